This is an optimization exercise on Yosys and OpenROAD, whose aim is small area, a short achievable clock period and few clock cycles per item, not a production implementation.
The RTL was checked by simulation tests, not by an equivalence proof against the original design.
Order is by start time. A run may have started before the one above it ended, and the first run may already hold edits.
Not every run is shown, and edits may drop behaviour that the tests do not exercise.
Power and IR drop assume default switching activity.

**flow/design.v**
```verilog
module dxt_expand565 (
    input  wire [15:0] c,
    output wire [7:0]  r,
    output wire [7:0]  g,
    output wire [7:0]  b
);
    assign r = {c[15:11], c[15:13]};
    assign g = {c[10:5],  c[10:9]};
    assign b = {c[4:0],   c[4:2]};
endmodule
module dxt_color_palette (
    input  wire [15:0] c0,
    input  wire [15:0] c1,
    input  wire        four_mode,
    output wire [31:0] p0,
    output wire [31:0] p1,
    output wire [31:0] p2,
    output wire [31:0] p3
);
    wire [7:0] r0, g0, b0, r1, g1, b1;
    dxt_expand565 u_e0 (.c(c0), .r(r0), .g(g0), .b(b0));
    dxt_expand565 u_e1 (.c(c1), .r(r1), .g(g1), .b(b1));
    wire [10:0] r2n = 11'd4 * r0 + 11'd2 * r1 + 11'd3;
    wire [10:0] g2n = 11'd4 * g0 + 11'd2 * g1 + 11'd3;
    wire [10:0] b2n = 11'd4 * b0 + 11'd2 * b1 + 11'd3;
    wire [10:0] r3n = 11'd2 * r0 + 11'd4 * r1 + 11'd3;
    wire [10:0] g3n = 11'd2 * g0 + 11'd4 * g1 + 11'd3;
    wire [10:0] b3n = 11'd2 * b0 + 11'd4 * b1 + 11'd3;
    wire [10:0] r2q = r2n / 11'd6;
    wire [10:0] g2q = g2n / 11'd6;
    wire [10:0] b2q = b2n / 11'd6;
    wire [10:0] r3q = r3n / 11'd6;
    wire [10:0] g3q = g3n / 11'd6;
    wire [10:0] b3q = b3n / 11'd6;
    wire [8:0]  r2hn = r0 + r1 + 9'd1;
    wire [8:0]  g2hn = g0 + g1 + 9'd1;
    wire [8:0]  b2hn = b0 + b1 + 9'd1;
    wire [8:0]  r2hq = r2hn / 9'd2;
    wire [8:0]  g2hq = g2hn / 9'd2;
    wire [8:0]  b2hq = b2hn / 9'd2;
    wire [7:0]  r2f = r2q[7:0];
    wire [7:0]  g2f = g2q[7:0];
    wire [7:0]  b2f = b2q[7:0];
    wire [7:0]  r3f = r3q[7:0];
    wire [7:0]  g3f = g3q[7:0];
    wire [7:0]  b3f = b3q[7:0];
    wire [7:0]  r2h = r2hq[7:0];
    wire [7:0]  g2h = g2hq[7:0];
    wire [7:0]  b2h = b2hq[7:0];
    assign p0 = {8'hFF, b0, g0, r0};
    assign p1 = {8'hFF, b1, g1, r1};
    assign p2 = four_mode ? {8'hFF, b2f, g2f, r2f} : {8'hFF, b2h, g2h, r2h};
    assign p3 = four_mode ? {8'hFF, b3f, g3f, r3f} : 32'h0000_0000;
endmodule
module dxt_alpha_palette (
    input  wire [7:0]  a0,
    input  wire [7:0]  a1,
    output wire [63:0] pal
);
    wire eight = a0 > a1;
    wire [11:0] e2n = 12'd12 * a0 + 12'd2  * a1 + 12'd7;
    wire [11:0] e3n = 12'd10 * a0 + 12'd4  * a1 + 12'd7;
    wire [11:0] e4n = 12'd8  * a0 + 12'd6  * a1 + 12'd7;
    wire [11:0] e5n = 12'd6  * a0 + 12'd8  * a1 + 12'd7;
    wire [11:0] e6n = 12'd4  * a0 + 12'd10 * a1 + 12'd7;
    wire [11:0] e7n = 12'd2  * a0 + 12'd12 * a1 + 12'd7;
    wire [11:0] e2q = e2n / 12'd14;
    wire [11:0] e3q = e3n / 12'd14;
    wire [11:0] e4q = e4n / 12'd14;
    wire [11:0] e5q = e5n / 12'd14;
    wire [11:0] e6q = e6n / 12'd14;
    wire [11:0] e7q = e7n / 12'd14;
    wire [11:0] s2n = 12'd8 * a0 + 12'd2 * a1 + 12'd5;
    wire [11:0] s3n = 12'd6 * a0 + 12'd4 * a1 + 12'd5;
    wire [11:0] s4n = 12'd4 * a0 + 12'd6 * a1 + 12'd5;
    wire [11:0] s5n = 12'd2 * a0 + 12'd8 * a1 + 12'd5;
    wire [11:0] s2q = s2n / 12'd10;
    wire [11:0] s3q = s3n / 12'd10;
    wire [11:0] s4q = s4n / 12'd10;
    wire [11:0] s5q = s5n / 12'd10;
    wire [7:0]  e2 = e2q[7:0];
    wire [7:0]  e3 = e3q[7:0];
    wire [7:0]  e4 = e4q[7:0];
    wire [7:0]  e5 = e5q[7:0];
    wire [7:0]  e6 = e6q[7:0];
    wire [7:0]  e7 = e7q[7:0];
    wire [7:0]  s2 = s2q[7:0];
    wire [7:0]  s3 = s3q[7:0];
    wire [7:0]  s4 = s4q[7:0];
    wire [7:0]  s5 = s5q[7:0];
    assign pal[7:0]   = a0;
    assign pal[15:8]  = a1;
    assign pal[23:16] = eight ? e2 : s2;
    assign pal[31:24] = eight ? e3 : s3;
    assign pal[39:32] = eight ? e4 : s4;
    assign pal[47:40] = eight ? e5 : s5;
    assign pal[55:48] = eight ? e6 : 8'd0;
    assign pal[63:56] = eight ? e7 : 8'd255;
endmodule
module dxt_block_decoder (
    input  wire         clk,
    input  wire         rst,         
    input  wire         in_valid,
    output wire         in_ready,
    input  wire         in_fmt,      
    input  wire [127:0] in_data,
    output reg          out_valid,
    input  wire         out_ready,
    output reg  [511:0] out_px
);
    wire [15:0] c0   = in_fmt ? in_data[79:64]  : in_data[15:0];
    wire [15:0] c1   = in_fmt ? in_data[95:80]  : in_data[31:16];
    wire [31:0] csel = in_fmt ? in_data[127:96] : in_data[63:32];
    wire [7:0]  a0   = in_data[7:0];
    wire [7:0]  a1   = in_data[15:8];
    wire [47:0] asel = in_data[63:16];
    wire        four_mode = in_fmt | (c0 > c1);
    wire [31:0] cp [0:3];
    wire [63:0] apal;
    wire [7:0]  ap [0:7];
    dxt_color_palette u_cpal (
        .c0(c0), .c1(c1), .four_mode(four_mode),
        .p0(cp[0]), .p1(cp[1]), .p2(cp[2]), .p3(cp[3])
    );
    dxt_alpha_palette u_apal (.a0(a0), .a1(a1), .pal(apal));
    genvar i;
    generate
        for (i = 0; i < 8; i = i + 1) begin : g_ap
            assign ap[i] = apal[8*i+7:8*i];
        end
    endgenerate
    wire [511:0] px;
    genvar k;
    generate
        for (k = 0; k < 16; k = k + 1) begin : g_px
            wire [1:0]  ci  = csel[2*k+1:2*k];
            wire [2:0]  ai  = asel[3*k+2:3*k];
            wire [31:0] col = cp[ci];
            wire [7:0]  alp = ap[ai];
            assign px[32*k +: 32] = in_fmt ? {alp, col[23:0]} : col;
        end
    endgenerate
    assign in_ready = !out_valid || out_ready;
    always @(posedge clk) begin
        if (rst) begin
            out_valid <= 1'b0;
        end else if (in_ready) begin
            out_valid <= in_valid;
        end
    end
    always @(posedge clk) begin
        if (in_ready && in_valid)
            out_px <= px;
    end
endmodule
```
**flow/run.sh**
```bash
#!/bin/bash
# synth_recipe.tcl (not shown) runs the flow's synth.tcl, then flattens the netlist and writes it again
# the make line also repeats each setting of config.mk as NAME=value (left out here)
make -C /OpenROAD-flow-scripts/flow DESIGN_CONFIG=/design/flow/config.mk WORK_HOME=/design/flow/orfs CLKGATE_MAP_FILE= SYNTH_SCRIPT=/design/flow/synth_recipe.tcl finish
```
**flow/config.mk**
```make
export PLATFORM = sky130hd
export DESIGN_NAME = dxt_block_decoder
export DESIGN_NICKNAME = dxt_block_decoder
export VERILOG_FILES = /design/flow/design.v
export SDC_FILE = /design/flow/constraint.sdc
export NUM_CORES = 4
export LEC_CHECK = 0
export CAP_MARGIN = 20
export CORE_MARGIN = 2
export CORE_UTILIZATION = 40
export SLEW_MARGIN = 20
```
**flow/constraint.sdc**
```tcl
create_clock -name core_clock -period 12.0 [get_ports {clk}]
set_input_delay 2.4000 -clock core_clock [delete_from_list [all_inputs] [get_ports {clk}]]
set_output_delay 2.4000 -clock core_clock [all_outputs]
set_load 0.01 [all_outputs]
```
==> summary.txt, run 1 <==
Final Skew = 0.03014 ns
antenna violations before repair = 32
critical path class = in -> reg
crit end category = flop
Root Driver = clkbuf_16
highest clock rate = 86.62 MHz
share of the synthesized area in the top cell type = 0.2302
Total GRT Usage = 0.3700
Fillers = 15809
Port Buf Inserts = 646
grt peak-use layer = met2
Commonest cells post-synth = nand2_1 (947), nor2_1 (738), o21ai_0 (671)
vias in the first global route = 68826
total wire length = 330.5 mm
Min-Delay Path Class = reg -> reg
most used cell along the critical path = buf_4
die area = 0.1703 mm2
setup violators final = 0
Ports = 647
DR vias/cell = 6.878
Avg Inst Size Synth = 7.985 um2
Final Hold Vio Count = 0
initial core utilization = 0.4039
DR iter-0 viols = 11101
Tcrit/Tclk final = 0.9621
met3 Track Usage GR = 0.1092
Synth Net Count = 8799
Worst EP arrival = 11.99 ns
Sequential Power Share = 0.111
Slew Limit Fails = 0
TritonCTS Buffers = 67
maxcap violations = 0
Unique masters post-synth = 143
CTS tree = done
outcome = timing/DRC/antenna clean
top_reg_cell synth = edfxtp_1
register area share after synthesis = 0.2305
Sw Pwr = 0.01449 W
largest cells by area after synthesis = edfxtp_1 (23%), mux4_2 (6.3%), nand2_1 (5.3%)
layout cell share with drive strength beyond 1 = 0.1250
Synth Instances = 8364
maximum number of pins on one net before global-route repair = 152
Final min period = 11.54 ns
Slew headroom = 0.1743
Site Rows = 149
Post-synth EDFFs = 512
die height = 412.6 um
die width = 412.6 um
slowest CP cell = o21ai_0
P_int = 0.01138 W
crit path launch type = input port
clock group share of total power = 0.088
GR Util met1 = 0.5049
Synth Register Bits = 513
VDD IR max = 0.3869 mV
crit-path max cell delay = 0.53 ns
post-route ant nets = 0
M2 GR Usage = 0.5274
most common cell in the netlist = nand2_1
Net Sw Frac = 0.5602
crit path max fanout = 15
HPWL after DPL = 244.5 mm
Sinks on Clock Net = 513
Synthesis Warnings = 1
Cell Pwr Density = 325.9 mW/mm2
number of nets in the layout = 9261
core area = 0.1654 mm2
combinational share of power = 0.801
fraction of registers with async set/reset = 0
drt wl/cell = 29.84 um
RSZ-0062 raised after global routing = no
Tightest Pin Transition = 1.236 ns
TritonRoute pass-1 iters = 8
Leakage = 28.59 nW
dpl cell area = 0.07687 mm2
total vias in the final route = 76196
Critical Path RT = 12.44 ns
Synth area leader = edfxtp_1
Worst-Skew Late Latency = 0.71 ns
global route overflow = 0
Setup TNS = 0 ns
clock-pin slew on the worst setup and hold paths = 0.07 ns
final worst setup slack = 0.4552 ns
CTS H-tree lvls = 3
final instance area = 0.07940 mm2
P&R area growth vs syn = 18.88%
Place WS = -0.07873 ns
CTS max path bufs = 3
Final GP Congestion = 1.012
drt drc = 0
first-pass GRT wire length = 472.6 mm
Cell Area, Synth = 0.06679 mm2
power groups by stage:
stage	combinational (W)	clock (W)	sequential [W]
2_1_floorplan	0.0127	0	0.00292
3_3_place_gp	0.0196	0	0.00288
3_5_place_dp	0.0197	0	0.00287
4_1_cts	0.0198	0.00230	0.00285
5_1_grt	0.0218	0.00237	0.00287
6_report	0.0207	0.00229	0.00286
path summary, 6_finish.rpt:
check                         start                     end  slack, ns  cells after the start
max                      in_data[9]    out_px[24]$_DFFE_PP_       0.46                     36
min          out_valid$_SDFFE_PP0N_  out_valid$_SDFFE_PP0N_       0.55                      2
max reg2reg  out_valid$_SDFFE_PP0N_    out_px[95]$_DFFE_PP_       8.56                      4
min reg2reg  out_valid$_SDFFE_PP0N_  out_valid$_SDFFE_PP0N_       0.55                      2
kinds of logic (layout without fill, tap and decap cells):
group                    count (synthesis)  count (layout)  share of synthesized area
buffers and inverters                  838            1354                    0.04873
other                                    0               9                          0
flip-flops                             513             513                     0.2305
AO/OA/AOI/OAI                         3153            3153                     0.3204
multiplexers                           422             422                    0.09999
adder cells (fa/ha/maj)                315             315                    0.06089
AND/OR/NAND/NOR                       2818            2818                     0.1980
XOR/XNOR                               305             305                    0.04152
sequential cells by signal (all words and copies together), names as in the netlist:
signal and count:
out_px 512, out_valid 1
area by class of cell:
class	instances	area, um2	area share
diodes	9	22.52	0.0002837
clock buffers	75	1707	0.02150
clock inverters	48	715.7	0.009014
inverters	176	660.6	0.008321
multi-input cells	7013	48640	0.6126
flip-flops and latches	513	15390	0.1939
well taps	2189	2739	0.03450
repair buffers	1055	9517	0.1199
cell usage in the layout (no fill, tap or decap), drive strengths merged, types with 66 or more instances in the layout:
| cell type | instances |
|---|---|
| a221oi | 100 |
| mux4 | 187 |
| o21a | 89 |
| a21oi | 670 |
| o211ai | 161 |
| xnor2 | 237 |
| inv | 176 |
| nand2 | 950 |
| nor2b | 72 |
| nand3 | 235 |
| a31oi | 228 |
| edfxtp | 512 |
| nand2b | 70 |
| mux2 | 72 |
| a21o | 80 |
| mux2i | 163 |
| o22ai | 87 |
| or3 | 66 |
| nor2 | 743 |
| and3 | 66 |
| o21ai | 741 |
| or2 | 70 |
| nor3 | 226 |
| clkdlybuf4s50 | 631 |
| nand4 | 73 |
| buf | 423 |
| clkbuf | 76 |
| a211oi | 154 |
| o31ai | 74 |
| ha | 281 |
stage by stage:
step	utilization	hold WS [ns]	std cells	power, W
floorplan	-	0.5929	8364	0.01566
global placement	0.4648	0.5480	10943	0.02246
detailed placement	0.4648	0.5746	10943	0.02258
CTS	0.4795	0.5679	11066	0.02494
global route	0.4800	0.5844	11071	0.02705
finish	0.4801	0.5520	11078	0.02587
timing repair:
action                                  4_1_cts  5_1_grt
endpoints found under the setup margin        0       29
setup buffers                                 0        0
endpoints found under the hold margin         0        0
hold buffers                                  0        0
gates resized for setup                       0        6
worst max-delay path: cells and delay by family:
family,cells,cell delay [ns]
AO/OA/AOI/OAI,16,4.25
adder cells (fa/ha/maj),4,1.57
buffers and inverters,8,1.80
multiplexers,1,0.12
AND/OR/NAND/NOR,7,1.83
metal layers:
| metal | vias up | wire length, um |
|---|---|---|
| li1 | 33311 | - |
| met1 | 36663 | 132500 |
| met2 | 5203 | 134800 |
| met3 | 995 | 43540 |
| met4 | 24 | 19480 |
| met5 | - | 180 |
Testbench counts, summed over its fixed seeds: cycles 3,208, items 3,200.
==> run 2: changes to the inputs <==
==> flow/design.v (replaced) <==
module dxt_color_step (
    input  wire [7:0] x0,
    input  wire [7:0] x1,
    input  wire       four,
    output wire       neg,       
    output wire [7:0] wx         
);
    function automatic [6:0] div3;
        input [7:0] dd;
        begin
            case (dd)
                8'd0: div3 = 7'd0;
                8'd1: div3 = 7'd0;
                8'd2: div3 = 7'd1;
                8'd3: div3 = 7'd1;
                8'd4: div3 = 7'd1;
                8'd5: div3 = 7'd2;
                8'd6: div3 = 7'd2;
                8'd7: div3 = 7'd2;
                8'd8: div3 = 7'd3;
                8'd9: div3 = 7'd3;
                8'd10: div3 = 7'd3;
                8'd11: div3 = 7'd4;
                8'd12: div3 = 7'd4;
                8'd13: div3 = 7'd4;
                8'd14: div3 = 7'd5;
                8'd15: div3 = 7'd5;
                8'd16: div3 = 7'd5;
                8'd17: div3 = 7'd6;
                8'd18: div3 = 7'd6;
                8'd19: div3 = 7'd6;
                8'd20: div3 = 7'd7;
                8'd21: div3 = 7'd7;
                8'd22: div3 = 7'd7;
                8'd23: div3 = 7'd8;
                8'd24: div3 = 7'd8;
                8'd25: div3 = 7'd8;
                8'd26: div3 = 7'd9;
                8'd27: div3 = 7'd9;
                8'd28: div3 = 7'd9;
                8'd29: div3 = 7'd10;
                8'd30: div3 = 7'd10;
                8'd31: div3 = 7'd10;
                8'd32: div3 = 7'd11;
                8'd33: div3 = 7'd11;
                8'd34: div3 = 7'd11;
                8'd35: div3 = 7'd12;
                8'd36: div3 = 7'd12;
                8'd37: div3 = 7'd12;
                8'd38: div3 = 7'd13;
                8'd39: div3 = 7'd13;
                8'd40: div3 = 7'd13;
                8'd41: div3 = 7'd14;
                8'd42: div3 = 7'd14;
                8'd43: div3 = 7'd14;
                8'd44: div3 = 7'd15;
                8'd45: div3 = 7'd15;
                8'd46: div3 = 7'd15;
                8'd47: div3 = 7'd16;
                8'd48: div3 = 7'd16;
                8'd49: div3 = 7'd16;
                8'd50: div3 = 7'd17;
                8'd51: div3 = 7'd17;
                8'd52: div3 = 7'd17;
                8'd53: div3 = 7'd18;
                8'd54: div3 = 7'd18;
                8'd55: div3 = 7'd18;
                8'd56: div3 = 7'd19;
                8'd57: div3 = 7'd19;
                8'd58: div3 = 7'd19;
                8'd59: div3 = 7'd20;
                8'd60: div3 = 7'd20;
                8'd61: div3 = 7'd20;
                8'd62: div3 = 7'd21;
                8'd63: div3 = 7'd21;
                8'd64: div3 = 7'd21;
                8'd65: div3 = 7'd22;
                8'd66: div3 = 7'd22;
                8'd67: div3 = 7'd22;
                8'd68: div3 = 7'd23;
                8'd69: div3 = 7'd23;
                8'd70: div3 = 7'd23;
                8'd71: div3 = 7'd24;
                8'd72: div3 = 7'd24;
                8'd73: div3 = 7'd24;
                8'd74: div3 = 7'd25;
                8'd75: div3 = 7'd25;
                8'd76: div3 = 7'd25;
                8'd77: div3 = 7'd26;
                8'd78: div3 = 7'd26;
                8'd79: div3 = 7'd26;
                8'd80: div3 = 7'd27;
                8'd81: div3 = 7'd27;
                8'd82: div3 = 7'd27;
                8'd83: div3 = 7'd28;
                8'd84: div3 = 7'd28;
                8'd85: div3 = 7'd28;
                8'd86: div3 = 7'd29;
                8'd87: div3 = 7'd29;
                8'd88: div3 = 7'd29;
                8'd89: div3 = 7'd30;
                8'd90: div3 = 7'd30;
                8'd91: div3 = 7'd30;
                8'd92: div3 = 7'd31;
                8'd93: div3 = 7'd31;
                8'd94: div3 = 7'd31;
                8'd95: div3 = 7'd32;
                8'd96: div3 = 7'd32;
                8'd97: div3 = 7'd32;
                8'd98: div3 = 7'd33;
                8'd99: div3 = 7'd33;
                8'd100: div3 = 7'd33;
                8'd101: div3 = 7'd34;
                8'd102: div3 = 7'd34;
                8'd103: div3 = 7'd34;
                8'd104: div3 = 7'd35;
                8'd105: div3 = 7'd35;
                8'd106: div3 = 7'd35;
                8'd107: div3 = 7'd36;
                8'd108: div3 = 7'd36;
                8'd109: div3 = 7'd36;
                8'd110: div3 = 7'd37;
                8'd111: div3 = 7'd37;
                8'd112: div3 = 7'd37;
                8'd113: div3 = 7'd38;
                8'd114: div3 = 7'd38;
                8'd115: div3 = 7'd38;
                8'd116: div3 = 7'd39;
                8'd117: div3 = 7'd39;
                8'd118: div3 = 7'd39;
                8'd119: div3 = 7'd40;
                8'd120: div3 = 7'd40;
                8'd121: div3 = 7'd40;
                8'd122: div3 = 7'd41;
                8'd123: div3 = 7'd41;
                8'd124: div3 = 7'd41;
                8'd125: div3 = 7'd42;
                8'd126: div3 = 7'd42;
                8'd127: div3 = 7'd42;
                8'd128: div3 = 7'd43;
                8'd129: div3 = 7'd43;
                8'd130: div3 = 7'd43;
                8'd131: div3 = 7'd44;
                8'd132: div3 = 7'd44;
                8'd133: div3 = 7'd44;
                8'd134: div3 = 7'd45;
                8'd135: div3 = 7'd45;
                8'd136: div3 = 7'd45;
                8'd137: div3 = 7'd46;
                8'd138: div3 = 7'd46;
                8'd139: div3 = 7'd46;
                8'd140: div3 = 7'd47;
                8'd141: div3 = 7'd47;
                8'd142: div3 = 7'd47;
                8'd143: div3 = 7'd48;
                8'd144: div3 = 7'd48;
                8'd145: div3 = 7'd48;
                8'd146: div3 = 7'd49;
                8'd147: div3 = 7'd49;
                8'd148: div3 = 7'd49;
                8'd149: div3 = 7'd50;
                8'd150: div3 = 7'd50;
                8'd151: div3 = 7'd50;
                8'd152: div3 = 7'd51;
                8'd153: div3 = 7'd51;
                8'd154: div3 = 7'd51;
                8'd155: div3 = 7'd52;
                8'd156: div3 = 7'd52;
                8'd157: div3 = 7'd52;
                8'd158: div3 = 7'd53;
                8'd159: div3 = 7'd53;
                8'd160: div3 = 7'd53;
                8'd161: div3 = 7'd54;
                8'd162: div3 = 7'd54;
                8'd163: div3 = 7'd54;
                8'd164: div3 = 7'd55;
                8'd165: div3 = 7'd55;
                8'd166: div3 = 7'd55;
                8'd167: div3 = 7'd56;
                8'd168: div3 = 7'd56;
                8'd169: div3 = 7'd56;
                8'd170: div3 = 7'd57;
                8'd171: div3 = 7'd57;
                8'd172: div3 = 7'd57;
                8'd173: div3 = 7'd58;
                8'd174: div3 = 7'd58;
                8'd175: div3 = 7'd58;
                8'd176: div3 = 7'd59;
                8'd177: div3 = 7'd59;
                8'd178: div3 = 7'd59;
                8'd179: div3 = 7'd60;
                8'd180: div3 = 7'd60;
                8'd181: div3 = 7'd60;
                8'd182: div3 = 7'd61;
                8'd183: div3 = 7'd61;
                8'd184: div3 = 7'd61;
                8'd185: div3 = 7'd62;
                8'd186: div3 = 7'd62;
                8'd187: div3 = 7'd62;
                8'd188: div3 = 7'd63;
                8'd189: div3 = 7'd63;
                8'd190: div3 = 7'd63;
                8'd191: div3 = 7'd64;
                8'd192: div3 = 7'd64;
                8'd193: div3 = 7'd64;
                8'd194: div3 = 7'd65;
                8'd195: div3 = 7'd65;
                8'd196: div3 = 7'd65;
                8'd197: div3 = 7'd66;
                8'd198: div3 = 7'd66;
                8'd199: div3 = 7'd66;
                8'd200: div3 = 7'd67;
                8'd201: div3 = 7'd67;
                8'd202: div3 = 7'd67;
                8'd203: div3 = 7'd68;
                8'd204: div3 = 7'd68;
                8'd205: div3 = 7'd68;
                8'd206: div3 = 7'd69;
                8'd207: div3 = 7'd69;
                8'd208: div3 = 7'd69;
                8'd209: div3 = 7'd70;
                8'd210: div3 = 7'd70;
                8'd211: div3 = 7'd70;
                8'd212: div3 = 7'd71;
                8'd213: div3 = 7'd71;
                8'd214: div3 = 7'd71;
                8'd215: div3 = 7'd72;
                8'd216: div3 = 7'd72;
                8'd217: div3 = 7'd72;
                8'd218: div3 = 7'd73;
                8'd219: div3 = 7'd73;
                8'd220: div3 = 7'd73;
                8'd221: div3 = 7'd74;
                8'd222: div3 = 7'd74;
                8'd223: div3 = 7'd74;
                8'd224: div3 = 7'd75;
                8'd225: div3 = 7'd75;
                8'd226: div3 = 7'd75;
                8'd227: div3 = 7'd76;
                8'd228: div3 = 7'd76;
                8'd229: div3 = 7'd76;
                8'd230: div3 = 7'd77;
                8'd231: div3 = 7'd77;
                8'd232: div3 = 7'd77;
                8'd233: div3 = 7'd78;
                8'd234: div3 = 7'd78;
                8'd235: div3 = 7'd78;
                8'd236: div3 = 7'd79;
                8'd237: div3 = 7'd79;
                8'd238: div3 = 7'd79;
                8'd239: div3 = 7'd80;
                8'd240: div3 = 7'd80;
                8'd241: div3 = 7'd80;
                8'd242: div3 = 7'd81;
                8'd243: div3 = 7'd81;
                8'd244: div3 = 7'd81;
                8'd245: div3 = 7'd82;
                8'd246: div3 = 7'd82;
                8'd247: div3 = 7'd82;
                8'd248: div3 = 7'd83;
                8'd249: div3 = 7'd83;
                8'd250: div3 = 7'd83;
                8'd251: div3 = 7'd84;
                8'd252: div3 = 7'd84;
                8'd253: div3 = 7'd84;
                8'd254: div3 = 7'd85;
                8'd255: div3 = 7'd85;
                default: div3 = 7'd0;
            endcase
        end
    endfunction
    wire [8:0] d10 = {1'b0, x1} - {1'b0, x0};
    wire [7:0] d01 = x0 - x1;
    assign neg = d10[8];
    wire [7:0] dd = neg ? d01 : d10[7:0];
    wire [7:0] u  = {1'b0, div3(dd)};
    wire [7:0] h  = neg ? {1'b0, dd[7:1]} : ({1'b0, dd[7:1]} + {7'd0, dd[0]});
    wire [7:0] w  = four ? u : h;
    assign wx = w ^ {8{neg}};
endmodule
module dxt_alpha_step (
    input  wire [7:0] a0,
    input  wire [7:0] a1,
    input  wire       eight,
    output wire [5:0] t2,
    output wire [6:0] t3,
    output wire [7:0] t4
);
    function automatic [5:0] f7_1;
        input [7:0] dd;
        begin
            case (dd)
                8'd0: f7_1 = 6'd0;
                8'd1: f7_1 = 6'd0;
                8'd2: f7_1 = 6'd0;
                8'd3: f7_1 = 6'd0;
                8'd4: f7_1 = 6'd1;
                8'd5: f7_1 = 6'd1;
                8'd6: f7_1 = 6'd1;
                8'd7: f7_1 = 6'd1;
                8'd8: f7_1 = 6'd1;
                8'd9: f7_1 = 6'd1;
                8'd10: f7_1 = 6'd1;
                8'd11: f7_1 = 6'd2;
                8'd12: f7_1 = 6'd2;
                8'd13: f7_1 = 6'd2;
                8'd14: f7_1 = 6'd2;
                8'd15: f7_1 = 6'd2;
                8'd16: f7_1 = 6'd2;
                8'd17: f7_1 = 6'd2;
                8'd18: f7_1 = 6'd3;
                8'd19: f7_1 = 6'd3;
                8'd20: f7_1 = 6'd3;
                8'd21: f7_1 = 6'd3;
                8'd22: f7_1 = 6'd3;
                8'd23: f7_1 = 6'd3;
                8'd24: f7_1 = 6'd3;
                8'd25: f7_1 = 6'd4;
                8'd26: f7_1 = 6'd4;
                8'd27: f7_1 = 6'd4;
                8'd28: f7_1 = 6'd4;
                8'd29: f7_1 = 6'd4;
                8'd30: f7_1 = 6'd4;
                8'd31: f7_1 = 6'd4;
                8'd32: f7_1 = 6'd5;
                8'd33: f7_1 = 6'd5;
                8'd34: f7_1 = 6'd5;
                8'd35: f7_1 = 6'd5;
                8'd36: f7_1 = 6'd5;
                8'd37: f7_1 = 6'd5;
                8'd38: f7_1 = 6'd5;
                8'd39: f7_1 = 6'd6;
                8'd40: f7_1 = 6'd6;
                8'd41: f7_1 = 6'd6;
                8'd42: f7_1 = 6'd6;
                8'd43: f7_1 = 6'd6;
                8'd44: f7_1 = 6'd6;
                8'd45: f7_1 = 6'd6;
                8'd46: f7_1 = 6'd7;
                8'd47: f7_1 = 6'd7;
                8'd48: f7_1 = 6'd7;
                8'd49: f7_1 = 6'd7;
                8'd50: f7_1 = 6'd7;
                8'd51: f7_1 = 6'd7;
                8'd52: f7_1 = 6'd7;
                8'd53: f7_1 = 6'd8;
                8'd54: f7_1 = 6'd8;
                8'd55: f7_1 = 6'd8;
                8'd56: f7_1 = 6'd8;
                8'd57: f7_1 = 6'd8;
                8'd58: f7_1 = 6'd8;
                8'd59: f7_1 = 6'd8;
                8'd60: f7_1 = 6'd9;
                8'd61: f7_1 = 6'd9;
                8'd62: f7_1 = 6'd9;
                8'd63: f7_1 = 6'd9;
                8'd64: f7_1 = 6'd9;
                8'd65: f7_1 = 6'd9;
                8'd66: f7_1 = 6'd9;
                8'd67: f7_1 = 6'd10;
                8'd68: f7_1 = 6'd10;
                8'd69: f7_1 = 6'd10;
                8'd70: f7_1 = 6'd10;
                8'd71: f7_1 = 6'd10;
                8'd72: f7_1 = 6'd10;
                8'd73: f7_1 = 6'd10;
                8'd74: f7_1 = 6'd11;
                8'd75: f7_1 = 6'd11;
                8'd76: f7_1 = 6'd11;
                8'd77: f7_1 = 6'd11;
                8'd78: f7_1 = 6'd11;
                8'd79: f7_1 = 6'd11;
                8'd80: f7_1 = 6'd11;
                8'd81: f7_1 = 6'd12;
                8'd82: f7_1 = 6'd12;
                8'd83: f7_1 = 6'd12;
                8'd84: f7_1 = 6'd12;
                8'd85: f7_1 = 6'd12;
                8'd86: f7_1 = 6'd12;
                8'd87: f7_1 = 6'd12;
                8'd88: f7_1 = 6'd13;
                8'd89: f7_1 = 6'd13;
                8'd90: f7_1 = 6'd13;
                8'd91: f7_1 = 6'd13;
                8'd92: f7_1 = 6'd13;
                8'd93: f7_1 = 6'd13;
                8'd94: f7_1 = 6'd13;
                8'd95: f7_1 = 6'd14;
                8'd96: f7_1 = 6'd14;
                8'd97: f7_1 = 6'd14;
                8'd98: f7_1 = 6'd14;
                8'd99: f7_1 = 6'd14;
                8'd100: f7_1 = 6'd14;
                8'd101: f7_1 = 6'd14;
                8'd102: f7_1 = 6'd15;
                8'd103: f7_1 = 6'd15;
                8'd104: f7_1 = 6'd15;
                8'd105: f7_1 = 6'd15;
                8'd106: f7_1 = 6'd15;
                8'd107: f7_1 = 6'd15;
                8'd108: f7_1 = 6'd15;
                8'd109: f7_1 = 6'd16;
                8'd110: f7_1 = 6'd16;
                8'd111: f7_1 = 6'd16;
                8'd112: f7_1 = 6'd16;
                8'd113: f7_1 = 6'd16;
                8'd114: f7_1 = 6'd16;
                8'd115: f7_1 = 6'd16;
                8'd116: f7_1 = 6'd17;
                8'd117: f7_1 = 6'd17;
                8'd118: f7_1 = 6'd17;
                8'd119: f7_1 = 6'd17;
                8'd120: f7_1 = 6'd17;
                8'd121: f7_1 = 6'd17;
                8'd122: f7_1 = 6'd17;
                8'd123: f7_1 = 6'd18;
                8'd124: f7_1 = 6'd18;
                8'd125: f7_1 = 6'd18;
                8'd126: f7_1 = 6'd18;
                8'd127: f7_1 = 6'd18;
                8'd128: f7_1 = 6'd18;
                8'd129: f7_1 = 6'd18;
                8'd130: f7_1 = 6'd19;
                8'd131: f7_1 = 6'd19;
                8'd132: f7_1 = 6'd19;
                8'd133: f7_1 = 6'd19;
                8'd134: f7_1 = 6'd19;
                8'd135: f7_1 = 6'd19;
                8'd136: f7_1 = 6'd19;
                8'd137: f7_1 = 6'd20;
                8'd138: f7_1 = 6'd20;
                8'd139: f7_1 = 6'd20;
                8'd140: f7_1 = 6'd20;
                8'd141: f7_1 = 6'd20;
                8'd142: f7_1 = 6'd20;
                8'd143: f7_1 = 6'd20;
                8'd144: f7_1 = 6'd21;
                8'd145: f7_1 = 6'd21;
                8'd146: f7_1 = 6'd21;
                8'd147: f7_1 = 6'd21;
                8'd148: f7_1 = 6'd21;
                8'd149: f7_1 = 6'd21;
                8'd150: f7_1 = 6'd21;
                8'd151: f7_1 = 6'd22;
                8'd152: f7_1 = 6'd22;
                8'd153: f7_1 = 6'd22;
                8'd154: f7_1 = 6'd22;
                8'd155: f7_1 = 6'd22;
                8'd156: f7_1 = 6'd22;
                8'd157: f7_1 = 6'd22;
                8'd158: f7_1 = 6'd23;
                8'd159: f7_1 = 6'd23;
                8'd160: f7_1 = 6'd23;
                8'd161: f7_1 = 6'd23;
                8'd162: f7_1 = 6'd23;
                8'd163: f7_1 = 6'd23;
                8'd164: f7_1 = 6'd23;
                8'd165: f7_1 = 6'd24;
                8'd166: f7_1 = 6'd24;
                8'd167: f7_1 = 6'd24;
                8'd168: f7_1 = 6'd24;
                8'd169: f7_1 = 6'd24;
                8'd170: f7_1 = 6'd24;
                8'd171: f7_1 = 6'd24;
                8'd172: f7_1 = 6'd25;
                8'd173: f7_1 = 6'd25;
                8'd174: f7_1 = 6'd25;
                8'd175: f7_1 = 6'd25;
                8'd176: f7_1 = 6'd25;
                8'd177: f7_1 = 6'd25;
                8'd178: f7_1 = 6'd25;
                8'd179: f7_1 = 6'd26;
                8'd180: f7_1 = 6'd26;
                8'd181: f7_1 = 6'd26;
                8'd182: f7_1 = 6'd26;
                8'd183: f7_1 = 6'd26;
                8'd184: f7_1 = 6'd26;
                8'd185: f7_1 = 6'd26;
                8'd186: f7_1 = 6'd27;
                8'd187: f7_1 = 6'd27;
                8'd188: f7_1 = 6'd27;
                8'd189: f7_1 = 6'd27;
                8'd190: f7_1 = 6'd27;
                8'd191: f7_1 = 6'd27;
                8'd192: f7_1 = 6'd27;
                8'd193: f7_1 = 6'd28;
                8'd194: f7_1 = 6'd28;
                8'd195: f7_1 = 6'd28;
                8'd196: f7_1 = 6'd28;
                8'd197: f7_1 = 6'd28;
                8'd198: f7_1 = 6'd28;
                8'd199: f7_1 = 6'd28;
                8'd200: f7_1 = 6'd29;
                8'd201: f7_1 = 6'd29;
                8'd202: f7_1 = 6'd29;
                8'd203: f7_1 = 6'd29;
                8'd204: f7_1 = 6'd29;
                8'd205: f7_1 = 6'd29;
                8'd206: f7_1 = 6'd29;
                8'd207: f7_1 = 6'd30;
                8'd208: f7_1 = 6'd30;
                8'd209: f7_1 = 6'd30;
                8'd210: f7_1 = 6'd30;
                8'd211: f7_1 = 6'd30;
                8'd212: f7_1 = 6'd30;
                8'd213: f7_1 = 6'd30;
                8'd214: f7_1 = 6'd31;
                8'd215: f7_1 = 6'd31;
                8'd216: f7_1 = 6'd31;
                8'd217: f7_1 = 6'd31;
                8'd218: f7_1 = 6'd31;
                8'd219: f7_1 = 6'd31;
                8'd220: f7_1 = 6'd31;
                8'd221: f7_1 = 6'd32;
                8'd222: f7_1 = 6'd32;
                8'd223: f7_1 = 6'd32;
                8'd224: f7_1 = 6'd32;
                8'd225: f7_1 = 6'd32;
                8'd226: f7_1 = 6'd32;
                8'd227: f7_1 = 6'd32;
                8'd228: f7_1 = 6'd33;
                8'd229: f7_1 = 6'd33;
                8'd230: f7_1 = 6'd33;
                8'd231: f7_1 = 6'd33;
                8'd232: f7_1 = 6'd33;
                8'd233: f7_1 = 6'd33;
                8'd234: f7_1 = 6'd33;
                8'd235: f7_1 = 6'd34;
                8'd236: f7_1 = 6'd34;
                8'd237: f7_1 = 6'd34;
                8'd238: f7_1 = 6'd34;
                8'd239: f7_1 = 6'd34;
                8'd240: f7_1 = 6'd34;
                8'd241: f7_1 = 6'd34;
                8'd242: f7_1 = 6'd35;
                8'd243: f7_1 = 6'd35;
                8'd244: f7_1 = 6'd35;
                8'd245: f7_1 = 6'd35;
                8'd246: f7_1 = 6'd35;
                8'd247: f7_1 = 6'd35;
                8'd248: f7_1 = 6'd35;
                8'd249: f7_1 = 6'd36;
                8'd250: f7_1 = 6'd36;
                8'd251: f7_1 = 6'd36;
                8'd252: f7_1 = 6'd36;
                8'd253: f7_1 = 6'd36;
                8'd254: f7_1 = 6'd36;
                8'd255: f7_1 = 6'd36;
                default: f7_1 = 6'd0;
            endcase
        end
    endfunction
    function automatic [6:0] f7_2;
        input [7:0] dd;
        begin
            case (dd)
                8'd0: f7_2 = 7'd0;
                8'd1: f7_2 = 7'd0;
                8'd2: f7_2 = 7'd1;
                8'd3: f7_2 = 7'd1;
                8'd4: f7_2 = 7'd1;
                8'd5: f7_2 = 7'd1;
                8'd6: f7_2 = 7'd2;
                8'd7: f7_2 = 7'd2;
                8'd8: f7_2 = 7'd2;
                8'd9: f7_2 = 7'd3;
                8'd10: f7_2 = 7'd3;
                8'd11: f7_2 = 7'd3;
                8'd12: f7_2 = 7'd3;
                8'd13: f7_2 = 7'd4;
                8'd14: f7_2 = 7'd4;
                8'd15: f7_2 = 7'd4;
                8'd16: f7_2 = 7'd5;
                8'd17: f7_2 = 7'd5;
                8'd18: f7_2 = 7'd5;
                8'd19: f7_2 = 7'd5;
                8'd20: f7_2 = 7'd6;
                8'd21: f7_2 = 7'd6;
                8'd22: f7_2 = 7'd6;
                8'd23: f7_2 = 7'd7;
                8'd24: f7_2 = 7'd7;
                8'd25: f7_2 = 7'd7;
                8'd26: f7_2 = 7'd7;
                8'd27: f7_2 = 7'd8;
                8'd28: f7_2 = 7'd8;
                8'd29: f7_2 = 7'd8;
                8'd30: f7_2 = 7'd9;
                8'd31: f7_2 = 7'd9;
                8'd32: f7_2 = 7'd9;
                8'd33: f7_2 = 7'd9;
                8'd34: f7_2 = 7'd10;
                8'd35: f7_2 = 7'd10;
                8'd36: f7_2 = 7'd10;
                8'd37: f7_2 = 7'd11;
                8'd38: f7_2 = 7'd11;
                8'd39: f7_2 = 7'd11;
                8'd40: f7_2 = 7'd11;
                8'd41: f7_2 = 7'd12;
                8'd42: f7_2 = 7'd12;
                8'd43: f7_2 = 7'd12;
                8'd44: f7_2 = 7'd13;
                8'd45: f7_2 = 7'd13;
                8'd46: f7_2 = 7'd13;
                8'd47: f7_2 = 7'd13;
                8'd48: f7_2 = 7'd14;
                8'd49: f7_2 = 7'd14;
                8'd50: f7_2 = 7'd14;
                8'd51: f7_2 = 7'd15;
                8'd52: f7_2 = 7'd15;
                8'd53: f7_2 = 7'd15;
                8'd54: f7_2 = 7'd15;
                8'd55: f7_2 = 7'd16;
                8'd56: f7_2 = 7'd16;
                8'd57: f7_2 = 7'd16;
                8'd58: f7_2 = 7'd17;
                8'd59: f7_2 = 7'd17;
                8'd60: f7_2 = 7'd17;
                8'd61: f7_2 = 7'd17;
                8'd62: f7_2 = 7'd18;
                8'd63: f7_2 = 7'd18;
                8'd64: f7_2 = 7'd18;
                8'd65: f7_2 = 7'd19;
                8'd66: f7_2 = 7'd19;
                8'd67: f7_2 = 7'd19;
                8'd68: f7_2 = 7'd19;
                8'd69: f7_2 = 7'd20;
                8'd70: f7_2 = 7'd20;
                8'd71: f7_2 = 7'd20;
                8'd72: f7_2 = 7'd21;
                8'd73: f7_2 = 7'd21;
                8'd74: f7_2 = 7'd21;
                8'd75: f7_2 = 7'd21;
                8'd76: f7_2 = 7'd22;
                8'd77: f7_2 = 7'd22;
                8'd78: f7_2 = 7'd22;
                8'd79: f7_2 = 7'd23;
                8'd80: f7_2 = 7'd23;
                8'd81: f7_2 = 7'd23;
                8'd82: f7_2 = 7'd23;
                8'd83: f7_2 = 7'd24;
                8'd84: f7_2 = 7'd24;
                8'd85: f7_2 = 7'd24;
                8'd86: f7_2 = 7'd25;
                8'd87: f7_2 = 7'd25;
                8'd88: f7_2 = 7'd25;
                8'd89: f7_2 = 7'd25;
                8'd90: f7_2 = 7'd26;
                8'd91: f7_2 = 7'd26;
                8'd92: f7_2 = 7'd26;
                8'd93: f7_2 = 7'd27;
                8'd94: f7_2 = 7'd27;
                8'd95: f7_2 = 7'd27;
                8'd96: f7_2 = 7'd27;
                8'd97: f7_2 = 7'd28;
                8'd98: f7_2 = 7'd28;
                8'd99: f7_2 = 7'd28;
                8'd100: f7_2 = 7'd29;
                8'd101: f7_2 = 7'd29;
                8'd102: f7_2 = 7'd29;
                8'd103: f7_2 = 7'd29;
                8'd104: f7_2 = 7'd30;
                8'd105: f7_2 = 7'd30;
                8'd106: f7_2 = 7'd30;
                8'd107: f7_2 = 7'd31;
                8'd108: f7_2 = 7'd31;
                8'd109: f7_2 = 7'd31;
                8'd110: f7_2 = 7'd31;
                8'd111: f7_2 = 7'd32;
                8'd112: f7_2 = 7'd32;
                8'd113: f7_2 = 7'd32;
                8'd114: f7_2 = 7'd33;
                8'd115: f7_2 = 7'd33;
                8'd116: f7_2 = 7'd33;
                8'd117: f7_2 = 7'd33;
                8'd118: f7_2 = 7'd34;
                8'd119: f7_2 = 7'd34;
                8'd120: f7_2 = 7'd34;
                8'd121: f7_2 = 7'd35;
                8'd122: f7_2 = 7'd35;
                8'd123: f7_2 = 7'd35;
                8'd124: f7_2 = 7'd35;
                8'd125: f7_2 = 7'd36;
                8'd126: f7_2 = 7'd36;
                8'd127: f7_2 = 7'd36;
                8'd128: f7_2 = 7'd37;
                8'd129: f7_2 = 7'd37;
                8'd130: f7_2 = 7'd37;
                8'd131: f7_2 = 7'd37;
                8'd132: f7_2 = 7'd38;
                8'd133: f7_2 = 7'd38;
                8'd134: f7_2 = 7'd38;
                8'd135: f7_2 = 7'd39;
                8'd136: f7_2 = 7'd39;
                8'd137: f7_2 = 7'd39;
                8'd138: f7_2 = 7'd39;
                8'd139: f7_2 = 7'd40;
                8'd140: f7_2 = 7'd40;
                8'd141: f7_2 = 7'd40;
                8'd142: f7_2 = 7'd41;
                8'd143: f7_2 = 7'd41;
                8'd144: f7_2 = 7'd41;
                8'd145: f7_2 = 7'd41;
                8'd146: f7_2 = 7'd42;
                8'd147: f7_2 = 7'd42;
                8'd148: f7_2 = 7'd42;
                8'd149: f7_2 = 7'd43;
                8'd150: f7_2 = 7'd43;
                8'd151: f7_2 = 7'd43;
                8'd152: f7_2 = 7'd43;
                8'd153: f7_2 = 7'd44;
                8'd154: f7_2 = 7'd44;
                8'd155: f7_2 = 7'd44;
                8'd156: f7_2 = 7'd45;
                8'd157: f7_2 = 7'd45;
                8'd158: f7_2 = 7'd45;
                8'd159: f7_2 = 7'd45;
                8'd160: f7_2 = 7'd46;
                8'd161: f7_2 = 7'd46;
                8'd162: f7_2 = 7'd46;
                8'd163: f7_2 = 7'd47;
                8'd164: f7_2 = 7'd47;
                8'd165: f7_2 = 7'd47;
                8'd166: f7_2 = 7'd47;
                8'd167: f7_2 = 7'd48;
                8'd168: f7_2 = 7'd48;
                8'd169: f7_2 = 7'd48;
                8'd170: f7_2 = 7'd49;
                8'd171: f7_2 = 7'd49;
                8'd172: f7_2 = 7'd49;
                8'd173: f7_2 = 7'd49;
                8'd174: f7_2 = 7'd50;
                8'd175: f7_2 = 7'd50;
                8'd176: f7_2 = 7'd50;
                8'd177: f7_2 = 7'd51;
                8'd178: f7_2 = 7'd51;
                8'd179: f7_2 = 7'd51;
                8'd180: f7_2 = 7'd51;
                8'd181: f7_2 = 7'd52;
                8'd182: f7_2 = 7'd52;
                8'd183: f7_2 = 7'd52;
                8'd184: f7_2 = 7'd53;
                8'd185: f7_2 = 7'd53;
                8'd186: f7_2 = 7'd53;
                8'd187: f7_2 = 7'd53;
                8'd188: f7_2 = 7'd54;
                8'd189: f7_2 = 7'd54;
                8'd190: f7_2 = 7'd54;
                8'd191: f7_2 = 7'd55;
                8'd192: f7_2 = 7'd55;
                8'd193: f7_2 = 7'd55;
                8'd194: f7_2 = 7'd55;
                8'd195: f7_2 = 7'd56;
                8'd196: f7_2 = 7'd56;
                8'd197: f7_2 = 7'd56;
                8'd198: f7_2 = 7'd57;
                8'd199: f7_2 = 7'd57;
                8'd200: f7_2 = 7'd57;
                8'd201: f7_2 = 7'd57;
                8'd202: f7_2 = 7'd58;
                8'd203: f7_2 = 7'd58;
                8'd204: f7_2 = 7'd58;
                8'd205: f7_2 = 7'd59;
                8'd206: f7_2 = 7'd59;
                8'd207: f7_2 = 7'd59;
                8'd208: f7_2 = 7'd59;
                8'd209: f7_2 = 7'd60;
                8'd210: f7_2 = 7'd60;
                8'd211: f7_2 = 7'd60;
                8'd212: f7_2 = 7'd61;
                8'd213: f7_2 = 7'd61;
                8'd214: f7_2 = 7'd61;
                8'd215: f7_2 = 7'd61;
                8'd216: f7_2 = 7'd62;
                8'd217: f7_2 = 7'd62;
                8'd218: f7_2 = 7'd62;
                8'd219: f7_2 = 7'd63;
                8'd220: f7_2 = 7'd63;
                8'd221: f7_2 = 7'd63;
                8'd222: f7_2 = 7'd63;
                8'd223: f7_2 = 7'd64;
                8'd224: f7_2 = 7'd64;
                8'd225: f7_2 = 7'd64;
                8'd226: f7_2 = 7'd65;
                8'd227: f7_2 = 7'd65;
                8'd228: f7_2 = 7'd65;
                8'd229: f7_2 = 7'd65;
                8'd230: f7_2 = 7'd66;
                8'd231: f7_2 = 7'd66;
                8'd232: f7_2 = 7'd66;
                8'd233: f7_2 = 7'd67;
                8'd234: f7_2 = 7'd67;
                8'd235: f7_2 = 7'd67;
                8'd236: f7_2 = 7'd67;
                8'd237: f7_2 = 7'd68;
                8'd238: f7_2 = 7'd68;
                8'd239: f7_2 = 7'd68;
                8'd240: f7_2 = 7'd69;
                8'd241: f7_2 = 7'd69;
                8'd242: f7_2 = 7'd69;
                8'd243: f7_2 = 7'd69;
                8'd244: f7_2 = 7'd70;
                8'd245: f7_2 = 7'd70;
                8'd246: f7_2 = 7'd70;
                8'd247: f7_2 = 7'd71;
                8'd248: f7_2 = 7'd71;
                8'd249: f7_2 = 7'd71;
                8'd250: f7_2 = 7'd71;
                8'd251: f7_2 = 7'd72;
                8'd252: f7_2 = 7'd72;
                8'd253: f7_2 = 7'd72;
                8'd254: f7_2 = 7'd73;
                8'd255: f7_2 = 7'd73;
                default: f7_2 = 7'd0;
            endcase
        end
    endfunction
    function automatic [6:0] f7_3;
        input [7:0] dd;
        begin
            case (dd)
                8'd0: f7_3 = 7'd0;
                8'd1: f7_3 = 7'd0;
                8'd2: f7_3 = 7'd1;
                8'd3: f7_3 = 7'd1;
                8'd4: f7_3 = 7'd2;
                8'd5: f7_3 = 7'd2;
                8'd6: f7_3 = 7'd3;
                8'd7: f7_3 = 7'd3;
                8'd8: f7_3 = 7'd3;
                8'd9: f7_3 = 7'd4;
                8'd10: f7_3 = 7'd4;
                8'd11: f7_3 = 7'd5;
                8'd12: f7_3 = 7'd5;
                8'd13: f7_3 = 7'd6;
                8'd14: f7_3 = 7'd6;
                8'd15: f7_3 = 7'd6;
                8'd16: f7_3 = 7'd7;
                8'd17: f7_3 = 7'd7;
                8'd18: f7_3 = 7'd8;
                8'd19: f7_3 = 7'd8;
                8'd20: f7_3 = 7'd9;
                8'd21: f7_3 = 7'd9;
                8'd22: f7_3 = 7'd9;
                8'd23: f7_3 = 7'd10;
                8'd24: f7_3 = 7'd10;
                8'd25: f7_3 = 7'd11;
                8'd26: f7_3 = 7'd11;
                8'd27: f7_3 = 7'd12;
                8'd28: f7_3 = 7'd12;
                8'd29: f7_3 = 7'd12;
                8'd30: f7_3 = 7'd13;
                8'd31: f7_3 = 7'd13;
                8'd32: f7_3 = 7'd14;
                8'd33: f7_3 = 7'd14;
                8'd34: f7_3 = 7'd15;
                8'd35: f7_3 = 7'd15;
                8'd36: f7_3 = 7'd15;
                8'd37: f7_3 = 7'd16;
                8'd38: f7_3 = 7'd16;
                8'd39: f7_3 = 7'd17;
                8'd40: f7_3 = 7'd17;
                8'd41: f7_3 = 7'd18;
                8'd42: f7_3 = 7'd18;
                8'd43: f7_3 = 7'd18;
                8'd44: f7_3 = 7'd19;
                8'd45: f7_3 = 7'd19;
                8'd46: f7_3 = 7'd20;
                8'd47: f7_3 = 7'd20;
                8'd48: f7_3 = 7'd21;
                8'd49: f7_3 = 7'd21;
                8'd50: f7_3 = 7'd21;
                8'd51: f7_3 = 7'd22;
                8'd52: f7_3 = 7'd22;
                8'd53: f7_3 = 7'd23;
                8'd54: f7_3 = 7'd23;
                8'd55: f7_3 = 7'd24;
                8'd56: f7_3 = 7'd24;
                8'd57: f7_3 = 7'd24;
                8'd58: f7_3 = 7'd25;
                8'd59: f7_3 = 7'd25;
                8'd60: f7_3 = 7'd26;
                8'd61: f7_3 = 7'd26;
                8'd62: f7_3 = 7'd27;
                8'd63: f7_3 = 7'd27;
                8'd64: f7_3 = 7'd27;
                8'd65: f7_3 = 7'd28;
                8'd66: f7_3 = 7'd28;
                8'd67: f7_3 = 7'd29;
                8'd68: f7_3 = 7'd29;
                8'd69: f7_3 = 7'd30;
                8'd70: f7_3 = 7'd30;
                8'd71: f7_3 = 7'd30;
                8'd72: f7_3 = 7'd31;
                8'd73: f7_3 = 7'd31;
                8'd74: f7_3 = 7'd32;
                8'd75: f7_3 = 7'd32;
                8'd76: f7_3 = 7'd33;
                8'd77: f7_3 = 7'd33;
                8'd78: f7_3 = 7'd33;
                8'd79: f7_3 = 7'd34;
                8'd80: f7_3 = 7'd34;
                8'd81: f7_3 = 7'd35;
                8'd82: f7_3 = 7'd35;
                8'd83: f7_3 = 7'd36;
                8'd84: f7_3 = 7'd36;
                8'd85: f7_3 = 7'd36;
                8'd86: f7_3 = 7'd37;
                8'd87: f7_3 = 7'd37;
                8'd88: f7_3 = 7'd38;
                8'd89: f7_3 = 7'd38;
                8'd90: f7_3 = 7'd39;
                8'd91: f7_3 = 7'd39;
                8'd92: f7_3 = 7'd39;
                8'd93: f7_3 = 7'd40;
                8'd94: f7_3 = 7'd40;
                8'd95: f7_3 = 7'd41;
                8'd96: f7_3 = 7'd41;
                8'd97: f7_3 = 7'd42;
                8'd98: f7_3 = 7'd42;
                8'd99: f7_3 = 7'd42;
                8'd100: f7_3 = 7'd43;
                8'd101: f7_3 = 7'd43;
                8'd102: f7_3 = 7'd44;
                8'd103: f7_3 = 7'd44;
                8'd104: f7_3 = 7'd45;
                8'd105: f7_3 = 7'd45;
                8'd106: f7_3 = 7'd45;
                8'd107: f7_3 = 7'd46;
                8'd108: f7_3 = 7'd46;
                8'd109: f7_3 = 7'd47;
                8'd110: f7_3 = 7'd47;
                8'd111: f7_3 = 7'd48;
                8'd112: f7_3 = 7'd48;
                8'd113: f7_3 = 7'd48;
                8'd114: f7_3 = 7'd49;
                8'd115: f7_3 = 7'd49;
                8'd116: f7_3 = 7'd50;
                8'd117: f7_3 = 7'd50;
                8'd118: f7_3 = 7'd51;
                8'd119: f7_3 = 7'd51;
                8'd120: f7_3 = 7'd51;
                8'd121: f7_3 = 7'd52;
                8'd122: f7_3 = 7'd52;
                8'd123: f7_3 = 7'd53;
                8'd124: f7_3 = 7'd53;
                8'd125: f7_3 = 7'd54;
                8'd126: f7_3 = 7'd54;
                8'd127: f7_3 = 7'd54;
                8'd128: f7_3 = 7'd55;
                8'd129: f7_3 = 7'd55;
                8'd130: f7_3 = 7'd56;
                8'd131: f7_3 = 7'd56;
                8'd132: f7_3 = 7'd57;
                8'd133: f7_3 = 7'd57;
                8'd134: f7_3 = 7'd57;
                8'd135: f7_3 = 7'd58;
                8'd136: f7_3 = 7'd58;
                8'd137: f7_3 = 7'd59;
                8'd138: f7_3 = 7'd59;
                8'd139: f7_3 = 7'd60;
                8'd140: f7_3 = 7'd60;
                8'd141: f7_3 = 7'd60;
                8'd142: f7_3 = 7'd61;
                8'd143: f7_3 = 7'd61;
                8'd144: f7_3 = 7'd62;
                8'd145: f7_3 = 7'd62;
                8'd146: f7_3 = 7'd63;
                8'd147: f7_3 = 7'd63;
                8'd148: f7_3 = 7'd63;
                8'd149: f7_3 = 7'd64;
                8'd150: f7_3 = 7'd64;
                8'd151: f7_3 = 7'd65;
                8'd152: f7_3 = 7'd65;
                8'd153: f7_3 = 7'd66;
                8'd154: f7_3 = 7'd66;
                8'd155: f7_3 = 7'd66;
                8'd156: f7_3 = 7'd67;
                8'd157: f7_3 = 7'd67;
                8'd158: f7_3 = 7'd68;
                8'd159: f7_3 = 7'd68;
                8'd160: f7_3 = 7'd69;
                8'd161: f7_3 = 7'd69;
                8'd162: f7_3 = 7'd69;
                8'd163: f7_3 = 7'd70;
                8'd164: f7_3 = 7'd70;
                8'd165: f7_3 = 7'd71;
                8'd166: f7_3 = 7'd71;
                8'd167: f7_3 = 7'd72;
                8'd168: f7_3 = 7'd72;
                8'd169: f7_3 = 7'd72;
                8'd170: f7_3 = 7'd73;
                8'd171: f7_3 = 7'd73;
                8'd172: f7_3 = 7'd74;
                8'd173: f7_3 = 7'd74;
                8'd174: f7_3 = 7'd75;
                8'd175: f7_3 = 7'd75;
                8'd176: f7_3 = 7'd75;
                8'd177: f7_3 = 7'd76;
                8'd178: f7_3 = 7'd76;
                8'd179: f7_3 = 7'd77;
                8'd180: f7_3 = 7'd77;
                8'd181: f7_3 = 7'd78;
                8'd182: f7_3 = 7'd78;
                8'd183: f7_3 = 7'd78;
                8'd184: f7_3 = 7'd79;
                8'd185: f7_3 = 7'd79;
                8'd186: f7_3 = 7'd80;
                8'd187: f7_3 = 7'd80;
                8'd188: f7_3 = 7'd81;
                8'd189: f7_3 = 7'd81;
                8'd190: f7_3 = 7'd81;
                8'd191: f7_3 = 7'd82;
                8'd192: f7_3 = 7'd82;
                8'd193: f7_3 = 7'd83;
                8'd194: f7_3 = 7'd83;
                8'd195: f7_3 = 7'd84;
                8'd196: f7_3 = 7'd84;
                8'd197: f7_3 = 7'd84;
                8'd198: f7_3 = 7'd85;
                8'd199: f7_3 = 7'd85;
                8'd200: f7_3 = 7'd86;
                8'd201: f7_3 = 7'd86;
                8'd202: f7_3 = 7'd87;
                8'd203: f7_3 = 7'd87;
                8'd204: f7_3 = 7'd87;
                8'd205: f7_3 = 7'd88;
                8'd206: f7_3 = 7'd88;
                8'd207: f7_3 = 7'd89;
                8'd208: f7_3 = 7'd89;
                8'd209: f7_3 = 7'd90;
                8'd210: f7_3 = 7'd90;
                8'd211: f7_3 = 7'd90;
                8'd212: f7_3 = 7'd91;
                8'd213: f7_3 = 7'd91;
                8'd214: f7_3 = 7'd92;
                8'd215: f7_3 = 7'd92;
                8'd216: f7_3 = 7'd93;
                8'd217: f7_3 = 7'd93;
                8'd218: f7_3 = 7'd93;
                8'd219: f7_3 = 7'd94;
                8'd220: f7_3 = 7'd94;
                8'd221: f7_3 = 7'd95;
                8'd222: f7_3 = 7'd95;
                8'd223: f7_3 = 7'd96;
                8'd224: f7_3 = 7'd96;
                8'd225: f7_3 = 7'd96;
                8'd226: f7_3 = 7'd97;
                8'd227: f7_3 = 7'd97;
                8'd228: f7_3 = 7'd98;
                8'd229: f7_3 = 7'd98;
                8'd230: f7_3 = 7'd99;
                8'd231: f7_3 = 7'd99;
                8'd232: f7_3 = 7'd99;
                8'd233: f7_3 = 7'd100;
                8'd234: f7_3 = 7'd100;
                8'd235: f7_3 = 7'd101;
                8'd236: f7_3 = 7'd101;
                8'd237: f7_3 = 7'd102;
                8'd238: f7_3 = 7'd102;
                8'd239: f7_3 = 7'd102;
                8'd240: f7_3 = 7'd103;
                8'd241: f7_3 = 7'd103;
                8'd242: f7_3 = 7'd104;
                8'd243: f7_3 = 7'd104;
                8'd244: f7_3 = 7'd105;
                8'd245: f7_3 = 7'd105;
                8'd246: f7_3 = 7'd105;
                8'd247: f7_3 = 7'd106;
                8'd248: f7_3 = 7'd106;
                8'd249: f7_3 = 7'd107;
                8'd250: f7_3 = 7'd107;
                8'd251: f7_3 = 7'd108;
                8'd252: f7_3 = 7'd108;
                8'd253: f7_3 = 7'd108;
                8'd254: f7_3 = 7'd109;
                8'd255: f7_3 = 7'd109;
                default: f7_3 = 7'd0;
            endcase
        end
    endfunction
    function automatic [5:0] f5_1;
        input [7:0] dd;
        begin
            case (dd)
                8'd0: f5_1 = 6'd0;
                8'd1: f5_1 = 6'd0;
                8'd2: f5_1 = 6'd0;
                8'd3: f5_1 = 6'd1;
                8'd4: f5_1 = 6'd1;
                8'd5: f5_1 = 6'd1;
                8'd6: f5_1 = 6'd1;
                8'd7: f5_1 = 6'd1;
                8'd8: f5_1 = 6'd2;
                8'd9: f5_1 = 6'd2;
                8'd10: f5_1 = 6'd2;
                8'd11: f5_1 = 6'd2;
                8'd12: f5_1 = 6'd2;
                8'd13: f5_1 = 6'd3;
                8'd14: f5_1 = 6'd3;
                8'd15: f5_1 = 6'd3;
                8'd16: f5_1 = 6'd3;
                8'd17: f5_1 = 6'd3;
                8'd18: f5_1 = 6'd4;
                8'd19: f5_1 = 6'd4;
                8'd20: f5_1 = 6'd4;
                8'd21: f5_1 = 6'd4;
                8'd22: f5_1 = 6'd4;
                8'd23: f5_1 = 6'd5;
                8'd24: f5_1 = 6'd5;
                8'd25: f5_1 = 6'd5;
                8'd26: f5_1 = 6'd5;
                8'd27: f5_1 = 6'd5;
                8'd28: f5_1 = 6'd6;
                8'd29: f5_1 = 6'd6;
                8'd30: f5_1 = 6'd6;
                8'd31: f5_1 = 6'd6;
                8'd32: f5_1 = 6'd6;
                8'd33: f5_1 = 6'd7;
                8'd34: f5_1 = 6'd7;
                8'd35: f5_1 = 6'd7;
                8'd36: f5_1 = 6'd7;
                8'd37: f5_1 = 6'd7;
                8'd38: f5_1 = 6'd8;
                8'd39: f5_1 = 6'd8;
                8'd40: f5_1 = 6'd8;
                8'd41: f5_1 = 6'd8;
                8'd42: f5_1 = 6'd8;
                8'd43: f5_1 = 6'd9;
                8'd44: f5_1 = 6'd9;
                8'd45: f5_1 = 6'd9;
                8'd46: f5_1 = 6'd9;
                8'd47: f5_1 = 6'd9;
                8'd48: f5_1 = 6'd10;
                8'd49: f5_1 = 6'd10;
                8'd50: f5_1 = 6'd10;
                8'd51: f5_1 = 6'd10;
                8'd52: f5_1 = 6'd10;
                8'd53: f5_1 = 6'd11;
                8'd54: f5_1 = 6'd11;
                8'd55: f5_1 = 6'd11;
                8'd56: f5_1 = 6'd11;
                8'd57: f5_1 = 6'd11;
                8'd58: f5_1 = 6'd12;
                8'd59: f5_1 = 6'd12;
                8'd60: f5_1 = 6'd12;
                8'd61: f5_1 = 6'd12;
                8'd62: f5_1 = 6'd12;
                8'd63: f5_1 = 6'd13;
                8'd64: f5_1 = 6'd13;
                8'd65: f5_1 = 6'd13;
                8'd66: f5_1 = 6'd13;
                8'd67: f5_1 = 6'd13;
                8'd68: f5_1 = 6'd14;
                8'd69: f5_1 = 6'd14;
                8'd70: f5_1 = 6'd14;
                8'd71: f5_1 = 6'd14;
                8'd72: f5_1 = 6'd14;
                8'd73: f5_1 = 6'd15;
                8'd74: f5_1 = 6'd15;
                8'd75: f5_1 = 6'd15;
                8'd76: f5_1 = 6'd15;
                8'd77: f5_1 = 6'd15;
                8'd78: f5_1 = 6'd16;
                8'd79: f5_1 = 6'd16;
                8'd80: f5_1 = 6'd16;
                8'd81: f5_1 = 6'd16;
                8'd82: f5_1 = 6'd16;
                8'd83: f5_1 = 6'd17;
                8'd84: f5_1 = 6'd17;
                8'd85: f5_1 = 6'd17;
                8'd86: f5_1 = 6'd17;
                8'd87: f5_1 = 6'd17;
                8'd88: f5_1 = 6'd18;
                8'd89: f5_1 = 6'd18;
                8'd90: f5_1 = 6'd18;
                8'd91: f5_1 = 6'd18;
                8'd92: f5_1 = 6'd18;
                8'd93: f5_1 = 6'd19;
                8'd94: f5_1 = 6'd19;
                8'd95: f5_1 = 6'd19;
                8'd96: f5_1 = 6'd19;
                8'd97: f5_1 = 6'd19;
                8'd98: f5_1 = 6'd20;
                8'd99: f5_1 = 6'd20;
                8'd100: f5_1 = 6'd20;
                8'd101: f5_1 = 6'd20;
                8'd102: f5_1 = 6'd20;
                8'd103: f5_1 = 6'd21;
                8'd104: f5_1 = 6'd21;
                8'd105: f5_1 = 6'd21;
                8'd106: f5_1 = 6'd21;
                8'd107: f5_1 = 6'd21;
                8'd108: f5_1 = 6'd22;
                8'd109: f5_1 = 6'd22;
                8'd110: f5_1 = 6'd22;
                8'd111: f5_1 = 6'd22;
                8'd112: f5_1 = 6'd22;
                8'd113: f5_1 = 6'd23;
                8'd114: f5_1 = 6'd23;
                8'd115: f5_1 = 6'd23;
                8'd116: f5_1 = 6'd23;
                8'd117: f5_1 = 6'd23;
                8'd118: f5_1 = 6'd24;
                8'd119: f5_1 = 6'd24;
                8'd120: f5_1 = 6'd24;
                8'd121: f5_1 = 6'd24;
                8'd122: f5_1 = 6'd24;
                8'd123: f5_1 = 6'd25;
                8'd124: f5_1 = 6'd25;
                8'd125: f5_1 = 6'd25;
                8'd126: f5_1 = 6'd25;
                8'd127: f5_1 = 6'd25;
                8'd128: f5_1 = 6'd26;
                8'd129: f5_1 = 6'd26;
                8'd130: f5_1 = 6'd26;
                8'd131: f5_1 = 6'd26;
                8'd132: f5_1 = 6'd26;
                8'd133: f5_1 = 6'd27;
                8'd134: f5_1 = 6'd27;
                8'd135: f5_1 = 6'd27;
                8'd136: f5_1 = 6'd27;
                8'd137: f5_1 = 6'd27;
                8'd138: f5_1 = 6'd28;
                8'd139: f5_1 = 6'd28;
                8'd140: f5_1 = 6'd28;
                8'd141: f5_1 = 6'd28;
                8'd142: f5_1 = 6'd28;
                8'd143: f5_1 = 6'd29;
                8'd144: f5_1 = 6'd29;
                8'd145: f5_1 = 6'd29;
                8'd146: f5_1 = 6'd29;
                8'd147: f5_1 = 6'd29;
                8'd148: f5_1 = 6'd30;
                8'd149: f5_1 = 6'd30;
                8'd150: f5_1 = 6'd30;
                8'd151: f5_1 = 6'd30;
                8'd152: f5_1 = 6'd30;
                8'd153: f5_1 = 6'd31;
                8'd154: f5_1 = 6'd31;
                8'd155: f5_1 = 6'd31;
                8'd156: f5_1 = 6'd31;
                8'd157: f5_1 = 6'd31;
                8'd158: f5_1 = 6'd32;
                8'd159: f5_1 = 6'd32;
                8'd160: f5_1 = 6'd32;
                8'd161: f5_1 = 6'd32;
                8'd162: f5_1 = 6'd32;
                8'd163: f5_1 = 6'd33;
                8'd164: f5_1 = 6'd33;
                8'd165: f5_1 = 6'd33;
                8'd166: f5_1 = 6'd33;
                8'd167: f5_1 = 6'd33;
                8'd168: f5_1 = 6'd34;
                8'd169: f5_1 = 6'd34;
                8'd170: f5_1 = 6'd34;
                8'd171: f5_1 = 6'd34;
                8'd172: f5_1 = 6'd34;
                8'd173: f5_1 = 6'd35;
                8'd174: f5_1 = 6'd35;
                8'd175: f5_1 = 6'd35;
                8'd176: f5_1 = 6'd35;
                8'd177: f5_1 = 6'd35;
                8'd178: f5_1 = 6'd36;
                8'd179: f5_1 = 6'd36;
                8'd180: f5_1 = 6'd36;
                8'd181: f5_1 = 6'd36;
                8'd182: f5_1 = 6'd36;
                8'd183: f5_1 = 6'd37;
                8'd184: f5_1 = 6'd37;
                8'd185: f5_1 = 6'd37;
                8'd186: f5_1 = 6'd37;
                8'd187: f5_1 = 6'd37;
                8'd188: f5_1 = 6'd38;
                8'd189: f5_1 = 6'd38;
                8'd190: f5_1 = 6'd38;
                8'd191: f5_1 = 6'd38;
                8'd192: f5_1 = 6'd38;
                8'd193: f5_1 = 6'd39;
                8'd194: f5_1 = 6'd39;
                8'd195: f5_1 = 6'd39;
                8'd196: f5_1 = 6'd39;
                8'd197: f5_1 = 6'd39;
                8'd198: f5_1 = 6'd40;
                8'd199: f5_1 = 6'd40;
                8'd200: f5_1 = 6'd40;
                8'd201: f5_1 = 6'd40;
                8'd202: f5_1 = 6'd40;
                8'd203: f5_1 = 6'd41;
                8'd204: f5_1 = 6'd41;
                8'd205: f5_1 = 6'd41;
                8'd206: f5_1 = 6'd41;
                8'd207: f5_1 = 6'd41;
                8'd208: f5_1 = 6'd42;
                8'd209: f5_1 = 6'd42;
                8'd210: f5_1 = 6'd42;
                8'd211: f5_1 = 6'd42;
                8'd212: f5_1 = 6'd42;
                8'd213: f5_1 = 6'd43;
                8'd214: f5_1 = 6'd43;
                8'd215: f5_1 = 6'd43;
                8'd216: f5_1 = 6'd43;
                8'd217: f5_1 = 6'd43;
                8'd218: f5_1 = 6'd44;
                8'd219: f5_1 = 6'd44;
                8'd220: f5_1 = 6'd44;
                8'd221: f5_1 = 6'd44;
                8'd222: f5_1 = 6'd44;
                8'd223: f5_1 = 6'd45;
                8'd224: f5_1 = 6'd45;
                8'd225: f5_1 = 6'd45;
                8'd226: f5_1 = 6'd45;
                8'd227: f5_1 = 6'd45;
                8'd228: f5_1 = 6'd46;
                8'd229: f5_1 = 6'd46;
                8'd230: f5_1 = 6'd46;
                8'd231: f5_1 = 6'd46;
                8'd232: f5_1 = 6'd46;
                8'd233: f5_1 = 6'd47;
                8'd234: f5_1 = 6'd47;
                8'd235: f5_1 = 6'd47;
                8'd236: f5_1 = 6'd47;
                8'd237: f5_1 = 6'd47;
                8'd238: f5_1 = 6'd48;
                8'd239: f5_1 = 6'd48;
                8'd240: f5_1 = 6'd48;
                8'd241: f5_1 = 6'd48;
                8'd242: f5_1 = 6'd48;
                8'd243: f5_1 = 6'd49;
                8'd244: f5_1 = 6'd49;
                8'd245: f5_1 = 6'd49;
                8'd246: f5_1 = 6'd49;
                8'd247: f5_1 = 6'd49;
                8'd248: f5_1 = 6'd50;
                8'd249: f5_1 = 6'd50;
                8'd250: f5_1 = 6'd50;
                8'd251: f5_1 = 6'd50;
                8'd252: f5_1 = 6'd50;
                8'd253: f5_1 = 6'd51;
                8'd254: f5_1 = 6'd51;
                8'd255: f5_1 = 6'd51;
                default: f5_1 = 6'd0;
            endcase
        end
    endfunction
    function automatic [6:0] f5_2;
        input [7:0] dd;
        begin
            case (dd)
                8'd0: f5_2 = 7'd0;
                8'd1: f5_2 = 7'd0;
                8'd2: f5_2 = 7'd1;
                8'd3: f5_2 = 7'd1;
                8'd4: f5_2 = 7'd2;
                8'd5: f5_2 = 7'd2;
                8'd6: f5_2 = 7'd2;
                8'd7: f5_2 = 7'd3;
                8'd8: f5_2 = 7'd3;
                8'd9: f5_2 = 7'd4;
                8'd10: f5_2 = 7'd4;
                8'd11: f5_2 = 7'd4;
                8'd12: f5_2 = 7'd5;
                8'd13: f5_2 = 7'd5;
                8'd14: f5_2 = 7'd6;
                8'd15: f5_2 = 7'd6;
                8'd16: f5_2 = 7'd6;
                8'd17: f5_2 = 7'd7;
                8'd18: f5_2 = 7'd7;
                8'd19: f5_2 = 7'd8;
                8'd20: f5_2 = 7'd8;
                8'd21: f5_2 = 7'd8;
                8'd22: f5_2 = 7'd9;
                8'd23: f5_2 = 7'd9;
                8'd24: f5_2 = 7'd10;
                8'd25: f5_2 = 7'd10;
                8'd26: f5_2 = 7'd10;
                8'd27: f5_2 = 7'd11;
                8'd28: f5_2 = 7'd11;
                8'd29: f5_2 = 7'd12;
                8'd30: f5_2 = 7'd12;
                8'd31: f5_2 = 7'd12;
                8'd32: f5_2 = 7'd13;
                8'd33: f5_2 = 7'd13;
                8'd34: f5_2 = 7'd14;
                8'd35: f5_2 = 7'd14;
                8'd36: f5_2 = 7'd14;
                8'd37: f5_2 = 7'd15;
                8'd38: f5_2 = 7'd15;
                8'd39: f5_2 = 7'd16;
                8'd40: f5_2 = 7'd16;
                8'd41: f5_2 = 7'd16;
                8'd42: f5_2 = 7'd17;
                8'd43: f5_2 = 7'd17;
                8'd44: f5_2 = 7'd18;
                8'd45: f5_2 = 7'd18;
                8'd46: f5_2 = 7'd18;
                8'd47: f5_2 = 7'd19;
                8'd48: f5_2 = 7'd19;
                8'd49: f5_2 = 7'd20;
                8'd50: f5_2 = 7'd20;
                8'd51: f5_2 = 7'd20;
                8'd52: f5_2 = 7'd21;
                8'd53: f5_2 = 7'd21;
                8'd54: f5_2 = 7'd22;
                8'd55: f5_2 = 7'd22;
                8'd56: f5_2 = 7'd22;
                8'd57: f5_2 = 7'd23;
                8'd58: f5_2 = 7'd23;
                8'd59: f5_2 = 7'd24;
                8'd60: f5_2 = 7'd24;
                8'd61: f5_2 = 7'd24;
                8'd62: f5_2 = 7'd25;
                8'd63: f5_2 = 7'd25;
                8'd64: f5_2 = 7'd26;
                8'd65: f5_2 = 7'd26;
                8'd66: f5_2 = 7'd26;
                8'd67: f5_2 = 7'd27;
                8'd68: f5_2 = 7'd27;
                8'd69: f5_2 = 7'd28;
                8'd70: f5_2 = 7'd28;
                8'd71: f5_2 = 7'd28;
                8'd72: f5_2 = 7'd29;
                8'd73: f5_2 = 7'd29;
                8'd74: f5_2 = 7'd30;
                8'd75: f5_2 = 7'd30;
                8'd76: f5_2 = 7'd30;
                8'd77: f5_2 = 7'd31;
                8'd78: f5_2 = 7'd31;
                8'd79: f5_2 = 7'd32;
                8'd80: f5_2 = 7'd32;
                8'd81: f5_2 = 7'd32;
                8'd82: f5_2 = 7'd33;
                8'd83: f5_2 = 7'd33;
                8'd84: f5_2 = 7'd34;
                8'd85: f5_2 = 7'd34;
                8'd86: f5_2 = 7'd34;
                8'd87: f5_2 = 7'd35;
                8'd88: f5_2 = 7'd35;
                8'd89: f5_2 = 7'd36;
                8'd90: f5_2 = 7'd36;
                8'd91: f5_2 = 7'd36;
                8'd92: f5_2 = 7'd37;
                8'd93: f5_2 = 7'd37;
                8'd94: f5_2 = 7'd38;
                8'd95: f5_2 = 7'd38;
                8'd96: f5_2 = 7'd38;
                8'd97: f5_2 = 7'd39;
                8'd98: f5_2 = 7'd39;
                8'd99: f5_2 = 7'd40;
                8'd100: f5_2 = 7'd40;
                8'd101: f5_2 = 7'd40;
                8'd102: f5_2 = 7'd41;
                8'd103: f5_2 = 7'd41;
                8'd104: f5_2 = 7'd42;
                8'd105: f5_2 = 7'd42;
                8'd106: f5_2 = 7'd42;
                8'd107: f5_2 = 7'd43;
                8'd108: f5_2 = 7'd43;
                8'd109: f5_2 = 7'd44;
                8'd110: f5_2 = 7'd44;
                8'd111: f5_2 = 7'd44;
                8'd112: f5_2 = 7'd45;
                8'd113: f5_2 = 7'd45;
                8'd114: f5_2 = 7'd46;
                8'd115: f5_2 = 7'd46;
                8'd116: f5_2 = 7'd46;
                8'd117: f5_2 = 7'd47;
                8'd118: f5_2 = 7'd47;
                8'd119: f5_2 = 7'd48;
                8'd120: f5_2 = 7'd48;
                8'd121: f5_2 = 7'd48;
                8'd122: f5_2 = 7'd49;
                8'd123: f5_2 = 7'd49;
                8'd124: f5_2 = 7'd50;
                8'd125: f5_2 = 7'd50;
                8'd126: f5_2 = 7'd50;
                8'd127: f5_2 = 7'd51;
                8'd128: f5_2 = 7'd51;
                8'd129: f5_2 = 7'd52;
                8'd130: f5_2 = 7'd52;
                8'd131: f5_2 = 7'd52;
                8'd132: f5_2 = 7'd53;
                8'd133: f5_2 = 7'd53;
                8'd134: f5_2 = 7'd54;
                8'd135: f5_2 = 7'd54;
                8'd136: f5_2 = 7'd54;
                8'd137: f5_2 = 7'd55;
                8'd138: f5_2 = 7'd55;
                8'd139: f5_2 = 7'd56;
                8'd140: f5_2 = 7'd56;
                8'd141: f5_2 = 7'd56;
                8'd142: f5_2 = 7'd57;
                8'd143: f5_2 = 7'd57;
                8'd144: f5_2 = 7'd58;
                8'd145: f5_2 = 7'd58;
                8'd146: f5_2 = 7'd58;
                8'd147: f5_2 = 7'd59;
                8'd148: f5_2 = 7'd59;
                8'd149: f5_2 = 7'd60;
                8'd150: f5_2 = 7'd60;
                8'd151: f5_2 = 7'd60;
                8'd152: f5_2 = 7'd61;
                8'd153: f5_2 = 7'd61;
                8'd154: f5_2 = 7'd62;
                8'd155: f5_2 = 7'd62;
                8'd156: f5_2 = 7'd62;
                8'd157: f5_2 = 7'd63;
                8'd158: f5_2 = 7'd63;
                8'd159: f5_2 = 7'd64;
                8'd160: f5_2 = 7'd64;
                8'd161: f5_2 = 7'd64;
                8'd162: f5_2 = 7'd65;
                8'd163: f5_2 = 7'd65;
                8'd164: f5_2 = 7'd66;
                8'd165: f5_2 = 7'd66;
                8'd166: f5_2 = 7'd66;
                8'd167: f5_2 = 7'd67;
                8'd168: f5_2 = 7'd67;
                8'd169: f5_2 = 7'd68;
                8'd170: f5_2 = 7'd68;
                8'd171: f5_2 = 7'd68;
                8'd172: f5_2 = 7'd69;
                8'd173: f5_2 = 7'd69;
                8'd174: f5_2 = 7'd70;
                8'd175: f5_2 = 7'd70;
                8'd176: f5_2 = 7'd70;
                8'd177: f5_2 = 7'd71;
                8'd178: f5_2 = 7'd71;
                8'd179: f5_2 = 7'd72;
                8'd180: f5_2 = 7'd72;
                8'd181: f5_2 = 7'd72;
                8'd182: f5_2 = 7'd73;
                8'd183: f5_2 = 7'd73;
                8'd184: f5_2 = 7'd74;
                8'd185: f5_2 = 7'd74;
                8'd186: f5_2 = 7'd74;
                8'd187: f5_2 = 7'd75;
                8'd188: f5_2 = 7'd75;
                8'd189: f5_2 = 7'd76;
                8'd190: f5_2 = 7'd76;
                8'd191: f5_2 = 7'd76;
                8'd192: f5_2 = 7'd77;
                8'd193: f5_2 = 7'd77;
                8'd194: f5_2 = 7'd78;
                8'd195: f5_2 = 7'd78;
                8'd196: f5_2 = 7'd78;
                8'd197: f5_2 = 7'd79;
                8'd198: f5_2 = 7'd79;
                8'd199: f5_2 = 7'd80;
                8'd200: f5_2 = 7'd80;
                8'd201: f5_2 = 7'd80;
                8'd202: f5_2 = 7'd81;
                8'd203: f5_2 = 7'd81;
                8'd204: f5_2 = 7'd82;
                8'd205: f5_2 = 7'd82;
                8'd206: f5_2 = 7'd82;
                8'd207: f5_2 = 7'd83;
                8'd208: f5_2 = 7'd83;
                8'd209: f5_2 = 7'd84;
                8'd210: f5_2 = 7'd84;
                8'd211: f5_2 = 7'd84;
                8'd212: f5_2 = 7'd85;
                8'd213: f5_2 = 7'd85;
                8'd214: f5_2 = 7'd86;
                8'd215: f5_2 = 7'd86;
                8'd216: f5_2 = 7'd86;
                8'd217: f5_2 = 7'd87;
                8'd218: f5_2 = 7'd87;
                8'd219: f5_2 = 7'd88;
                8'd220: f5_2 = 7'd88;
                8'd221: f5_2 = 7'd88;
                8'd222: f5_2 = 7'd89;
                8'd223: f5_2 = 7'd89;
                8'd224: f5_2 = 7'd90;
                8'd225: f5_2 = 7'd90;
                8'd226: f5_2 = 7'd90;
                8'd227: f5_2 = 7'd91;
                8'd228: f5_2 = 7'd91;
                8'd229: f5_2 = 7'd92;
                8'd230: f5_2 = 7'd92;
                8'd231: f5_2 = 7'd92;
                8'd232: f5_2 = 7'd93;
                8'd233: f5_2 = 7'd93;
                8'd234: f5_2 = 7'd94;
                8'd235: f5_2 = 7'd94;
                8'd236: f5_2 = 7'd94;
                8'd237: f5_2 = 7'd95;
                8'd238: f5_2 = 7'd95;
                8'd239: f5_2 = 7'd96;
                8'd240: f5_2 = 7'd96;
                8'd241: f5_2 = 7'd96;
                8'd242: f5_2 = 7'd97;
                8'd243: f5_2 = 7'd97;
                8'd244: f5_2 = 7'd98;
                8'd245: f5_2 = 7'd98;
                8'd246: f5_2 = 7'd98;
                8'd247: f5_2 = 7'd99;
                8'd248: f5_2 = 7'd99;
                8'd249: f5_2 = 7'd100;
                8'd250: f5_2 = 7'd100;
                8'd251: f5_2 = 7'd100;
                8'd252: f5_2 = 7'd101;
                8'd253: f5_2 = 7'd101;
                8'd254: f5_2 = 7'd102;
                8'd255: f5_2 = 7'd102;
                default: f5_2 = 7'd0;
            endcase
        end
    endfunction
    function automatic [7:0] f5_3;
        input [7:0] dd;
        begin
            case (dd)
                8'd0: f5_3 = 8'd0;
                8'd1: f5_3 = 8'd1;
                8'd2: f5_3 = 8'd1;
                8'd3: f5_3 = 8'd2;
                8'd4: f5_3 = 8'd2;
                8'd5: f5_3 = 8'd3;
                8'd6: f5_3 = 8'd4;
                8'd7: f5_3 = 8'd4;
                8'd8: f5_3 = 8'd5;
                8'd9: f5_3 = 8'd5;
                8'd10: f5_3 = 8'd6;
                8'd11: f5_3 = 8'd7;
                8'd12: f5_3 = 8'd7;
                8'd13: f5_3 = 8'd8;
                8'd14: f5_3 = 8'd8;
                8'd15: f5_3 = 8'd9;
                8'd16: f5_3 = 8'd10;
                8'd17: f5_3 = 8'd10;
                8'd18: f5_3 = 8'd11;
                8'd19: f5_3 = 8'd11;
                8'd20: f5_3 = 8'd12;
                8'd21: f5_3 = 8'd13;
                8'd22: f5_3 = 8'd13;
                8'd23: f5_3 = 8'd14;
                8'd24: f5_3 = 8'd14;
                8'd25: f5_3 = 8'd15;
                8'd26: f5_3 = 8'd16;
                8'd27: f5_3 = 8'd16;
                8'd28: f5_3 = 8'd17;
                8'd29: f5_3 = 8'd17;
                8'd30: f5_3 = 8'd18;
                8'd31: f5_3 = 8'd19;
                8'd32: f5_3 = 8'd19;
                8'd33: f5_3 = 8'd20;
                8'd34: f5_3 = 8'd20;
                8'd35: f5_3 = 8'd21;
                8'd36: f5_3 = 8'd22;
                8'd37: f5_3 = 8'd22;
                8'd38: f5_3 = 8'd23;
                8'd39: f5_3 = 8'd23;
                8'd40: f5_3 = 8'd24;
                8'd41: f5_3 = 8'd25;
                8'd42: f5_3 = 8'd25;
                8'd43: f5_3 = 8'd26;
                8'd44: f5_3 = 8'd26;
                8'd45: f5_3 = 8'd27;
                8'd46: f5_3 = 8'd28;
                8'd47: f5_3 = 8'd28;
                8'd48: f5_3 = 8'd29;
                8'd49: f5_3 = 8'd29;
                8'd50: f5_3 = 8'd30;
                8'd51: f5_3 = 8'd31;
                8'd52: f5_3 = 8'd31;
                8'd53: f5_3 = 8'd32;
                8'd54: f5_3 = 8'd32;
                8'd55: f5_3 = 8'd33;
                8'd56: f5_3 = 8'd34;
                8'd57: f5_3 = 8'd34;
                8'd58: f5_3 = 8'd35;
                8'd59: f5_3 = 8'd35;
                8'd60: f5_3 = 8'd36;
                8'd61: f5_3 = 8'd37;
                8'd62: f5_3 = 8'd37;
                8'd63: f5_3 = 8'd38;
                8'd64: f5_3 = 8'd38;
                8'd65: f5_3 = 8'd39;
                8'd66: f5_3 = 8'd40;
                8'd67: f5_3 = 8'd40;
                8'd68: f5_3 = 8'd41;
                8'd69: f5_3 = 8'd41;
                8'd70: f5_3 = 8'd42;
                8'd71: f5_3 = 8'd43;
                8'd72: f5_3 = 8'd43;
                8'd73: f5_3 = 8'd44;
                8'd74: f5_3 = 8'd44;
                8'd75: f5_3 = 8'd45;
                8'd76: f5_3 = 8'd46;
                8'd77: f5_3 = 8'd46;
                8'd78: f5_3 = 8'd47;
                8'd79: f5_3 = 8'd47;
                8'd80: f5_3 = 8'd48;
                8'd81: f5_3 = 8'd49;
                8'd82: f5_3 = 8'd49;
                8'd83: f5_3 = 8'd50;
                8'd84: f5_3 = 8'd50;
                8'd85: f5_3 = 8'd51;
                8'd86: f5_3 = 8'd52;
                8'd87: f5_3 = 8'd52;
                8'd88: f5_3 = 8'd53;
                8'd89: f5_3 = 8'd53;
                8'd90: f5_3 = 8'd54;
                8'd91: f5_3 = 8'd55;
                8'd92: f5_3 = 8'd55;
                8'd93: f5_3 = 8'd56;
                8'd94: f5_3 = 8'd56;
                8'd95: f5_3 = 8'd57;
                8'd96: f5_3 = 8'd58;
                8'd97: f5_3 = 8'd58;
                8'd98: f5_3 = 8'd59;
                8'd99: f5_3 = 8'd59;
                8'd100: f5_3 = 8'd60;
                8'd101: f5_3 = 8'd61;
                8'd102: f5_3 = 8'd61;
                8'd103: f5_3 = 8'd62;
                8'd104: f5_3 = 8'd62;
                8'd105: f5_3 = 8'd63;
                8'd106: f5_3 = 8'd64;
                8'd107: f5_3 = 8'd64;
                8'd108: f5_3 = 8'd65;
                8'd109: f5_3 = 8'd65;
                8'd110: f5_3 = 8'd66;
                8'd111: f5_3 = 8'd67;
                8'd112: f5_3 = 8'd67;
                8'd113: f5_3 = 8'd68;
                8'd114: f5_3 = 8'd68;
                8'd115: f5_3 = 8'd69;
                8'd116: f5_3 = 8'd70;
                8'd117: f5_3 = 8'd70;
                8'd118: f5_3 = 8'd71;
                8'd119: f5_3 = 8'd71;
                8'd120: f5_3 = 8'd72;
                8'd121: f5_3 = 8'd73;
                8'd122: f5_3 = 8'd73;
                8'd123: f5_3 = 8'd74;
                8'd124: f5_3 = 8'd74;
                8'd125: f5_3 = 8'd75;
                8'd126: f5_3 = 8'd76;
                8'd127: f5_3 = 8'd76;
                8'd128: f5_3 = 8'd77;
                8'd129: f5_3 = 8'd77;
                8'd130: f5_3 = 8'd78;
                8'd131: f5_3 = 8'd79;
                8'd132: f5_3 = 8'd79;
                8'd133: f5_3 = 8'd80;
                8'd134: f5_3 = 8'd80;
                8'd135: f5_3 = 8'd81;
                8'd136: f5_3 = 8'd82;
                8'd137: f5_3 = 8'd82;
                8'd138: f5_3 = 8'd83;
                8'd139: f5_3 = 8'd83;
                8'd140: f5_3 = 8'd84;
                8'd141: f5_3 = 8'd85;
                8'd142: f5_3 = 8'd85;
                8'd143: f5_3 = 8'd86;
                8'd144: f5_3 = 8'd86;
                8'd145: f5_3 = 8'd87;
                8'd146: f5_3 = 8'd88;
                8'd147: f5_3 = 8'd88;
                8'd148: f5_3 = 8'd89;
                8'd149: f5_3 = 8'd89;
                8'd150: f5_3 = 8'd90;
                8'd151: f5_3 = 8'd91;
                8'd152: f5_3 = 8'd91;
                8'd153: f5_3 = 8'd92;
                8'd154: f5_3 = 8'd92;
                8'd155: f5_3 = 8'd93;
                8'd156: f5_3 = 8'd94;
                8'd157: f5_3 = 8'd94;
                8'd158: f5_3 = 8'd95;
                8'd159: f5_3 = 8'd95;
                8'd160: f5_3 = 8'd96;
                8'd161: f5_3 = 8'd97;
                8'd162: f5_3 = 8'd97;
                8'd163: f5_3 = 8'd98;
                8'd164: f5_3 = 8'd98;
                8'd165: f5_3 = 8'd99;
                8'd166: f5_3 = 8'd100;
                8'd167: f5_3 = 8'd100;
                8'd168: f5_3 = 8'd101;
                8'd169: f5_3 = 8'd101;
                8'd170: f5_3 = 8'd102;
                8'd171: f5_3 = 8'd103;
                8'd172: f5_3 = 8'd103;
                8'd173: f5_3 = 8'd104;
                8'd174: f5_3 = 8'd104;
                8'd175: f5_3 = 8'd105;
                8'd176: f5_3 = 8'd106;
                8'd177: f5_3 = 8'd106;
                8'd178: f5_3 = 8'd107;
                8'd179: f5_3 = 8'd107;
                8'd180: f5_3 = 8'd108;
                8'd181: f5_3 = 8'd109;
                8'd182: f5_3 = 8'd109;
                8'd183: f5_3 = 8'd110;
                8'd184: f5_3 = 8'd110;
                8'd185: f5_3 = 8'd111;
                8'd186: f5_3 = 8'd112;
                8'd187: f5_3 = 8'd112;
                8'd188: f5_3 = 8'd113;
                8'd189: f5_3 = 8'd113;
                8'd190: f5_3 = 8'd114;
                8'd191: f5_3 = 8'd115;
                8'd192: f5_3 = 8'd115;
                8'd193: f5_3 = 8'd116;
                8'd194: f5_3 = 8'd116;
                8'd195: f5_3 = 8'd117;
                8'd196: f5_3 = 8'd118;
                8'd197: f5_3 = 8'd118;
                8'd198: f5_3 = 8'd119;
                8'd199: f5_3 = 8'd119;
                8'd200: f5_3 = 8'd120;
                8'd201: f5_3 = 8'd121;
                8'd202: f5_3 = 8'd121;
                8'd203: f5_3 = 8'd122;
                8'd204: f5_3 = 8'd122;
                8'd205: f5_3 = 8'd123;
                8'd206: f5_3 = 8'd124;
                8'd207: f5_3 = 8'd124;
                8'd208: f5_3 = 8'd125;
                8'd209: f5_3 = 8'd125;
                8'd210: f5_3 = 8'd126;
                8'd211: f5_3 = 8'd127;
                8'd212: f5_3 = 8'd127;
                8'd213: f5_3 = 8'd128;
                8'd214: f5_3 = 8'd128;
                8'd215: f5_3 = 8'd129;
                8'd216: f5_3 = 8'd130;
                8'd217: f5_3 = 8'd130;
                8'd218: f5_3 = 8'd131;
                8'd219: f5_3 = 8'd131;
                8'd220: f5_3 = 8'd132;
                8'd221: f5_3 = 8'd133;
                8'd222: f5_3 = 8'd133;
                8'd223: f5_3 = 8'd134;
                8'd224: f5_3 = 8'd134;
                8'd225: f5_3 = 8'd135;
                8'd226: f5_3 = 8'd136;
                8'd227: f5_3 = 8'd136;
                8'd228: f5_3 = 8'd137;
                8'd229: f5_3 = 8'd137;
                8'd230: f5_3 = 8'd138;
                8'd231: f5_3 = 8'd139;
                8'd232: f5_3 = 8'd139;
                8'd233: f5_3 = 8'd140;
                8'd234: f5_3 = 8'd140;
                8'd235: f5_3 = 8'd141;
                8'd236: f5_3 = 8'd142;
                8'd237: f5_3 = 8'd142;
                8'd238: f5_3 = 8'd143;
                8'd239: f5_3 = 8'd143;
                8'd240: f5_3 = 8'd144;
                8'd241: f5_3 = 8'd145;
                8'd242: f5_3 = 8'd145;
                8'd243: f5_3 = 8'd146;
                8'd244: f5_3 = 8'd146;
                8'd245: f5_3 = 8'd147;
                8'd246: f5_3 = 8'd148;
                8'd247: f5_3 = 8'd148;
                8'd248: f5_3 = 8'd149;
                8'd249: f5_3 = 8'd149;
                8'd250: f5_3 = 8'd150;
                8'd251: f5_3 = 8'd151;
                8'd252: f5_3 = 8'd151;
                8'd253: f5_3 = 8'd152;
                8'd254: f5_3 = 8'd152;
                8'd255: f5_3 = 8'd153;
                default: f5_3 = 8'd0;
            endcase
        end
    endfunction
    wire [8:0] d10 = {1'b0, a1} - {1'b0, a0};
    wire [7:0] d01 = a0 - a1;
    wire [7:0] dd  = d10[8] ? d01 : d10[7:0];
    assign t2 = eight ? f7_1(dd) : f5_1(dd);
    assign t3 = eight ? f7_2(dd) : f5_2(dd);
    assign t4 = eight ? {1'b0, f7_3(dd)} : f5_3(dd);
endmodule
module dxt_block_decoder (
    input  wire         clk,
    input  wire         rst,         
    input  wire         in_valid,
    output wire         in_ready,
    input  wire         in_fmt,      
    input  wire [127:0] in_data,
    output reg          out_valid,
    input  wire         out_ready,
    output wire [511:0] out_px
);
    wire [15:0] c0   = in_fmt ? in_data[79:64]  : in_data[15:0];
    wire [15:0] c1   = in_fmt ? in_data[95:80]  : in_data[31:16];
    wire [31:0] csel = in_fmt ? in_data[127:96] : in_data[63:32];
    wire [7:0]  a0   = in_data[7:0];
    wire [7:0]  a1   = in_data[15:8];
    wire [47:0] asel = in_data[63:16];
    wire four  = in_fmt | (c0 > c1);
    wire eight = in_fmt & (a0 > a1);
    wire [7:0] r0 = {c0[15:11], c0[15:13]};
    wire [7:0] g0 = {c0[10:5],  c0[10:9]};
    wire [7:0] b0 = {c0[4:0],   c0[4:2]};
    wire [7:0] r1 = {c1[15:11], c1[15:13]};
    wire [7:0] g1 = {c1[10:5],  c1[10:9]};
    wire [7:0] b1 = {c1[4:0],   c1[4:2]};
    wire       rn, gn, bn;
    wire [7:0] rw, gw, bw;
    dxt_color_step u_sr (.x0(r0), .x1(r1), .four(four), .neg(rn), .wx(rw));
    dxt_color_step u_sg (.x0(g0), .x1(g1), .four(four), .neg(gn), .wx(gw));
    dxt_color_step u_sb (.x0(b0), .x1(b1), .four(four), .neg(bn), .wx(bw));
    wire [5:0] t2;
    wire [6:0] t3;
    wire [7:0] t4;
    dxt_alpha_step u_sa (.a0(a0), .a1(a1), .eight(eight), .t2(t2), .t3(t3), .t4(t4));
    wire [47:0] asx;
    genvar k;
    generate
        for (k = 0; k < 16; k = k + 1) begin : g_as
            wire t = !four && csel[2*k+1:2*k] == 2'd3;
            assign asx[3*k +: 3] = in_fmt ? asel[3*k +: 3] : {2'b11, !t};
        end
    endgenerate
    reg [15:0] c0_q, c1_q;
    reg [7:0]  rw_q, gw_q, bw_q;
    reg        rn_q, gn_q, bn_q, four_q;
    reg [7:0]  a0_q, a1_q;
    reg        eight_q;
    reg [5:0]  t2_q;
    reg [6:0]  t3_q;
    reg [7:0]  t4_q;
    reg [31:0] cs_q;
    reg [47:0] as_q;
    assign in_ready = !out_valid || out_ready;
    always @(posedge clk) begin
        if (rst)
            out_valid <= 1'b0;
        else if (in_ready)
            out_valid <= in_valid;
    end
    always @(posedge clk) begin
        if (in_ready) begin
            c0_q    <= c0;
            c1_q    <= c1;
            rw_q    <= rw;
            gw_q    <= gw;
            bw_q    <= bw;
            rn_q    <= rn;
            gn_q    <= gn;
            bn_q    <= bn;
            four_q  <= four;
            a0_q    <= a0;
            a1_q    <= a1;
            eight_q <= eight;
            t2_q    <= t2;
            t3_q    <= t3;
            t4_q    <= t4;
            cs_q    <= csel;
            as_q    <= asx;
        end
    end
    wire [7:0] r0q = {c0_q[15:11], c0_q[15:13]};
    wire [7:0] g0q = {c0_q[10:5],  c0_q[10:9]};
    wire [7:0] b0q = {c0_q[4:0],   c0_q[4:2]};
    wire [7:0] r1q = {c1_q[15:11], c1_q[15:13]};
    wire [7:0] g1q = {c1_q[10:5],  c1_q[10:9]};
    wire [7:0] b1q = {c1_q[4:0],   c1_q[4:2]};
    wire [7:0] r2 = r0q + rw_q + {7'd0, rn_q};
    wire [7:0] g2 = g0q + gw_q + {7'd0, gn_q};
    wire [7:0] b2 = b0q + bw_q + {7'd0, bn_q};
    wire [7:0] r3 = (r1q + ~rw_q + {7'd0, !rn_q}) & {8{four_q}};
    wire [7:0] g3 = (g1q + ~gw_q + {7'd0, !gn_q}) & {8{four_q}};
    wire [7:0] b3 = (b1q + ~bw_q + {7'd0, !bn_q}) & {8{four_q}};
    wire [23:0] e0 = {b0q, g0q, r0q};
    wire [23:0] e1 = {b1q, g1q, r1q};
    wire [23:0] e2 = {b2, g2, r2};
    wire [23:0] e3 = {b3, g3, r3};
    wire [7:0] t2e = {2'b00, t2_q};
    wire [7:0] t3e = {1'b0, t3_q};
    wire [7:0] ap2 = eight_q ? a0_q - t2e  : a0_q + t2e;
    wire [7:0] ap3 = eight_q ? a0_q - t3e  : a0_q + t3e;
    wire [7:0] ap4 = eight_q ? a0_q - t4_q : a0_q + t4_q;
    wire [7:0] ap5 = eight_q ? a1_q + t4_q : a1_q - t2e;
    wire [7:0] ap6 = eight_q ? a1_q + t3e  : 8'd0;
    wire [7:0] ap7 = eight_q ? a1_q + t2e  : 8'd255;
    wire [63:0] apal = {ap7, ap6, ap5, ap4, ap3, ap2, a1_q, a0_q};
    generate
        for (k = 0; k < 16; k = k + 1) begin : g_px
            wire [1:0] ci = cs_q[2*k +: 2];
            wire [2:0] ai = as_q[3*k +: 3];
            reg  [23:0] col;
            always @(*) begin
                case (ci)
                    2'd0: col = e0;
                    2'd1: col = e1;
                    2'd2: col = e2;
                    default: col = e3;
                endcase
            end
            wire [7:0] alp = apal[8*ai +: 8];
            assign out_px[32*k +: 32] = {alp, col};
        end
    endgenerate
endmodule
==> summary.txt, run 2 <==
outcome = timing/DRC/antenna clean
fraction of registers with async set/reset = 0 (unchanged)
initial core utilization = 0.4042 (about the same)
global route overflow = 0 (unchanged)
number of nets in the layout = 4609 (-50%)
Final Hold Vio Count = 0 (unchanged)
crit path launch type = input port
Cell Pwr Density = 286.6 mW/mm2 (-12%)
Tcrit/Tclk final = 0.6962 (-0.2659)
crit-path cells = buf_6 > buf_4 > mux2i_1 > inv_1 > ha_1 > a21oi_1 > o21a_1 > nand2_2 > inv_2 > mux2_2 > ha_1 > ha_1 > inv_1 > ha_1 > mux2i_1 > a221o_1 > or3_1 > a221oi_1
Sinks on Clock Net = 179 (-65%)
Worst EP arrival = 8.65 ns (-3.34 ns)
crit end category = flop
top_reg_cell synth = edfxtp_1
placed instance count = 5525 (-50%)
Setup TNS = 0 ns (unchanged)
Root Driver = clkbuf_16
vias in the first global route = 37009 (-46%)
maxcap violations = 0 (unchanged)
Leakage = 16.77 nW (-41%)
clock-pin slew on the worst setup and hold paths = 0.08 ns (about the same)
largest register by flop count = as_q
Synth Net Count = 4355 (-51%)
DR vias/cell = 7.227 (+5.1%)
reg2reg setup slack = 9.26 ns (+0.70 ns)
crit-path max cell delay = 0.64 ns (+0.11 ns)
Synth area leader = mux4_2
layout cell share with drive strength beyond 1 = 0.2187 (+0.09367)
share of the synthesized area in the top cell type = 0.3278 (+0.09760)
max reg flops = 48 (-91%)
core area = 0.09671 mm2 (-42%)
total vias in the final route = 40213 (-47%)
largest cells by area after synthesis = mux4_2 (33%), edfxtp_1 (14%), ha_1 (5.7%)
most used cell along the critical path = ha_1
crit path buf inv count = 5 (-3)
Total GRT Usage = 0.3585 (-0.01149)
Final GP Congestion = 1.019 (+0.72%)
total wire length = 185.5 mm (-44%)
DR iter-0 viols = 6614 (-40%)
Post-synth EDFFs = 178 (-65%)
most common cell in the netlist = mux4_2
Unique masters post-synth = 105 (-27%)
crit path max fanout = 54 (+39)
Fillers = 8916 (-44%)
Slew Limit Fails = 0 (unchanged)
CTS max path bufs = 2 (-1)
register area share after synthesis = 0.1372 (-0.09326)
final worst setup slack = 3.646 ns (+3.191 ns)
Avg Inst Size Synth = 9.729 um2 (+22%)
hold buffers post-CTS = 0 (unchanged)
Commonest cells post-synth = mux4_2 (569), clkbuf_1 (395), a21oi_1 (373)
Port Buf Inserts = 646 (unchanged)
die height = 316.6 um (-23%)
post-CTS sizing = 0 (unchanged)
die area = 0.1002 mm2 (-41%)
setup violators final = 0 (unchanged)
antenna violations before repair = 5 (-84%)
commonest non-fill, non-tap cell in the layout = clkdlybuf4s50_1
maximum number of pins on one net before global-route repair = 79 (-48%)
Place WS = 3.292 ns (+3.371 ns)
post-route ant nets = 0 (unchanged)
Worst-Skew Late Latency = 0.50 ns (-0.21 ns)
largest registers = as_q: 48 flops, cs_q: 32 flops
CTS tree = done
Site Rows = 114 (-23%)
Final Skew = 0.01543 ns (-0.01472 ns)
Synth Instances = 4018 (-52%)
TritonRoute pass-1 iters = 8 (unchanged)
Layout Cells excl Fill = 5564 (-50%)
Slew headroom = 0.2216 (+0.04728)
TritonCTS Buffers = 17 (-75%)
Min-Delay Path Class = reg -> reg
first-pass GRT wire length = 265.5 mm (-44%)
P&R area growth vs syn = 19.91%
Ports = 647 (unchanged)
drt drc = 0 (unchanged)
Tightest Pin Transition = 1.168 ns (-0.06793 ns)
die width = 316.6 um (-23%)
drt wl/cell = 33.34 um (+12%)
Cell Area, Synth = 0.03909 mm2 (-41%)
Post-CTS Setup Inserts = 0 (unchanged)
RSZ-0062 raised after global routing = no
critical path class = in -> reg
highest clock rate = 119.7 MHz (+38%)
Synthesis Warnings = 3 (+2)
CP delay by family, top = buffers and inverters
slowest CP cell = buf_4
Critical Path RT = 12.29 ns (-0.15 ns)
CTS H-tree lvls = 4 (+1)
most frequent cells in the layout = clkdlybuf4s50_1 (645), mux4_2 (569), a21oi_1 (372), nor2_1 (211)
HPWL after DPL = 135.2 mm (-45%)
Final min period = 8.354 ns (-3.191 ns)
Synth Register Bits = 179 (-65%)
VDD IR max = 0.1737 mV (-55%)
run 2: changes by cell type after synthesis, moves of 81 or more:
cell      before  now
ha_1         281  178
clkbuf_1     573  395
a221oi_1      97   16
nor2_1       738  214
o211ai_1     159   57
nand3_1      235   79
a21oi_1      660  373
edfxtp_1     512  178
o21ai_0      671  166
mux4_2       187  569
nand2_1      947  196
a31oi_1      225   37
xnor2_1      230   94
nor3_1       220   69
run 2: final cells by class:
type | count | area, um2 | area share
Inverter | 204 | 765.7 | 0.01634
Sequential cell | 179 | 5365 | 0.1145
Clock buffer | 17 | 425.4 | 0.009075
Multi-Input combinational cell | 3102 | 31160 | 0.6647
Tap cell | 1276 | 1597 | 0.03406
Timing Repair Buffer | 768 | 7411 | 0.1581
Antenna cell | 3 | 7.507 | 0.0001602
Clock inverter | 15 | 145.1 | 0.003096
run 2: path summary, 6_finish.rpt:
path | startpoint | to | depth (start not counted)
max | in_fmt | gw_q[3]$_DFFE_PP_ | 18
min | out_valid$_SDFFE_PP0P_ | out_valid$_SDFFE_PP0P_ | 3
max reg2reg | out_valid$_SDFFE_PP0P_ | as_q[47]$_SDFFCE_PN1P_ | 4
min reg2reg | out_valid$_SDFFE_PP0P_ | out_valid$_SDFFE_PP0P_ | 3
run 2: stage by stage:
step	total power, W	hold slack (ns)	cell area, um2	util
2_1_floorplan	0.007648	2.469	39090	-
3_3_place_gp	0.01236	1.121	46200	0.4777
3_5_place_dp	0.01243	1.115	46220	0.4780
4_1_cts	0.01305	1.138	46790	0.4839
5_1_grt	0.01389	1.207	46870	0.4846
6_report	0.01343	1.100	46880	0.4847
run 2: where the power goes:
group	internal, W	leakage [nW]	switching (W)
Sequential	0.000842	1.81	0.000268
Clock	0.000291	0.278	0.000304
Combinational	0.00542	14.7	0.00631
Total	0.00655	16.8	0.00688
run 2: logic make-up after synthesis:
logic type	after synthesis	synth area share
adder cells (fa/ha/maj)	211	0.07208
AND/OR/NAND/NOR	819	0.1015
XOR/XNOR	135	0.03185
buffers and inverters	737	0.07291
AO/OA/AOI/OAI	1159	0.1989
multiplexers	778	0.3856
flip-flops	179	0.1372
run 2: worst min-delay path: stages, from the launching register on:
cell and delay [ns]:
dfxtp_1 0.39, nand2b_4 0.16, buf_4 0.33, a21oi_1 0.20
run 2: metal layers:
layer / vias to the layer above / wire length, um / global-route usage
li1: 16336 / - / -
met1: 19735 / 68180 / 0.4769
met2: 3471 / 80210 / 0.5319
met3: 665 / 24700 / 0.1038
met4: 6 / 12310 / 0.1820
met5: - / 96 / 0.0009470
Testbench counts for the RTL of run 2, summed over its fixed seeds: cycles 3,208, items 3,200.
==> run 3: changes to the inputs <==
==> flow/design.v (replaced) <==
module dxt_dist (
    input  wire [7:0] x0,
    input  wire [7:0] x1,
    output wire       neg,
    output wire [7:0] dd
);
    wire [8:0] d10 = {1'b0, x1} - {1'b0, x0};
    wire [7:0] d01 = x0 - x1;
    assign neg = d10[8];
    assign dd  = neg ? d01 : d10[7:0];
endmodule
module dxt_color_lerp (
    input  wire       four,
    input  wire [7:0] x0,
    input  wire [7:0] x1,
    output wire [7:0] p2,
    output wire [7:0] p3
);
    localparam [1791:0] T_div3 = 1792'hab56a54a94e9d3a54a951a346850a13e7cf9d3a74d9b3664c992e5cb952a5499326448911e3c78d1a3458b16244890e1c3850a141830604080fdfbf7cf9f3d7af5e3c78eddbb74e9d3972e5c3870ddbb76cd9b356ad5a3468cd9b364c993162c583060bd7af5cb972d5ab562c58ad5ab54a952952a5428509d3a74c993254a95224488d1a344891214285020407cf9f3c78f1d3a74e1c386cd9b3468d193264c18305cb972c58b152a54a14284c99324489112244810203c78f1c3870d1a3460c182c58b14285091224408101c3870c183050a14204080c18304081010204000;
    function automatic [6:0] div3;
        input [7:0] i;
        div3 = T_div3[7*i +: 7];
    endfunction
    wire       neg;
    wire [7:0] dd;
    dxt_dist u_d (.x0(x0), .x1(x1), .neg(neg), .dd(dd));
    wire [7:0] u  = {1'b0, div3(dd)};
    wire [7:0] w  = four ? u : {1'b0, dd[7:1]};
    wire       ci = neg | (!four & dd[0]);
    assign p2 = x0 + (w ^ {8{neg}}) + {7'd0, ci};
    assign p3 = (x1 + (w ^ {8{!neg}}) + {7'd0, !neg}) & {8{four}};
endmodule
module dxt_alpha_pal (
    input  wire        eight,
    input  wire [7:0]  a0,
    input  wire [7:0]  a1,
    input  wire [7:0]  add,
    output wire [47:0] ap
);
    localparam [191:0] T_t71 = 192'h249000007fffff6db6d6db6d9249236db6d2492449249000;
    function automatic [2:0] t71;
        input [5:0] i;
        t71 = T_t71[3*i +: 3];
    endfunction
    localparam [255:0] T_t72 = 256'h221111000ffffeeeddddcccbbbbaaa9999888777766655554443333222111100;
    function automatic [3:0] t72;
        input [5:0] i;
        t72 = T_t72[4*i +: 4];
    endfunction
    localparam [319:0] T_t73 = 320'hdef5ace718c5ef6b56b5a527394a518c20f7bdce6b58c62d6a52529420e7318c52908318c4208400;
    function automatic [4:0] t73;
        input [5:0] i;
        t73 = T_t73[5*i +: 5];
    endfunction
    localparam [95:0] T_u51 = 96'hdb6b6db2491b6da492249200;
    function automatic [2:0] u51;
        input [4:0] i;
        u51 = T_u51[3*i +: 3];
    endfunction
    localparam [127:0] T_u52 = 128'hcccbbaaa998887766655444332221100;
    function automatic [3:0] u52;
        input [4:0] i;
        u52 = T_u52[4*i +: 4];
    endfunction
    wire [4:0] h  = add[7:3];
    wire [5:0] s7 = {1'b0, h} + {3'd0, add[2:0]};
    wire [6:0] h3 = {2'd0, h} + {1'b0, h, 1'b0};
    wire [7:0] f1 = {3'd0, h} + {5'd0, t71(s7)};
    wire [7:0] f2 = {2'd0, h, 1'b0} + {4'd0, t72(s7)};
    wire [7:0] f3 = {1'b0, h3} + {3'd0, t73(s7)};
    wire [3:0] H  = add[7:4];
    wire [4:0] s5 = {1'b0, H} + {1'b0, add[3:0]};
    wire [5:0] H3 = {2'd0, H} + {1'b0, H, 1'b0};
    wire [7:0] g1 = {2'd0, H3} + {5'd0, u51(s5)};
    wire [7:0] g2 = {1'b0, H3, 1'b0} + {4'd0, u52(s5)};
    wire [7:0] t1  = eight ? f1 : g1;
    wire [7:0] t2  = eight ? f2 : g2;
    wire [7:0] ap2 = a0 + (t1 ^ {8{eight}}) + {7'd0, eight};
    wire [7:0] ap3 = a0 + (t2 ^ {8{eight}}) + {7'd0, eight};
    wire [7:0] ap4 = eight ? a0 - f3 : a1 - g2;
    wire [7:0] ap5 = eight ? a1 + f3 : a1 - g1;
    wire [7:0] ap6 = (a1 + f2) & {8{eight}};
    wire [7:0] ap7 = (a1 + f1) | {8{!eight}};
    assign ap = {ap7, ap6, ap5, ap4, ap3, ap2};
endmodule
module dxt_block_decoder (
    input  wire         clk,
    input  wire         rst,         
    input  wire         in_valid,
    output wire         in_ready,
    input  wire         in_fmt,      
    input  wire [127:0] in_data,
    output reg          out_valid,
    input  wire         out_ready,
    output wire [511:0] out_px
);
    reg  v1;
    wire adv = !out_valid || out_ready;
    assign in_ready = adv;
    always @(posedge clk) begin
        if (rst) begin
            v1        <= 1'b0;
            out_valid <= 1'b0;
        end else if (adv) begin
            v1        <= in_valid;
            out_valid <= v1;
        end
    end
    wire [7:0]  ia0   = in_data[7:0];
    wire [7:0]  ia1   = in_data[15:8];
    wire        four1 = in_data[15:0] > in_data[31:16];
    wire        aneg;
    wire [7:0]  iadd;
    dxt_dist u_ad (.x0(ia0), .x1(ia1), .neg(aneg), .dd(iadd));
    wire [47:0] asx;
    genvar k;
    generate
        for (k = 0; k < 16; k = k + 1) begin : g_as
            wire t = !four1 && in_data[32+2*k +: 2] == 2'd3;
            assign asx[3*k +: 3] = in_fmt ? in_data[16+3*k +: 3] : {2'b11, !t};
        end
    endgenerate
    reg         four_q, eight_q;
    reg [15:0]  c0_q, c1_q;
    reg [31:0]  cs_q;
    reg [7:0]   a0_q, a1_q, ad_q;
    reg [47:0]  as_q;
    always @(posedge clk) begin
        if (adv) begin
            four_q  <= in_fmt | four1;
            eight_q <= in_fmt & aneg;
            c0_q    <= in_fmt ? in_data[79:64]  : in_data[15:0];
            c1_q    <= in_fmt ? in_data[95:80]  : in_data[31:16];
            cs_q    <= in_fmt ? in_data[127:96] : in_data[63:32];
            a0_q    <= ia0;
            a1_q    <= ia1;
            ad_q    <= iadd;
            as_q    <= asx;
        end
    end
    wire [23:0] x0 = {c0_q[4:0], c0_q[4:2], c0_q[10:5], c0_q[10:9], c0_q[15:11], c0_q[15:13]};
    wire [23:0] x1 = {c1_q[4:0], c1_q[4:2], c1_q[10:5], c1_q[10:9], c1_q[15:11], c1_q[15:13]};
    wire [23:0] p2, p3;
    wire [47:0] ap;
    generate
        for (k = 0; k < 3; k = k + 1) begin : g_ch
            dxt_color_lerp u_cl (.four(four_q), .x0(x0[8*k +: 8]), .x1(x1[8*k +: 8]),
                                 .p2(p2[8*k +: 8]), .p3(p3[8*k +: 8]));
        end
    endgenerate
    dxt_alpha_pal u_ap (.eight(eight_q), .a0(a0_q), .a1(a1_q), .add(ad_q), .ap(ap));
    reg [15:0] pc0_q, pc1_q;
    reg [23:0] pc2_q, pc3_q;
    reg [63:0] pa_q;
    reg [31:0] ps_q;
    reg [47:0] pt_q;
    always @(posedge clk) begin
        if (adv) begin
            pc0_q <= c0_q;
            pc1_q <= c1_q;
            pc2_q <= p2;
            pc3_q <= p3;
            pa_q  <= {ap, a1_q, a0_q};
            ps_q  <= cs_q;
            pt_q  <= as_q;
        end
    end
    wire [23:0] e0 = {pc0_q[4:0], pc0_q[4:2], pc0_q[10:5], pc0_q[10:9], pc0_q[15:11], pc0_q[15:13]};
    wire [23:0] e1 = {pc1_q[4:0], pc1_q[4:2], pc1_q[10:5], pc1_q[10:9], pc1_q[15:11], pc1_q[15:13]};
    generate
        for (k = 0; k < 16; k = k + 1) begin : g_px
            wire [1:0] ci = ps_q[2*k +: 2];
            wire [2:0] ai = pt_q[3*k +: 3];
            reg  [23:0] col;
            always @(*) begin
                case (ci)
                    2'd0: col = e0;
                    2'd1: col = e1;
                    2'd2: col = pc2_q;
                    default: col = pc3_q;
                endcase
            end
            wire [7:0] alp = pa_q[8*ai +: 8];
            assign out_px[32*k +: 32] = {alp, col};
        end
    endgenerate
endmodule
==> flow/flow/run.sh (new file) <==
#!/bin/bash
# The standard layout (standard.sh, unchanged synthesis), with two
# changes to how it is made:
#  - buffer_ports puts plain buffers (buf_2) on the ports instead of the
#    default delay-buffer cell;
set -euo pipefail
export BUFFER_PORTS_ARGS="-buffer_cell sky130_fd_sc_hd__buf_2"
export SETUP_SLACK_MARGIN=6.5
bash standard.sh > standard_flow.log 2>&1
==> flow/standard.sh (new file) <==
#!/bin/bash
# synth_recipe.tcl (not shown) runs the flow's synth.tcl, then flattens the netlist and writes it again
# the make line also repeats each setting of config.mk as NAME=value (left out here)
make -C /OpenROAD-flow-scripts/flow DESIGN_CONFIG=/design/flow/config.mk WORK_HOME=/design/flow/orfs CLKGATE_MAP_FILE= SYNTH_SCRIPT=/design/flow/synth_recipe.tcl "${@:-finish}"
--- a/flow/config.mk
+++ b/flow/config.mk
@@ -5,7 +5,8 @@
 export SDC_FILE = /design/flow/constraint.sdc
 export NUM_CORES = 4
 export LEC_CHECK = 0
+export ABC_AREA = 1
 export CAP_MARGIN = 20
 export CORE_MARGIN = 2
-export CORE_UTILIZATION = 40
+export CORE_UTILIZATION = 45
 export SLEW_MARGIN = 20
removed: flow/run.sh
==> summary.txt, run 3 <==
Critical Path RT = 9.60 ns (-2.69 ns)
slowest CP cell = clkinv_1
Min-Delay Path Class = reg -> reg
fraction of registers with async set/reset = 0 (unchanged)
combinational share of power = 0.677 (-0.196)
Layout Cells excl Fill = 7235 (+30%)
DR iter-0 viols = 6454 (-2.4%)
Slew headroom = 0.1191 (-0.1025)
CTS H-tree lvls = 2 (-2)
top_reg_cell synth = edfxtp_1
most frequent cells in the layout = nand2_1 (1172), o21ai_0 (839), buf_2 (645), a21oi_1 (547), inv_1 (477)
Avg Inst Size Synth = 6.848 um2 (-30%)
main combinational cell family by area after synthesis = compound AO/OA/AOI/OAI gates
crit path buf inv count = 2 (-3)
Sinks on Clock Net = 364 (+100%)
XOR/XNOR Fraction of Synth Area = 0.02929 (-0.002557)
worst reg-to-reg path cell count = 29 (+25)
DR vias/cell = 6.515 (-9.9%)
TritonCTS Buffers = 43 (+26)
TritonRoute pass-1 iters = 7 (-1)
Cell Pwr Density = 285.4 mW/mm2 (-0.41%)
CP delay by family, top = buffers and inverters
first-pass GRT wire length = 289.7 mm (+9.1%)
Commonest cells post-synth = nand2_1 (1186), o21ai_0 (850), a21oi_1 (552)
most common cell in the netlist = nand2_1
Setup crit end = out_px[323]
global route overflow = 0 (unchanged)
RSZ-0062 raised after global routing = yes
Leakage = 19.44 nW (+16%)
placed instance count = 7095 (+28%)
antenna violations before repair = 17 (+12)
Final GP Congestion = 1.039 (+2.0%)
Sw Pwr = 0.007180 W (+4.4%)
Final Hold Vio Count = 0 (unchanged)
drt drc = 0 (unchanged)
Synth Instances = 5739 (+43%)
post-synthesis adder-cell area fraction = 0.07819 (+0.006111)
drt wl/cell = 28.26 um (-15%)
Root Driver = clkbuf_16
hold buffers post-CTS = 0 (unchanged)
Synth Register Bits = 364 (+100%)
die width = 299.5 um (-5.4%)
register area share after synthesis = 0.2776 (+0.1404)
die area = 0.08972 mm2 (-11%)
Setup TNS = 0 ns (unchanged)
Final min period = 5.521 ns (-2.833 ns)
Worst-Skew Late Latency = 0.60 ns (+0.10 ns)
CTS tree = done
most used cell along the critical path = nand2_1
Sequential Power Share = 0.217 (+0.134)
area share of and/or/nand/nor cells after synthesis = 0.1883 (+0.08682)
layout cell share with drive strength beyond 1 = 0.1635 (-0.05513)
max reg flops = 64 (+33%)
share of the synthesized area in the top cell type = 0.2766 (-0.05122)
Port Buf Inserts = 646 (unchanged)
largest cells by area after synthesis = edfxtp_1 (28%), nand2_1 (11%), o21ai_0 (11%)
Unique masters post-synth = 59 (-44%)
P&R area growth vs syn = 13.71%
Cell Area, Synth = 0.03930 mm2 (+0.53%)
Post-synth EDFFs = 362 (+100%)
Synth Net Count = 6096 (+40%)
reg2reg setup slack = 6.65 ns (-2.61 ns)
Synthesis Warnings = 3 (unchanged)
Fillers = 8780 (-1.5%)
Site Rows = 108 (-5.3%)
post-route ant nets = 0 (unchanged)
commonest non-fill, non-tap cell in the layout = nand2_1
initial core utilization = 0.4537 (+0.04950)
clock group share of total power = 0.106 (+0.062)
WP depth = 5 (-13)
highest clock rate = 181.1 MHz (+51%)
critical path class = reg -> out
crit-path max cell delay = 0.81 ns (+0.17 ns)
Net Sw Frac = 0.5629 (+0.05075)
maximum number of pins on one net before global-route repair = 187 (+140%)
VDD IR max = 0.2877 mV (+66%)
die height = 299.5 um (-5.4%)
crit path max fanout = 18 (-67%)
mux cell area share after synthesis = 0.001528 (-0.3840)
Worst EP arrival = 3.12 ns (-5.53 ns)
total wire length = 204.5 mm (+10%)
number of nets in the layout = 6396 (+39%)
Ports = 647 (unchanged)
Tightest Pin Transition = 1.321 ns (+0.1537 ns)
largest registers = pa_q: 64 flops, as_q: 48 flops, pt_q: 48 flops
total vias in the final route = 47138 (+17%)
Synth area leader = edfxtp_1
Slew Limit Fails = 0 (unchanged)
Setup crit start = ps_q[21]$_DFFE_PP_
core area = 0.08662 mm2 (-10%)
Tcrit/Tclk final = 0.4601 (-0.2361)
largest register by flop count = pa_q
outcome = timing/DRC/antenna clean
origin of the critical flop-to-flop path = ad_q[3]$_DFFE_PP_
crit-path cells = nand2_1 > clkinv_1 > nand2_1 > o2111ai_1 > buf_2
crit path launch type = flop
setup violators final = 0 (unchanged)
FF-to-FF End = pa_q[47]$_DFFE_PP_
vias in the first global route = 42376 (+15%)
crit end category = output port
Final Skew = 0.02415 ns (+0.008725 ns)
HPWL after DPL = 140.9 mm (+4.2%)
compound-cell area share of the yosys netlist = 0.3255 (+0.1266)
Total GRT Usage = 0.4349 (+0.07634)
P_int = 0.005576 W (-15%)
CTS max path bufs = 3 (+1)
maxcap violations = 0 (unchanged)
clock-pin slew on the worst setup and hold paths = 0.06 ns (-0.02 ns)
-- run 3: cell count changes after synthesis, moves of 81 or more --
cell and change:
mux2_2 -129, a31oi_1 +109, o2111ai_1 +252, edfxtp_1 +184, o22ai_1 +92, inv_1 +289
mux4_2 -569, nand2_1 +990, nor2_1 +202, a21oi_1 +179, o21ai_0 +684, o211ai_1 +81
-- run 3: cell families (layout without fill, tap and decap cells) --
group / count (synthesis) / count (layout)
AOI/OAI and AO/OA: 2168 / 2168
and+or+nand+nor: 1836 / 1836
buffers and inverters: 1013 / 1346
DFF: 364 / 364
adders and majority gates: 224 / 224
xor gates and xnor gates: 128 / 128
muxes: 6 / 6
other: 0 / 8
-- run 3: metal layers --
metal	track usage	up-vias	routed length (um)
li1	-	20918	-
met2	0.6591	3380	86400
met5	0	-	153
met4	0.3435	22	20220
met3	0.1227	1065	24700
met1	0.5187	21753	73000
-- run 3: worst min path at each step --
| stage | from | endpoint | slack (ns) | cells past startpoint |
|---|---|---|---|---|
| 3_5_place_dp | as_q[21]$_DFFE_PP_ | pt_q[21]$_DFFE_PP_ | 0.40 | 0 |
| 3_3_place_gp | cs_q[11]$_DFFE_PP_ | ps_q[11]$_DFFE_PP_ | 0.40 | 0 |
| 2_1_floorplan | cs_q[0]$_DFFE_PP_ | ps_q[0]$_DFFE_PP_ | 0.40 | 0 |
| 5_1_grt | as_q[28]$_SDFFCE_PN1P_ | pt_q[28]$_DFFE_PP_ | 0.42 | 0 |
| 4_1_cts | as_q[20]$_SDFFCE_PN1P_ | pt_q[20]$_DFFE_PP_ | 0.40 | 0 |
| 6_report | as_q[43]$_SDFFCE_PN1P_ | pt_q[43]$_DFFE_PP_ | 0.42 | 0 |
-- run 3: stage by stage --
stage / total power (W) / worst slack [ns] / utilization / area, um2 / hold WS [ns]
after floorplan: 0.007782 / 3.113 / - / 39310 / 0.4003
after global placement: 0.01066 / 5.699 / 0.4901 / 42450 / 0.4010
after detailed placement: 0.01071 / 5.604 / 0.4901 / 42450 / 0.4045
after CTS: 0.01211 / 6.356 / 0.5075 / 43960 / 0.4048
after global routing: 0.01355 / 6.358 / 0.5158 / 44680 / 0.4226
final: 0.01276 / 6.479 / 0.5160 / 44690 / 0.4173
-- run 3: layout make-up --
cell class / count / area, um2 / share of cell area
clock inverters: 29 / 314.1 / 0.007027
repair inverters: 2 / 10.01 / 0.0002240
well taps: 1155 / 1445 / 0.03234
diodes: 8 / 20.02 / 0.0004479
inverters: 512 / 1978 / 0.04426
repair buffers: 754 / 4111 / 0.09200
clock buffers: 49 / 1099 / 0.02458
multi-input cells: 4362 / 24800 / 0.5550
flip-flops and latches: 364 / 10910 / 0.2441
-- run 3: repair_timing --
action / CTS / global route
setup buffers: 9 / 38
resized for setup: 9 / 100
gates cloned: 0 / 2
pin swaps: 1 / 25
setup endpoints to repair: 16 / 37
-- run 3: power groups by stage --
stage	combinational, W	sequential (W)	clock, W
6_report	0.00864	0.00277	0.00135
5_1_grt	0.00944	0.00270	0.00141
4_1_cts	0.00807	0.00268	0.00136
3_5_place_dp	0.00800	0.00271	0
3_3_place_gp	0.00796	0.00271	0
2_1_floorplan	0.00579	0.00199	0
Testbench counts for the RTL of run 3, summed over its fixed seeds: cycles 3,216, items 3,200.
==> run 4: changes to the inputs <==
--- a/flow/design.v
+++ b/flow/design.v
@@ -16,19 +16,16 @@
     output wire [7:0] p2,
     output wire [7:0] p3
 );
-    localparam [1791:0] T_div3 = 1792'hab56a54a94e9d3a54a951a346850a13e7cf9d3a74d9b3664c992e5cb952a5499326448911e3c78d1a3458b16244890e1c3850a141830604080fdfbf7cf9f3d7af5e3c78eddbb74e9d3972e5c3870ddbb76cd9b356ad5a3468cd9b364c993162c583060bd7af5cb972d5ab562c58ad5ab54a952952a5428509d3a74c993254a95224488d1a344891214285020407cf9f3c78f1d3a74e1c386cd9b3468d193264c18305cb972c58b152a54a14284c99324489112244810203c78f1c3870d1a3460c182c58b14285091224408101c3870c183050a14204080c18304081010204000;
-    function automatic [6:0] div3;
-        input [7:0] i;
-        div3 = T_div3[7*i +: 7];
+    localparam [4095:0] T_sdiv3 = 4096'h00fffffffefefefdfdfdfcfcfcfbfbfbfafafaf9f9f9f8f8f8f7f7f7f6f6f6f5f5f5f4f4f4f3f3f3f2f2f2f1f1f1f0f0f0efefefeeeeeeedededecececebebebeaeaeae9e9e9e8e8e8e7e7e7e6e6e6e5e5e5e4e4e4e3e3e3e2e2e2e1e1e1e0e0e0dfdfdfdedededddddddcdcdcdbdbdbdadadad9d9d9d8d8d8d7d7d7d6d6d6d5d5d5d4d4d4d3d3d3d2d2d2d1d1d1d0d0d0cfcfcfcecececdcdcdcccccccbcbcbcacacac9c9c9c8c8c8c7c7c7c6c6c6c5c5c5c4c4c4c3c3c3c2c2c2c1c1c1c0c0c0bfbfbfbebebebdbdbdbcbcbcbbbbbbbababab9b9b9b8b8b8b7b7b7b6b6b6b5b5b5b4b4b4b3b3b3b2b2b2b1b1b1b0b0b0afafafaeaeaeadadadacacacababab55555454545353535252525151515050504f4f4f4e4e4e4d4d4d4c4c4c4b4b4b4a4a4a4949494848484747474646464545454444444343434242424141414040403f3f3f3e3e3e3d3d3d3c3c3c3b3b3b3a3a3a3939393838383737373636363535353434343333333232323131313030302f2f2f2e2e2e2d2d2d2c2c2c2b2b2b2a2a2a2929292828282727272626262525252424242323232222222121212020201f1f1f1e1e1e1d1d1d1c1c1c1b1b1b1a1a1a1919191818181717171616161515151414141313131212121111111010100f0f0f0e0e0e0d0d0d0c0c0c0b0b0b0a0a0a0909090808080707070606060505050404040303030202020101010000;
+    function automatic [7:0] sdiv3;
+        input [8:0] i;
+        sdiv3 = T_sdiv3[8*i +: 8];
     endfunction
-    wire       neg;
-    wire [7:0] dd;
-    dxt_dist u_d (.x0(x0), .x1(x1), .neg(neg), .dd(dd));
-    wire [7:0] u  = {1'b0, div3(dd)};
-    wire [7:0] w  = four ? u : {1'b0, dd[7:1]};
-    wire       ci = neg | (!four & dd[0]);
-    assign p2 = x0 + (w ^ {8{neg}}) + {7'd0, ci};
-    assign p3 = (x1 + (w ^ {8{!neg}}) + {7'd0, !neg}) & {8{four}};
+    wire [8:0] d  = {1'b0, x1} - {1'b0, x0};
+    wire [8:0] d1 = d + 9'd1;
+    wire [7:0] s  = four ? sdiv3(d) : d1[8:1];
+    assign p2 = x0 + s;
+    assign p3 = (x1 - s) & {8{four}};
 endmodule
 module dxt_alpha_pal (
     input  wire        eight,
@@ -65,22 +62,36 @@
     wire [4:0] h  = add[7:3];
     wire [5:0] s7 = {1'b0, h} + {3'd0, add[2:0]};
     wire [6:0] h3 = {2'd0, h} + {1'b0, h, 1'b0};
-    wire [7:0] f1 = {3'd0, h} + {5'd0, t71(s7)};
-    wire [7:0] f2 = {2'd0, h, 1'b0} + {4'd0, t72(s7)};
-    wire [7:0] f3 = {1'b0, h3} + {3'd0, t73(s7)};
     wire [3:0] H  = add[7:4];
     wire [4:0] s5 = {1'b0, H} + {1'b0, add[3:0]};
     wire [5:0] H3 = {2'd0, H} + {1'b0, H, 1'b0};
-    wire [7:0] g1 = {2'd0, H3} + {5'd0, u51(s5)};
-    wire [7:0] g2 = {1'b0, H3, 1'b0} + {4'd0, u52(s5)};
-    wire [7:0] t1  = eight ? f1 : g1;
-    wire [7:0] t2  = eight ? f2 : g2;
-    wire [7:0] ap2 = a0 + (t1 ^ {8{eight}}) + {7'd0, eight};
-    wire [7:0] ap3 = a0 + (t2 ^ {8{eight}}) + {7'd0, eight};
-    wire [7:0] ap4 = eight ? a0 - f3 : a1 - g2;
-    wire [7:0] ap5 = eight ? a1 + f3 : a1 - g1;
-    wire [7:0] ap6 = (a1 + f2) & {8{eight}};
-    wire [7:0] ap7 = (a1 + f1) | {8{!eight}};
+    wire [2:0] T1 = t71(s7);
+    wire [3:0] T2 = t72(s7);
+    wire [4:0] T3 = t73(s7);
+    wire [2:0] U1 = u51(s5);
+    wire [3:0] U2 = u52(s5);
+    wire [7:0] ci  = {7'd0, eight};
+    wire [7:0] nci = {7'd0, !eight};
+    wire [7:0] x2  = eight ? ~{3'd0, h} : {2'd0, H3};
+    wire [7:0] y2  = eight ? ~{5'd0, T1} : {5'd0, U1};
+    wire [7:0] b2  = a0 + x2 + ci;
+    wire [7:0] ap2 = b2 + y2 + ci;
+    wire [7:0] x3  = eight ? ~{2'd0, h, 1'b0} : {1'b0, H3, 1'b0};
+    wire [7:0] y3  = eight ? ~{4'd0, T2} : {4'd0, U2};
+    wire [7:0] b3  = a0 + x3 + ci;
+    wire [7:0] ap3 = b3 + y3 + ci;
+    wire [7:0] x4  = eight ? ~{1'b0, h3} : ~{1'b0, H3, 1'b0};
+    wire [7:0] y4  = eight ? ~{3'd0, T3} : ~{4'd0, U2};
+    wire [7:0] b4  = (eight ? a0 : a1) + x4 + 8'd1;
+    wire [7:0] ap4 = b4 + y4 + 8'd1;
+    wire [7:0] x5  = eight ? {1'b0, h3} : ~{2'd0, H3};
+    wire [7:0] y5  = eight ? {3'd0, T3} : ~{5'd0, U1};
+    wire [7:0] b5  = a1 + x5 + nci;
+    wire [7:0] ap5 = b5 + y5 + nci;
+    wire [7:0] b6  = a1 + {2'd0, h, 1'b0};
+    wire [7:0] ap6 = (b6 + {4'd0, T2}) & {8{eight}};
+    wire [7:0] b7  = a1 + {3'd0, h};
+    wire [7:0] ap7 = (b7 + {5'd0, T1}) | {8{!eight}};
     assign ap = {ap7, ap6, ap5, ap4, ap3, ap2};
 endmodule
 module dxt_block_decoder (
==> summary.txt, run 4 <==
outcome = timing/DRC/antenna clean
met2 wire len = 74.48 mm (-14%)
Critical Path RT = 9.60 ns (about the same)
Final min period = 5.549 ns (+0.02799 ns)
antenna violations before repair = 12 (-5)
CTS H-tree lvls = 2 (unchanged)
register area share after synthesis = 0.2799 (+0.002308)
max layer used = met5
Min-Delay Path Class = reg -> reg
Synthesis Warnings = 3 (unchanged)
Ports = 647 (unchanged)
HPWL after DPL = 137.2 mm (-2.6%)
Final GP Congestion = 1.166 (+12%)
DR vias/cell = 6.332 (-2.8%)
Avg Inst Size Synth = 6.766 um2 (-1.2%)
P&R area growth vs syn = 11.86%
maximum number of pins on one net before global-route repair = 188 (+0.53%)
total wire length = 180.5 mm (-12%)
most common cell in the netlist = nand2_1
initial core utilization = 0.4556 (+0.001886)
Final Skew = 0.03575 ns (+0.01160 ns)
Commonest cells post-synth = nand2_1 (1269), o21ai_0 (805), a21oi_1 (507)
Unique masters post-synth = 53 (-10%)
Total GRT Usage = 0.3867 (-0.04818)
largest cells by area after synthesis = edfxtp_1 (28%), nand2_1 (12%), o21ai_0 (10%)
Cell Pwr Density = 240.6 mW/mm2 (-16%)
maxcap violations = 0 (unchanged)
TritonRoute pass-1 iters = 9 (+2)
met3 WL = 21.77 mm (-12%)
DR iter-0 viols = 5987 (-7.2%)
TritonCTS Buffers = 42 (-2.3%)
worst reg-to-reg path cell count = 21 (-28%)
largest register by flop count = pa_q
crit path launch type = flop
Tightest Pin Transition = 1.275 ns (-0.04586 ns)
die area = 0.08899 mm2 (-0.81%)
total vias in the final route = 45544 (-3.4%)
Metal-1 WL = 73.53 mm (+0.73%)
Fillers = 8603 (-2.0%)
Synth Net Count = 6121 (+0.41%)
Tcrit/Tclk final = 0.4624 (+0.002332)
commonest non-fill, non-tap cell in the layout = nand2_1
number of nets in the layout = 6373 (-0.36%)
vias in the first global route = 40070 (-5.4%)
Synth Register Bits = 364 (unchanged)
RSZ-0062 raised after global routing = no
Slew headroom = 0.1497 (+0.03057)
Post-synth EDFFs = 362 (unchanged)
Slew Limit Fails = 0 (unchanged)
setup violators final = 0 (unchanged)
Port Buf Inserts = 646 (unchanged)
hold buffers post-CTS = 0 (unchanged)
CTS tree = done
Setup TNS = 0 ns (unchanged)
max reg flops = 64 (unchanged)
global route overflow = 0 (unchanged)
clock-pin slew on the worst setup and hold paths = 0.06 ns (about the same)
share of the synthesized area in the top cell type = 0.2789 (+0.002300)
Site Rows = 107 (-0.93%)
CTS max path bufs = 3 (unchanged)
core area = 0.08555 mm2 (-1.2%)
crit end category = output port
critical path class = reg -> out
Worst-Skew Late Latency = 0.57 ns (-0.03 ns)
Worst Hold Depth = 0 (unchanged)
VDD IR max = 0.1559 mV (-46%)
Sinks on Clock Net = 364 (unchanged)
drt wl/cell = 25.09 um (-11%)
dpl cell area = 0.04216 mm2 (-0.68%)
post-route ant nets = 0 (unchanged)
fraction of registers with async set/reset = 0 (unchanged)
largest registers = pa_q: 64 flops, as_q: 48 flops, pt_q: 48 flops
Synth area leader = edfxtp_1
highest clock rate = 180.2 MHz (-0.50%)
Synth Instances = 5761 (+0.38%)
Overall Power = 0.01049 W (-18%)
top_reg_cell synth = edfxtp_1
first-pass GRT wire length = 264.3 mm (-8.8%)
layout cell share with drive strength beyond 1 = 0.1380 (-0.02557)
Cell Area, Synth = 0.03898 mm2 (-0.82%)
most frequent cells in the layout = nand2_1 (1267), o21ai_0 (804), buf_2 (645), a21oi_1 (507), inv_1 (450)
die width = 298.3 um (-0.41%)
die height = 298.3 um (-0.41%)
drt drc = 0 (unchanged)
Worst EP arrival = 3.15 ns (+0.03 ns)
final instance area = 0.04360 mm2 (-2.4%)
Leakage = 19.13 nW (-1.6%)
crit path max fanout = 11 (-7)
Final Hold Vio Count = 0 (unchanged)
Root Driver = clkbuf_16
## run 4: cell types whose count changed in the layout (fill, tap and decap cells not counted), moves of 21 or more
cell / previous run / this run
a21oi_1: 547 / 507
buf_4: 100 / 63
fa_1: 30 / 51
inv_1: 477 / 450
nand2_1: 1172 / 1267
nand3_1: 150 / 283
nor2_1: 402 / 447
o21ai_0: 839 / 804
xor2_1: 99 / 60
## run 4: cell families after synthesis
kind of cell,count (synthesis),synth area share
xor+xnor,80,0.01952
fa+ha+maj,227,0.08288
flops,364,0.2799
buf+inv,971,0.09463
compound gates,2038,0.3086
simple gates,2075,0.2127
mux,6,0.001701
## run 4: power by group
group	leakage [nW]	switching (W)	internal, W
sequential	3.74	0.000757	0.00183
clock	0.638	0.000545	0.000694
combinational	14.8	0.00446	0.00220
## run 4: worst paths after layout
path / from / endpoint / slack [ns]
min reg2reg: as_q[28]$_SDFFCE_PN1P_ / pt_q[28]$_DFFE_PP_ / 0.42
max: ps_q[13]$_DFFE_PP_ / out_px[202] / 6.45
max reg2reg: ad_q[4]$_DFFE_PP_ / pa_q[47]$_DFFE_PP_ / 6.95
min: as_q[28]$_SDFFCE_PN1P_ / pt_q[28]$_DFFE_PP_ / 0.42
## run 4: final cells by class
cell class	count	area (um2)	area share
Antenna cell	4	10.01	0.0002296
Clock buffer	48	1074	0.02462
Clock inverter	28	234.0	0.005366
Inverter	469	1768	0.04055
Multi-Input combinational cell	4426	24450	0.5607
Sequential cell	364	10910	0.2502
Tap cell	1144	1431	0.03283
Timing Repair Buffer	709	3721	0.08534
Timing Repair inverter	1	5.005	0.0001148
## run 4: metrics by stage
stage,util,hold WS [ns],std cells,setup WS (ns)
6_report,0.5097,0.4194,7193,6.451
5_1_grt,0.5096,0.4144,7190,6.508
4_1_cts,0.5084,0.4116,7182,6.530
3_5_place_dp,0.4929,0.4045,7103,5.870
3_3_place_gp,0.4926,0.4010,7102,5.883
2_1_floorplan,-,0.4003,5761,3.113
## run 4: what timing repair did
item | CTS | global route
setup endpoints to repair | 1 | 27
gates cloned | 1 | 0
gates resized for setup | 0 | 14
setup buffers | 2 | 7
endpoints found under the hold margin | 0 | 0
pin swaps | 1 | 0
## run 4: layer usage
layer  vias to the layer above  global-route usage
li1                      20825                   -
met1                     21200              0.5365
met2                      2988              0.5608
met3                       521             0.09575
met4                        10              0.1865
met5                         -                   0
## run 4: worst max-delay path: stages, from the launching register on
cell and delay [ns]:
edfxtp_1 0.48, nor2_1 1.00, nand2_1 0.18, o21ai_0 0.14
a21oi_1 0.08, o21ai_0 0.43, buf_2 0.27
Testbench counts for the RTL of run 4, summed over its fixed seeds: cycles 3,216, items 3,200.
==> run 5: changes to the inputs <==
==> flow/flow/run.sh (replaced) <==
#!/bin/bash
# The standard layout (standard.sh, unchanged synthesis), with two
# changes to how it is made:
#  - buffer_ports puts plain buffers (buf_1) on the ports instead of the
#    default delay-buffer cell;
set -euo pipefail
export BUFFER_PORTS_ARGS="-buffer_cell sky130_fd_sc_hd__buf_1"
export SETUP_SLACK_MARGIN=6.75
bash standard.sh > standard_flow.log 2>&1
==> summary.txt, run 5 <==
worst reg-to-reg path cell count = 22 (+4.8%)
CTS H-tree lvls = 2 (unchanged)
clock-pin slew on the worst setup and hold paths = 0.07 ns (about the same)
Final min period = 5.280 ns (-0.2693 ns)
max reg flops = 64 (unchanged)
Slew headroom = 0.1863 (+0.03657)
WP depth = 3 (-3)
most common cell in the netlist = nand2_1
critical path class = reg -> out
maxcap violations = 0 (unchanged)
die width = 298.3 um (unchanged)
layout cell share with drive strength beyond 1 = 0.03732 (-0.1006)
Tcrit/Tclk final = 0.4400 (-0.02245)
final worst setup slack = 6.721 ns (+0.2693 ns)
Sw Pwr = 0.005790 W (+0.53%)
crit-path max cell delay = 1.07 ns (+0.07 ns)
DR iter-0 viols = 6170 (+3.1%)
largest registers = pa_q: 64 flops, as_q: 48 flops, pt_q: 48 flops
crit path launch type = flop
grt peak-use layer = met2
FF-to-FF End = pa_q[46]$_DFFE_PP_
core area = 0.08555 mm2 (unchanged)
final instance area = 0.04310 mm2 (-1.2%)
post-route ant nets = 0 (unchanged)
setup violators final = 0 (unchanged)
Port Buf Inserts = 646 (unchanged)
crit path buf inv count = 1 (unchanged)
CP delay by family, top = compound AO/OA/AOI/OAI gates
Site Rows = 107 (unchanged)
slowest CP cell = o21ai_0
Cell Pwr Density = 243.8 mW/mm2 (+1.3%)
vias in the first global route = 39418 (-1.6%)
Root Driver = clkbuf_16
Core Util, Final = 0.5038 (-0.005879)
crit path max fanout = 24 (+13)
global route overflow = 0 (unchanged)
Synth Register Bits = 364 (unchanged)
Worst-Skew Late Latency = 0.57 ns (about the same)
Synthesis Warnings = 3 (unchanged)
top_reg_cell synth = edfxtp_1
largest register by flop count = pa_q
Synth Instances = 5761 (unchanged)
maximum number of pins on one net before global-route repair = 86 (-54%)
total wire length = 180.7 mm (about the same)
TritonCTS Buffers = 42 (unchanged)
Leakage = 17.36 nW (-9.3%)
Fillers = 8622 (+0.22%)
drt drc = 0 (unchanged)
TritonRoute pass-1 iters = 9 (unchanged)
die area = 0.08899 mm2 (unchanged)
origin of the critical flop-to-flop path = ad_q[5]$_DFFE_PP_
antenna violations before repair = 8 (-4)
Min-Delay Path Class = reg -> reg
Layout Cells excl Fill = 7202 (+0.13%)
met3 Track Usage GR = 0.09145 (-0.004302)
Worst EP arrival = 2.88 ns (-0.27 ns)
Post-synth EDFFs = 362 (unchanged)
Avg Inst Size Synth = 6.766 um2 (unchanged)
share of the synthesized area in the top cell type = 0.2789 (unchanged)
Sequential Power Share = 0.245 (-0.002)
CTS tree = done
outcome = timing/DRC/antenna clean
Final GP Congestion = 1.055 (-9.6%)
clock group share of total power = 0.128 (+0.010)
Cell Area, Synth = 0.03898 mm2 (unchanged)
M2 GR Usage = 0.5525 (-0.008250)
Ports = 647 (unchanged)
largest cells by area after synthesis = edfxtp_1 (28%), nand2_1 (12%), o21ai_0 (10%)
Sinks on Clock Net = 364 (unchanged)
most frequent cells in the layout = nand2_1 (1261), o21ai_0 (799), buf_1 (643), a21oi_1 (507), inv_1 (448)
total vias in the final route = 45986 (+0.97%)
fraction of registers with async set/reset = 0 (unchanged)
HPWL after DPL = 137.5 mm (+0.20%)
register area share after synthesis = 0.2799 (unchanged)
number of nets in the layout = 6383 (+0.16%)
Net Sw Frac = 0.5511 (+0.001998)
Total GRT Usage = 0.3838 (-0.002858)
hold path start = as_q[28]$_SDFFCE_PN1P_
first-pass GRT wire length = 261.5 mm (-1.0%)
CTS max path bufs = 3 (unchanged)
crit-path cells = nand2_1 > o21ai_0 > buf_1
commonest non-fill, non-tap cell in the layout = nand2_1
Synth Net Count = 6121 (unchanged)
Critical Path RT = 9.60 ns (about the same)
VDD IR max = 0.1472 mV (-5.6%)
hold endpoint = pt_q[28]$_DFFE_PP_
crit end category = output port
combinational share of power = 0.626 (-0.009)
DR vias/cell = 6.385 (+0.84%)
Setup TNS = 0 ns (unchanged)
die height = 298.3 um (unchanged)
Commonest cells post-synth = nand2_1 (1269), o21ai_0 (805), a21oi_1 (507)
hold buffers post-CTS = 0 (unchanged)
P_int = 0.004717 W (-0.28%)
Unique masters post-synth = 53 (unchanged)
Final Skew = 0.02293 ns (-0.01282 ns)
Final Hold Vio Count = 0 (unchanged)
Worst Hold Depth = 0 (unchanged)
drt wl/cell = 25.08 um (about the same)
highest clock rate = 189.4 MHz (+5.1%)
Place WS = 6.370 ns (+0.4995 ns)
Slew Limit Fails = 0 (unchanged)
reg2reg setup slack = 7.06 ns (+0.11 ns)
Tightest Pin Transition = 1.208 ns (-0.06762 ns)
placed instance count = 7102 (-0.014%)
Synth area leader = edfxtp_1
P&R area growth vs syn = 10.57%
RSZ-0062 raised after global routing = yes
dpl cell area = 0.04134 mm2 (-2.0%)
GR Util met1 = 0.5333 (-0.003238)
initial core utilization = 0.4556 (unchanged)
[run 5: cell counts after synthesis]
Identical to the previous run, type by type.
[run 5: per-stage QoR]
stage | hold WS [ns] | power, W
final | 0.4130 | 0.01051
after global routing | 0.4215 | 0.01118
after CTS | 0.4115 | 0.01023
after detailed placement | 0.4045 | 0.008863
after global placement | 0.4007 | 0.008793
after floorplan | 0.4003 | 0.006548
[run 5: metal layers]
metal  routed length (um)  vias to the layer above
li1                     -                    20857
met1                72040                    21494
met2                74440                     3013
met3                22540                      612
met4                11560                       10
met5                   74                        -
[run 5: final cells by class]
| class | count | area (um2) | share of cell area |
|---|---|---|---|
| multi-input cells | 4426 | 24530 | 0.5693 |
| inverters | 469 | 1778 | 0.04125 |
| flip-flops and latches | 364 | 10910 | 0.2532 |
| diodes | 2 | 5.005 | 0.0001161 |
| repair buffers | 720 | 3010 | 0.06985 |
| well taps | 1144 | 1431 | 0.03321 |
| clock buffers | 50 | 1102 | 0.02558 |
| clock inverters | 27 | 326.6 | 0.007577 |
[run 5: cells by family after synthesis]
kind of cell	synth area share
buffers and inverters	0.09463
multiplexers	0.001701
AND/OR/NAND/NOR	0.2127
flip-flops	0.2799
XOR/XNOR	0.01952
AO/OA/AOI/OAI	0.3086
adder cells (fa/ha/maj)	0.08288
[run 5: worst register-to-register path: stages (launching register included)]
cell and delay (ns):
edfxtp_1 0.49, ha_1 0.37, nand2_1 0.08, nand2_1 0.06, a31oi_2 0.30, xor2_2 0.47
o21ai_1 0.31, a21oi_1 0.18, o21ai_0 0.09, nand3_1 0.08, nand2_1 0.09, nand2_1 0.10
nand2_1 0.09, fa_1 0.54, inv_1 0.05, ha_1 0.17, nor2_1 0.12, inv_1 0.08
fa_1 0.47, a31oi_1 0.23, o21bai_1 0.09, a21oi_1 0.15, xor2_1 0.08
[run 5: power groups by stage]
stage / registers [W] / logic [W] / clock network [W]
final: 0.00258 / 0.00658 / 0.00135
after CTS: 0.00251 / 0.00635 / 0.00136
after floorplan: 0.00196 / 0.00459 / 0
after detailed placement: 0.00254 / 0.00633 / 0
after global placement: 0.00253 / 0.00626 / 0
after global routing: 0.00258 / 0.00720 / 0.00141
[run 5: how the worst max path moves through the flow]
stage,startpoint,to
global placement,out_ready,pt_q[29]$_DFFE_PP_
floorplan,out_ready,in_ready
detailed placement,out_ready,ps_q[13]$_DFFE_PP_
CTS,out_ready,in_ready
global route,c1_q[13]$_DFFE_PP_,pc3_q[6]$_DFFE_PP_
finish,ps_q[13]$_DFFE_PP_,out_px[202]
[run 5: timing repair]
action / CTS / global route
setup buffers: 1 / 19
gates resized for setup: 15 / 30
endpoints found under the setup margin: 31 / 30
pin swaps: 1 / 1
gates cloned: 0 / 0
==> run 6: changes to the inputs <==
--- a/flow/design.v
+++ b/flow/design.v
@@ -107,13 +107,13 @@
 );
     reg  v1;
     wire adv = !out_valid || out_ready;
-    assign in_ready = adv;
+    assign in_ready = out_ready;
     always @(posedge clk) begin
         if (rst) begin
             v1        <= 1'b0;
             out_valid <= 1'b0;
         end else if (adv) begin
-            v1        <= in_valid;
+            v1        <= in_valid && in_ready;
             out_valid <= v1;
         end
     end
--- a/flow/flow/run.sh
+++ b/flow/flow/run.sh
@@ -5,5 +5,5 @@
 #    default delay-buffer cell;
 set -euo pipefail
 export BUFFER_PORTS_ARGS="-buffer_cell sky130_fd_sc_hd__buf_1"
-export SETUP_SLACK_MARGIN=6.75
+export SETUP_SLACK_MARGIN=7.0
 bash standard.sh > standard_flow.log 2>&1
==> summary.txt, run 6 <==
Tightest Pin Transition = 1.331 ns (+0.1227 ns)
highest clock rate = 198.5 MHz (+4.8%)
drt wl/cell = 26.84 um (+7.0%)
P_int = 0.004691 W (-0.54%)
TritonRoute pass-1 iters = 7 (-2)
clock group share of total power = 0.120 (-0.008)
Setup TNS = 0 ns (unchanged)
placed instance count = 7116 (+0.20%)
Worst-Skew Late Latency = 0.58 ns (about the same)
Synth Instances = 5757 (-0.069%)
Sw Pwr = 0.005885 W (+1.6%)
P&R area growth vs syn = 12.13%
Net Sw Frac = 0.5564 (+0.005352)
Sequential Power Share = 0.245 (about the same)
most frequent cells in the layout = nand2_1 (1226), o21ai_0 (792), buf_1 (643), a21oi_1 (483), inv_1 (441)
crit path launch type = flop
CTS tree = done
Min-Delay Path Class = reg -> reg
most common cell in the netlist = nand2_1
Final GP Congestion = 1.039 (-1.5%)
Commonest cells post-synth = nand2_1 (1238), o21ai_0 (807), a21oi_1 (487)
Synth Register Bits = 364 (unchanged)
CTS H-tree lvls = 2 (unchanged)
VDD IR max = 0.1503 mV (+2.1%)
antenna violations before repair = 17 (+9)
Slew Limit Fails = 0 (unchanged)
Leakage = 17.56 nW (+1.2%)
post-route ant nets = 0 (unchanged)
Tcrit/Tclk final = 0.4198 (-0.02020)
die width = 299.1 um (+0.27%)
max reg flops = 64 (unchanged)
commonest non-fill, non-tap cell in the layout = nand2_1
Layout Cells excl Fill = 7259 (+0.79%)
Synthesis Warnings = 3 (unchanged)
Slew headroom = 0.1130 (-0.07328)
Critical Path RT = 9.60 ns (about the same)
Synth Net Count = 6117 (-0.065%)
register area share after synthesis = 0.2784 (-0.001555)
Post-synth EDFFs = 362 (unchanged)
combinational share of power = 0.635 (+0.009)
Root Driver = clkbuf_16
clock-pin slew on the worst setup and hold paths = 0.06 ns (about the same)
maximum number of pins on one net before global-route repair = 190 (+120%)
critical path class = reg -> out
Ports = 647 (unchanged)
RSZ-0062 raised after global routing = yes
die area = 0.08948 mm2 (+0.55%)
Final min period = 5.037 ns (-0.2424 ns)
Avg Inst Size Synth = 6.808 um2 (+0.63%)
hold buffers post-CTS = 0 (unchanged)
Sinks on Clock Net = 364 (unchanged)
Final Skew = 0.04230 ns (+0.01937 ns)
outcome = timing/DRC/antenna clean
fraction of registers with async set/reset = 0 (unchanged)
top_reg_cell synth = edfxtp_1
Final Hold Vio Count = 0 (unchanged)
core area = 0.08648 mm2 (+1.1%)
setup violators final = 0 (unchanged)
number of nets in the layout = 6423 (+0.63%)
DR iter-0 viols = 6568 (+6.5%)
register area = 0.01091 mm2 (unchanged)
Cell Area, Synth = 0.03920 mm2 (+0.56%)
global route overflow = 0 (unchanged)
Multi-input gate area = 0.02487 mm2 (+1.4%)
Cell Pwr Density = 240.6 mW/mm2 (-1.3%)
Site Rows = 108 (+0.93%)
maxcap violations = 0 (unchanged)
drt drc = 0 (unchanged)
total wire length = 194.8 mm (+7.8%)
die height = 299.1 um (+0.27%)
largest cells by area after synthesis = edfxtp_1 (28%), nand2_1 (12%), o21ai_0 (10%)
HPWL after DPL = 143.2 mm (+4.1%)
Unique masters post-synth = 60 (+13%)
share of the synthesized area in the top cell type = 0.2773 (-0.001549)
Synth area leader = edfxtp_1
largest register by flop count = pa_q
largest registers = pa_q: 64 flops, as_q: 48 flops, pt_q: 48 flops
total vias in the final route = 46866 (+1.9%)
Total GRT Usage = 0.4125 (+0.02863)
Worst EP arrival = 2.64 ns (-0.24 ns)
vias in the first global route = 40581 (+3.0%)
Fillers = 8843 (+2.6%)
TritonCTS Buffers = 42 (unchanged)
initial core utilization = 0.4532 (-0.002407)
crit end category = output port
Port Buf Inserts = 646 (unchanged)
DR vias/cell = 6.456 (+1.1%)
CTS max path bufs = 3 (unchanged)
crit path max fanout = 24 (unchanged)
layout cell share with drive strength beyond 1 = 0.05562 (+0.01830)
first-pass GRT wire length = 277.4 mm (+6.1%)
-- run 6: critical path: stages, from the launching register on --
cell      delay, ns
edfxtp_1       0.39
nand2_1        0.60
o21ai_0        0.88
buf_1          0.22
-- run 6: timing repair --
item,4_1_cts,5_1_grt
setup buffers,17,38
pin swaps,1,2
resized for setup,33,82
gates cloned,0,1
setup endpoints to repair,93,130
-- run 6: layout make-up --
class / count / area share
multi-input cells: 4409 / 0.5658
clock buffers: 51 / 0.02517
diodes: 9 / 0.0005124
repair buffers: 767 / 0.07875
inverters: 478 / 0.04265
repair inverters: 1 / 0.0001708
flip-flops and latches: 364 / 0.2482
clock inverters: 25 / 0.005779
well taps: 1155 / 0.03288
-- run 6: final timing paths --
kind / from / to / slack [ns] / cells after the start
worst min-delay path: as_q[12]$_DFFE_PP_ / pt_q[12]$_DFFE_PP_ / 0.39 / 0
worst max-delay path: ps_q[13]$_DFFE_PP_ / out_px[195] / 6.96 / 3
worst min register to register: as_q[12]$_DFFE_PP_ / pt_q[12]$_DFFE_PP_ / 0.39 / 0
worst max register to register: ad_q[5]$_DFFE_PP_ / pa_q[46]$_DFFE_PP_ / 7.21 / 22
-- run 6: through the flow --
step                hold slack, ns  total power [W]    util  setup WS, ns  cell area [um2]
global route                0.4204          0.01119  0.5081         6.820            43940
finish                      0.3944          0.01058  0.5082         6.963            43950
global placement            0.4004         0.008775  0.4810         6.472            41600
floorplan                   0.4003         0.006451       -         7.081            39210
CTS                         0.3999          0.01017  0.5001         6.981            43250
detailed placement          0.4045         0.008822  0.4810         6.399            41600
-- run 6: routing by layer --
metal  track usage  vias to the layer above  part of all wire
met3        0.1249                      690              0.13
met5      0.003175                        -           0.00064
li1              -                    20973                 -
met1        0.5659                    21849              0.40
met2        0.5850                     3338              0.40
met4        0.2074                       16             0.066
-- run 6: logic make-up (layout without fill, tap and decap cells) --
logic type / count (synthesis) / after routing / share of synthesized area
other: 0 / 9 / 0
adder cells (fa/ha/maj): 227 / 227 / 0.08242
XOR/XNOR: 79 / 79 / 0.01909
multiplexers: 6 / 6 / 0.001692
AND/OR/NAND/NOR: 2052 / 2052 / 0.2115
AO/OA/AOI/OAI: 2045 / 2045 / 0.3100
flip-flops: 364 / 364 / 0.2784
buffers and inverters: 984 / 1322 / 0.09695
-- run 6: power by group through the flow --
stage / clock network, W / registers, W / logic, W
CTS: 0.00129 / 0.00252 / 0.00636
detailed placement: 0 / 0.00255 / 0.00627
global route: 0.00133 / 0.00257 / 0.00729
global placement: 0 / 0.00255 / 0.00623
finish: 0.00127 / 0.00259 / 0.00672
floorplan: 0 / 0.00194 / 0.00451
Testbench counts for the RTL of run 6, summed over its fixed seeds: cycles 3,216, items 3,200.
==> run 7: changes to the inputs <==
--- a/flow/design.v
+++ b/flow/design.v
@@ -107,13 +107,13 @@
 );
     reg  v1;
     wire adv = !out_valid || out_ready;
-    assign in_ready = out_ready;
+    assign in_ready = adv;
     always @(posedge clk) begin
         if (rst) begin
             v1        <= 1'b0;
             out_valid <= 1'b0;
         end else if (adv) begin
-            v1        <= in_valid && in_ready;
+            v1        <= in_valid;
             out_valid <= v1;
         end
     end
==> flow/run.sh (new file) <==
#!/bin/bash
# synth_recipe.tcl (not shown) runs the flow's synth.tcl, then flattens the netlist and writes it again
# the make line also repeats each setting of config.mk as NAME=value (left out here)
make -C /OpenROAD-flow-scripts/flow DESIGN_CONFIG=/design/flow/config.mk WORK_HOME=/design/flow/orfs CLKGATE_MAP_FILE= SYNTH_SCRIPT=/design/flow/synth_recipe.tcl finish
--- a/flow/config.mk
+++ b/flow/config.mk
@@ -9,4 +9,5 @@
 export CAP_MARGIN = 20
 export CORE_MARGIN = 2
 export CORE_UTILIZATION = 45
+export SETUP_SLACK_MARGIN = 5
 export SLEW_MARGIN = 20
removed: flow/flow/run.sh
removed: flow/standard.sh
==> summary.txt, run 7 <==
RSZ-0062 raised after global routing = no
post-CTS sizing = 0 (-100%)
antenna violations before repair = 13 (-4)
maxcap violations = 0 (unchanged)
crit path launch type = input port
die height = 298.3 um (-0.27%)
Cell Area, Synth = 0.03898 mm2 (-0.56%)
Slew Limit Fails = 0 (unchanged)
max reg flops = 64 (unchanged)
Setup TNS = 0 ns (unchanged)
origin of the critical flop-to-flop path = ad_q[3]$_DFFE_PP_
Post-CTS Setup Inserts = 0 (-17)
highest clock rate = 158.7 MHz (-20%)
placed instance count = 7103 (-0.18%)
drt wl/cell = 25.59 um (-4.7%)
Unique masters post-synth = 53 (-12%)
hold endpoint = pt_q[18]$_DFFE_PP_
maximum number of pins on one net before global-route repair = 86 (-55%)
Worst Hold Depth = 0 (unchanged)
die area = 0.08899 mm2 (-0.55%)
TritonRoute pass-1 iters = 9 (+2)
Final Hold Vio Count = 0 (unchanged)
setup violators final = 0 (unchanged)
crit end category = output port
first-pass GRT wire length = 268.5 mm (-3.2%)
Synth Instances = 5761 (+0.069%)
M2 GR Usage = 0.5753 (-0.009737)
Core Util, Final = 0.5467 (+0.03849)
Post-synth EDFFs = 362 (unchanged)
Site Rows = 107 (-0.93%)
Synth Register Bits = 364 (unchanged)
CTS tree = done
TritonCTS Buffers = 42 (unchanged)
drt drc = 0 (unchanged)
Tightest Pin Transition = 1.239 ns (-0.09113 ns)
post-route ant nets = 0 (unchanged)
number of nets in the layout = 6368 (-0.86%)
crit-path max cell delay = 0.58 ns (-0.30 ns)
fraction of registers with async set/reset = 0 (unchanged)
VDD IR max = 0.1706 mV (+14%)
die width = 298.3 um (-0.27%)
register area share after synthesis = 0.2799 (+0.001555)
DR iter-0 viols = 6714 (+2.2%)
clock-pin slew on the worst setup and hold paths = 0.07 ns (about the same)
hold buffers post-CTS = 0 (unchanged)
Synthesis Warnings = 3 (unchanged)
largest registers = pa_q: 64 flops, as_q: 48 flops, pt_q: 48 flops
Critical Path RT = 9.60 ns (about the same)
share of the synthesized area in the top cell type = 0.2789 (+0.001549)
most common cell in the netlist = nand2_1
Slew headroom = 0.1650 (+0.05202)
worst reg-to-reg path cell count = 22 (unchanged)
CTS H-tree lvls = 2 (unchanged)
Sinks on Clock Net = 364 (unchanged)
most frequent cells in the layout = nand2_1 (1268), o21ai_0 (800), clkdlybuf4s50_1 (645), a21oi_1 (507)
core area = 0.08555 mm2 (-1.1%)
Final GP Congestion = 1.063 (+2.3%)
top_reg_cell synth = edfxtp_1
most used cell along the critical path = clkdlybuf4s50_1
largest cells by area after synthesis = edfxtp_1 (28%), nand2_1 (12%), o21ai_0 (10%)
crit path max fanout = 11 (-54%)
Final Skew = 0.01216 ns (-0.03013 ns)
Min-Delay Path Class = reg -> reg
Worst-Skew Late Latency = 0.56 ns (-0.02 ns)
layout cell share with drive strength beyond 1 = 0.02900 (-0.02662)
global route overflow = 0 (unchanged)
HPWL after DPL = 140.3 mm (-2.0%)
Commonest cells post-synth = nand2_1 (1269), o21ai_0 (805), a21oi_1 (507)
total vias in the final route = 45707 (-2.5%)
Port Buf Inserts = 646 (unchanged)
Layout Cells excl Fill = 7180 (-1.1%)
hold path start = as_q[18]$_DFFE_PP_
commonest non-fill, non-tap cell in the layout = nand2_1
Tcrit/Tclk final = 0.5251 (+0.1054)
FF-to-FF End = pa_q[47]$_DFFE_PP_
GR Util met1 = 0.5415 (-0.02445)
Avg Inst Size Synth = 6.766 um2 (-0.62%)
Synth Net Count = 6121 (+0.065%)
vias in the first global route = 40286 (-0.73%)
initial core utilization = 0.4556 (+0.002407)
Synth area leader = edfxtp_1
P&R area growth vs syn = 19.99%
CTS max path bufs = 3 (unchanged)
reg2reg setup slack = 6.55 ns (-0.66 ns)
Worst EP arrival = 3.90 ns (+1.26 ns)
Cell Pwr Density = 238.0 mW/mm2 (-1.1%)
Root Driver = clkbuf_16
Total GRT Usage = 0.3945 (-0.01792)
Final min period = 6.302 ns (+1.265 ns)
crit-path cells = clkdlybuf4s50_1 > nor2_4 > clkinvlp_4 > clkdlybuf4s50_1
DR vias/cell = 6.366 (-1.4%)
Ports = 647 (unchanged)
Leakage = 18.96 nW (+7.9%)
met3 Track Usage GR = 0.09881 (-0.02607)
critical path class = in -> out
slowest CP cell = clkdlybuf4s50_1
total wire length = 183.7 mm (-5.7%)
outcome = timing/DRC/antenna clean
largest register by flop count = pa_q
grt peak-use layer = met2
-- run 7: cell type report --
class | instances | area (um2)
Clock inverter | 24 | 239.0
Clock buffer | 46 | 1087
Inverter | 469 | 1764
Tap cell | 1144 | 1431
Antenna cell | 2 | 5.005
Timing Repair Buffer | 705 | 6929
Multi-Input combinational cell | 4426 | 24400
Sequential cell | 364 | 10910
Fill cell | 8165 | 38780
-- run 7: worst max path at each step --
stage,from,to,slack [ns],cells past startpoint
floorplan,out_ready,in_ready,3.11,2
global placement,out_ready,in_ready,5.71,4
detailed placement,out_ready,in_ready,5.70,4
CTS,out_ready,in_ready,5.69,4
global route,out_ready,in_ready,5.65,4
finish,out_ready,in_ready,5.70,4
-- run 7: per-layer routing --
metal | vias up | part of all wire | routed length [um]
met4 | 14 | 0.058 | 10690
met3 | 582 | 0.13 | 23360
met5 | - | 0.00057 | 104
met1 | 21095 | 0.40 | 73140
li1 | 20839 | - | -
met2 | 3177 | 0.42 | 76420
-- run 7: cell families (layout without fill, tap and decap cells) --
| kind of cell | Yosys count | after routing | share of synthesized area |
|---|---|---|---|
| compound gates | 2038 | 2038 | 0.3086 |
| other cells | 0 | 2 | 0 |
| flops | 364 | 364 | 0.2799 |
| simple gates | 2075 | 2075 | 0.2127 |
| xor+xnor | 80 | 80 | 0.01952 |
| fa+ha+maj | 227 | 227 | 0.08288 |
| mux | 6 | 6 | 0.001701 |
| buf+inv | 971 | 1244 | 0.09463 |
-- run 7: per-stage QoR --
step	power, W	area (um2)	setup slack (ns)	hold WS (ns)
global placement	0.009547	45370	5.713	0.4006
floorplan	0.006548	38990	3.113	0.4003
CTS	0.01089	46690	5.692	0.4097
detailed placement	0.009613	45370	5.695	0.4045
finish	0.01113	46770	5.698	0.4057
global route	0.01183	46760	5.652	0.4196
-- run 7: critical path, delay by kind of cell --
| family | cells | cell delay (ns) |
|---|---|---|
| and+or+nand+nor | 1 | 0.15 |
| buffers and inverters | 3 | 1.35 |
-- run 7: report_power, final --
part / internal, W / leakage, nW / switching [W] / total (W)
clock network: 0.000739 / 0.654 / 0.000523 / 0.00126
registers: 0.00183 / 3.74 / 0.000741 / 0.00257
logic: 0.00275 / 14.6 / 0.00455 / 0.00730
Testbench counts for the RTL of run 7, summed over its fixed seeds: cycles 3,216, items 3,200.
==> run 8: changes to the inputs <==
--- a/flow/design.v
+++ b/flow/design.v
@@ -107,13 +107,13 @@
 );
     reg  v1;
     wire adv = !out_valid || out_ready;
-    assign in_ready = adv;
+    assign in_ready = out_ready;
     always @(posedge clk) begin
         if (rst) begin
             v1        <= 1'b0;
             out_valid <= 1'b0;
         end else if (adv) begin
-            v1        <= in_valid;
+            v1        <= in_valid && in_ready;
             out_valid <= v1;
         end
     end
==> flow/flow/run.sh (new file) <==
#!/bin/bash
# The standard layout (standard.sh, unchanged synthesis), with two
# changes to how it is made:
#  - buffer_ports puts plain buffers (buf_1) on the ports instead of the
#    default delay-buffer cell;
set -euo pipefail
export BUFFER_PORTS_ARGS="-buffer_cell sky130_fd_sc_hd__buf_1"
export SETUP_SLACK_MARGIN=7.0
bash standard.sh > standard_flow.log 2>&1
==> flow/standard.sh (new file) <==
#!/bin/bash
# synth_recipe.tcl (not shown) runs the flow's synth.tcl, then flattens the netlist and writes it again
# the make line also repeats each setting of config.mk as NAME=value (left out here)
make -C /OpenROAD-flow-scripts/flow DESIGN_CONFIG=/design/flow/config.mk WORK_HOME=/design/flow/orfs CLKGATE_MAP_FILE= SYNTH_SCRIPT=/design/flow/synth_recipe.tcl "${@:-finish}"
--- a/flow/config.mk
+++ b/flow/config.mk
@@ -8,6 +8,5 @@
 export ABC_AREA = 1
 export CAP_MARGIN = 20
 export CORE_MARGIN = 2
-export CORE_UTILIZATION = 45
-export SETUP_SLACK_MARGIN = 5
+export CORE_UTILIZATION = 52
 export SLEW_MARGIN = 20
removed: flow/run.sh
==> summary.txt, run 8 <==
critical path class = reg -> out
Site Rows = 100 (-6.5%)
TritonCTS Buffers = 40 (-4.8%)
met3 Track Usage GR = 0.1635 (+0.06472)
global route overflow = 0 (unchanged)
largest register by flop count = pa_q
maximum number of pins on one net before global-route repair = 185 (+120%)
WP depth = 5 (+1)
Setup crit end = out_px[289]
P_int = 0.004628 W (-13%)
Cell Area, Synth = 0.03920 mm2 (+0.56%)
clock-pin slew on the worst setup and hold paths = 0.07 ns (about the same)
CP delay by family, top = buffers and inverters
Final Hold Vio Count = 0 (unchanged)
HPWL after DPL = 138.5 mm (-1.3%)
RSZ-0062 raised after global routing = yes
Min-Delay Path Class = reg -> reg
crit path max fanout = 10 (-1)
Synth Register Bits = 364 (unchanged)
crit end category = output port
origin of the critical flop-to-flop path = ad_q[4]$_DFFE_PP_
Tcrit/Tclk final = 0.4298 (-0.09536)
CTS H-tree lvls = 2 (unchanged)
Net Sw Frac = 0.5607 (+0.03850)
DR iter-0 viols = 8140 (+21%)
Sequential Power Share = 0.244 (+0.013)
worst reg-to-reg path cell count = 20 (-9.1%)
Tightest Pin Transition = 1.300 ns (+0.06016 ns)
crit-path cells = nand2_1 > clkinv_2 > nand2_1 > o2111ai_1 > buf_1
DR vias/cell = 6.763 (+6.2%)
Cell Pwr Density = 241.7 mW/mm2 (+1.5%)
die width = 278.5 um (-6.6%)
antenna violations before repair = 12 (-1)
Commonest cells post-synth = nand2_1 (1238), o21ai_0 (807), a21oi_1 (487)
most frequent cells in the layout = nand2_1 (1225), o21ai_0 (801), buf_1 (643), a21oi_1 (485), inv_1 (449)
outcome = timing/DRC/antenna clean
TritonRoute pass-1 iters = 10 (+1)
Slew Limit Fails = 0 (unchanged)
number of nets in the layout = 6423 (+0.86%)
first-pass GRT wire length = 274.5 mm (+2.2%)
die height = 278.5 um (-6.6%)
share of the synthesized area in the top cell type = 0.2773 (-0.001549)
Avg Inst Size Synth = 6.808 um2 (+0.63%)
post-route ant nets = 0 (unchanged)
crit path buf inv count = 2 (-1)
Final GP Congestion = 1.069 (+0.60%)
largest registers = pa_q: 64 flops, as_q: 48 flops, pt_q: 48 flops
setup violators final = 0 (unchanged)
die area = 0.07759 mm2 (-13%)
Post-synth EDFFs = 362 (unchanged)
Slew headroom = 0.1336 (-0.03137)
most used cell along the critical path = nand2_1
crit path launch type = flop
Critical Path RT = 9.60 ns (about the same)
reg2reg setup slack = 7.17 ns (+0.62 ns)
total vias in the final route = 47789 (+4.6%)
Ports = 647 (unchanged)
grt peak-use layer = met2
Worst-Skew Late Latency = 0.57 ns (about the same)
Synth area leader = edfxtp_1
CTS tree = done
total wire length = 192.1 mm (+4.6%)
M2 GR Usage = 0.6460 (+0.07066)
maxcap violations = 0 (unchanged)
Unique masters post-synth = 60 (+13%)
highest clock rate = 193.9 MHz (+22%)
Setup crit start = ps_q[18]$_DFFE_PP_
Setup TNS = 0 ns (unchanged)
fraction of registers with async set/reset = 0 (unchanged)
drt drc = 0 (unchanged)
CTS max path bufs = 3 (unchanged)
P&R area growth vs syn = 11.20%
register area share after synthesis = 0.2784 (-0.001555)
most common cell in the netlist = nand2_1
Final Skew = 0.02113 ns (+0.008970 ns)
combinational share of power = 0.643 (-0.012)
Root Driver = clkbuf_16
GR Util met1 = 0.6201 (+0.07866)
drt wl/cell = 27.19 um (+6.2%)
Final min period = 5.157 ns (-1.144 ns)
core area = 0.07457 mm2 (-13%)
Min Hold Slack = 0.4153 ns (+0.009570 ns)
Sw Pwr = 0.005906 W (+1.6%)
top_reg_cell synth = edfxtp_1
largest cells by area after synthesis = edfxtp_1 (28%), nand2_1 (12%), o21ai_0 (10%)
VDD IR max = 0.1952 mV (+14%)
Leakage = 17.58 nW (-7.2%)
commonest non-fill, non-tap cell in the layout = nand2_1
Synth Net Count = 6117 (-0.065%)
Port Buf Inserts = 646 (unchanged)
initial core utilization = 0.5256 (+0.06999)
vias in the first global route = 41567 (+3.2%)
clock group share of total power = 0.112 (about the same)
crit-path max cell delay = 0.49 ns (-0.09 ns)
Total GRT Usage = 0.4697 (+0.07516)
slowest CP cell = edfxtp_1
layout cell share with drive strength beyond 1 = 0.05466 (+0.02566)
Synthesis Warnings = 3 (unchanged)
Sinks on Clock Net = 364 (unchanged)
max reg flops = 64 (unchanged)
Worst EP arrival = 2.76 ns (-1.14 ns)
FF-to-FF End = pa_q[31]$_DFFE_PP_
Synth Instances = 5757 (-0.069%)
run 8: cell types whose count changed in the layout (fill, tap and decap cells not counted), sizes merged, moves of 10 or more:
cell / previous run / this run
nand3: 283 / 303
clkdlybuf4s50: 645 / 0
clkinvlp: 3 / 16
nor2: 461 / 432
a22oi: 3 / 16
nor3: 23 / 33
nand2: 1278 / 1259
a21oi: 509 / 491
buf: 60 / 769
run 8: cell families after synthesis:
| logic type | synth area share |
|---|---|
| compound gates | 0.3100 |
| xor+xnor | 0.01909 |
| fa+ha+maj | 0.08242 |
| buf+inv | 0.09695 |
| flops | 0.2784 |
| mux | 0.001692 |
| simple gates | 0.2115 |
run 8: how the worst min path moves through the flow:
| stage | start | to | slack [ns] | cells past startpoint |
|---|---|---|---|---|
| after floorplan | cs_q[0]$_DFFE_PP_ | ps_q[0]$_DFFE_PP_ | 0.40 | 0 |
| after global placement | as_q[12]$_DFFE_PP_ | pt_q[12]$_DFFE_PP_ | 0.40 | 0 |
| after detailed placement | cs_q[6]$_DFFE_PP_ | ps_q[6]$_DFFE_PP_ | 0.40 | 0 |
| after CTS | as_q[19]$_SDFFCE_PN1P_ | pt_q[19]$_DFFE_PP_ | 0.42 | 0 |
| after global routing | as_q[45]$_DFFE_PP_ | pt_q[45]$_DFFE_PP_ | 0.42 | 0 |
| final | as_q[25]$_SDFFCE_PN1P_ | pt_q[25]$_DFFE_PP_ | 0.42 | 0 |
run 8: layout make-up:
class,count,area [um2]
sequential,364,10910
inverter,478,1862
multi-input combinational,4409,24900
tap,969,1212
fill,7280,30990
clock buffer,53,1092
antenna,5,12.51
clock inverter,18,150.1
timing repair buffer,770,3443
run 8: stage by stage:
step	setup slack, ns	util	total power, W	area, um2	instances
5_1_grt	6.766	0.5844	0.01106	43580	7063
4_1_cts	6.968	0.5741	0.01000	42810	7013
3_3_place_gp	6.872	0.5543	0.008690	41330	6927
3_5_place_dp	6.831	0.5544	0.008772	41340	6927
6_report	6.843	0.5845	0.01053	43580	7066
2_1_floorplan	7.081	-	0.006451	39210	5757
run 8: what timing repair did:
item	4_1_cts	5_1_grt
endpoints found under the setup margin	108	130
gates resized for setup	23	78
pin swaps	0	3
setup buffers	15	48
hold buffers	0	0
run 8: metal layers:
metal / share of wire / routed length (um)
met4: 0.087 / 16800
met2: 0.39 / 75080
met3: 0.15 / 29450
met5: 0.00043 / 83
met1: 0.37 / 70690
run 8: power groups by stage:
stage	Sequential, W	Clock [W]	Combinational [W]
2_1_floorplan	0.00194	0	0.00451
5_1_grt	0.00254	0.00123	0.00728
3_5_place_dp	0.00251	0	0.00626
3_3_place_gp	0.00251	0	0.00618
6_report	0.00257	0.00118	0.00677
4_1_cts	0.00249	0.00119	0.00632
Testbench counts for the RTL of run 8, summed over its fixed seeds: cycles 3,216, items 3,200.
==> run 9: changes to the inputs <==
--- a/flow/config.mk
+++ b/flow/config.mk
@@ -8,5 +8,7 @@
 export ABC_AREA = 1
 export CAP_MARGIN = 20
 export CORE_MARGIN = 2
-export CORE_UTILIZATION = 52
+export CORE_UTILIZATION = 45
+export CTS_CLUSTER_DIAMETER = 160
+export CTS_CLUSTER_SIZE = 24
 export SLEW_MARGIN = 20
==> summary.txt, run 9 <==
Worst EP arrival = 2.68 ns (-0.08 ns)
Synthesis Warnings = 3 (unchanged)
Post-synth EDFFs = 362 (unchanged)
RSZ-0062 raised after global routing = yes
Synth area leader = edfxtp_1
Final Skew = 0.03494 ns (+0.01381 ns)
Synth Instances = 5757 (unchanged)
Commonest cells post-synth = nand2_1 (1238), o21ai_0 (807), a21oi_1 (487)
Worst-Skew Late Latency = 0.57 ns (about the same)
Sinks on Clock Net = 364 (unchanged)
DR iter-0 viols = 6849 (-16%)
die area = 0.08948 mm2 (+15%)
Slew headroom = 0.09276 (-0.04086)
origin of the critical flop-to-flop path = ad_q[3]$_DFFE_PP_
Critical Path RT = 9.60 ns (about the same)
die width = 299.1 um (+7.4%)
CTS max path bufs = 3 (unchanged)
Unique masters post-synth = 60 (unchanged)
final instance area = 0.04309 mm2 (-1.1%)
number of nets in the layout = 6402 (-0.33%)
Synth Register Bits = 364 (unchanged)
Total GRT Usage = 0.4092 (-0.06050)
max reg flops = 64 (unchanged)
Ports = 647 (unchanged)
Final Hold Vio Count = 0 (unchanged)
largest register by flop count = pa_q
Synth Net Count = 6117 (unchanged)
vias in the first global route = 40268 (-3.1%)
TritonRoute pass-1 iters = 12 (+2)
first-pass GRT wire length = 275.9 mm (+0.53%)
P&R area growth vs syn = 9.934%
setup violators final = 0 (unchanged)
worst reg-to-reg path cell count = 22 (+10%)
most common cell in the netlist = nand2_1
hold endpoint = pt_q[2]$_DFFE_PP_
commonest non-fill, non-tap cell in the layout = nand2_1
maxcap violations = 0 (unchanged)
most frequent cells in the layout = nand2_1 (1226), o21ai_0 (794), buf_1 (644), a21oi_1 (483), inv_1 (444)
initial core utilization = 0.4532 (-0.07239)
register area share after synthesis = 0.2784 (unchanged)
layout cell share with drive strength beyond 1 = 0.04916 (-0.005506)
Avg Inst Size Synth = 6.808 um2 (unchanged)
maximum number of pins on one net before global-route repair = 190 (+2.7%)
largest cells by area after synthesis = edfxtp_1 (28%), nand2_1 (12%), o21ai_0 (10%)
fraction of registers with async set/reset = 0 (unchanged)
Worst Hold Depth = 0 (unchanged)
FF-to-FF End = pa_q[46]$_DFFE_PP_
critical path class = reg -> out
Site Rows = 108 (+8.0%)
Slew Limit Fails = 0 (unchanged)
clock-pin slew on the worst setup and hold paths = 0.10 ns (+0.03 ns)
Tcrit/Tclk final = 0.4236 (-0.006132)
share of the synthesized area in the top cell type = 0.2773 (unchanged)
drt drc = 0 (unchanged)
total vias in the final route = 46745 (-2.2%)
hold path start = as_q[2]$_SDFFCE_PN1P_
CTS H-tree lvls = 1 (-1)
Tightest Pin Transition = 1.361 ns (+0.06129 ns)
Core Util, Final = 0.4982 (-0.08623)
outcome = timing/DRC/antenna clean
HPWL after DPL = 143.2 mm (+3.4%)
VDD IR max = 0.1536 mV (-21%)
die height = 299.1 um (+7.4%)
CTS tree = done
reg2reg setup slack = 7.26 ns (+0.09 ns)
Final min period = 5.084 ns (-0.07358 ns)
Port Buf Inserts = 646 (unchanged)
Setup TNS = 0 ns (unchanged)
DR vias/cell = 6.488 (-4.1%)
Cell Pwr Density = 232.6 mW/mm2 (-3.8%)
antenna violations before repair = 15 (+3)
TritonCTS Buffers = 19 (-53%)
drt wl/cell = 26.98 um (-0.78%)
top_reg_cell synth = edfxtp_1
largest registers = pa_q: 64 flops, as_q: 48 flops, pt_q: 48 flops
crit end category = output port
Final GP Congestion = 1.039 (-2.8%)
post-route ant nets = 0 (unchanged)
total wire length = 194.4 mm (+1.2%)
Min-Delay Path Class = reg -> reg
crit path max fanout = 14 (+4)
met3 Track Usage GR = 0.1157 (-0.04786)
global route overflow = 0 (unchanged)
GR Util met1 = 0.5670 (-0.05309)
grt peak-use layer = met2
highest clock rate = 196.7 MHz (+1.4%)
dpl cell area = 0.04160 mm2 (+0.62%)
Root Driver = clkbuf_16
core area = 0.08648 mm2 (+16%)
Cell Area, Synth = 0.03920 mm2 (unchanged)
Fillers = 8920 (+23%)
Leakage = 17.18 nW (-2.3%)
crit path launch type = flop
M2 GR Usage = 0.5831 (-0.06290)
-- run 9: changes by cell type in the layout (fill, tap and decap cells not counted), sizes merged --
cell	before	now
diode	5	8
clkbuf	54	20
clkinv	20	7
buf	769	768
bufinv	2	0
-- run 9: cell families after synthesis --
family / Yosys count / share of synthesized area
xor+xnor: 79 / 0.01909
simple gates: 2052 / 0.2115
buf+inv: 984 / 0.09695
fa+ha+maj: 227 / 0.08242
compound gates: 2045 / 0.3100
flops: 364 / 0.2784
mux: 6 / 0.001692
-- run 9: worst max-delay path: stages, from the launching register on --
cell	delay, ns
edfxtp_1	0.58
clkinvlp_4	0.50
o22ai_1	0.25
a21oi_1	0.08
o21ai_0	0.49
buf_1	0.22
-- run 9: area by class of cell --
| type | count | area [um2] | area share |
|---|---|---|---|
| sequential | 364 | 10910 | 0.2532 |
| inverter | 478 | 1859 | 0.04315 |
| antenna | 8 | 20.02 | 0.0004646 |
| multi-input combinational | 4409 | 24860 | 0.5770 |
| clock inverter | 2 | 28.78 | 0.0006679 |
| clock buffer | 19 | 475.5 | 0.01103 |
| timing repair inverter | 1 | 7.507 | 0.0001742 |
| tap | 1155 | 1445 | 0.03354 |
| timing repair buffer | 769 | 3478 | 0.08072 |
-- run 9: stage by stage --
| stage | setup slack [ns] | total power, W | cells | hold slack, ns |
|---|---|---|---|---|
| floorplan | 7.081 | 0.006451 | 5757 | 0.4003 |
| global placement | 6.472 | 0.008775 | 7116 | 0.4004 |
| detailed placement | 6.399 | 0.008822 | 7116 | 0.4045 |
| CTS | 6.985 | 0.009562 | 7148 | 0.4272 |
| global route | 6.947 | 0.01060 | 7202 | 0.4296 |
| finish | 6.916 | 0.01002 | 7205 | 0.4263 |
-- run 9: worst max-delay path by stage --
stage / from / endpoint / slack [ns]
after global placement: ad_q[3]$_DFFE_PP_ / pa_q[46]$_DFFE_PP_ / 6.47
after floorplan: out_ready / in_ready / 7.08
after CTS: ps_q[4]$_DFFE_PP_ / out_px[70] / 6.99
after detailed placement: ad_q[3]$_DFFE_PP_ / pa_q[46]$_DFFE_PP_ / 6.40
final: pc1_q[8]$_DFFE_PP_ / out_px[13] / 6.92
after global routing: pc1_q[8]$_DFFE_PP_ / out_px[13] / 6.95
-- run 9: where the power goes --
part           internal (W)  switching [W]  total (W)  leakage [nW]
clock              0.000291       0.000413   0.000705         0.249
combinational       0.00215        0.00458    0.00673          13.2
sequential          0.00182       0.000770    0.00259          3.76
-- run 9: timing repair --
item	in CTS	in global routing
resized for setup	25	81
cloned	0	1
pin swaps	0	2
setup endpoints to repair	83	120
hold buffers	0	0
setup buffers	11	45
-- run 9: routing by layer --
layer | up-vias | share of wire
li1 | 20900 | -
met1 | 21810 | 0.40
met2 | 3361 | 0.41
met3 | 666 | 0.13
met4 | 8 | 0.065
met5 | - | 0.00024
==> run 10: changes to the inputs <==
--- a/flow/flow/run.sh
+++ b/flow/flow/run.sh
@@ -5,5 +5,5 @@
 #    default delay-buffer cell;
 set -euo pipefail
 export BUFFER_PORTS_ARGS="-buffer_cell sky130_fd_sc_hd__buf_1"
-export SETUP_SLACK_MARGIN=7.0
+export SETUP_SLACK_MARGIN=6.95
 bash standard.sh > standard_flow.log 2>&1
==> summary.txt, run 10 <==
vias in the first global route = 40125 (-0.36%)
Cell Area, Synth = 0.03920 mm2 (unchanged)
Site Rows = 108 (unchanged)
slowest CP cell = o2111ai_1
share of the synthesized area in the top cell type = 0.2773 (unchanged)
most common cell in the netlist = nand2_1
largest registers = pa_q: 64 flops, as_q: 48 flops, pt_q: 48 flops
first-pass GRT wire length = 275.5 mm (-0.14%)
Tightest Pin Transition = 1.340 ns (-0.02122 ns)
Leakage = 17.17 nW (about the same)
Final min period = 5.126 ns (+0.04220 ns)
register area = 0.01091 mm2 (unchanged)
worst reg-to-reg path cell count = 24 (+9.1%)
FF-to-FF End = pa_q[47]$_DFFE_PP_
die height = 299.1 um (unchanged)
CTS max path bufs = 3 (unchanged)
Worst EP arrival = 2.73 ns (+0.05 ns)
origin of the critical flop-to-flop path = ad_q[3]$_DFFE_PP_
HPWL after DPL = 143.2 mm (unchanged)
Final Skew = 0.03625 ns (+0.001309 ns)
post-route ant nets = 0 (unchanged)
outcome = timing/DRC/antenna clean
crit-path max cell delay = 0.89 ns (+0.31 ns)
drt drc = 0 (unchanged)
Synth Instances = 5757 (unchanged)
top_reg_cell synth = edfxtp_1
Synth Register Bits = 364 (unchanged)
Unique masters post-synth = 60 (unchanged)
Root Driver = clkbuf_16
Synth area leader = edfxtp_1
core area = 0.08648 mm2 (unchanged)
Post-synth EDFFs = 362 (unchanged)
crit-path cells = nand2_1 > o2111ai_1 > buf_1
P&R area growth vs syn = 9.644%
Worst-Skew Late Latency = 0.57 ns (about the same)
Critical Path RT = 9.60 ns (about the same)
total vias in the final route = 46863 (+0.25%)
RSZ-0062 raised after global routing = yes
final instance area = 0.04298 mm2 (-0.26%)
commonest non-fill, non-tap cell in the layout = nand2_1
Avg Inst Size Synth = 6.808 um2 (unchanged)
die width = 299.1 um (unchanged)
CTS tree = done
Synthesis Warnings = 3 (unchanged)
Tcrit/Tclk final = 0.4272 (+0.003517)
Synth Net Count = 6117 (unchanged)
highest clock rate = 195.1 MHz (-0.82%)
Total GRT Usage = 0.4089 (about the same)
Slew headroom = 0.1069 (+0.01414)
number of nets in the layout = 6395 (-0.11%)
Sinks on Clock Net = 364 (unchanged)
drt wl/cell = 27.04 um (+0.23%)
DR iter-0 viols = 6785 (-0.93%)
Cell Pwr Density = 232.7 mW/mm2 (about the same)
clock-pin slew on the worst setup and hold paths = 0.10 ns (about the same)
Slew Limit Fails = 0 (unchanged)
TritonRoute pass-1 iters = 9 (-3)
Ports = 647 (unchanged)
Final Hold Vio Count = 0 (unchanged)
Commonest cells post-synth = nand2_1 (1238), o21ai_0 (807), a21oi_1 (487)
dpl cell area = 0.04160 mm2 (unchanged)
DR vias/cell = 6.511 (+0.35%)
Setup crit start = ps_q[4]$_DFFE_PP_
TritonCTS Buffers = 19 (unchanged)
Min-Delay Path Class = reg -> reg
Multi-input gate area = 0.02480 mm2 (-0.25%)
register area share after synthesis = 0.2784 (unchanged)
crit path max fanout = 24 (+10)
maxcap violations = 0 (unchanged)
CTS H-tree lvls = 1 (unchanged)
max reg flops = 64 (unchanged)
die area = 0.08948 mm2 (unchanged)
reg2reg setup slack = 7.23 ns (-0.03 ns)
Fillers = 8928 (+0.090%)
Port Buf Inserts = 646 (unchanged)
layout cell share with drive strength beyond 1 = 0.04573 (-0.003423)
Setup crit end = out_px[79]
crit path launch type = flop
maximum number of pins on one net before global-route repair = 190 (unchanged)
fraction of registers with async set/reset = 0 (unchanged)
most frequent cells in the layout = nand2_1 (1228), o21ai_0 (799), buf_1 (643), a21oi_1 (484), inv_1 (449)
VDD IR max = 0.1444 mV (-6.0%)
antenna violations before repair = 16 (+1)
largest register by flop count = pa_q
crit end category = output port
Setup TNS = 0 ns (unchanged)
critical path class = reg -> out
initial core utilization = 0.4532 (unchanged)
global route overflow = 0 (unchanged)
setup violators final = 0 (unchanged)
largest cells by area after synthesis = edfxtp_1 (28%), nand2_1 (12%), o21ai_0 (10%)
total wire length = 194.6 mm (+0.13%)
Final GP Congestion = 1.039 (unchanged)
==> run 10: cell counts after synthesis <==
No cell type changed its count.
==> run 10: cell type report <==
cell class	instances	area share
antenna	8	0.0004658
clock inverter	2	0.0006696
multi-input combinational	4409	0.5771
clock buffer	19	0.01106
tap	1155	0.03363
inverter	478	0.04294
sequential	364	0.2539
timing repair inverter	1	0.0001747
timing repair buffer	762	0.08007
==> run 10: layer usage <==
metal / global-route usage / part of all wire / up-vias
met4: 0.1958 / 0.064 / 12
met5: 0 / 0.00038 / -
li1: - / - / 20891
met2: 0.5820 / 0.40 / 3323
met1: 0.5673 / 0.40 / 21970
met3: 0.1178 / 0.13 / 667
==> run 10: critical path, delay by kind of cell, from the launching register on <==
kind	cells	cell delay, ns
AO/OA/AOI/OAI	1	0.89
AND/OR/NAND/NOR	1	0.62
flip-flops	1	0.44
buffers and inverters	1	0.22
==> run 10: worst min path at each step <==
stage                      startpoint                  to  slack (ns)  depth (start not counted)
2_1_floorplan       cs_q[0]$_DFFE_PP_   ps_q[0]$_DFFE_PP_        0.40                          0
5_1_grt        as_q[38]$_SDFFCE_PN1P_  pt_q[38]$_DFFE_PP_        0.43                          0
3_5_place_dp   as_q[23]$_SDFFCE_PN1P_  pt_q[23]$_DFFE_PP_        0.40                          0
3_3_place_gp       as_q[18]$_DFFE_PP_  pt_q[18]$_DFFE_PP_        0.40                          0
4_1_cts        as_q[43]$_SDFFCE_PN1P_  pt_q[43]$_DFFE_PP_        0.43                          0
6_report        as_q[2]$_SDFFCE_PN1P_   pt_q[2]$_DFFE_PP_        0.43                          0
==> run 10: kinds of logic after synthesis <==
kind of cell | count (synthesis) | synth area share
buffers and inverters | 984 | 0.09695
and+or+nand+nor | 2052 | 0.2115
xor gates and xnor gates | 79 | 0.01909
AOI/OAI and AO/OA | 2045 | 0.3100
adders and majority gates | 227 | 0.08242
DFF | 364 | 0.2784
muxes | 6 | 0.001692
==> run 10: report_power, final <==
part	switching [W]	internal (W)
combinational	0.00460	0.00213
clock	0.000414	0.000291
sequential	0.000754	0.00182
total	0.00576	0.00424
==> run 10: repair_timing <==
action,CTS,global route
resized for setup,16,68
hold buffers,0,0
cloned,0,1
pin swaps,0,1
setup buffers,5,44
hold endpoints to repair,0,0
setup endpoints to repair,58,117
==> run 10: metrics by stage <==
stage               worst slack, ns  total power [W]  hold slack, ns  std cells    util
global placement              6.472         0.008775          0.4004       7116  0.4810
CTS                           6.954         0.009552          0.4272       7142  0.4882
detailed placement            6.399         0.008822          0.4045       7116  0.4810
finish                        6.874          0.01000          0.4264       7198  0.4969
global route                  6.901          0.01058          0.4296       7195  0.4968
floorplan                     7.081         0.006451          0.4003       5757       -
==> run 11: changes to the inputs <==
--- a/flow/flow/run.sh
+++ b/flow/flow/run.sh
@@ -5,5 +5,5 @@
 #    default delay-buffer cell;
 set -euo pipefail
 export BUFFER_PORTS_ARGS="-buffer_cell sky130_fd_sc_hd__buf_1"
-export SETUP_SLACK_MARGIN=6.95
+export SETUP_SLACK_MARGIN=7.0
 bash standard.sh > standard_flow.log 2>&1
--- a/flow/config.mk
+++ b/flow/config.mk
@@ -8,7 +8,7 @@
 export ABC_AREA = 1
 export CAP_MARGIN = 20
 export CORE_MARGIN = 2
-export CORE_UTILIZATION = 45
+export CORE_UTILIZATION = 40
 export CTS_CLUSTER_DIAMETER = 160
 export CTS_CLUSTER_SIZE = 24
 export SLEW_MARGIN = 20
==> summary.txt, run 11 <==
crit path buf inv count = 2 (+1)
crit-path cells = nand2_1 > buf_4 > o2111ai_1 > buf_1
Sinks on Clock Net = 364 (unchanged)
max reg flops = 64 (unchanged)
drt drc = 0 (unchanged)
critical path class = reg -> out
Final Skew = 0.04262 ns (+0.006369 ns)
Critical Path RT = 9.60 ns (about the same)
Sw Pwr = 0.005786 W (+0.41%)
RSZ-0062 raised after global routing = yes
Final GP Congestion = 1.031 (-0.82%)
register area = 0.01091 mm2 (unchanged)
Net Sw Frac = 0.5776 (+0.001487)
crit path max fanout = 14 (-42%)
Root Driver = clkbuf_16
CP delay by family, top = buffers and inverters
register area share after synthesis = 0.2784 (unchanged)
setup violators final = 0 (unchanged)
die area = 0.1005 mm2 (+12%)
Commonest cells post-synth = nand2_1 (1238), o21ai_0 (807), a21oi_1 (487)
Cell Pwr Density = 230.9 mW/mm2 (-0.79%)
TritonCTS Buffers = 19 (unchanged)
initial core utilization = 0.4047 (-0.04851)
number of nets in the layout = 6404 (+0.14%)
Total GRT Usage = 0.3697 (-0.03925)
TritonRoute pass-1 iters = 9 (unchanged)
Unique masters post-synth = 60 (unchanged)
CTS max path bufs = 3 (unchanged)
Synthesis Warnings = 3 (unchanged)
Site Rows = 114 (+5.6%)
Slew headroom = 0.1581 (+0.05116)
fraction of registers with async set/reset = 0 (unchanged)
most frequent cells in the layout = nand2_1 (1222), o21ai_0 (795), buf_1 (641), a21oi_1 (483), inv_1 (443)
maxcap violations = 0 (unchanged)
dpl cell area = 0.04173 mm2 (+0.31%)
layout cell share with drive strength beyond 1 = 0.05260 (+0.006864)
Synth Instances = 5757 (unchanged)
largest registers = pa_q: 64 flops, as_q: 48 flops, pt_q: 48 flops
antenna violations before repair = 11 (-5)
Synth area leader = edfxtp_1
clock group share of total power = 0.071 (about the same)
Synth Net Count = 6117 (unchanged)
DR iter-0 viols = 7181 (+5.8%)
global route overflow = 0 (unchanged)
Cell Area, Synth = 0.03920 mm2 (unchanged)
Tcrit/Tclk final = 0.4224 (-0.004738)
most common cell in the netlist = nand2_1
Final min period = 5.069 ns (-0.05686 ns)
P_int = 0.004231 W (-0.19%)
total vias in the final route = 46972 (+0.23%)
Fillers = 10047 (+13%)
CTS H-tree lvls = 1 (unchanged)
Min Hold Slack = 0.4260 ns (-0.0003790 ns)
core area = 0.09685 mm2 (+12%)
VDD IR max = 0.1546 mV (+7.1%)
final instance area = 0.04339 mm2 (+0.96%)
top_reg_cell synth = edfxtp_1
Sequential Power Share = 0.254 (-0.003)
Layout Cells excl Fill = 7328 (+1.8%)
largest cells by area after synthesis = edfxtp_1 (28%), nand2_1 (12%), o21ai_0 (10%)
Overall Power = 0.01002 W (+0.16%)
Port Buf Inserts = 646 (unchanged)
crit-path max cell delay = 0.53 ns (-0.36 ns)
Setup TNS = 0 ns (unchanged)
Synth Register Bits = 364 (unchanged)
drt wl/cell = 26.81 um (-0.83%)
Ports = 647 (unchanged)
Final Hold Vio Count = 0 (unchanged)
maximum number of pins on one net before global-route repair = 188 (-1.1%)
Tightest Pin Transition = 1.263 ns (-0.07674 ns)
Multi-input gate area = 0.02494 mm2 (+0.56%)
largest register by flop count = pa_q
clock-pin slew on the worst setup and hold paths = 0.09 ns (about the same)
P&R area growth vs syn = 10.69%
die height = 317.0 um (+6.0%)
total wire length = 196.5 mm (+0.96%)
CTS tree = done
vias in the first global route = 40441 (+0.79%)
Worst-Skew Late Latency = 0.58 ns (about the same)
outcome = timing/DRC/antenna clean
crit path launch type = flop
post-route ant nets = 0 (unchanged)
Min-Delay Path Class = reg -> reg
first-pass GRT wire length = 278.5 mm (+1.1%)
Slew Limit Fails = 0 (unchanged)
Leakage = 17.23 nW (+0.34%)
commonest non-fill, non-tap cell in the layout = nand2_1
Avg Inst Size Synth = 6.808 um2 (unchanged)
placed instance count = 7231 (+1.6%)
die width = 317.0 um (+6.0%)
crit end category = output port
slowest CP cell = nand2_1
hold buffers post-CTS = 0 (unchanged)
DR vias/cell = 6.410 (-1.5%)
share of the synthesized area in the top cell type = 0.2773 (unchanged)
Worst EP arrival = 2.67 ns (-0.06 ns)
HPWL after DPL = 144.1 mm (+0.64%)
highest clock rate = 197.3 MHz (+1.1%)
combinational share of power = 0.675 (+0.003)
Post-synth EDFFs = 362 (unchanged)
run 11: cell count changes in the layout (fill, tap and decap cells not counted), moves of 4 or more:
cell,change
o2111ai_1,-11
nand2_2,+5
o21ai_1,+6
o2111ai_2,+11
clkinvlp_4,+8
buf_8,+4
nand2_1,-6
buf_4,+5
o21ai_0,-4
nor2_4,+4
inv_1,-6
run 11: kinds of logic (layout without fill, tap and decap cells):
group	Yosys count	in the layout	share of synthesized area
multiplexers	6	6	0.001692
other	0	6	0
AO/OA/AOI/OAI	2045	2045	0.3100
flip-flops	364	364	0.2784
XOR/XNOR	79	79	0.01909
AND/OR/NAND/NOR	2052	2052	0.2115
buffers and inverters	984	1273	0.09695
adder cells (fa/ha/maj)	227	227	0.08242
run 11: power by group through the flow:
| stage | combinational [W] | clock [W] | sequential [W] |
|---|---|---|---|
| CTS | 0.00639 | 0.000725 | 0.00249 |
| detailed placement | 0.00631 | 0 | 0.00253 |
| global placement | 0.00627 | 0 | 0.00252 |
| global route | 0.00735 | 0.000762 | 0.00254 |
| finish | 0.00676 | 0.000712 | 0.00255 |
| floorplan | 0.00451 | 0 | 0.00194 |
run 11: stage by stage:
step	utilization	worst slack [ns]
final	0.4480	6.931
after global routing	0.4478	6.791
after CTS	0.4387	6.872
after detailed placement	0.4309	6.339
after global placement	0.4306	6.331
after floorplan	-	7.081
run 11: repair_timing:
action	4_1_cts	5_1_grt
resized for setup	32	96
hold endpoints to repair	0	0
setup buffers	13	52
gates cloned	0	1
setup endpoints to repair	113	170
pin swaps	0	4
run 11: routing by layer:
layer | global-route usage | routed length [um] | share of wire
met4 | 0.1756 | 11940 | 0.061
met2 | 0.5283 | 80530 | 0.41
met3 | 0.09763 | 24360 | 0.12
met1 | 0.5154 | 79540 | 0.40
met5 | 0.006155 | 116 | 0.00059
run 11: cell type report:
type	instances	share of cell area
inverter	478	0.04332
clock inverter	3	0.0007786
multi-input combinational	4409	0.5748
tap	1276	0.03680
sequential	364	0.2515
clock buffer	20	0.01105
timing repair buffer	771	0.08124
antenna	6	0.0003461
timing repair inverter	1	0.0001730
run 11: worst paths after layout:
check	from	end	slack, ns	cells past startpoint
setup reg to reg	ad_q[2]$_DFFE_PP_	pa_q[46]$_DFFE_PP_	7.22	22
hold / removal	cs_q[12]$_DFFE_PP_	ps_q[12]$_DFFE_PP_	0.43	0
setup / recovery	ps_q[25]$_DFFE_PP_	out_px[387]	6.93	4
hold reg to reg	cs_q[12]$_DFFE_PP_	ps_q[12]$_DFFE_PP_	0.43	0
==> run 12: changes to the inputs <==
--- a/flow/config.mk
+++ b/flow/config.mk
@@ -8,7 +8,7 @@
 export ABC_AREA = 1
 export CAP_MARGIN = 20
 export CORE_MARGIN = 2
-export CORE_UTILIZATION = 40
-export CTS_CLUSTER_DIAMETER = 160
-export CTS_CLUSTER_SIZE = 24
+export CORE_UTILIZATION = 45
+export CTS_CLUSTER_DIAMETER = 120
+export CTS_CLUSTER_SIZE = 30
 export SLEW_MARGIN = 20
==> summary.txt, run 12 <==
largest cells by area after synthesis = edfxtp_1 (28%), nand2_1 (12%), o21ai_0 (10%)
outcome = timing/DRC/antenna clean
highest clock rate = 198.1 MHz (+0.44%)
register area share after synthesis = 0.2784 (unchanged)
vias in the first global route = 40293 (-0.37%)
Tightest Pin Transition = 1.326 ns (+0.06327 ns)
die area = 0.08948 mm2 (-11%)
Tcrit/Tclk final = 0.4206 (-0.001833)
Layout Cells excl Fill = 7210 (-1.6%)
maximum number of pins on one net before global-route repair = 190 (+1.1%)
crit path max fanout = 14 (unchanged)
largest registers = pa_q: 64 flops, as_q: 48 flops, pt_q: 48 flops
Cell Area, Synth = 0.03920 mm2 (unchanged)
Critical Path RT = 9.60 ns (about the same)
top_reg_cell synth = edfxtp_1
DR vias/cell = 6.503 (+1.5%)
origin of the critical flop-to-flop path = ad_q[3]$_DFFE_PP_
Min Hold Slack = 0.4080 ns (-0.01802 ns)
setup violators final = 0 (unchanged)
CTS tree = done
total vias in the final route = 46886 (-0.18%)
Synth Register Bits = 364 (unchanged)
Min-Delay Path Class = reg -> reg
Avg Inst Size Synth = 6.808 um2 (unchanged)
crit-path max cell delay = 0.61 ns (+0.08 ns)
Worst-Skew Late Latency = 0.56 ns (-0.02 ns)
commonest non-fill, non-tap cell in the layout = nand2_1
hold path start = as_q[38]$_SDFFCE_PN1P_
maxcap violations = 0 (unchanged)
P_int = 0.004256 W (+0.59%)
total wire length = 194.5 mm (-1.0%)
Ports = 647 (unchanged)
TritonRoute pass-1 iters = 7 (-2)
P&R area growth vs syn = 10.18%
post-route ant nets = 0 (unchanged)
Final Skew = 0.02276 ns (-0.01986 ns)
DR iter-0 viols = 6758 (-5.9%)
Setup TNS = 0 ns (unchanged)
compound-cell area share of the yosys netlist = 0.3100 (unchanged)
Port Buf Inserts = 646 (unchanged)
main combinational cell family by area after synthesis = compound AO/OA/AOI/OAI gates
Unique masters post-synth = 60 (unchanged)
Leakage = 17.20 nW (-0.21%)
Synthesis Warnings = 3 (unchanged)
crit path launch type = flop
Synth area leader = edfxtp_1
layout cell share with drive strength beyond 1 = 0.05109 (-0.001505)
Worst EP arrival = 2.65 ns (-0.02 ns)
crit end category = output port
core area = 0.08648 mm2 (-11%)
drt drc = 0 (unchanged)
max reg flops = 64 (unchanged)
RSZ-0062 raised after global routing = yes
most common cell in the netlist = nand2_1
clock group share of total power = 0.071 (about the same)
TritonCTS Buffers = 17 (-2)
Root Driver = clkbuf_16
Synth Instances = 5757 (unchanged)
largest register by flop count = pa_q
HPWL after DPL = 143.2 mm (-0.64%)
crit path buf inv count = 2 (unchanged)
Net Sw Frac = 0.5759 (-0.001666)
clock-pin slew on the worst setup and hold paths = 0.12 ns (+0.03 ns)
initial core utilization = 0.4532 (+0.04851)
share of the synthesized area in the top cell type = 0.2773 (unchanged)
slowest CP cell = o21ai_0
Post-synth EDFFs = 362 (unchanged)
combinational share of power = 0.671 (-0.004)
Synth Net Count = 6117 (unchanged)
dpl cell area = 0.04160 mm2 (-0.31%)
CP delay by family, top = compound AO/OA/AOI/OAI gates
Slew Limit Fails = 0 (unchanged)
VDD IR max = 0.1443 mV (-6.7%)
mux cell area share after synthesis = 0.001692 (unchanged)
Slew headroom = 0.1159 (-0.04218)
Total GRT Usage = 0.4097 (+0.03999)
CTS H-tree lvls = 1 (unchanged)
final instance area = 0.04319 mm2 (-0.46%)
Final min period = 5.047 ns (-0.02200 ns)
Sw Pwr = 0.005781 W (about the same)
Cell Pwr Density = 232.4 mW/mm2 (+0.66%)
first-pass GRT wire length = 276.2 mm (-0.83%)
placed instance count = 7116 (-1.6%)
antenna violations before repair = 14 (+3)
Setup crit start = ps_q[3]$_DFFE_PP_
post-synthesis adder-cell area fraction = 0.08242 (unchanged)
die width = 299.1 um (-5.6%)
number of nets in the layout = 6404 (unchanged)
Final Hold Vio Count = 0 (unchanged)
crit-path cells = nand2_1 > buf_4 > o21ai_0 > buf_1
Site Rows = 108 (-5.3%)
fraction of registers with async set/reset = 0 (unchanged)
area share of and/or/nand/nor cells after synthesis = 0.2115 (unchanged)
Sinks on Clock Net = 364 (unchanged)
Final GP Congestion = 1.039 (+0.82%)
CTS max path bufs = 3 (unchanged)
Commonest cells post-synth = nand2_1 (1238), o21ai_0 (807), a21oi_1 (487)
global route overflow = 0 (unchanged)
most frequent cells in the layout = nand2_1 (1225), o21ai_0 (793), buf_1 (643), a21oi_1 (484), inv_1 (440)
XOR/XNOR Fraction of Synth Area = 0.01909 (unchanged)
Sequential Power Share = 0.258 (+0.004)
die height = 299.1 um (-5.6%)
drt wl/cell = 26.98 um (+0.62%)
hold buffers post-CTS = 0 (unchanged)
critical path class = reg -> out
run 12: cell counts after synthesis:
Identical to the previous run, type by type.
run 12: final cells by class:
type / instances / area, um2
clock buffer: 17 / 425.4
multi-input combinational: 4409 / 24870
antenna: 7 / 17.52
fill: 8921 / 43300
clock inverter: 6 / 102.6
inverter: 478 / 1881
tap: 1155 / 1445
timing repair buffer: 773 / 3531
timing repair inverter: 1 / 7.507
sequential: 364 / 10910
run 12: power by group through the flow:
stage	registers [W]	clock network, W	logic (W)
2_1_floorplan	0.00194	0	0.00451
3_3_place_gp	0.00255	0	0.00623
3_5_place_dp	0.00255	0	0.00627
4_1_cts	0.00251	0.000723	0.00633
5_1_grt	0.00256	0.000761	0.00730
6_report	0.00259	0.000716	0.00673
run 12: layer usage:
| layer | track usage | vias to the layer above | wire, um |
|---|---|---|---|
| li1 | - | 20913 | - |
| met1 | 0.5670 | 22075 | 78400 |
| met2 | 0.5828 | 3233 | 78970 |
| met3 | 0.1208 | 655 | 24940 |
| met4 | 0.1950 | 10 | 12160 |
| met5 | 0.002116 | - | 59 |
run 12: metrics by stage:
step	power, W	worst slack, ns	utilization
after floorplan	0.006451	7.081	-
after global placement	0.008775	6.472	0.4810
after detailed placement	0.008822	6.399	0.4810
after CTS	0.009571	6.977	0.4895
after global routing	0.01062	6.953	0.4993
final	0.01004	6.953	0.4993
run 12: path summary, 6_finish.rpt:
kind / cells past startpoint / slack [ns] / to
min: 0 / 0.41 / pt_q[38]$_DFFE_PP_
min reg2reg: 0 / 0.41 / pt_q[38]$_DFFE_PP_
max: 4 / 6.95 / out_px[51]
max reg2reg: 22 / 7.30 / pa_q[46]$_DFFE_PP_
run 12: logic make-up (layout without fill, tap and decap cells):
group / after synthesis / in the layout
AOI/OAI and AO/OA: 2045 / 2045
xor gates and xnor gates: 79 / 79
adders and majority gates: 227 / 227
buffers and inverters: 984 / 1275
DFF: 364 / 364
muxes: 6 / 6
other: 0 / 7
and+or+nand+nor: 2052 / 2052
run 12: timing repair:
| item | 4_1_cts | 5_1_grt |
|---|---|---|
| setup buffers | 11 | 50 |
| resized for setup | 25 | 90 |
| pin swaps | 0 | 2 |
| setup endpoints to repair | 83 | 150 |
| gates cloned | 0 | 1 |

## separate check: timing with driven ports
In the flow no input, the clock included, has a driving cell. The finished layouts below were timed again as built, in two steps. Step 1, drivers: a clkbuf_16 drives clk and a buf_2 each remaining input, both assumed. Step 2 moves the port delays by t, midway between the first and last clock arrival at a register: inputs arrive t later, outputs are due t later. That takes back most of the time a late clock gives input paths. Slacks: ideal ports / drivers / drivers and shift; pairs: ideal ports / drivers.
run	t, ns	setup WS [ns]	worst setup path after step 2	worst register clock-pin slew, ns
run 1	0.786	0.455 / 0.508 / -0.277	input to register	0.09 / 0.09
run 2	0.560	3.646 / 3.641 / 3.080	input to register	0.09 / 0.09
run 3	0.661	6.479 / 6.406 / 6.573	input to register	0.07 / 0.07
run 4	0.619	6.451 / 6.389 / 6.520	input to output	0.07 / 0.07
run 5	0.625	6.720 / 6.660 / 6.416	input to register	0.07 / 0.07
run 6	0.639	6.963 / 6.889 / 6.942	input to output	0.07 / 0.07
run 7	0.611	5.698 / 5.678 / 5.678	input to output	0.07 / 0.07
run 8	0.626	6.843 / 6.772 / 6.967	input to output	0.07 / 0.07
run 9	0.619	6.916 / 6.847 / 6.945	input to output	0.11 / 0.11
run 10	0.617	6.874 / 6.808 / 6.954	input to output	0.11 / 0.11
run 11	0.624	6.931 / 6.862 / 6.845	input to register	0.11 / 0.11
run 12	0.612	6.953 / 6.886 / 6.941	input to output	0.12 / 0.12
Met with ideal ports but missed after step 2: setup timing in run 1. For run 1, which loses most, drivers alone change the setup slack by +0.053 ns; drivers and shift together by -0.732 ns.
